Background: an optimization exercise with open tools, aiming at small area and few clock cycles. Do not read the settings as production practice.
RTL that was checked went through simulation tests only; none was proved equivalent to the original.
The runs stand in the order in which they began. Some may have run side by side, so a run need not build on the results above it, and the first need not be the original design.
The series may have gaps, and a smaller design here may also do less where the tests do not look.
No functional check of the RTL was part of runs 3 to 8.
Power figures rest on the tool's default switching activity, not on a simulated workload.

**design/flow/run.sh**
```bash
#!/bin/bash
# synth_recipe.tcl (not shown) runs the flow's synth.tcl, then flattens the netlist and writes it again
# the make line also repeats each setting of config.mk as NAME=value (left out here)
make -C /OpenROAD-flow-scripts/flow DESIGN_CONFIG=/design/flow/config.mk WORK_HOME=/design/flow/orfs CLKGATE_MAP_FILE= SYNTH_SCRIPT=/design/flow/synth_recipe.tcl finish
```
**design/flow/config.mk**
```make
export PLATFORM = sky130hd
export DESIGN_NAME = ft_core
export DESIGN_NICKNAME = ft_core
export VERILOG_FILES = /design/flow/design.v
export SDC_FILE = /design/flow/constraint.sdc
export NUM_CORES = 4
export LEC_CHECK = 0
export CAP_MARGIN = 20
export CORE_MARGIN = 2
export CORE_UTILIZATION = 40
export SLEW_MARGIN = 20
```
**design/flow/constraint.sdc**
```tcl
create_clock -name core_clock -period 10.0 [get_ports {clk}]
set_input_delay 2.0000 -clock core_clock [delete_from_list [all_inputs] [get_ports {clk}]]
set_output_delay 2.0000 -clock core_clock [all_outputs]
set_load 0.01 [all_outputs]
```
**design/flow/design.v**
```verilog
module ft_core #(
    parameter RX_CAP      = 64,    
    parameter TX_CAP      = 40,    
    parameter PID_CONTROL = 8'h00,
    parameter PID_DATA    = 8'h01
) (
    input  wire        clk,
    input  wire        rst,           
    input  wire [31:0] now_us,        
    input  wire        lrx_valid,
    input  wire [7:0]  lrx_data,
    output wire        lrx_ready,
    input  wire [7:0]  host_max,
    output wire        hrx_valid,
    output wire [7:0]  hrx_data,
    output wire        hrx_last,
    output wire        hrx_empty,
    output wire [31:0] hrx_ts,
    input  wire        hrx_ready,
    input  wire        hwr_valid,
    input  wire [7:0]  hwr_data,
    input  wire        hwr_last,
    input  wire        hwr_empty,
    output wire        hwr_ready,
    output wire        wr_done,
    output wire [1:0]  wr_status,
    output wire        ltx_valid,
    output wire [7:0]  ltx_data,
    input  wire        ltx_ready
);
    localparam [7:0] FLAG    = 8'h7E;
    localparam [7:0] ESC     = 8'h7D;
    localparam [7:0] ESC_XOR = 8'h20;
    localparam BSQ_MIN_INTERVAL_US = 10000;
    localparam TX_PAY = TX_CAP - 3;              
    localparam LEN_W  = $clog2(RX_CAP + 2);      
    localparam IDX_W  = $clog2(RX_CAP);
    localparam TXI_W  = $clog2(TX_PAY + 1);
    localparam [1:0] ST_SEND = 2'd0, ST_BSQ = 2'd1, ST_HOLD = 2'd2, ST_BADPARAM = 2'd3;
    reg [15:0] cap;
    reg        bsq_valid;
    reg [31:0] bsq_time;
    localparam [1:0] RX_OUTSIDE = 2'd0, RX_INSIDE = 2'd1, RX_ESCAPED = 2'd2, RX_DELIVER = 2'd3;
    reg [1:0]       rx_state;
    reg [LEN_W-1:0] rx_len;
    reg [31:0]      rx_ts;
    reg [7:0]       rx_buf [0:RX_CAP-1];
    reg [IDX_W-1:0] rd_idx;
    wire rx_take = lrx_valid && lrx_ready;
    wire [7:0] app_byte = (rx_state == RX_ESCAPED) ? (lrx_data ^ ESC_XOR) : lrx_data;
    wire       app_en   = rx_take &&
                          ((rx_state == RX_ESCAPED) ||
                           (rx_state == RX_INSIDE && lrx_data != FLAG && lrx_data != ESC));
    wire       close_en = rx_take && rx_state == RX_INSIDE && lrx_data == FLAG && rx_len != 0;
    wire frame_fits = (rx_len <= RX_CAP) && ({{(16-LEN_W){1'b0}}, rx_len} <= {8'd0, host_max});
    wire is_bsn     = frame_fits && rx_buf[0] == PID_CONTROL && rx_len == 3;
    wire is_data    = frame_fits && rx_buf[0] == PID_DATA;
    assign lrx_ready = (rx_state != RX_DELIVER);
    always @(posedge clk) begin
        if (rst) begin
            rx_state <= RX_OUTSIDE;
            rx_len   <= 0;
            rd_idx   <= 0;
        end else begin
            case (rx_state)
                RX_OUTSIDE: begin
                    if (rx_take && lrx_data == FLAG) begin
                        rx_len   <= 0;
                        rx_ts    <= now_us;
                        rx_state <= RX_INSIDE;
                    end
                end
                RX_INSIDE: begin
                    if (rx_take) begin
                        if (lrx_data == ESC) begin
                            rx_state <= RX_ESCAPED;
                        end else if (lrx_data == FLAG) begin
                            if (rx_len == 0) begin
                                rx_ts <= now_us;         
                            end else if (is_data) begin
                                rx_state <= RX_DELIVER;
                                rd_idx   <= 1;
                            end else begin
                                rx_state <= RX_OUTSIDE;
                                rx_len   <= 0;
                            end
                        end else if (rx_len != RX_CAP + 1) begin
                            rx_len <= rx_len + 1'b1;
                        end
                    end
                end
                RX_ESCAPED: begin
                    if (rx_take) begin
                        rx_state <= RX_INSIDE;
                        if (rx_len != RX_CAP + 1)
                            rx_len <= rx_len + 1'b1;
                    end
                end
                RX_DELIVER: begin
                    if (hrx_ready) begin
                        if (hrx_last) begin
                            rx_state <= RX_OUTSIDE;
                            rx_len   <= 0;
                        end else begin
                            rd_idx <= rd_idx + 1'b1;
                        end
                    end
                end
            endcase
        end
    end
    always @(posedge clk) begin
        if (!rst && app_en && rx_len < RX_CAP)
            rx_buf[rx_len[IDX_W-1:0]] <= app_byte;
    end
    assign hrx_valid = (rx_state == RX_DELIVER);
    assign hrx_data  = rx_buf[rd_idx];
    assign hrx_empty = (rx_len == 1);
    assign hrx_last  = (rx_len == 1) || ({{(LEN_W-IDX_W){1'b0}}, rd_idx} == rx_len - 1'b1);
    assign hrx_ts    = rx_ts;
    localparam [2:0] TX_LOAD = 3'd0, TX_DECIDE = 3'd1, TX_SEND = 3'd2, TX_BSQ = 3'd3;
    reg [2:0]       tx_state;
    reg [7:0]       tx_buf [0:TX_PAY-1];
    reg [8:0]       tx_n;          
    reg [9:0]       enc_len;       
    reg [2:0]       snd_phase;     
    reg [TXI_W-1:0] snd_idx;
    reg             snd_esc;       
    reg [1:0]       bsq_idx;
    wire wr_take  = hwr_valid && hwr_ready;
    wire wr_special = (hwr_data == FLAG) || (hwr_data == ESC);
    wire [31:0] elapsed  = now_us - bsq_time;
    wire        too_big  = enc_len > TX_CAP;
    wire        can_send = cap >= {6'd0, enc_len};
    wire        bsq_due  = !bsq_valid || elapsed >= BSQ_MIN_INTERVAL_US;
    assign hwr_ready = (tx_state == TX_LOAD);
    assign wr_done   = (tx_state == TX_DECIDE);
    assign wr_status = too_big  ? ST_BADPARAM :
                       can_send ? ST_SEND :
                       bsq_due  ? ST_BSQ : ST_HOLD;
    always @(posedge clk) begin
        if (rst) begin
            tx_state  <= TX_LOAD;
            tx_n      <= 0;
            enc_len   <= 3;
            snd_phase <= 0;
            snd_idx   <= 0;
            snd_esc   <= 1'b0;
            bsq_idx   <= 0;
        end else begin
            case (tx_state)
                TX_LOAD: begin
                    if (wr_take) begin
                        if (!hwr_empty) begin
                            if (tx_n < TX_PAY)
                                tx_buf[tx_n[TXI_W-1:0]] <= hwr_data;
                            if (tx_n != 9'h1FF)
                                tx_n <= tx_n + 1'b1;
                            if (enc_len < 10'h3FE)
                                enc_len <= enc_len + (wr_special ? 10'd2 : 10'd1);
                        end
                        if (hwr_last)
                            tx_state <= TX_DECIDE;
                    end
                end
                TX_DECIDE: begin
                    snd_phase <= 0;
                    snd_idx   <= 0;
                    snd_esc   <= 1'b0;
                    bsq_idx   <= 0;
                    case (wr_status)
                        ST_SEND: tx_state <= TX_SEND;
                        ST_BSQ:  tx_state <= TX_BSQ;
                        default: begin
                            tx_state <= TX_LOAD;
                            tx_n     <= 0;
                            enc_len  <= 3;
                        end
                    endcase
                end
                TX_SEND: begin
                    if (ltx_ready) begin
                        case (snd_phase)
                            3'd0: snd_phase <= 1;
                            3'd1: snd_phase <= (tx_n == 0) ? 3'd3 : 3'd2;
                            3'd2: begin
                                if (!snd_esc && (tx_buf[snd_idx] == FLAG || tx_buf[snd_idx] == ESC)) begin
                                    snd_esc <= 1'b1;
                                end else begin
                                    snd_esc <= 1'b0;
                                    if ({{(9-TXI_W){1'b0}}, snd_idx} == tx_n - 1'b1)
                                        snd_phase <= 3;
                                    else
                                        snd_idx <= snd_idx + 1'b1;
                                end
                            end
                            default: begin
                                tx_state <= TX_LOAD;
                                tx_n     <= 0;
                                enc_len  <= 3;
                            end
                        endcase
                    end
                end
                TX_BSQ: begin
                    if (ltx_ready) begin
                        if (bsq_idx == 2) begin
                            tx_state <= TX_LOAD;
                            tx_n     <= 0;
                            enc_len  <= 3;
                        end else begin
                            bsq_idx <= bsq_idx + 1'b1;
                        end
                    end
                end
                default: tx_state <= TX_LOAD;
            endcase
        end
    end
    reg [7:0] snd_byte;
    always @(*) begin
        case (snd_phase)
            3'd0:    snd_byte = FLAG;
            3'd1:    snd_byte = PID_DATA;
            3'd2:    snd_byte = snd_esc ? (tx_buf[snd_idx] ^ ESC_XOR) :
                                (tx_buf[snd_idx] == FLAG || tx_buf[snd_idx] == ESC) ? ESC :
                                tx_buf[snd_idx];
            default: snd_byte = FLAG;
        endcase
    end
    assign ltx_valid = (tx_state == TX_SEND) || (tx_state == TX_BSQ);
    assign ltx_data  = (tx_state == TX_BSQ) ? ((bsq_idx == 1) ? PID_CONTROL : FLAG) : snd_byte;
    always @(posedge clk) begin
        if (rst) begin
            cap       <= 16'd0;
            bsq_valid <= 1'b0;
        end else begin
            if (tx_state == TX_DECIDE && wr_status == ST_SEND)
                cap <= 16'd0;
            if (tx_state == TX_DECIDE && wr_status == ST_BSQ) begin
                bsq_valid <= 1'b1;
                bsq_time  <= now_us;
            end
            if (close_en && is_bsn)
                cap <= {rx_buf[2], rx_buf[1]};
        end
    end
endmodule
```
==> reports/metrics.yaml, run 1 <==
outcome: "finished clean"
layout_common_cells: "edfxtp_1, mux4_2, nor2_1"
syn_inst: 2347
clkSlewWorstSetupHoldPaths_ps: 60
hold_viol: 0
ys_seq_area_frac: 0.686
overflow: 0
grt_usage: 0.184
busiest_layer: "met2"
skew_ps: 19.6
wire_per_inst_um: 24.6
numPortBuffers: 120
dr.first_iter.drc_count: 1984
finalMaxSlewViolations: 0
min-delay-path-class: "flip-flop to flip-flop"
cts_repair_resize_count: 0
critical_path_required_ps: 8000
gp_congestion: 0.880
avgSynthCellArea_sq_um: 17.2
boundaryPins: 121
vias_per_cell: 5.71
die_h_um: 322
grt_pass1_vias: 22600
drive_gt1_frac: 0.199
n_antenna_cell: 0
grt_pass1_wl_mm: 144
rsz0062_at_grt: "false"
synthArstFlopShare: 0
finalSetupViolations: 0
p_leak_nw: 14.5
post_cts_buffers: 0
relSlewSlack: 0.326
grt_max_degree: 121
final_common_cell: "edfxtp_1"
reg2reg_depth: 12
grt_use_met3: 0.0319
cts_buffers: 98
end_kind: "output port"
path_class: "input pin to output port"
synth_ff_type: "edfxtp_1"
final_cells: 3878
maxCapViolCount: 0
syn_nets: 2485
synth_seq_cells: 948
fin_tns_setup_ps: 0
cts_hold_buf: 0
finalCritPeriodShare: 0.853
start_util: 0.403
worst_ep_arrival_time_ps: 6530
core-area_sq_um: 100000
tritoncts: "done"
synthesis.area_sq_um: 40400
rows: 116
cp_max_fo: 3
finalWirelength_mm: 95.2
start_kind: "input pin"
clock_latency_ps: 680
antenna_found_initial: 1
synth_warnings: 1
met1_usage: 0.251
first_pass_iters: 8
clock-sinks: 948
die_w_um: 322
cts-htree-levels: 3
period_needed_ps: 8530
die-area_sq_um: 104000
clockBufferDepth: 3
met2_usage: 0.303
powerDensity_nw_per_um2: 188
dp.cells: 3694
clock-root-buffer: "clkbuf_16"
holdPathStages: 2
syn_to_final_growth_pct: 15.1
vdd_drop_max_mv: 0.153
drc: 0
max_freq_mhz: 117
ys_types: 88
post-dp-hpwl_mm: 61.5
vias: 22100
synth_edf_count: 872
fin_nets: 2635
worst_pin_slew_ps: 1010
ant_nets: 0
-- critical path: stages --
cell             delay [ps]
clkdlybuf4s50_1         450
inv_1                    70
ha_1                    160
inv_1                    50
fa_1                    370
nand3_1                 130
a211oi_1                100
a211oi_2                500
o21ai_0                 220
nor3_1                  270
o32ai_1                 140
or4_4                   560
nor4_1                  730
nand2b_1                120
nand2_1                  90
clkdlybuf4s50_1         530
-- stage by stage --
step	cell area, sq um	total power [W]	setup slack [ps]	hold slack (ps)	utilization
finish	46500	0.00872	1470	462	0.464
global route	46500	0.00900	1160	498	0.464
CTS	46500	0.00880	1470	465	0.464
detailed placement	43100	0.00508	1500	456	0.431
global placement	43100	0.00507	1520	442	0.430
floorplan	40400	0.00485	3350	426	-
-- power breakdown --
group	internal (W)	leakage [nW]	total [W]	switching, W
Combinational	0.000204	4.47	0.000626	0.000423
Clock	0.00217	1.62	0.00372	0.00155
Sequential	0.00436	8.46	0.00438	0.0000207
Total	0.00673	14.5	0.00872	0.00199
-- Yosys cell counts, types with 13 or more instances --
cell type  instances  area share
edfxtp_1         872        0.65
mux4_2           257        0.14
nor2_1           173       0.016
nand2_1           98      0.0091
inv_1             93      0.0086
dfxtp_1           76       0.038
ha_1              72       0.022
clkbuf_1          71      0.0066
a21oi_1           69      0.0085
nand3_1           48      0.0059
o21ai_0           46      0.0057
nor3_1            40      0.0050
nand4_1           28      0.0043
mux2i_1           25      0.0062
xnor2_1           25      0.0054
buf_1             21      0.0020
a21o_1            20      0.0037
a22oi_1           20      0.0037
or3_1             19      0.0029
buf_2             17      0.0021
a31oi_1           14      0.0022
xor2_1            14      0.0030
nor4_1            13      0.0020
-- flip-flops by register name, summed over array words and instances (netlist names), named ones only --
name,cells
snd_phase,2
cap,16
tx_state,2
snd_idx,6
bsq_valid,1
bsq_time,32
rx_state,2
rx_len,7
rd_idx,6
rx_ts,32
bsq_idx,2
tx_n,9
rx_buf,512
tx_buf,296
enc_len,10
snd_esc,1
-- cell type report --
class                   instances  area (sq um)
clock buffers                 125          2720
clock inverters                58           611
fillers                      8420         53700
inverters                      95           357
multi-input cells            1188         11900
flip-flops and latches        948         27700
well taps                    1298          1620
repair buffers                166          1540
-- cell families after synthesis --
kind of cell	count (synthesis)	synth area share
multiplexers	286	0.151
flip-flops	948	0.686
buffers and inverters	211	0.0211
AO/OA/AOI/OAI	292	0.0512
AND/OR/NAND/NOR	497	0.0596
XOR/XNOR	39	0.00845
adder cells (fa/ha/maj)	74	0.0233
-- final timing paths --
kind                                      to  slack (ps)        start
worst max-delay path            wr_status[1]        1470    now_us[0]
worst min-delay path               bsq_valid         460    bsq_valid
worst max register to register       tx_n[1]        5290  bsq_time[4]
worst min register to register     bsq_valid         460    bsq_valid
-- layer usage --
layer / part of all wire / vias to the layer above
met4: 0.027 / 2
met2: 0.49 / 714
met3: 0.056 / 157
li1: - / 9767
met1: 0.43 / 11500
met5: 0.00014 / -
Testbench counts, summed over its fixed seeds: cycles 172,539.
==> inputs of run 2 (changes only) <==
==> design/flow/design.v (replaced) <==
module ft_core #(
    parameter RX_CAP      = 64,    
    parameter TX_CAP      = 40,    
    parameter PID_CONTROL = 8'h00,
    parameter PID_DATA    = 8'h01
) (
    input  wire        clk,
    input  wire        rst,           
    input  wire [31:0] now_us,        
    input  wire        lrx_valid,
    input  wire [7:0]  lrx_data,
    output wire        lrx_ready,
    input  wire [7:0]  host_max,
    output wire        hrx_valid,
    output wire [7:0]  hrx_data,
    output wire        hrx_last,
    output wire        hrx_empty,
    output wire [31:0] hrx_ts,
    input  wire        hrx_ready,
    input  wire        hwr_valid,
    input  wire [7:0]  hwr_data,
    input  wire        hwr_last,
    input  wire        hwr_empty,
    output wire        hwr_ready,
    output wire        wr_done,
    output wire [1:0]  wr_status,
    output wire        ltx_valid,
    output wire [7:0]  ltx_data,
    input  wire        ltx_ready
);
    localparam [7:0] FLAG    = 8'h7E;
    localparam [7:0] ESC     = 8'h7D;
    localparam [7:0] ESC_XOR = 8'h20;
    localparam BSQ_MIN_INTERVAL_US = 10000;
    localparam TX_PAY = TX_CAP - 3;              
    localparam [1:0] ST_SEND = 2'd0, ST_BSQ = 2'd1, ST_HOLD = 2'd2, ST_BADPARAM = 2'd3;
    reg [15:0] cap;
    reg        bsq_valid;
    reg [31:0] bsq_time;
    localparam [1:0] RX_OUTSIDE = 2'd0, RX_INSIDE = 2'd1, RX_ESCAPED = 2'd2;
    reg [1:0]  rx_state;
    reg [6:0]  rx_len;         
    reg        k_data;         
    reg        k_ctl;          
    reg [31:0] rx_ts;          
    reg [7:0]  rx_mem [0:63];  
    reg [6:0]  fb;             
    reg        q_v, q_empty;
    reg [31:0] q_ts;
    reg        dv, dv_empty;
    reg [5:0]  dv_end;
    reg [31:0] dv_ts;
    reg [6:0]  rd;             
    wire is_flag  = (lrx_data == FLAG);
    wire is_esc   = (lrx_data == ESC);
    wire app      = (rx_state == RX_ESCAPED) ||
                    (rx_state == RX_INSIDE && !is_flag && !is_esc);
    wire [7:0] app_byte = (rx_state == RX_ESCAPED) ? (lrx_data ^ ESC_XOR) : lrx_data;
    wire close    = (rx_state == RX_INSIDE) && is_flag && (rx_len != 0);
    wire fits     = (rx_len <= RX_CAP) && ({1'b0, rx_len} <= host_max);
    wire deliver  = close && fits && k_data;
    wire bsn      = close && fits && k_ctl && (rx_len == 3);
    wire store    = app && k_data && (rx_len != 0) && (rx_len < RX_CAP);
    wire [6:0] wa = fb + rx_len;
    wire dv_fin   = hrx_ready && hrx_last;
    wire q_move   = q_v && (!dv || dv_fin);
    wire full     = (wa[5:0] == rd[5:0]) && (wa[6] != rd[6]);
    assign lrx_ready = !((deliver && q_v && !q_move) || (store && full));
    wire rx_take = lrx_valid && lrx_ready && !rst;
    always @(posedge clk) begin
        if (rst) begin
            rx_state <= RX_OUTSIDE;
            rx_len   <= 0;
        end else if (rx_take) begin
            case (rx_state)
                RX_OUTSIDE: begin
                    if (is_flag) rx_state <= RX_INSIDE;
                end
                RX_INSIDE: begin
                    if (is_esc) begin
                        rx_state <= RX_ESCAPED;
                    end else if (is_flag) begin
                        if (rx_len != 0) begin
                            rx_state <= RX_OUTSIDE;
                            rx_len   <= 0;
                        end
                    end else if (rx_len != RX_CAP + 1) begin
                        rx_len <= rx_len + 1'b1;
                    end
                end
                default: begin
                    rx_state <= RX_INSIDE;
                    if (rx_len != RX_CAP + 1)
                        rx_len <= rx_len + 1'b1;
                end
            endcase
        end
    end
    always @(posedge clk) begin
        if (rx_take) begin
            if (is_flag && (rx_state == RX_OUTSIDE || (rx_state == RX_INSIDE && rx_len == 0)))
                rx_ts <= now_us;
            else if (app && rx_len != 0 && !k_data)
                rx_ts[15:0] <= {rx_ts[7:0], app_byte};
            if (app && rx_len == 0) begin
                k_data <= (app_byte == PID_DATA);
                k_ctl  <= (app_byte == PID_CONTROL);
            end
            if (store)
                rx_mem[wa[5:0]] <= app_byte;
        end
    end
    always @(posedge clk) begin
        if (rst) begin
            q_v <= 1'b0;
            dv  <= 1'b0;
            rd  <= 7'd0;
            fb  <= 7'h7F;
        end else begin
            if (dv && hrx_ready) begin
                if (!dv_empty) rd <= rd + 1'b1;
                if (hrx_last)  dv <= 1'b0;
            end
            if (q_move) begin
                dv       <= 1'b1;
                dv_empty <= q_empty;
                dv_ts    <= q_ts;
                dv_end   <= fb[5:0];
                q_v      <= 1'b0;
            end
            if (rx_take && deliver) begin
                q_v     <= 1'b1;
                q_empty <= (rx_len == 1);
                q_ts    <= rx_ts;
                fb      <= fb + rx_len - 1'b1;
            end
        end
    end
    assign hrx_valid = dv;
    assign hrx_data  = rx_mem[rd[5:0]];
    assign hrx_empty = dv_empty;
    assign hrx_last  = dv_empty || (rd[5:0] == dv_end);
    assign hrx_ts    = dv_ts;
    reg [7:0] tx_mem [0:TX_PAY-1];
    reg [5:0] wp, rp, base;      
    reg       wpp, rpp, basep;   
    reg [5:0] enc_len;           
    reg       ld_done;           
    reg       sa;                
    reg [1:0] sph;               
    reg       spid;              
    reg       sesc;              
    wire tx_full   = (wp == rp) && (wpp != rpp);
    assign hwr_ready = !ld_done && !(tx_full && enc_len < TX_CAP);
    wire wr_take    = hwr_valid && hwr_ready && !rst;
    wire wr_special = (hwr_data == FLAG) || (hwr_data == ESC);
    wire [7:0] tb_byte = tx_mem[rp];
    wire       tb_spec = (tb_byte == FLAG) || (tb_byte == ESC);
    wire       s_fin   = ltx_ready && (sph == 2'd3);
    wire [31:0] elapsed  = now_us - bsq_time;
    wire        too_big  = enc_len > TX_CAP;
    wire        can_send = cap >= {10'd0, enc_len};
    wire        bsq_due  = !bsq_valid || elapsed >= BSQ_MIN_INTERVAL_US;
    assign wr_done   = ld_done && (!sa || s_fin);
    assign wr_status = too_big  ? ST_BADPARAM :
                       can_send ? ST_SEND :
                       bsq_due  ? ST_BSQ : ST_HOLD;
    wire [5:0] wp_inc = (wp == TX_PAY - 1) ? 6'd0 : wp + 1'b1;
    wire [5:0] rp_inc = (rp == TX_PAY - 1) ? 6'd0 : rp + 1'b1;
    always @(posedge clk) begin
        if (wr_take && !hwr_empty && enc_len < TX_CAP)
            tx_mem[wp] <= hwr_data;
    end
    always @(posedge clk) begin
        if (rst) begin
            wp <= 0; wpp <= 1'b0;
            rp <= 0; rpp <= 1'b0;
            base <= 0; basep <= 1'b0;
            enc_len <= 3;
            ld_done <= 1'b0;
            sa <= 1'b0;
            sph <= 0;
            sesc <= 1'b0;
        end else begin
            if (wr_take) begin
                if (!hwr_empty) begin
                    if (enc_len < TX_CAP) begin
                        wp <= wp_inc;
                        if (wp == TX_PAY - 1) wpp <= !wpp;
                    end
                    if (enc_len <= TX_CAP)
                        enc_len <= enc_len + (wr_special ? 6'd2 : 6'd1);
                end
                if (hwr_last)
                    ld_done <= 1'b1;
            end
            if (sa && ltx_ready) begin
                case (sph)
                    2'd0: sph <= 2'd1;
                    2'd1: sph <= (rp == base && rpp == basep) ? 2'd3 : 2'd2;
                    2'd2: begin
                        if (!sesc && tb_spec) begin
                            sesc <= 1'b1;
                        end else begin
                            sesc <= 1'b0;
                            rp   <= rp_inc;
                            if (rp == TX_PAY - 1) rpp <= !rpp;
                            if (rp_inc == base) sph <= 2'd3;
                        end
                    end
                    default: sa <= 1'b0;
                endcase
            end
            if (wr_done) begin
                ld_done <= 1'b0;
                enc_len <= 3;
                case (wr_status)
                    ST_SEND: begin
                        sa <= 1'b1; sph <= 2'd0; spid <= 1'b1;
                        base <= wp; basep <= wpp;
                    end
                    ST_BSQ: begin
                        sa <= 1'b1; sph <= 2'd0; spid <= 1'b0;
                        wp <= base; wpp <= basep;
                    end
                    default: begin
                        wp <= base; wpp <= basep;
                    end
                endcase
            end
        end
    end
    assign ltx_valid = sa;
    assign ltx_data  = (sph == 2'd1) ? {7'd0, spid} :
                       (sph == 2'd2) ? (sesc ? (tb_byte ^ ESC_XOR) : tb_spec ? ESC : tb_byte) :
                       FLAG;
    always @(posedge clk) begin
        if (rst) begin
            cap       <= 16'd0;
            bsq_valid <= 1'b0;
        end else begin
            if (wr_done && wr_status == ST_SEND)
                cap <= 16'd0;
            if (wr_done && wr_status == ST_BSQ) begin
                bsq_valid <= 1'b1;
                bsq_time  <= now_us;
            end
            if (rx_take && bsn)
                cap <= {rx_ts[7:0], rx_ts[15:8]};
        end
    end
endmodule
==> run 2 against run 1 <==
  * Final cell count up 8.0%
  * Combinational power fell by 55%
  * Register-to-register slack worse by 320 ps
  * Count of clock-buffer cells in the layout shrank 4
  * Setup slack lost 23 ps
  * Via count is 6.2% higher
  * Total power increased by 4.1%
  * Clock power rose by 9.4%
  * Critical path depth is 4 lower
  * Area after synthesis rose by 6.8%
  * Sequential power up 7.8%
  * Flip-flop and latch count increased by 85
  * Critical path type unchanged
  * Largest power group unchanged
==> reports/metrics.yaml, run 2 <==
outcome: "finished clean"  # unchanged
cts_buffers: 106  # was 98
ant_nets: 0  # unchanged
vias: 23500  # was 22100
fin_nets: 2821  # was 2635
avgSynthCellArea_sq_um: 17.0  # was 17.2 sq um
grt_pass1_vias: 24000  # was 22600
synthMostInstantiatedCell: "edfxtp_1"  # unchanged
cts-htree-levels: 3  # unchanged
start_util: 0.403  # about the same
cts_hold_buf: 0  # unchanged
clock_latency_ps: 710  # was 680 ps
rsz0062_at_grt: "false"  # unchanged
synth.largest_area_cell: "edfxtp_1"  # unchanged
clockBufferDepth: 3  # unchanged
final_common_cell: "edfxtp_1"  # unchanged
finalWirelength_mm: 105  # was 95.2 mm
ys_types: 80  # was 88
synth_ff_type: "edfxtp_1"  # unchanged
powerDensity_nw_per_um2: 183  # was 188 nW/um^2
die_h_um: 332  # was 322 um
post_cts_buffers: 0  # unchanged
p_leak_nw: 15.9  # was 14.5 nW
period_needed_ps: 8550  # was 8530 ps
grt_pass1_wl_mm: 156  # was 144 mm
die-area_sq_um: 111000  # was 104000 sq um
syn_inst: 2541  # was 2347
finalCritPeriodShare: 0.855  # was 0.853
rows: 120  # was 116
worst_pin_slew_ps: 1060  # was 1010 ps
hold_viol: 0  # unchanged
largest_register_ffs: 512  # unchanged
vdd_drop_max_mv: 0.155  # was 0.153 mV
cp_max_fo: 7  # was 3
grt_max_degree: 121  # unchanged
synthArstFlopShare: 0  # unchanged
drc: 0  # unchanged
critical_path_required_ps: 8000  # about the same
boundaryPins: 121  # unchanged
clkSlewWorstSetupHoldPaths_ps: 60  # about the same
grt_usage: 0.189  # was 0.184
clock-root-buffer: "clkbuf_16"  # unchanged
preCtsSetupSlack_ps: 1590  # was 1500 ps
start_kind: "input pin"  # unchanged
yosysTopAreaCellShare: 0.659  # was 0.648
tritoncts: "done"  # unchanged
skew_ps: 42.9  # was 19.6 ps
layout_common_cells: "edfxtp_1, mux4_2, nor2_1"  # unchanged
finalWorstSetupSlack_ps: 1450  # was 1470 ps
worst_ep_arrival_time_ps: 6550  # was 6530 ps
relSlewSlack: 0.276  # was 0.326
numPortBuffers: 120  # unchanged
path_class: "input pin to output port"  # unchanged
overflow: 0  # unchanged
vias_per_cell: 5.61  # was 5.71
synthesis.area_sq_um: 43200  # was 40400 sq um
fin_tns_setup_ps: 0  # unchanged
max_freq_mhz: 117  # about the same
core-area_sq_um: 107000  # was 100000 sq um
end_kind: "output port"  # unchanged
min-delay-path-class: "flip-flop to flip-flop"  # unchanged
post-dp-hpwl_mm: 69.0  # was 61.5 mm
gp_congestion: 0.882  # was 0.880
yosys-top-cells-count: "edfxtp_1, mux4_2, nor2_1"  # unchanged
synth_warnings: 1  # unchanged
antenna_found_initial: 4  # was 1
wire_per_inst_um: 25.0  # was 24.6 um
dr.first_iter.drc_count: 2215  # was 1984
ys_seq_area_frac: 0.699  # was 0.686
clock-sinks: 1033  # was 948
first_pass_iters: 6  # was 8
n_fill_cell: 9104  # was 8420
drive_gt1_frac: 0.179  # was 0.199
syn_nets: 2669  # was 2485
cts_repair_resize_count: 0  # unchanged
yosys-top-cells-area: "edfxtp_1, mux4_2, dfxtp_1, nor2_1, ha_1"  # was edfxtp_1, mux4_2, dfxtp_1, ha_1, nor2_1
maxCapViolCount: 0  # unchanged
synth_seq_cells: 1033  # was 948
finalSetupViolations: 0  # unchanged
syn_to_final_growth_pct: 14.8  # was 15.1%
synth_edf_count: 947  # was 872
finalMaxSlewViolations: 0  # unchanged
die_w_um: 332  # was 322 um
run 2: cell families (layout without fill, tap and decap cells):
family,after synthesis,count (layout),synth area share
DFF,1033,1033,0.699
and+or+nand+nor,580,580,0.0644
AOI/OAI and AO/OA,311,311,0.0483
muxes,278,278,0.135
buffers and inverters,199,441,0.0185
xor gates and xnor gates,76,76,0.0164
adders and majority gates,64,64,0.0191
other,0,4,0
run 2: worst paths after layout:
check             startpoint            end  slack [ps]  depth (start not counted)
setup / recovery   now_us[4]   wr_status[0]        1450                         12
hold / removal       q_ts[9]       dv_ts[9]         380                          0
setup reg to reg   rx_len[0]  rx_mem[54][3]        4970                         11
hold reg to reg      q_ts[9]       dv_ts[9]         380                          0
run 2: power by group:
part / leakage [nW] / switching (W) / internal, W
clock network: 1.76 / 0.00169 / 0.00238
logic: 4.89 / 0.000192 / 0.0000907
registers: 9.22 / 0.00000950 / 0.00471
run 2: area by class of cell:
class / instances / area [sq um] / area share
repair buffers: 154 / 1430 / 0.0289
well taps: 1403 / 1760 / 0.0354
flip-flops and latches: 1033 / 30200 / 0.609
inverters: 89 / 335 / 0.00677
clock inverters: 77 / 856 / 0.0173
clock buffers: 121 / 2770 / 0.0559
multi-input cells: 1309 / 12200 / 0.247
diodes: 4 / 10.0 / 0.000202
run 2: critical path, cell delays in order:
cell and delay [ps]:
clkdlybuf4s50_1 460, ha_1 430, a21o_1 230, a221o_1 270, nand4_1 190, a2111oi_0 950
o21ai_0 250, a2111oi_0 530, and4b_1 280, and3b_1 210, o21ai_0 180, clkdlybuf4s50_1 550
run 2: through the flow:
stage	utilization	instances	hold slack, ps	cell area (sq um)	total power [W]
floorplan	-	2541	400	43200	0.00495
global route	0.463	4188	394	49500	0.00936
global placement	0.429	3987	402	45900	0.00509
CTS	0.463	4185	382	49500	0.00916
detailed placement	0.429	3987	405	45900	0.00510
finish	0.463	4190	383	49600	0.00908
run 2: per-layer routing:
layer  track usage  part of all wire
met5             0                 0
met4        0.0569             0.025
met3        0.0266             0.050
met2         0.313              0.49
met1         0.260              0.44
Testbench counts for the RTL of run 2, summed over its fixed seeds: cycles 119,235.
==> inputs of run 3 (changes only) <==
--- a/design/flow/design.v
+++ b/design/flow/design.v
@@ -34,7 +34,7 @@
     localparam BSQ_MIN_INTERVAL_US = 10000;
     localparam TX_PAY = TX_CAP - 3;              
     localparam [1:0] ST_SEND = 2'd0, ST_BSQ = 2'd1, ST_HOLD = 2'd2, ST_BADPARAM = 2'd3;
-    reg [15:0] cap;
+    reg [5:0]  cap;
     reg        bsq_valid;
     reg [31:0] bsq_time;
     localparam [1:0] RX_OUTSIDE = 2'd0, RX_INSIDE = 2'd1, RX_ESCAPED = 2'd2;
@@ -159,7 +159,7 @@
     wire       s_fin   = ltx_ready && (sph == 2'd3);
     wire [31:0] elapsed  = now_us - bsq_time;
     wire        too_big  = enc_len > TX_CAP;
-    wire        can_send = cap >= {10'd0, enc_len};
+    wire        can_send = cap >= enc_len;
     wire        bsq_due  = !bsq_valid || elapsed >= BSQ_MIN_INTERVAL_US;
     assign wr_done   = ld_done && (!sa || s_fin);
     assign wr_status = too_big  ? ST_BADPARAM :
@@ -236,17 +236,17 @@
                        FLAG;
     always @(posedge clk) begin
         if (rst) begin
-            cap       <= 16'd0;
+            cap       <= 6'd0;
             bsq_valid <= 1'b0;
         end else begin
             if (wr_done && wr_status == ST_SEND)
-                cap <= 16'd0;
+                cap <= 6'd0;
             if (wr_done && wr_status == ST_BSQ) begin
                 bsq_valid <= 1'b1;
                 bsq_time  <= now_us;
             end
             if (rx_take && bsn)
-                cap <= {rx_ts[7:0], rx_ts[15:8]};
+                cap <= (rx_ts[7:0] != 0 || rx_ts[15:14] != 0) ? 6'd63 : rx_ts[13:8];
         end
     end
 endmodule
--- a/design/flow/config.mk
+++ b/design/flow/config.mk
@@ -8,4 +8,7 @@
 export CAP_MARGIN = 20
 export CORE_MARGIN = 2
 export CORE_UTILIZATION = 40
+export CTS_BUF_LIST = sky130_fd_sc_hd__clkbuf_8
+export CTS_CLUSTER_DIAMETER = 50
+export CTS_CLUSTER_SIZE = 16
 export SLEW_MARGIN = 20
==> run 3 against run 2 <==
  * Still clean
  * Hold slack improved by 28 ps
  * Register-to-register slack better by 100 ps
  * Setup slack gained 51 ps
  * Synthesized cell count fell by 3.9%
  * Area after synthesis is 1.2% lower
  * Final area fell by 3.7%
  * Count of clock-buffer cells in the layout shrank 14
  * Wire length down 4.2%
  * Sequential power down 0.8%
  * Utilization decreased by 1.1 points
  * Critical endpoint unchanged
  * Highest routed layer unchanged
==> reports/metrics.yaml, run 3 <==
skew_ps: 44.0  # was 42.9 ps
synth_warnings: 1  # unchanged
yosysTopAreaCellShare: 0.667  # was 0.659
routed-wl-met2_mm: 48.0  # was 51.4 mm
cts_buffers: 103  # was 106
synthesis.area_sq_um: 42600  # was 43200 sq um
numPortBuffers: 120  # unchanged
ys_seq_area_frac: 0.703  # was 0.699
synth_ff_type: "edfxtp_1"  # unchanged
fin_total_pwr_w: 0.00778  # was 0.00908 W
vias: 22800  # was 23500
synthArstFlopShare: 0  # unchanged
grt_pass1_vias: 23300  # was 24000
cts_hold_buf: 0  # unchanged
synth_seq_cells: 1023  # was 1033
ant_nets: 0  # unchanged
max_freq_mhz: 118  # was 117 MHz
syn_inst: 2441  # was 2541
finalSetupViolations: 0  # unchanged
met3_length_mm: 5.05  # was 5.22 mm
reg2reg_depth: 11  # unchanged
start_kind: "input pin"  # unchanged
grt_pass1_wl_mm: 150  # was 156 mm
antenna_found_initial: 3  # was 4
cts_repair_resize_count: 0  # unchanged
maxCapViolCount: 0  # unchanged
clockBufferDepth: 3  # unchanged
yosys-top-cells-area: "edfxtp_1, mux4_2, dfxtp_1, nor2_1, ha_1"  # unchanged
syn_to_final_growth_pct: 11.9  # was 14.8%
post_cts_buffers: 0  # unchanged
die-area_sq_um: 109000  # was 111000 sq um
start_util: 0.404  # was 0.403
clkSlewWorstSetupHoldPaths_ps: 80  # was 60 ps
die_w_um: 331  # was 332 um
finalCritPeriodShare: 0.850  # was 0.855
finalWirelength_mm: 101  # was 105 mm
grt_usage: 0.185  # was 0.189
worst-r2r-setup-slack_ps: 5070  # was 4970 ps
gp_congestion: 0.850  # was 0.882
syn_nets: 2569  # was 2669
end_kind: "output port"  # unchanged
drc: 0  # unchanged
powerDensity_nw_per_um2: 163  # was 183 nW/um^2
wl_met1_mm: 44.7  # was 45.6 mm
wire_per_inst_um: 24.7  # was 25.0 um
boundaryPins: 121  # unchanged
clock_latency_ps: 770  # was 710 ps
synth_edf_count: 947  # unchanged
layout_common_cells: "edfxtp_1, mux4_2, nor2_1"  # unchanged
n_fill_cell: 9006  # was 9104
r2r_start: "rx_len[0]"  # unchanged
drive_gt1_frac: 0.187  # was 0.179
final_common_cell: "edfxtp_1"  # unchanged
hold_viol: 0  # unchanged
top_layer_used: "met4"  # unchanged
grt_max_degree: 81  # was 121
cts-htree-levels: 3  # unchanged
fin_tns_setup_ps: 0  # unchanged
yosys-top-cells-count: "edfxtp_1, mux4_2, nor2_1"  # unchanged
clock-root-buffer: "clkbuf_8"  # was clkbuf_16
crit_start: "now_us[0]"  # was now_us[4]
outcome: "finished clean"  # unchanged
first_pass_iters: 5  # was 6
overflow: 0  # unchanged
worst_pin_slew_ps: 1110  # was 1060 ps
finalMaxSlewViolations: 0  # unchanged
clock-sinks: 1023  # was 1033
synthMostInstantiatedCell: "edfxtp_1"  # unchanged
path_class: "input pin to output port"  # unchanged
worst_ep_arrival_time_ps: 6500  # was 6550 ps
min-delay-path-class: "flip-flop to flip-flop"  # unchanged
core-area_sq_um: 106000  # was 107000 sq um
vias_per_cell: 5.59  # was 5.61
critical_path_required_ps: 8000  # about the same
largest_register_ffs: 512  # unchanged
dr.first_iter.drc_count: 2139  # was 2215
post-dp-hpwl_mm: 65.9  # was 69.0 mm
fin_nets: 2725  # was 2821
vdd_drop_max_mv: 0.125  # was 0.155 mV
ys_types: 83  # was 80
rsz0062_at_grt: "false"  # unchanged
worstReg2RegEnd: "rx_mem[3][2]"  # was rx_mem[54][3]
die_h_um: 331  # was 332 um
cp_max_fo: 5  # was 7
relSlewSlack: 0.255  # was 0.276
tritoncts: "done"  # unchanged
avgSynthCellArea_sq_um: 17.5  # was 17.0 sq um
rows: 119  # was 120
synth.largest_area_cell: "edfxtp_1"  # unchanged
crit_path_end: "wr_status[0]"  # unchanged
period_needed_ps: 8500  # was 8550 ps
p_leak_nw: 15.0  # was 15.9 nW
[run 3: cell types whose count changed after synthesis, sizes merged, moves of 8 or more]
cell    before  now
a21oi       90   77
a22oi        5   22
clkbuf      74   65
dfxtp       86   76
inv         89   70
mux2         8   19
nand2      121   89
nand4       32   22
nor2       208  216
o21a        18    9
o21ai       58   49
or2         17    2
[run 3: cell families after synthesis]
kind of cell | count (synthesis) | synth area share
flops | 1023 | 0.703
simple gates | 520 | 0.0576
compound gates | 293 | 0.0466
mux | 286 | 0.139
buf+inv | 174 | 0.0170
xor+xnor | 81 | 0.0176
fa+ha+maj | 64 | 0.0193
[run 3: metal layers]
layer,up-vias,track usage
li1,10100,-
met5,-,0
met4,0,0.0540
met3,158,0.0304
met1,11900,0.260
met2,660,0.299
[run 3: layout make-up]
class / count / area (sq um) / area share
Multi-Input combinational cell: 1244 / 12000 / 0.252
Sequential cell: 1023 / 30000 / 0.628
Tap cell: 1391 / 1740 / 0.0365
Antenna cell: 6 / 15.0 / 0.000315
Clock inverter: 80 / 766 / 0.0161
Timing Repair Buffer: 155 / 1470 / 0.0308
Inverter: 70 / 264 / 0.00553
Clock buffer: 107 / 1470 / 0.0309
[run 3: through the flow]
step                instance area, sq um  cells  worst slack, ps   util  hold slack (ps)
finish                             47700   4076             1500  0.452              411
global route                       47700   4075             1210  0.452              427
CTS                                47600   4068             1420  0.451              420
detailed placement                 45400   3881             1440  0.430              405
global placement                   45400   3881             1490  0.430              402
floorplan                          42600   2441             3190      -              400
[run 3: worst min-delay path by stage]
stage / end / from / cells after the start
detailed placement: dv_ts[16] / q_ts[16] / 0
CTS: dv_ts[10] / q_ts[10] / 0
floorplan: dv_empty / q_empty / 0
global placement: q_ts[27] / rx_ts[27] / 0
finish: dv_ts[10] / q_ts[10] / 0
global route: dv_ts[10] / q_ts[10] / 0
[run 3: power by group]
part           internal [W]  switching [W]
Clock               0.00125        0.00158
Sequential          0.00467      0.0000116
Combinational     0.0000873       0.000182
[run 3: critical path: stages]
cell and delay, ps:
clkdlybuf4s50_1 440, inv_1 70, ha_1 170, inv_1 60
fa_1 400, a21o_1 230, a221oi_2 460, o21bai_1 160
xor2_1 140, nand2_1 80, o311ai_0 880, nand2_1 90
and4_1 270, o21ai_0 410, clkdlybuf4s50_1 630
==> inputs of run 4 (changes only) <==
--- a/design/flow/config.mk
+++ b/design/flow/config.mk
@@ -8,7 +8,7 @@
 export CAP_MARGIN = 20
 export CORE_MARGIN = 2
 export CORE_UTILIZATION = 40
-export CTS_BUF_LIST = sky130_fd_sc_hd__clkbuf_8
-export CTS_CLUSTER_DIAMETER = 50
-export CTS_CLUSTER_SIZE = 16
+export CTS_BUF_LIST = sky130_fd_sc_hd__clkbuf_16
+export CTS_CLUSTER_DIAMETER = 80
+export CTS_CLUSTER_SIZE = 30
 export SLEW_MARGIN = 20
==> run 4 against run 3 <==
  * Register-to-register slack lost 30 ps
  * Maximum frequency is essentially flat
  * Flip-flop and latch count is the same
  * Non-clock buffer count is the same
  * Critical path type unchanged
  * Setup slack gained 3.1 ps
  * Sequential power is essentially flat
  * Combinational power is essentially flat
  * Final area shrank 1.6%
  * Wire length shrank 1.4%
  * Total power shrank 6.7%
==> reports/metrics.yaml, run 4 <==
rows: 119  # unchanged
synth_ff_type: "edfxtp_1"  # unchanged
fin_nets: 2668  # was 2725
critical_path_required_ps: 8000  # about the same
grt_usage: 0.182  # was 0.185
worst_pin_slew_ps: 1110  # about the same
synth_seq_cells: 1023  # unchanged
antenna_found_initial: 2  # was 3
die-area_sq_um: 109000  # unchanged
post-dp-hpwl_mm: 65.9  # unchanged
first_pass_iters: 7  # was 5
drc: 0  # unchanged
outcome: "finished clean"  # unchanged
worst_ep_arrival_time_ps: 6500  # about the same
period_needed_ps: 8500  # about the same
min-delay-path-class: "flip-flop to flip-flop"  # unchanged
crit_start: "now_us[0]"  # unchanged
die_w_um: 331  # unchanged
ys_types: 83  # unchanged
fin_total_pwr_w: 0.00726  # was 0.00778 W
yosys-top-cells-area: "edfxtp_1, mux4_2, dfxtp_1, nor2_1, ha_1"  # unchanged
dr.first_iter.drc_count: 2054  # was 2139
preCtsSetupSlack_ps: 1440  # unchanged
cts_repair_resize_count: 0  # unchanged
tritoncts: "done"  # unchanged
finalSetupViolations: 0  # unchanged
start_kind: "input pin"  # unchanged
clock-sinks: 1023  # unchanged
numPortBuffers: 120  # unchanged
grt_pass1_vias: 22600  # was 23300
ys_seq_area_frac: 0.703  # unchanged
vdd_drop_max_mv: 0.155  # was 0.125 mV
layout_common_cells: "edfxtp_1, mux4_2, nor2_1"  # unchanged
final_common_cell: "edfxtp_1"  # unchanged
skew_ps: 38.0  # was 44.0 ps
worst-r2r-setup-slack_ps: 5040  # was 5070 ps
max_freq_mhz: 118  # about the same
yosysTopAreaCellShare: 0.667  # unchanged
wire_per_inst_um: 25.0  # was 24.7 um
final_core_util: 0.445  # was 0.452
syn_to_final_growth_pct: 10.1  # was 11.9%
finalMaxSlewViolations: 0  # unchanged
synthMostInstantiatedCell: "edfxtp_1"  # unchanged
ant_nets: 0  # unchanged
end_kind: "output port"  # unchanged
maxCapViolCount: 0  # unchanged
finalWirelength_mm: 99.1  # was 101 mm
synth_warnings: 1  # unchanged
synth.largest_area_cell: "edfxtp_1"  # unchanged
relSlewSlack: 0.254  # was 0.255
vias: 22300  # was 22800
boundaryPins: 121  # unchanged
yosys-top-cells-count: "edfxtp_1, mux4_2, nor2_1"  # unchanged
clock-root-buffer: "clkbuf_16"  # was clkbuf_8
overflow: 0  # unchanged
clock_latency_ps: 670  # was 770 ps
rsz0062_at_grt: "false"  # unchanged
min_from: "rx_ts[23]"  # was q_ts[10]
cts-htree-levels: 2  # was 3
path_class: "input pin to output port"  # unchanged
syn_nets: 2569  # unchanged
start_util: 0.404  # unchanged
fin_tns_setup_ps: 0  # unchanged
hold_viol: 0  # unchanged
place_area_sq_um: 45400  # unchanged
synth_edf_count: 947  # unchanged
grt_pass1_wl_mm: 148  # was 150 mm
clkSlewWorstSetupHoldPaths_ps: 100  # was 80 ps
syn_inst: 2441  # unchanged
core-area_sq_um: 106000  # unchanged
cts_hold_buf: 0  # unchanged
finalWorstSetupSlack_ps: 1500  # about the same
finalCritPeriodShare: 0.850  # about the same
cp_max_fo: 5  # unchanged
post_cts_buffers: 0  # unchanged
cts_buffers: 46  # was 103
synthArstFlopShare: 0  # unchanged
vias_per_cell: 5.63  # was 5.59
r2r_start: "rx_len[0]"  # unchanged
grt_max_degree: 81  # unchanged
synthesis.area_sq_um: 42600  # unchanged
clockBufferDepth: 3  # unchanged
p_leak_nw: 14.6  # was 15.0 nW
drive_gt1_frac: 0.155  # was 0.187
powerDensity_nw_per_um2: 154  # was 163 nW/um^2
design_area_sq_um: 47000  # was 47700 sq um
die_h_um: 331  # unchanged
avgSynthCellArea_sq_um: 17.5  # unchanged
gp_congestion: 0.850  # unchanged
largest_register_ffs: 512  # unchanged
-- run 4: logic make-up after synthesis --
logic type	synth area share
buffers and inverters	0.0170
and+or+nand+nor	0.0576
AOI/OAI and AO/OA	0.0466
DFF	0.703
muxes	0.139
xor gates and xnor gates	0.0176
adders and majority gates	0.0193
-- run 4: path summary, 6_finish.rpt --
check / endpoint / cells past startpoint
worst min-delay path: q_ts[23] / 0
worst max-delay path: wr_status[0] / 15
worst min register to register: q_ts[23] / 0
worst max register to register: rx_mem[2][4] / 11
-- run 4: cell type report --
| cell class | instances | area [sq um] |
|---|---|---|
| Antenna cell | 1 | 2.50 |
| Clock buffer | 47 | 1180 |
| Clock inverter | 35 | 329 |
| Fill cell | 9042 | 58600 |
| Inverter | 70 | 264 |
| Multi-Input combinational cell | 1244 | 12000 |
| Sequential cell | 1023 | 30000 |
| Tap cell | 1391 | 1740 |
| Timing Repair Buffer | 155 | 1470 |
-- run 4: per-stage QoR --
stage               std cells  hold slack [ps]
finish                   3966              410
global route             3966              404
CTS                      3963              411
detailed placement       3881              405
global placement         3881              402
floorplan                2441              400
-- run 4: routing by layer --
metal,up-vias,part of all wire,track usage,routed length [um]
met5,-,0,0,0
met4,0,0.023,0.0450,2320
met3,109,0.051,0.0259,5050
met2,629,0.48,0.298,47700
met1,11600,0.44,0.258,44000
li1,9945,-,-,-
-- run 4: critical path: stages --
cell             delay, ps
clkdlybuf4s50_1        440
inv_1                   70
ha_1                   160
inv_1                   60
fa_1                   400
a21o_1                 230
a221oi_2               450
o21bai_1               160
xor2_1                 140
nand2_1                 80
o311ai_0               880
nand2_1                 90
and4_1                 270
o21ai_0                430
clkdlybuf4s50_1        640
-- run 4: power breakdown --
| part | switching [W] | internal [W] | total (W) |
|---|---|---|---|
| clock network | 0.00137 | 0.000937 | 0.00231 |
| registers | 0.0000115 | 0.00467 | 0.00468 |
| logic | 0.000183 | 0.0000874 | 0.000271 |
==> inputs of run 5 (changes only) <==
--- a/design/flow/design.v
+++ b/design/flow/design.v
@@ -157,10 +157,24 @@
     wire [7:0] tb_byte = tx_mem[rp];
     wire       tb_spec = (tb_byte == FLAG) || (tb_byte == ESC);
     wire       s_fin   = ltx_ready && (sph == 2'd3);
-    wire [31:0] elapsed  = now_us - bsq_time;
+    wire [32:0] bw;
+    wire [31:0] el;
+    reg         el_b_r;        
+    reg         el_lo_ge_r;    
+    assign bw[0] = 1'b0;
+    genvar gi;
+    generate for (gi = 0; gi < 32; gi = gi + 1) begin : g_sub
+        wire bin = (gi == 16) ? el_b_r : bw[gi];
+        assign el[gi]    = now_us[gi] ^ bsq_time[gi] ^ bin;
+        assign bw[gi+1]  = (~now_us[gi] & bsq_time[gi]) | (~(now_us[gi] ^ bsq_time[gi]) & bin);
+    end endgenerate
+    always @(posedge clk) begin
+        el_b_r     <= bw[16];
+        el_lo_ge_r <= el[15:0] >= BSQ_MIN_INTERVAL_US;
+    end
     wire        too_big  = enc_len > TX_CAP;
     wire        can_send = cap >= enc_len;
-    wire        bsq_due  = !bsq_valid || elapsed >= BSQ_MIN_INTERVAL_US;
+    wire        bsq_due  = !bsq_valid || el[31:16] != 0 || el_lo_ge_r;
     assign wr_done   = ld_done && (!sa || s_fin);
     assign wr_status = too_big  ? ST_BADPARAM :
                        can_send ? ST_SEND :
--- a/design/flow/config.mk
+++ b/design/flow/config.mk
@@ -7,8 +7,8 @@
 export LEC_CHECK = 0
 export CAP_MARGIN = 20
 export CORE_MARGIN = 2
-export CORE_UTILIZATION = 40
+export CORE_UTILIZATION = 60
 export CTS_BUF_LIST = sky130_fd_sc_hd__clkbuf_16
-export CTS_CLUSTER_DIAMETER = 80
-export CTS_CLUSTER_SIZE = 30
+export CTS_CLUSTER_DIAMETER = 60
+export CTS_CLUSTER_SIZE = 40
 export SLEW_MARGIN = 20
==> run 5 against run 4 <==
  * Now fails the layout checks on setup timing
  * Synthesized cell count decreased by 5.9%
  * Register-to-register slack got worse by 2200 ps
  * Clock skew is 7.8 ps lower
  * Combinational power decreased by 31%
  * Non-clock buffer count grew 39
  * Setup slack got worse by 1700 ps
  * Hold slack gained 15 ps
  * Critical path depth is 8 higher
  * Final area down 1.4%
  * Largest power group unchanged
==> reports/metrics.yaml, run 5 <==
powerDensity_nw_per_um2: 165  # was 154 nW/um^2
synth.largest_area_cell: "edfxtp_1"  # unchanged
period_needed_ps: 10200  # was 8500 ps
skew_ps: 30.2  # was 38.0 ps
die_h_um: 268  # was 331 um
syn_nets: 2425  # was 2569
regArea_sq_um: 30000  # about the same
numPortBuffers: 120  # unchanged
syn_inst: 2298  # was 2441
die_w_um: 268  # was 331 um
worst_ep_arrival_time_ps: 8200  # was 6500 ps
n_antenna_cell: 0  # was 1
worst_pin_slew_ps: 1110  # about the same
check-failures: "setup timing"
crit_path_frequent_cell: "fa_2"
dr.first_iter.drc_count: 2044  # was 2054
cp.buffers_inverters: 4  # unchanged
clock-sinks: 1025  # was 1023
end_kind: "output port"  # unchanged
worst-r2r-setup-slack_ps: 2860  # was 5040 ps
crit_slowest_cell: "fa_2"  # was o311ai_0
holdPathStages: 0  # unchanged
crit_chain: "buf_8 > fa_2 > inv_2 > fa_2 > fa_2 > fa_2 > fa_2 > fa_2 > fa_2 > fa_2 > fa_2 > fa_2 > fa_2 > fa_2 > fa_2 > fa_2 > fa_2 > xor2_2 > xnor2_1 > nand3_2 > o21a_1 > inv_2 > buf_6"  # was clkdlybuf4s50_1 > inv_1 > ha_1 > inv_1 > fa_1 > a21o_1 > a221oi_2 > o21bai_1 > xor2_1 > nand2_1 > o311ai_0 > nand2_1 > and4_1 > o21ai_0 > clkdlybuf4s50_1
syn_to_final_growth_pct: 11.1  # was 10.1%
gp_congestion: 0.891  # was 0.850
synthesis.area_sq_um: 41700  # was 42600 sq um
final_common_cell: "edfxtp_1"  # unchanged
vias: 21200  # was 22300
grt_usage: 0.258  # was 0.182
drive_gt1_frac: 0.182  # was 0.155
grt_max_degree: 96  # was 81
antenna_found_initial: 0  # was 2
min-delay-path-class: "flip-flop to flip-flop"  # unchanged
rsz0062_at_grt: "true"  # was false
finalSetupViolations: 2  # was 0
final_cells: 3423  # was 3966
post-dp-hpwl_mm: 57.8  # was 65.9 mm
layout_common_cells: "edfxtp_1, mux4_2, nor2_1"  # unchanged
min_to: "dv_ts[17]"  # was q_ts[23]
maxCapViolCount: 0  # unchanged
die-area_sq_um: 71600  # was 109000 sq um
wire_per_inst_um: 26.4  # was 25.0 um
cts_buffers: 56  # was 46
clockBufferDepth: 3  # unchanged
boundaryPins: 121  # unchanged
tritoncts: "done"  # unchanged
final_core_util: 0.674  # was 0.445
start_util: 0.607  # was 0.404
rows: 96  # was 119
multiInputGateArea_sq_um: 11000  # was 12000 sq um
grt_pass1_vias: 21500  # was 22600
synth_ff_type: "edfxtp_1"  # unchanged
p_leak_nw: 14.4  # was 14.6 nW
cp_top_family: "adder cells"  # was compound AO/OA/AOI/OAI gates
vdd_drop_max_mv: 0.220  # was 0.155 mV
yosys-top-cells-count: "edfxtp_1, mux4_2, nor2_1"  # unchanged
fin_total_pwr_w: 0.00764  # was 0.00726 W
finalMaxSlewViolations: 0  # unchanged
hold_viol: 0  # unchanged
synthArstFlopShare: 0  # unchanged
finalWorstSetupSlack_ps: -204  # was 1500 ps
ant_nets: 0  # unchanged
max_stage_delay_ps: 410  # was 880 ps
outcome: "finished with violations"  # was finished clean
critical_path_required_ps: 8000  # about the same
cts-htree-levels: 2  # unchanged
cts_hold_buf: 0  # unchanged
fin_nets: 2571  # was 2668
path_class: "input pin to output port"  # unchanged
finalWirelength_mm: 90.4  # was 99.1 mm
clock-root-buffer: "clkbuf_16"  # unchanged
n_fill_cell: 4668  # was 9042
drc: 0  # unchanged
reg2reg_depth: 25  # was 11
cp_max_fo: 3  # was 5
core-area_sq_um: 68700  # was 106000 sq um
grt_pass1_wl_mm: 137  # was 148 mm
ys_types: 76  # was 83
synth_edf_count: 947  # unchanged
synth_warnings: 1  # unchanged
min_from: "q_ts[17]"  # was rx_ts[23]
avgSynthCellArea_sq_um: 18.1  # was 17.5 sq um
largest_register_ffs: 512  # unchanged
dp.cells: 3315  # was 3881
yosys-top-cells-area: "edfxtp_1, mux4_2, dfxtp_1, mux2i_1, fa_1"  # was edfxtp_1, mux4_2, dfxtp_1, nor2_1, ha_1
ys_seq_area_frac: 0.720  # was 0.703
vias_per_cell: 6.20  # was 5.63
clkSlewWorstSetupHoldPaths_ps: 90  # was 100 ps
relSlewSlack: 0.256  # was 0.254
start_kind: "input pin"  # unchanged
synth_seq_cells: 1025  # was 1023
clock_latency_ps: 660  # was 670 ps
r2r_start: "bsq_time[16]"  # was rx_len[0]
synthMostInstantiatedCell: "edfxtp_1"  # unchanged
overflow: 0  # unchanged
crit_cells: 23  # was 15
yosysTopAreaCellShare: 0.682  # was 0.667
max_freq_mhz: 98.0  # was 118 MHz
worstReg2RegEnd: "sa"  # was rx_mem[2][4]
finalCritPeriodShare: 1.02  # was 0.850
first_pass_iters: 6  # was 7
## run 5: cell count changes after synthesis, sizes merged, moves of 16 or more
cell   delta
a21oi    -27
a22o     +17
a22oi    -16
fa       +29
ha       -30
mux2i    +95
mux4     -56
nand2    -17
nor2     -70
nor3     +20
o21ai    -29
## run 5: kinds of logic (layout without fill, tap and decap cells)
logic type,after synthesis,after routing,share of synthesized area
fa+ha+maj,63,63,0.0247
buf+inv,188,382,0.0197
compound gates,212,212,0.0364
xor+xnor,65,65,0.0144
mux,326,326,0.135
flops,1025,1025,0.720
simple gates,419,419,0.0496
## run 5: how the worst max path moves through the flow
stage                           from           end  slack, ps
after floorplan           now_us[16]  wr_status[1]          4
final                     now_us[16]  wr_status[1]       -200
after CTS                 now_us[16]  wr_status[1]       -240
after global placement    now_us[16]  wr_status[1]      -1300
after global routing      now_us[16]  wr_status[1]       -430
after detailed placement  now_us[16]  wr_status[1]      -1450
## run 5: where the power goes
| part | internal [W] | switching [W] | leakage [nW] |
|---|---|---|---|
| logic | 0.0000626 | 0.000125 | 4.22 |
| registers | 0.00467 | 0.00000799 | 9.14 |
| clock network | 0.00125 | 0.00152 | 1.02 |
## run 5: cell type report
| type | instances | area share |
|---|---|---|
| clock buffers | 57 | 0.0308 |
| clock inverters | 49 | 0.0139 |
| inverters | 82 | 0.00668 |
| multi-input cells | 1085 | 0.237 |
| flip-flops and latches | 1025 | 0.648 |
| well taps | 931 | 0.0252 |
| repair buffers | 194 | 0.0377 |
## run 5: stage by stage
step / hold slack, ps / setup slack, ps / TNS (ps) / instance area, sq um
detailed placement: 405 / -1450 / -2800 / 44100
global route: 430 / -431 / -764 / 46300
finish: 425 / -204 / -313 / 46300
global placement: 402 / -1300 / -2500 / 44100
CTS: 426 / -243 / -379 / 46300
floorplan: 400 / 4.43 / 0 / 41700
## run 5: metal layers
metal | share of wire | track usage
met1 | 0.42 | 0.367
met2 | 0.50 | 0.433
met3 | 0.049 | 0.0273
met4 | 0.028 | 0.0726
met5 | 0 | 0
## run 5: repair_timing
action,4_1_cts,5_1_grt
endpoints found under the setup margin,2,2
setup buffers,2,0
gates cloned,0,0
pin swaps,9,2
resized for setup,34,1
==> inputs of run 6 (changes only) <==
--- a/design/flow/config.mk
+++ b/design/flow/config.mk
@@ -10,5 +10,5 @@
 export CORE_UTILIZATION = 60
 export CTS_BUF_LIST = sky130_fd_sc_hd__clkbuf_16
 export CTS_CLUSTER_DIAMETER = 60
-export CTS_CLUSTER_SIZE = 40
+export CTS_CLUSTER_SIZE = 30
 export SLEW_MARGIN = 20
==> run 6 against run 5 <==
  * Global-route usage unchanged
  * Highest routed layer unchanged
  * Maximum frequency barely moved
  * Area after synthesis did not move
  * Register-to-register slack about the same
  * Die area did not move
  * Sequential power about the same
  * Sequential share of layout area grew 0.070 points
  * First-iteration DRC count decreased by 4.1%
  * Still fails the layout checks on setup timing
==> reports/metrics.yaml, run 6 <==
outcome: "finished with violations"  # unchanged
check-failures: "setup timing"    # unchanged
synth_simple_gate_area_frac: 0.0496  # unchanged
worst_ep_arrival_time_ps: 8210  # was 8200 ps
critical_path_required_ps: 8000  # about the same
yosys-top-cells-area: "edfxtp_1, mux4_2, dfxtp_1, mux2i_1, fa_1"  # unchanged
worst-r2r-setup-slack_ps: 2850  # was 2860 ps
finalWorstSetupSlack_ps: -212  # was -204 ps
avgSynthCellArea_sq_um: 18.1  # unchanged
design_area_sq_um: 46200  # was 46300 sq um
synthArstFlopShare: 0  # unchanged
syn_nets: 2425  # unchanged
boundaryPins: 121  # unchanged
synth_edf_count: 947  # unchanged
drive_gt1_frac: 0.182  # unchanged
yosysTopAreaCellShare: 0.682  # unchanged
start_util: 0.607  # unchanged
synthAdderAreaFrac: 0.0247  # unchanged
relSlewSlack: 0.249  # was 0.256
layout_common_cells: "edfxtp_1, mux4_2, nor2_1"  # unchanged
die_h_um: 268  # unchanged
clockBufferDepth: 3  # unchanged
finalSetupViolations: 2  # unchanged
p_comb_frac: 0.025  # about the same
vias_per_cell: 6.21  # was 6.20
grt_usage: 0.258  # unchanged
grt_pass1_wl_mm: 136  # was 137 mm
antenna_found_initial: 0  # unchanged
hold_slack_ps: 425  # about the same
clkSlewWorstSetupHoldPaths_ps: 90  # about the same
synth_ff_type: "edfxtp_1"  # unchanged
rows: 96  # unchanged
finalMaxSlewViolations: 0  # unchanged
wire_per_inst_um: 26.5  # was 26.4 um
regArea_sq_um: 30000  # unchanged
ys_types: 76  # unchanged
overflow: 0  # unchanged
synthesis.area_sq_um: 41700  # unchanged
synth.largest_area_cell: "edfxtp_1"  # unchanged
grt_max_degree: 96  # unchanged
maxCapViolCount: 0  # unchanged
syn_to_final_growth_pct: 11.0  # was 11.1%
synth_compound_area_frac: 0.0364  # unchanged
synthMostInstantiatedCell: "edfxtp_1"  # unchanged
end_kind: "output port"  # unchanged
finalWirelength_mm: 90.5  # was 90.4 mm
synthMuxAreaShare: 0.135  # unchanged
die-area_sq_um: 71600  # unchanged
switchingPower_w: 0.00164  # was 0.00165 W
dr.first_iter.drc_count: 1961  # was 2044
synth_warnings: 1  # unchanged
drc: 0  # unchanged
first_pass_iters: 5  # was 6
core-area_sq_um: 68700  # unchanged
start_kind: "input pin"  # unchanged
rsz0062_at_grt: "true"  # unchanged
min-delay-path-class: "flip-flop to flip-flop"  # unchanged
ant_nets: 0  # unchanged
synthXorXnorAreaFrac: 0.0144  # unchanged
ys_seq_area_frac: 0.720  # unchanged
cts-htree-levels: 2  # unchanged
place_area_sq_um: 44100  # unchanged
max_freq_mhz: 97.9  # was 98.0 MHz
power.internal_w: 0.00595  # was 0.00598 W
syn_inst: 2298  # unchanged
synth_seq_cells: 1025  # unchanged
cp_max_fo: 3  # unchanged
cts_buffers: 57  # was 56
largest_register_ffs: 512  # unchanged
tritoncts: "done"  # unchanged
n_antenna_cell: 0  # unchanged
multiInputGateArea_sq_um: 11000  # unchanged
vias: 21300  # was 21200
pwr-share-seq: 0.617  # was 0.613
hold_viol: 0  # unchanged
vdd_drop_max_mv: 0.221  # was 0.220 mV
period_needed_ps: 10210  # was 10200 ps
die_w_um: 268  # unchanged
n_fill_cell: 4674  # was 4668
synth_comb_area_leader: "multiplexers"  # unchanged
path_class: "input pin to output port"  # unchanged
fin_nets: 2572  # was 2571
clock-sinks: 1025  # unchanged
clock_power_share: 0.359  # was 0.362
clock_latency_ps: 650  # was 660 ps
post-dp-hpwl_mm: 57.8  # unchanged
p_leak_nw: 14.4  # about the same
yosys-top-cells-count: "edfxtp_1, mux4_2, nor2_1"  # unchanged
grt_pass1_vias: 21400  # was 21500
numPortBuffers: 120  # unchanged
gp_congestion: 0.891  # unchanged
finalCritPeriodShare: 1.02  # about the same
clock-root-buffer: "clkbuf_16"  # unchanged
powerDensity_nw_per_um2: 164  # was 165 nW/um^2
worst_pin_slew_ps: 1120  # was 1110 ps
final_common_cell: "edfxtp_1"  # unchanged
p_sw_frac: 0.216  # about the same
skew_ps: 31.1  # was 30.2 ps
## run 6: cell counts after synthesis
Identical to the previous run, type by type.
## run 6: path summary, 6_finish.rpt
check | cells past startpoint | startpoint | endpoint
max reg2reg | 25 | bsq_time[16] | sa
max | 23 | now_us[16] | wr_status[1]
min | 0 | q_ts[8] | dv_ts[8]
min reg2reg | 0 | q_ts[8] | dv_ts[8]
## run 6: worst max-delay path: stages
cell and delay [ps]:
buf_8 80, fa_2 190, inv_2 40, fa_2 330
fa_2 350, fa_2 350, fa_2 380, fa_2 350
fa_2 340, fa_2 350, fa_2 350, fa_2 370
fa_2 370, fa_2 380, fa_2 410, fa_2 350
fa_2 360, xor2_2 150, xnor2_1 160, nand3_2 150
o21a_1 220, inv_2 70, buf_6 100
## run 6: power by group through the flow
stage / sequential [W] / clock [W] / combinational (W)
6_report: 0.00468 / 0.00272 / 0.000187
5_1_grt: 0.00468 / 0.00291 / 0.000205
4_1_cts: 0.00468 / 0.00276 / 0.000188
3_5_place_dp: 0.00478 / 0 / 0.000185
3_3_place_gp: 0.00478 / 0 / 0.000176
2_1_floorplan: 0.00478 / 0 / 0.0000652
## run 6: per-layer routing
layer,track usage,part of all wire
met5,0,0
met4,0.0670,0.026
met3,0.0297,0.052
met2,0.433,0.50
met1,0.368,0.42
## run 6: kinds of logic after synthesis
logic type | Yosys count
compound gates | 212
xor+xnor | 65
fa+ha+maj | 63
buf+inv | 188
flops | 1025
mux | 326
simple gates | 419
## run 6: metrics by stage
stage	cells	power, W	setup WS, ps	TNS (ps)	utilization
floorplan	2298	0.00484	4.43	0	-
global placement	3315	0.00496	-1300	-2500	0.642
detailed placement	3315	0.00497	-1450	-2800	0.643
CTS	3423	0.00764	-243	-379	0.673
global route	3423	0.00780	-431	-764	0.673
finish	3423	0.00759	-212	-323	0.673
## run 6: repair_timing
| action | CTS | global route |
|---|---|---|
| setup buffers | 2 | 0 |
| pin swaps | 9 | 2 |
| gates cloned | 0 | 0 |
| gates resized for setup | 34 | 1 |
| hold buffers | 0 | 0 |
| setup endpoints to repair | 2 | 2 |
## run 6: final cells by class
| class | count | area share |
|---|---|---|
| Sequential cell | 1025 | 0.649 |
| Clock buffer | 57 | 0.0308 |
| Inverter | 82 | 0.00668 |
| Tap cell | 931 | 0.0252 |
| Clock inverter | 49 | 0.0128 |
| Timing Repair Buffer | 194 | 0.0377 |
| Multi-Input combinational cell | 1085 | 0.238 |
==> inputs of run 7 (changes only) <==
--- a/design/flow/design.v
+++ b/design/flow/design.v
@@ -159,22 +159,23 @@
     wire       s_fin   = ltx_ready && (sph == 2'd3);
     wire [32:0] bw;
     wire [31:0] el;
+    localparam  EL_LO = 18;    
     reg         el_b_r;        
     reg         el_lo_ge_r;    
     assign bw[0] = 1'b0;
     genvar gi;
     generate for (gi = 0; gi < 32; gi = gi + 1) begin : g_sub
-        wire bin = (gi == 16) ? el_b_r : bw[gi];
+        wire bin = (gi == EL_LO) ? el_b_r : bw[gi];
         assign el[gi]    = now_us[gi] ^ bsq_time[gi] ^ bin;
         assign bw[gi+1]  = (~now_us[gi] & bsq_time[gi]) | (~(now_us[gi] ^ bsq_time[gi]) & bin);
     end endgenerate
     always @(posedge clk) begin
-        el_b_r     <= bw[16];
-        el_lo_ge_r <= el[15:0] >= BSQ_MIN_INTERVAL_US;
+        el_b_r     <= bw[EL_LO];
+        el_lo_ge_r <= el[EL_LO-1:0] >= BSQ_MIN_INTERVAL_US;
     end
     wire        too_big  = enc_len > TX_CAP;
     wire        can_send = cap >= enc_len;
-    wire        bsq_due  = !bsq_valid || el[31:16] != 0 || el_lo_ge_r;
+    wire        bsq_due  = !bsq_valid || el[31:EL_LO] != 0 || el_lo_ge_r;
     assign wr_done   = ld_done && (!sa || s_fin);
     assign wr_status = too_big  ? ST_BADPARAM :
                        can_send ? ST_SEND :
--- a/design/flow/config.mk
+++ b/design/flow/config.mk
@@ -7,8 +7,8 @@
 export LEC_CHECK = 0
 export CAP_MARGIN = 20
 export CORE_MARGIN = 2
-export CORE_UTILIZATION = 60
+export CORE_UTILIZATION = 55
 export CTS_BUF_LIST = sky130_fd_sc_hd__clkbuf_16
-export CTS_CLUSTER_DIAMETER = 60
+export CTS_CLUSTER_DIAMETER = 80
 export CTS_CLUSTER_SIZE = 30
 export SLEW_MARGIN = 20
==> run 7 against run 6 <==
  * Now clean on timing, DRC and antenna
  * Maximum frequency is 5.0% higher
  * Setup slack better by 480 ps
  * Sequential power hardly changed
  * Clock power is 15% lower
  * Total power is 5.6% lower
  * Critical path depth is 3 lower
  * Die area is 8.7% higher
  * Hold slack better by 2.5 ps
  * Final area is 2.0% lower
  * Largest power group unchanged
==> reports/metrics.yaml, run 7 <==
fin_nets: 2478  # was 2572
largest_register_ffs: 512  # unchanged
post-dp-hpwl_mm: 59.5  # was 57.8 mm
clock-root-buffer: "clkbuf_16"  # unchanged
clock_power_share: 0.321  # was 0.359
dr.first_iter.drc_count: 1951  # was 1961
cts_hold_buf: 0  # unchanged
vias: 20700  # was 21300
yosys-top-cells-count: "edfxtp_1, mux4_2, nor2_1"  # unchanged
avgSynthCellArea_sq_um: 18.5  # was 18.1 sq um
layout_common_cells: "edfxtp_1, mux4_2, nor2_1"  # unchanged
crit_start: "now_us[19]"  # was now_us[16]
start_util: 0.557  # was 0.607
synthArstFlopShare: 0  # unchanged
fin_total_pwr_w: 0.00717  # was 0.00759 W
worst-r2r-setup-slack_ps: 3420  # was 2850 ps
n_fill_cell: 5339  # was 4674
syn_to_final_growth_pct: 9.03  # was 11.0%
cts-htree-levels: 2  # unchanged
die_h_um: 279  # was 268 um
vdd_drop_max_mv: 0.163  # was 0.221 mV
synthXorXnorAreaFrac: 0.0147  # was 0.0144
power.internal_w: 0.00569  # was 0.00595 W
period_needed_ps: 9730  # was 10210 ps
tritoncts: "done"  # unchanged
synthMostInstantiatedCell: "edfxtp_1"  # unchanged
boundaryPins: 121  # unchanged
synthAdderAreaFrac: 0.0247  # about the same
crit_path_end: "wr_status[1]"  # unchanged
drc: 0  # unchanged
worstReg2RegEnd: "bsq_time[10]"  # was sa
synth_simple_gate_area_frac: 0.0498  # was 0.0496
die_w_um: 279  # was 268 um
yosysTopAreaCellShare: 0.684  # was 0.682
ant_nets: 0  # unchanged
start_kind: "input pin"  # unchanged
grt_pass1_vias: 21100  # was 21400
grt_usage: 0.241  # was 0.258
final_common_cell: "edfxtp_1"  # unchanged
end_kind: "output port"  # unchanged
drive_gt1_frac: 0.168  # was 0.182
finalMaxSlewViolations: 0  # unchanged
p_comb_frac: 0.026  # was 0.025
syn_nets: 2374  # was 2425
synthesis.area_sq_um: 41600  # was 41700 sq um
ys_types: 77  # was 76
pwr-share-seq: 0.653  # was 0.617
clock_latency_ps: 630  # was 650 ps
reg2reg_depth: 23  # was 25
path_class: "input pin to output port"  # unchanged
finalCritPeriodShare: 0.973  # was 1.02
place_area_sq_um: 43800  # was 44100 sq um
synth.largest_area_cell: "edfxtp_1"  # unchanged
cp_max_fo: 2  # was 3
clock-sinks: 1025  # unchanged
p_leak_nw: 14.1  # was 14.4 nW
hold_viol: 0  # unchanged
synth_ff_type: "edfxtp_1"  # unchanged
synth_edf_count: 947  # unchanged
ys_seq_area_frac: 0.722  # was 0.720
syn_inst: 2247  # was 2298
skew_ps: 26.6  # was 31.1 ps
yosys-top-cells-area: "edfxtp_1, mux4_2, dfxtp_1, nor2_1, fa_1"  # was edfxtp_1, mux4_2, dfxtp_1, mux2i_1, fa_1
synth_compound_area_frac: 0.0281  # was 0.0364
synth_warnings: 1  # unchanged
cts_buffers: 45  # was 57
switchingPower_w: 0.00148  # was 0.00164 W
clockBufferDepth: 3  # unchanged
p_sw_frac: 0.207  # was 0.216
rsz0062_at_grt: "false"  # was true
synthMuxAreaShare: 0.142  # was 0.135
synth_comb_area_leader: "multiplexers"  # unchanged
numPortBuffers: 120  # unchanged
clkSlewWorstSetupHoldPaths_ps: 100  # was 90 ps
antenna_found_initial: 0  # unchanged
vias_per_cell: 6.16  # was 6.21
rows: 100  # was 96
grt_pass1_wl_mm: 138  # was 136 mm
dp.cells: 3273  # was 3315
worst_pin_slew_ps: 1120  # about the same
grt_max_degree: 87  # was 96
max_freq_mhz: 103  # was 97.9 MHz
gp_congestion: 0.849  # was 0.891
r2r_start: "bsq_time[18]"  # was bsq_time[16]
design_area_sq_um: 45300  # was 46200 sq um
min-delay-path-class: "flip-flop to flip-flop"  # unchanged
critical_path_required_ps: 8000  # about the same
first_pass_iters: 5  # unchanged
core-area_sq_um: 74700  # was 68700 sq um
wire_per_inst_um: 27.6  # was 26.5 um
overflow: 0  # unchanged
n_antenna_cell: 0  # unchanged
powerDensity_nw_per_um2: 158  # was 164 nW/um^2
die-area_sq_um: 77800  # was 71600 sq um
maxCapViolCount: 0  # unchanged
synth_seq_cells: 1025  # unchanged
worst_ep_arrival_time_ps: 7730  # was 8210 ps
finalWirelength_mm: 92.6  # was 90.5 mm
final_cells: 3352  # was 3423
relSlewSlack: 0.257  # was 0.249
finalSetupViolations: 0  # was 2
outcome: "finished clean"  # was finished with violations
==> run 7: how the worst min path moves through the flow <==
stage / startpoint / endpoint / slack (ps) / cells after the start
2_1_floorplan: q_empty / dv_empty / 400 / 0
3_3_place_gp: rx_ts[20] / q_ts[20] / 400 / 0
3_5_place_dp: q_ts[13] / dv_ts[13] / 400 / 0
4_1_cts: q_ts[13] / dv_ts[13] / 430 / 0
5_1_grt: q_ts[27] / dv_ts[27] / 440 / 0
6_report: q_ts[13] / dv_ts[13] / 430 / 0
==> run 7: metal layers <==
| metal | track usage | wire, um |
|---|---|---|
| met3 | 0.0250 | 4140 |
| met2 | 0.401 | 46500 |
| met1 | 0.346 | 39900 |
| met5 | 0 | 0 |
| met4 | 0.0598 | 2170 |
==> run 7: through the flow <==
stage | worst slack (ps) | utilization | setup TNS [ps] | hold slack, ps
2_1_floorplan | 9.95 | - | 0 | 400
3_3_place_gp | -946 | 0.586 | -1710 | 402
3_5_place_dp | -957 | 0.586 | -1710 | 405
4_1_cts | 17.8 | 0.607 | 0 | 428
5_1_grt | 26.2 | 0.607 | 0 | 437
6_report | 270 | 0.607 | 0 | 428
==> run 7: timing repair <==
item                                   in CTS  in global routing
setup buffers                               0                  0
pin swaps                                   2                  2
resized for setup                          19                  6
endpoints found under the hold margin       0                  0
setup endpoints to repair                   2                  2
==> run 7: logic make-up after synthesis <==
group / count (synthesis)
adder cells (fa/ha/maj): 63
flip-flops: 1025
AO/OA/AOI/OAI: 163
buffers and inverters: 186
multiplexers: 307
XOR/XNOR: 65
AND/OR/NAND/NOR: 438
==> run 7: layout make-up <==
| class | count | area [sq um] | share of cell area |
|---|---|---|---|
| Tap cell | 969 | 1210 | 0.0267 |
| Sequential cell | 1025 | 30000 | 0.662 |
| Clock inverter | 32 | 305 | 0.00673 |
| Inverter | 86 | 323 | 0.00712 |
| Timing Repair Buffer | 157 | 1450 | 0.0319 |
| Multi-Input combinational cell | 1036 | 10900 | 0.239 |
| Clock buffer | 47 | 1180 | 0.0259 |
==> run 7: power groups by stage <==
stage,Clock (W),Combinational [W],Sequential (W)
floorplan,0,0.0000622,0.00478
global placement,0,0.000179,0.00478
detailed placement,0,0.000185,0.00478
CTS,0.00236,0.000187,0.00468
global route,0.00249,0.000202,0.00468
finish,0.00230,0.000184,0.00468
==> run 7: critical path: stages <==
cell	delay, ps
clkdlybuf4s50_1	480
inv_1	60
fa_2	390
fa_2	350
fa_2	360
fa_2	350
fa_2	350
fa_2	350
fa_2	350
fa_2	350
fa_2	350
fa_2	340
fa_1	380
fa_1	490
nand3_1	90
nor4_2	130
nand2_1	120
and2_4	180
a21oi_4	120
buf_6	130
==> inputs of run 8 (changes only) <==
--- a/design/flow/config.mk
+++ b/design/flow/config.mk
@@ -7,7 +7,7 @@
 export LEC_CHECK = 0
 export CAP_MARGIN = 20
 export CORE_MARGIN = 2
-export CORE_UTILIZATION = 55
+export CORE_UTILIZATION = 40
 export CTS_BUF_LIST = sky130_fd_sc_hd__clkbuf_16
 export CTS_CLUSTER_DIAMETER = 80
 export CTS_CLUSTER_SIZE = 30
==> run 8 against run 7 <==
  * Register-to-register slack worse by 20 ps
  * Count of clock-buffer cells in the layout is 1 higher
  * Largest cell class unchanged
  * Final area is 1.2% higher
  * Area after synthesis stayed put
  * Flip-flop and latch count stayed put
  * Total power hardly changed
  * Setup slack worse by 35 ps
  * Critical path depth stayed put
  * Clock power hardly changed
  * Still clean on timing, DRC and antenna
  * Clock skew is 16 ps higher
  * Global-route usage is 6.7 points lower
==> reports/metrics.yaml, run 8 <==
synth_ff_type: "edfxtp_1"  # unchanged
ys_seq_area_frac: 0.722  # unchanged
gp_congestion: 0.843  # was 0.849
worstReg2RegEnd: "bsq_time[1]"  # was bsq_time[10]
ys_types: 77  # unchanged
hold_slack_ps: 417  # was 428 ps
rows: 118  # was 100
relSlewSlack: 0.303  # was 0.257
wl_met1_mm: 41.0  # was 39.9 mm
boundaryPins: 121  # unchanged
largest_register_ffs: 512  # unchanged
finalCritPeriodShare: 0.976  # was 0.973
overflow: 0  # unchanged
r2r_start: "bsq_time[18]"  # unchanged
outcome: "finished clean"  # unchanged
end_kind: "output port"  # unchanged
cts-htree-levels: 2  # unchanged
p_leak_nw: 14.1  # about the same
drive_gt1_frac: 0.168  # about the same
start_util: 0.402  # was 0.557
path_class: "input pin to output port"  # unchanged
holdPathStages: 0  # unchanged
first_pass_iters: 5  # unchanged
synthesis.area_sq_um: 41600  # unchanged
cts_buffers: 45  # unchanged
cp_max_fo: 2  # unchanged
preCtsSetupSlack_ps: -1100  # was -957 ps
start_kind: "input pin"  # unchanged
synthMostInstantiatedCell: "edfxtp_1"  # unchanged
rsz0062_at_grt: "false"  # unchanged
finalMaxSlewViolations: 0  # unchanged
post_cts_buffers: 0  # unchanged
clock-sinks: 1025  # unchanged
skew_ps: 42.2  # was 26.6 ps
finalWorstSetupSlack_ps: 235  # was 270 ps
vdd_drop_max_mv: 0.107  # was 0.163 mV
drc: 0  # unchanged
synth_warnings: 1  # unchanged
place_area_sq_um: 44300  # was 43800 sq um
critical_path_required_ps: 8000  # about the same
finalWirelength_mm: 93.3  # was 92.6 mm
n_fill_cell: 8830  # was 5339
reg2reg_depth: 22  # was 23
synth.largest_area_cell: "edfxtp_1"  # unchanged
tritoncts: "done"  # unchanged
grt_usage: 0.174  # was 0.241
cts_hold_buf: 0  # unchanged
grt_pass1_vias: 21100  # about the same
clkSlewWorstSetupHoldPaths_ps: 110  # was 100 ps
fin_total_pwr_w: 0.00717  # about the same
syn_nets: 2374  # unchanged
syn_inst: 2247  # unchanged
worst_pin_slew_ps: 1040  # was 1120 ps
ant_nets: 0  # unchanged
synth_edf_count: 947  # unchanged
met3_length_mm: 5.15  # was 4.14 mm
numPortBuffers: 120  # unchanged
post-dp-hpwl_mm: 59.8  # was 59.5 mm
die_w_um: 326  # was 279 um
layout_common_cells: "edfxtp_1, mux4_2, nor2_1"  # unchanged
yosysTopAreaCellShare: 0.684  # unchanged
die-area_sq_um: 107000  # was 77800 sq um
min-delay-path-class: "flip-flop to flip-flop"  # unchanged
powerDensity_nw_per_um2: 156  # was 158 nW/um^2
period_needed_ps: 9760  # was 9730 ps
die_h_um: 326  # was 279 um
vias: 20600  # was 20700
max_freq_mhz: 102  # was 103 MHz
synth_seq_cells: 1025  # unchanged
yosys-top-cells-area: "edfxtp_1, mux4_2, dfxtp_1, nor2_1, fa_1"  # unchanged
avgSynthCellArea_sq_um: 18.5  # unchanged
grt_pass1_wl_mm: 139  # was 138 mm
syn_to_final_growth_pct: 10.4  # was 9.03%
antenna_found_initial: 0  # unchanged
finalSetupViolations: 0  # unchanged
fin_nets: 2481  # was 2478
clock_latency_ps: 650  # was 630 ps
clockBufferDepth: 3  # unchanged
vias_per_cell: 5.47  # was 6.16
yosys-top-cells-count: "edfxtp_1, mux4_2, nor2_1"  # unchanged
clock-root-buffer: "clkbuf_16"  # unchanged
wire_per_inst_um: 24.8  # was 27.6 um
grt_max_degree: 121  # was 87
dr.first_iter.drc_count: 2378  # was 1951
maxCapViolCount: 0  # unchanged
min_from: "q_ts[6]"  # was q_ts[13]
top_layer_used: "met4"  # unchanged
min_to: "dv_ts[6]"  # was dv_ts[13]
hold_viol: 0  # unchanged
core-area_sq_um: 103000  # was 74700 sq um
design_area_sq_um: 45900  # was 45300 sq um
final_common_cell: "edfxtp_1"  # unchanged
worst_ep_arrival_time_ps: 7760  # was 7730 ps
routed-wl-met2_mm: 45.2  # was 46.5 mm
worst-r2r-setup-slack_ps: 3400  # was 3420 ps
synthArstFlopShare: 0  # unchanged
run 8: what timing repair did:
item / CTS / global route
gates cloned: 0 / 0
resized for setup: 20 / 4
pin swaps: 3 / 3
endpoints found under the setup margin: 2 / 2
run 8: where the power goes:
| group | leakage [nW] | switching [W] | internal, W |
|---|---|---|---|
| logic | 4.22 | 0.000122 | 0.0000608 |
| clock network | 0.739 | 0.00136 | 0.000943 |
| registers | 9.14 | 0.00000728 | 0.00467 |
| total | 14.1 | 0.00149 | 0.00568 |
run 8: worst max-delay path by stage:
stage / startpoint / end / slack (ps) / cells after the start
2_1_floorplan: now_us[18] / bsq_time[0] / 10 / 20
3_3_place_gp: now_us[18] / wr_status[1] / -980 / 21
3_5_place_dp: now_us[18] / wr_status[1] / -1100 / 21
4_1_cts: now_us[19] / wr_status[1] / 20 / 20
5_1_grt: now_us[19] / wr_status[1] / 10 / 20
6_report: now_us[19] / wr_status[1] / 240 / 20
run 8: per-stage QoR:
| stage | TNS, ps | utilization | std cells |
|---|---|---|---|
| after floorplan | 0 | - | 2247 |
| after detailed placement | -1870 | 0.429 | 3686 |
| after global placement | -1660 | 0.429 | 3686 |
| final | 0 | 0.444 | 3761 |
| after global routing | 0 | 0.444 | 3760 |
| after CTS | 0 | 0.444 | 3759 |
run 8: area by class of cell:
type                            instances  area [sq um]  area share
Antenna cell                            1          2.50   0.0000545
Clock buffer                           48          1200      0.0262
Clock inverter                         25           275     0.00600
Inverter                               86           324     0.00706
Multi-Input combinational cell       1036         10900       0.236
Sequential cell                      1025         30000       0.654
Tap cell                             1380          1730      0.0376
Timing Repair Buffer                  160          1490      0.0324
run 8: logic make-up (layout without fill, tap and decap cells):
family,after synthesis,in the layout,share of synthesized area
xor+xnor,65,65,0.0147
simple gates,438,438,0.0498
compound gates,163,163,0.0281
fa+ha+maj,63,63,0.0247
flops,1025,1025,0.722
other cells,0,1,0
buf+inv,186,319,0.0190
mux,307,307,0.142
run 8: critical path: stages:
cell and delay (ps):
clkdlybuf4s50_1 480, inv_1 60, fa_2 350, fa_2 410, fa_2 360, fa_2 350
fa_2 340, fa_2 350, fa_2 350, fa_2 350, fa_2 360, fa_2 350
fa_2 340, fa_1 480, nand3_1 90, nor4_2 180, nand2_1 130, and2_4 190
a21oi_4 130, buf_6 120
run 8: per-layer routing:
metal | track usage | up-vias
met3 | 0.0260 | 107
met2 | 0.282 | 571
met4 | 0.0419 | 0
met1 | 0.249 | 10800
met5 | 0 | -
li1 | - | 9070
==> inputs of run 9 (changes only) <==
--- a/design/flow/design.v
+++ b/design/flow/design.v
@@ -157,25 +157,28 @@
     wire [7:0] tb_byte = tx_mem[rp];
     wire       tb_spec = (tb_byte == FLAG) || (tb_byte == ESC);
     wire       s_fin   = ltx_ready && (sph == 2'd3);
-    wire [32:0] bw;
-    wire [31:0] el;
-    localparam  EL_LO = 18;    
-    reg         el_b_r;        
-    reg         el_lo_ge_r;    
+    localparam  EL_LO = 14;
+    wire [EL_LO:0]   bw;
+    wire [EL_LO-1:0] el_lo;
     assign bw[0] = 1'b0;
     genvar gi;
-    generate for (gi = 0; gi < 32; gi = gi + 1) begin : g_sub
-        wire bin = (gi == EL_LO) ? el_b_r : bw[gi];
-        assign el[gi]    = now_us[gi] ^ bsq_time[gi] ^ bin;
-        assign bw[gi+1]  = (~now_us[gi] & bsq_time[gi]) | (~(now_us[gi] ^ bsq_time[gi]) & bin);
+    generate for (gi = 0; gi < EL_LO; gi = gi + 1) begin : g_sub
+        assign el_lo[gi] = now_us[gi] ^ bsq_time[gi] ^ bw[gi];
+        assign bw[gi+1]  = (~now_us[gi] & bsq_time[gi]) | (~(now_us[gi] ^ bsq_time[gi]) & bw[gi]);
     end endgenerate
-    always @(posedge clk) begin
-        el_b_r     <= bw[EL_LO];
-        el_lo_ge_r <= el[EL_LO-1:0] >= BSQ_MIN_INTERVAL_US;
-    end
+    wire [31-EL_LO:0] el_d = now_us[31:EL_LO] ^ bsq_time[31:EL_LO];
+    wire [31-EL_LO:0] el_t;    
+    assign el_t[0] = 1'b1;
+    generate for (gi = 1; gi <= 31 - EL_LO; gi = gi + 1) begin : g_inc
+        assign el_t[gi] = el_t[gi-1] & bsq_time[EL_LO+gi-1];
+    end endgenerate
+    wire el_hi_zero = bw[EL_LO] ? (el_d == el_t) : (el_d == 0);
+    reg  bsq_due_r;
+    always @(posedge clk)
+        bsq_due_r <= !bsq_valid || !el_hi_zero || (el_lo >= BSQ_MIN_INTERVAL_US);
     wire        too_big  = enc_len > TX_CAP;
     wire        can_send = cap >= enc_len;
-    wire        bsq_due  = !bsq_valid || el[31:EL_LO] != 0 || el_lo_ge_r;
+    wire        bsq_due  = bsq_due_r;
     assign wr_done   = ld_done && (!sa || s_fin);
     assign wr_status = too_big  ? ST_BADPARAM :
                        can_send ? ST_SEND :
--- a/design/flow/config.mk
+++ b/design/flow/config.mk
@@ -7,7 +7,7 @@
 export LEC_CHECK = 0
 export CAP_MARGIN = 20
 export CORE_MARGIN = 2
-export CORE_UTILIZATION = 40
+export CORE_UTILIZATION = 55
 export CTS_BUF_LIST = sky130_fd_sc_hd__clkbuf_16
 export CTS_CLUSTER_DIAMETER = 80
 export CTS_CLUSTER_SIZE = 30
==> run 9 against run 8 <==
  * Still clean on timing, DRC and antenna
  * Setup slack gained 2400 ps
  * Largest cell class unchanged
  * Largest power group unchanged
  * Maximum frequency grew 33%
  * Clock skew shrank 19 ps
  * Critical path depth grew 5
==> reports/metrics.yaml, run 9 <==
path_class: "input pin to flip-flop"  # was input pin to output port
grt_usage: 0.245  # was 0.174
cp_max_fo: 2  # unchanged
vias: 21400  # was 20600
p_comb_frac: 0.032  # was 0.026
finalWorstSetupSlack_ps: 2630  # was 235 ps
post-dp-hpwl_mm: 61.4  # was 59.8 mm
rows: 100  # was 118
drive_gt1_frac: 0.140  # was 0.168
power.internal_w: 0.00567  # was 0.00568 W
maxCapViolCount: 0  # unchanged
clockBufferDepth: 3  # unchanged
die-area_sq_um: 78100  # was 107000 sq um
rsz0062_at_grt: "false"  # unchanged
yosysTopAreaCellShare: 0.682  # was 0.684
antenna_found_initial: 0  # unchanged
yosys-top-cells-area: "edfxtp_1, mux4_2, dfxtp_1, mux2i_1, nor2_1"  # was edfxtp_1, mux4_2, dfxtp_1, nor2_1, fa_1
layout_common_cells: "edfxtp_1, mux4_2, nor2_1"  # unchanged
syn_to_final_growth_pct: 8.75  # was 10.4%
reg2reg_depth: 23  # was 22
numPortBuffers: 120  # unchanged
fin_nets: 2568  # was 2481
dp.cells: 3381  # was 3686
end_kind: "flip-flop"  # was output port
drc: 0  # unchanged
overflow: 0  # unchanged
grt_pass1_wl_mm: 141  # was 139 mm
switchingPower_w: 0.00150  # was 0.00149 W
crit_slowest_cell: "a2111oi_0"  # was clkdlybuf4s50_1
vias_per_cell: 6.20  # was 5.47
hold_viol: 0  # unchanged
die_h_um: 279  # was 326 um
worst_pin_slew_ps: 1050  # was 1040 ps
start_util: 0.558  # was 0.402
ys_seq_area_frac: 0.719  # was 0.722
grt_pass1_vias: 21500  # was 21100
wire_per_inst_um: 27.6  # was 24.8 um
final_cells: 3453  # was 3761
finalCritPeriodShare: 0.737  # was 0.976
synthMostInstantiatedCell: "edfxtp_1"  # unchanged
vdd_drop_max_mv: 0.205  # was 0.107 mV
crit_path_frequent_cell: "fa_1"  # was fa_2
worst_ep_arrival_time_ps: 7900  # was 7760 ps
synth.largest_area_cell: "edfxtp_1"  # unchanged
avgSynthCellArea_sq_um: 17.7  # was 18.5 sq um
fin_tns_setup_ps: 0  # unchanged
boundaryPins: 121  # unchanged
met1_usage: 0.353  # was 0.249
cts_buffers: 44  # was 45
synth_edf_count: 947  # unchanged
max_freq_mhz: 136  # was 102 MHz
cts_hold_buf: 0  # unchanged
pwr-share-seq: 0.654  # was 0.653
busiest_layer: "met2"  # unchanged
syn_nets: 2467  # was 2374
clkSlewWorstSetupHoldPaths_ps: 120  # was 110 ps
holdPathStages: 0  # unchanged
synthesis.area_sq_um: 41700  # was 41600 sq um
met2_usage: 0.405  # was 0.282
ys_types: 87  # was 77
synth_ff_type: "edfxtp_1"  # unchanged
powerDensity_nw_per_um2: 158  # was 156 nW/um^2
syn_inst: 2357  # was 2247
clock_latency_ps: 630  # was 650 ps
core-area_sq_um: 74800  # was 103000 sq um
finalSetupViolations: 0  # unchanged
clock_power_share: 0.314  # was 0.322
tritoncts: "done"  # unchanged
clock-sinks: 1024  # was 1025
skew_ps: 23.4  # was 42.2 ps
grt_max_degree: 87  # was 121
start_kind: "input pin"  # unchanged
period_needed_ps: 7370  # was 9760 ps
first_pass_iters: 5  # unchanged
dr.first_iter.drc_count: 2161  # was 2378
p_leak_nw: 13.8  # was 14.1 nW
post_cts_buffers: 0  # unchanged
outcome: "finished clean"  # unchanged
final_common_cell: "edfxtp_1"  # unchanged
grt_use_met3: 0.0308  # was 0.0260
preCtsSetupSlack_ps: 1960  # was -1100 ps
ant_nets: 0  # unchanged
clock-root-buffer: "clkbuf_16"  # unchanged
n_antenna_cell: 0  # was 1
relSlewSlack: 0.298  # was 0.303
largest_register_ffs: 512  # unchanged
finalMaxSlewViolations: 0  # unchanged
critical_path_required_ps: 10530  # was 8000 ps
die_w_um: 279  # was 326 um
cts_repair_resize_count: 0  # was 20
finalWirelength_mm: 95.2  # was 93.3 mm
min-delay-path-class: "flip-flop to flip-flop"  # unchanged
synth_seq_cells: 1024  # was 1025
max_stage_delay_ps: 510  # was 480 ps
p_sw_frac: 0.210  # was 0.208
cts-htree-levels: 2  # unchanged
gp_congestion: 0.857  # was 0.843
synthArstFlopShare: 0  # unchanged
yosys-top-cells-count: "edfxtp_1, mux4_2, nor2_1"  # unchanged
synth_warnings: 1  # unchanged
[run 9: cell count changes after synthesis, moves of 10 or more]
cell / previous run / this run
mux2i_1: 52 / 89
nand2_1: 67 / 104
inv_1: 86 / 60
o21ai_0: 15 / 41
mux2_2: 33 / 11
xnor2_1: 33 / 55
nand3_1: 32 / 50
a22oi_1: 10 / 27
fa_1: 32 / 15
mux4_2: 218 / 202
a21oi_1: 43 / 55
nand2b_1: 7 / 17
[run 9: layout make-up]
class                   count  area (sq um)
fillers                  5525         29400
repair buffers            153          1420
flip-flops and latches   1024         30000
multi-input cells        1172         11100
well taps                 969          1210
inverters                  63           238
clock inverters            26           275
clock buffers              46          1150
[run 9: metrics by stage]
step / total power [W] / hold slack [ps] / cell area (sq um) / util
2_1_floorplan: 0.00488 / 400 / 41700 / -
3_3_place_gp: 0.00501 / 401 / 43900 / 0.587
3_5_place_dp: 0.00502 / 405 / 43900 / 0.587
4_1_cts: 0.00721 / 419 / 45400 / 0.606
5_1_grt: 0.00737 / 422 / 45400 / 0.606
6_report: 0.00717 / 415 / 45400 / 0.606
[run 9: cells by family after synthesis]
kind of cell,count (synthesis),share of synthesized area
buffers and inverters,161,0.0166
AND/OR/NAND/NOR,507,0.0585
multiplexers,302,0.133
AO/OA/AOI/OAI,235,0.0384
adder cells (fa/ha/maj),46,0.0165
XOR/XNOR,82,0.0181
flip-flops,1024,0.719
[run 9: power groups by stage]
stage,clock (W),combinational [W],sequential (W)
after floorplan,0,0.0000936,0.00478
after global placement,0,0.000223,0.00478
after detailed placement,0,0.000231,0.00479
after CTS,0.00229,0.000231,0.00469
after global routing,0.00243,0.000250,0.00469
final,0.00226,0.000229,0.00469
[run 9: final timing paths]
kind	from	to	slack, ps
setup / recovery	now_us[0]	bsq_due_r	2630
hold / removal	rx_ts[29]	q_ts[29]	420
setup reg to reg	bsq_time[0]	bsq_due_r	4170
hold reg to reg	rx_ts[29]	q_ts[29]	420
[run 9: routing by layer]
metal | vias to the layer above | wire length, um
met5 | - | 0
met4 | 0 | 2080
met3 | 107 | 4900
met2 | 641 | 47100
met1 | 11200 | 41000
li1 | 9468 | -
[run 9: worst max-delay path: cells and delay by family]
family          cells  cell delay (ps)
buf+inv             6              770
compound gates      3              880
fa+ha+maj          14             4030
simple gates        2              210
Testbench counts for the RTL of run 9, summed over its fixed seeds: cycles 119,235.
==> inputs of run 10 (changes only) <==
==> design/flow/flow/run.sh (new file) <==
#!/bin/bash
# The standard layout (standard.sh, unchanged synthesis, floorplan,
# power grid and routing) with two changes:
#  - port buffers use the smallest buffer cell, buf_1;
#  - clock tree synthesis with clkbuf_16 only, larger sink clusters and no
#    dummy loads.
# The full output of the tools goes to standard.log in this folder.
export BUFFER_PORTS_ARGS="-buffer_cell sky130_fd_sc_hd__buf_1"
export CTS_ARGS="-sink_clustering_enable -repair_clock_nets -buf_list sky130_fd_sc_hd__clkbuf_16 -sink_clustering_size 30 -sink_clustering_max_diameter 80 -dont_use_dummy_load"
bash standard.sh > standard.log 2>&1
==> design/flow/standard.sh (new file) <==
#!/bin/bash
# synth_recipe.tcl (not shown) runs the flow's synth.tcl, then flattens the netlist and writes it again
# the make line also repeats each setting of config.mk as NAME=value (left out here)
make -C /OpenROAD-flow-scripts/flow DESIGN_CONFIG=/design/flow/config.mk WORK_HOME=/design/flow/orfs CLKGATE_MAP_FILE= SYNTH_SCRIPT=/design/flow/synth_recipe.tcl "${@:-finish}"
==> design/flow/config.mk (replaced) <==
export PLATFORM = sky130hd
export DESIGN_NAME = ft_core
export DESIGN_NICKNAME = ft_core
export VERILOG_FILES = /design/flow/design.v
export SDC_FILE = /design/flow/constraint.sdc
export NUM_CORES = 4
export LEC_CHECK = 0
export CAP_MARGIN = 20
export CORE_MARGIN = 2
export CORE_UTILIZATION = 40
export SLEW_MARGIN = 20
removed: design/flow/run.sh
==> run 10 against run 9 <==
  * Die area increased by 37%
  * Wire length down 0.56%
  * Sequential share of layout area rose by 0.73 points
  * Final cell count is 11% higher
  * Via count increased by 0.73%
  * Synthesized cell count is the same
==> reports/metrics.yaml, run 10 <==
outcome: "finished clean"  # unchanged
tritoncts: "done"  # unchanged
hold_viol: 0  # unchanged
syn_inst: 2357  # unchanged
rsz0062_at_grt: "false"  # unchanged
dr.first_iter.drc_count: 2056  # was 2161
finalWirelength_mm: 94.6  # was 95.2 mm
relSlewSlack: 0.270  # was 0.298
powerDensity_nw_per_um2: 154  # was 158 nW/um^2
worst_ep_arrival_time_ps: 7390  # was 7900 ps
synth_seq_cells: 1024  # unchanged
final_common_cell: "edfxtp_1"  # unchanged
worst-r2r-setup-slack_ps: 4330  # was 4170 ps
clock-sinks: 1024  # unchanged
die-area_sq_um: 107000  # was 78100 sq um
die_h_um: 327  # was 279 um
path_class: "input pin to flip-flop"  # unchanged
syn_nets: 2467  # unchanged
final_core_util: 0.434  # was 0.606
grt_usage: 0.175  # was 0.245
yosys-top-cells-count: "edfxtp_1, mux4_2, nor2_1"  # unchanged
reg2reg_depth: 23  # unchanged
drive_gt1_frac: 0.135  # was 0.140
grt_pass1_vias: 21800  # was 21500
max_stage_delay_ps: 480  # was 510 ps
post_cts_buffers: 0  # unchanged
cts_hold_buf: 0  # unchanged
critical_path_required_ps: 10510  # was 10530 ps
yosys-top-cells-area: "edfxtp_1, mux4_2, dfxtp_1, mux2i_1, nor2_1"  # unchanged
synth_ff_type: "edfxtp_1"  # unchanged
grt_max_degree: 84  # was 87
ant_nets: 0  # unchanged
core-area_sq_um: 103000  # was 74800 sq um
synthArstFlopShare: 0  # unchanged
finalSetupViolations: 0  # unchanged
p_leak_nw: 13.4  # was 13.8 nW
boundaryPins: 121  # unchanged
layout_common_cells: "edfxtp_1, mux4_2, nor2_1"  # unchanged
switchingPower_w: 0.00139  # was 0.00150 W
post-dp-hpwl_mm: 62.5  # was 61.4 mm
skew_ps: 52.3  # was 23.4 ps
cts-htree-levels: 2  # unchanged
clockBufferDepth: 3  # unchanged
holdPathStages: 0  # unchanged
antenna_found_initial: 1  # was 0
drc: 0  # unchanged
synthesis.area_sq_um: 41700  # unchanged
overflow: 0  # unchanged
synth.largest_area_cell: "edfxtp_1"  # unchanged
clock-root-buffer: "clkbuf_16"  # unchanged
end_kind: "flip-flop"  # unchanged
worst_pin_slew_ps: 1090  # was 1050 ps
die_w_um: 327  # was 279 um
synth_warnings: 1  # unchanged
finalMaxSlewViolations: 0  # unchanged
first_pass_iters: 5  # unchanged
n_antenna_cell: 0  # unchanged
crit_slowest_cell: "fa_1"  # was a2111oi_0
largest_register_ffs: 512  # unchanged
cts_buffers: 44  # unchanged
ys_types: 87  # unchanged
start_util: 0.403  # was 0.558
numPortBuffers: 120  # unchanged
max_freq_mhz: 145  # was 136 MHz
min_from: "q_ts[6]"  # was rx_ts[29]
period_needed_ps: 6880  # was 7370 ps
min_to: "dv_ts[6]"  # was q_ts[29]
wire_per_inst_um: 24.7  # was 27.6 um
synth_edf_count: 947  # unchanged
start_kind: "input pin"  # unchanged
ys_seq_area_frac: 0.719  # unchanged
r2r_start: "bsq_time[0]"  # unchanged
fin_tns_setup_ps: 0  # unchanged
pwr-share-seq: 0.678  # was 0.654
cp_max_fo: 2  # unchanged
syn_to_final_growth_pct: 7.57  # was 8.75%
gp_congestion: 0.843  # was 0.857
vias_per_cell: 5.62  # was 6.20
avgSynthCellArea_sq_um: 17.7  # unchanged
clock_latency_ps: 620  # was 630 ps
clock_power_share: 0.291  # was 0.314
fin_nets: 2570  # was 2568
cts_repair_resize_count: 0  # unchanged
yosysTopAreaCellShare: 0.682  # unchanged
finalCritPeriodShare: 0.688  # was 0.737
worstReg2RegEnd: "bsq_due_r"  # unchanged
power.internal_w: 0.00552  # was 0.00567 W
maxCapViolCount: 0  # unchanged
rows: 118  # was 100
clkSlewWorstSetupHoldPaths_ps: 110  # was 120 ps
min-delay-path-class: "flip-flop to flip-flop"  # unchanged
grt_pass1_wl_mm: 141  # unchanged
p_sw_frac: 0.201  # was 0.210
p_comb_frac: 0.030  # was 0.032
crit_path_frequent_cell: "fa_1"  # unchanged
vias: 21600  # was 21400
vdd_drop_max_mv: 0.146  # was 0.205 mV
synthMostInstantiatedCell: "edfxtp_1"  # unchanged
run 10: routing by layer:
metal / up-vias / routed length, um / track usage
met2: 732 / 46800 / 0.294
met1: 11300 / 40000 / 0.243
met4: 2 / 2130 / 0.0420
met5: - / 17 / 0
li1: 9444 / - / -
met3: 120 / 5700 / 0.0218
run 10: power by group through the flow:
stage	combinational, W	sequential, W	clock (W)
after detailed placement	0.000211	0.00479	0
after CTS	0.000212	0.00469	0.00207
after floorplan	0.0000936	0.00478	0
after global routing	0.000232	0.00469	0.00218
after global placement	0.000203	0.00478	0
final	0.000210	0.00469	0.00201
run 10: worst max-delay path by stage:
stage                         start  cells after the start  slack (ps)        end
after global placement    now_us[0]                     25        2560  bsq_due_r
after detailed placement  now_us[0]                     25        2460  bsq_due_r
after CTS                 now_us[0]                     25        3160  bsq_due_r
after global routing      now_us[0]                     25        2900  bsq_due_r
after floorplan           now_us[0]                     24        3000  bsq_due_r
final                     now_us[0]                     25        3120  bsq_due_r
run 10: critical path, delay by kind of cell:
kind	cells	cell delay, ps
AOI/OAI and AO/OA	3	850
adders and majority gates	14	3930
buffers and inverters	6	400
and+or+nand+nor	2	220
run 10: cell type report:
| cell class | count | area [sq um] |
|---|---|---|
| Tap cell | 1380 | 1730 |
| Multi-Input combinational cell | 1172 | 11100 |
| Timing Repair Buffer | 155 | 739 |
| Fill cell | 9008 | 58600 |
| Inverter | 63 | 236 |
| Clock buffer | 44 | 1100 |
| Sequential cell | 1024 | 30000 |
run 10: kinds of logic (layout without fill, tap and decap cells):
group | count (synthesis) | count (layout) | share of synthesized area
xor+xnor | 82 | 82 | 0.0181
fa+ha+maj | 46 | 46 | 0.0165
compound gates | 235 | 235 | 0.0384
mux | 302 | 302 | 0.133
buf+inv | 161 | 262 | 0.0166
flops | 1024 | 1024 | 0.719
simple gates | 507 | 507 | 0.0585
run 10: per-stage QoR:
step / cells / cell area, sq um / power (W) / setup slack [ps] / hold WS, ps
after CTS: 3838 / 44900 / 0.00697 / 3160 / 420
after global routing: 3838 / 44900 / 0.00711 / 2900 / 423
after floorplan: 2357 / 41700 / 0.00488 / 3000 / 400
after global placement: 3794 / 43800 / 0.00499 / 2560 / 401
after detailed placement: 3794 / 43800 / 0.00500 / 2460 / 405
final: 3838 / 44900 / 0.00691 / 3120 / 412
==> inputs of run 11 (changes only) <==
--- a/design/flow/design.v
+++ b/design/flow/design.v
@@ -150,6 +150,7 @@
     reg [1:0] sph;               
     reg       spid;              
     reg       sesc;              
+    reg       pb;                
     wire tx_full   = (wp == rp) && (wpp != rpp);
     assign hwr_ready = !ld_done && !(tx_full && enc_len < TX_CAP);
     wire wr_take    = hwr_valid && hwr_ready && !rst;
@@ -179,7 +180,9 @@
     wire        too_big  = enc_len > TX_CAP;
     wire        can_send = cap >= enc_len;
     wire        bsq_due  = bsq_due_r;
-    assign wr_done   = ld_done && (!sa || s_fin);
+    wire quiet   = too_big || (!can_send && !bsq_due);
+    wire is_bsq  = !too_big && !can_send && bsq_due;
+    assign wr_done   = ld_done && (quiet || (!pb && (is_bsq || !sa || s_fin)));
     assign wr_status = too_big  ? ST_BADPARAM :
                        can_send ? ST_SEND :
                        bsq_due  ? ST_BSQ : ST_HOLD;
@@ -199,6 +202,7 @@
             sa <= 1'b0;
             sph <= 0;
             sesc <= 1'b0;
+            pb <= 1'b0;
         end else begin
             if (wr_take) begin
                 if (!hwr_empty) begin
@@ -226,7 +230,12 @@
                             if (rp_inc == base) sph <= 2'd3;
                         end
                     end
-                    default: sa <= 1'b0;
+                    default: begin
+                        sa <= pb;
+                        sph <= 2'd0;
+                        spid <= 1'b0;
+                        pb <= 1'b0;
+                    end
                 endcase
             end
             if (wr_done) begin
@@ -238,7 +247,11 @@
                         base <= wp; basep <= wpp;
                     end
                     ST_BSQ: begin
-                        sa <= 1'b1; sph <= 2'd0; spid <= 1'b0;
+                        if (sa && !s_fin) begin
+                            pb <= 1'b1;
+                        end else begin
+                            sa <= 1'b1; sph <= 2'd0; spid <= 1'b0;
+                        end
                         wp <= base; wpp <= basep;
                     end
                     default: begin
==> design/flow/run.sh (new file) <==
#!/bin/bash
# synth_recipe.tcl (not shown) runs the flow's synth.tcl, then flattens the netlist and writes it again
# the make line also repeats each setting of config.mk as NAME=value (left out here)
make -C /OpenROAD-flow-scripts/flow DESIGN_CONFIG=/design/flow/config.mk WORK_HOME=/design/flow/orfs CLKGATE_MAP_FILE= SYNTH_SCRIPT=/design/flow/synth_recipe.tcl finish
--- a/design/flow/config.mk
+++ b/design/flow/config.mk
@@ -7,5 +7,8 @@
 export LEC_CHECK = 0
 export CAP_MARGIN = 20
 export CORE_MARGIN = 2
-export CORE_UTILIZATION = 40
+export CORE_UTILIZATION = 55
+export CTS_BUF_LIST = sky130_fd_sc_hd__clkbuf_16
+export CTS_CLUSTER_DIAMETER = 80
+export CTS_CLUSTER_SIZE = 30
 export SLEW_MARGIN = 20
removed: design/flow/flow/run.sh
removed: design/flow/standard.sh
==> run 11 against run 10 <==
  * Sequential share of layout area decreased by 0.83 points
  * Via count down 3.8%
  * Final cell count is 12% lower
  * Wire length is 4.0% lower
  * Critical endpoint is now ltx_data[0]
  * Largest cell class unchanged
==> reports/metrics.yaml, run 11 <==
period_needed_ps: 7280  # was 6880 ps
clockBufferDepth: 3  # unchanged
yosys-top-cells-area: "edfxtp_1, mux4_2, dfxtp_1, mux2i_1, nor2_1"  # unchanged
path_class: "flip-flop to output port"  # was input pin to flip-flop
first_pass_iters: 8  # was 5
grt_pass1_wl_mm: 136  # was 141 mm
synthesis.area_sq_um: 41700  # about the same
yosysTopAreaCellShare: 0.682  # about the same
clkSlewWorstSetupHoldPaths_ps: 100  # was 110 ps
ys_seq_area_frac: 0.719  # about the same
regArea_sq_um: 30000  # about the same
r2r_start: "bsq_time[0]"  # unchanged
die-area_sq_um: 78100  # was 107000 sq um
ant_nets: 0  # unchanged
end_kind: "output port"  # was flip-flop
core-area_sq_um: 74800  # was 103000 sq um
syn_inst: 2275  # was 2357
post-dp-hpwl_mm: 59.3  # was 62.5 mm
synth_warnings: 1  # unchanged
synthArstFlopShare: 0  # unchanged
vias: 20800  # was 21600
powerDensity_nw_per_um2: 159  # was 154 nW/um^2
reg2reg_depth: 20  # was 23
finalMaxSlewViolations: 0  # unchanged
vias_per_cell: 6.15  # was 5.62
maxCapViolCount: 0  # unchanged
overflow: 0  # unchanged
critical_path_required_ps: 8000  # was 10510 ps
syn_to_final_growth_pct: 9.00  # was 7.57%
cts_buffers: 46  # was 44
hold_viol: 0  # unchanged
clock-sinks: 1025  # was 1024
post_cts_buffers: 0  # unchanged
wire_per_inst_um: 26.9  # was 24.7 um
vdd_drop_max_mv: 0.191  # was 0.146 mV
worstReg2RegEnd: "bsq_due_r"  # unchanged
synth.largest_area_cell: "edfxtp_1"  # unchanged
gp_congestion: 0.826  # was 0.843
rsz0062_at_grt: "false"  # unchanged
cts_hold_buf: 0  # unchanged
n_antenna_cell: 0  # unchanged
max_stage_delay_ps: 760  # was 480 ps
outcome: "finished clean"  # unchanged
cts-htree-levels: 2  # unchanged
start_util: 0.558  # was 0.403
synthMostInstantiatedCell: "edfxtp_1"  # unchanged
start_kind: "flip-flop"  # was input pin
worst_pin_slew_ps: 1030  # was 1090 ps
fin_tns_setup_ps: 0  # unchanged
dr.first_iter.drc_count: 1883  # was 2056
rows: 100  # was 118
grt_max_degree: 129  # was 84
synth_seq_cells: 1025  # was 1024
clock-root-buffer: "clkbuf_16"  # unchanged
finalWirelength_mm: 90.9  # was 94.6 mm
worst-r2r-setup-slack_ps: 4880  # was 4330 ps
crit_chain: "buf_4 > mux2i_1 > a22oi_1 > a21oi_1 > nor4_1 > mux2i_1 > and4bb_2 > nand4_1 > nand2_1 > a22o_1 > clkdlybuf4s50_1"
max_freq_mhz: 137  # was 145 MHz
drc: 0  # unchanged
synth_edf_count: 947  # unchanged
skew_ps: 31.6  # was 52.3 ps
dp.cells: 3300  # was 3794
design_area_sq_um: 45500  # was 44900 sq um
min-delay-path-class: "flip-flop to flip-flop"  # unchanged
antenna_found_initial: 0  # was 1
crit_path_frequent_cell: "mux2i_1"  # was fa_1
final_core_util: 0.608  # was 0.434
crit_slowest_cell: "dfxtp_4"  # was fa_1
p_leak_nw: 13.9  # was 13.4 nW
n_fill_cell: 5477  # was 9008
place_area_sq_um: 43900  # was 43800 sq um
drive_gt1_frac: 0.164  # was 0.135
die_h_um: 279  # was 327 um
fin_nets: 2496  # was 2570
grt_pass1_vias: 20900  # was 21800
relSlewSlack: 0.313  # was 0.270
multiInputGateArea_sq_um: 11100  # about the same
tritoncts: "done"  # unchanged
crit_path_end: "ltx_data[0]"  # was bsq_due_r
layout_common_cells: "edfxtp_1, mux4_2, nor2_1"  # unchanged
syn_nets: 2390  # was 2467
synth_ff_type: "edfxtp_1"  # unchanged
grt_usage: 0.234  # was 0.175
final_cells: 3377  # was 3838
numPortBuffers: 120  # unchanged
ys_types: 82  # was 87
cp_max_fo: 33  # was 2
yosys-top-cells-count: "edfxtp_1, mux4_2, nor2_1"  # unchanged
finalSetupViolations: 0  # unchanged
final_common_cell: "edfxtp_1"  # unchanged
clock_latency_ps: 640  # was 620 ps
largest_register_ffs: 512  # unchanged
avgSynthCellArea_sq_um: 18.3  # was 17.7 sq um
die_w_um: 279  # was 327 um
finalCritPeriodShare: 0.728  # was 0.688
cts_repair_resize_count: 0  # unchanged
worst_ep_arrival_time_ps: 5280  # was 7390 ps
boundaryPins: 121  # unchanged
==> run 11: changes by cell type after synthesis, sizes merged, moves of 11 or more <==
cell / change
o21a: -11
mux2i: -14
o21ai: -24
mux4: +23
nand2: -34
==> run 11: layout make-up <==
cell class              instances  share of cell area
clock inverters                28             0.00658
inverters                      58             0.00479
clock buffers                  47              0.0259
multi-input cells            1091               0.243
flip-flops and latches       1025               0.660
well taps                     969              0.0267
repair buffers                159              0.0330
==> run 11: worst min-delay path by stage <==
stage	cells past startpoint	start	endpoint	slack [ps]
5_1_grt	0	q_ts[25]	dv_ts[25]	440
3_3_place_gp	0	q_ts[25]	dv_ts[25]	400
3_5_place_dp	0	q_ts[21]	dv_ts[21]	400
6_report	1	bsq_valid	bsq_due_r	420
4_1_cts	0	q_ts[18]	dv_ts[18]	430
2_1_floorplan	1	bsq_valid	bsq_due_r	370
==> run 11: worst max-delay path: cells and delay by family (launching register included) <==
kind / cells / cell delay, ps
mux: 2 / 420
simple gates: 4 / 1730
flops: 1 / 760
buf+inv: 2 / 1150
compound gates: 3 / 530
==> run 11: layer usage <==
layer,vias to the layer above,wire length (um),GRT usage
li1,9219,-,-
met1,10900,38900,0.337
met2,581,45700,0.393
met3,87,4550,0.0271
met4,0,1720,0.0507
met5,-,0,0
==> run 11: cell families after synthesis <==
kind of cell,share of synthesized area
flops,0.719
simple gates,0.0529
mux,0.145
compound gates,0.0299
buf+inv,0.0164
xor+xnor,0.0188
fa+ha+maj,0.0180
==> run 11: power breakdown <==
group          total [W]  switching, W  internal (W)
clock network    0.00230       0.00136      0.000938
registers        0.00469     0.0000127       0.00468
logic           0.000221      0.000150     0.0000712
total            0.00721       0.00152       0.00569
==> run 11: stage by stage <==
step	total power [W]	worst slack [ps]	hold WS, ps
after detailed placement	0.00501	2660	405
after global routing	0.00742	2520	439
final	0.00721	2720	421
after floorplan	0.00487	3480	374
after global placement	0.00500	2770	401
after CTS	0.00726	2700	430
Testbench counts for the RTL of run 11, summed over its fixed seeds: cycles 118,286.
==> inputs of run 12 (changes only) <==
==> design/flow/flow/run.sh (new file) <==
#!/bin/bash
# The standard layout (standard.sh, unchanged synthesis, floorplan,
# power grid and routing) with two changes:
#  - port buffers use the smallest buffer cell, buf_1;
#  - clock tree synthesis with clkbuf_16 only, larger sink clusters and no
#    dummy loads.
# The full output of the tools goes to standard.log in this folder.
export BUFFER_PORTS_ARGS="-buffer_cell sky130_fd_sc_hd__buf_1"
export CTS_ARGS="-sink_clustering_enable -repair_clock_nets -buf_list sky130_fd_sc_hd__clkbuf_16 -sink_clustering_size 30 -sink_clustering_max_diameter 80 -dont_use_dummy_load"
bash standard.sh > standard.log 2>&1
==> design/flow/standard.sh (new file) <==
#!/bin/bash
# synth_recipe.tcl (not shown) runs the flow's synth.tcl, then flattens the netlist and writes it again
# the make line also repeats each setting of config.mk as NAME=value (left out here)
make -C /OpenROAD-flow-scripts/flow DESIGN_CONFIG=/design/flow/config.mk WORK_HOME=/design/flow/orfs CLKGATE_MAP_FILE= SYNTH_SCRIPT=/design/flow/synth_recipe.tcl "${@:-finish}"
==> design/flow/config.mk (replaced) <==
export PLATFORM = sky130hd
export DESIGN_NAME = ft_core
export DESIGN_NICKNAME = ft_core
export VERILOG_FILES = /design/flow/design.v
export SDC_FILE = /design/flow/constraint.sdc
export NUM_CORES = 4
export LEC_CHECK = 0
export CAP_MARGIN = 20
export CORE_MARGIN = 2
export CORE_UTILIZATION = 40
export SLEW_MARGIN = 20
removed: design/flow/run.sh
==> run 12 against run 11 <==
  * Wire length rose by 3.7%
  * Largest power group unchanged
  * Setup slack improved by 210 ps
  * Highest routed layer is now met5
  * Die area is 37% higher
  * First-iteration DRC count rose by 9.6%
  * Still clean
  * Register-to-register slack improved by 70 ps
  * Synthesized cell count stayed put
  * Maximum frequency is 3.0% higher
  * Hold slack lost 8.8 ps
  * Count of clock-buffer cells in the layout is 1 lower
==> reports/metrics.yaml, run 12 <==
outcome: "finished clean"  # unchanged
drc: 0  # unchanged
synth_seq_cells: 1025  # unchanged
numPortBuffers: 120  # unchanged
ant_nets: 0  # unchanged
start_util: 0.403  # was 0.558
cp_max_fo: 51  # was 33
yosys-top-cells-count: "edfxtp_1, mux4_2, nor2_1"  # unchanged
tritoncts: "done"  # unchanged
cts_repair_resize_count: 0  # unchanged
die_w_um: 327  # was 279 um
p_leak_nw: 13.4  # was 13.9 nW
relSlewSlack: 0.309  # was 0.313
core-area_sq_um: 103000  # was 74800 sq um
finalCritPeriodShare: 0.707  # was 0.728
worst_ep_arrival_time_ps: 5070  # was 5280 ps
syn_to_final_growth_pct: 7.75  # was 9.00%
yosys-top-cells-area: "edfxtp_1, mux4_2, dfxtp_1, mux2i_1, nor2_1"  # unchanged
path_class: "flip-flop to output port"  # unchanged
yosysTopAreaCellShare: 0.682  # unchanged
synthMostInstantiatedCell: "edfxtp_1"  # unchanged
crit_path_end: "ltx_data[0]"  # unchanged
crit_path_frequent_cell: "nand2_1"  # was mux2i_1
p_comb_frac: 0.029  # was 0.031
cp.buffers_inverters: 2  # unchanged
period_needed_ps: 7070  # was 7280 ps
r2r_start: "bsq_time[0]"  # unchanged
layout_common_cells: "edfxtp_1, mux4_2, nor2_1"  # unchanged
critical_path_required_ps: 8000  # about the same
holdPathStages: 1  # unchanged
die-area_sq_um: 107000  # was 78100 sq um
post_cts_buffers: 0  # unchanged
crit_chain: "buf_4 > mux4_2 > mux2i_1 > nand2_1 > a32oi_1 > xor2_1 > nand4_1 > nand2_1 > a22o_1 > buf_1"  # was buf_4 > mux2i_1 > a22oi_1 > a21oi_1 > nor4_1 > mux2i_1 > and4bb_2 > nand4_1 > nand2_1 > a22o_1 > clkdlybuf4s50_1
post-dp-hpwl_mm: 61.3  # was 59.3 mm
worstReg2RegEnd: "bsq_due_r"  # unchanged
grt_pass1_vias: 21300  # was 20900
antenna_found_initial: 2  # was 0
drive_gt1_frac: 0.155  # was 0.164
synth.largest_area_cell: "edfxtp_1"  # unchanged
synth_ff_type: "edfxtp_1"  # unchanged
hold_slack_ps: 412  # was 421 ps
grt_usage: 0.175  # was 0.234
clock-sinks: 1025  # unchanged
clock_latency_ps: 650  # was 640 ps
dr.first_iter.drc_count: 2063  # was 1883
first_pass_iters: 5  # was 8
largest_register_ffs: 512  # unchanged
finalWorstSetupSlack_ps: 2930  # was 2720 ps
synthesis.area_sq_um: 41700  # unchanged
vdd_drop_max_mv: 0.206  # was 0.191 mV
finalSetupViolations: 0  # unchanged
clkSlewWorstSetupHoldPaths_ps: 100  # about the same
max_stage_delay_ps: 830  # was 760 ps
crit_slowest_cell: "buf_4"  # was dfxtp_4
synth_warnings: 1  # unchanged
ys_types: 82  # unchanged
final_cells: 3755  # was 3377
max_freq_mhz: 142  # was 137 MHz
min_from: "bsq_valid"  # unchanged
worst_pin_slew_ps: 1030  # about the same
fin_tns_setup_ps: 0  # unchanged
die_h_um: 327  # was 279 um
fin_total_pwr_w: 0.00696  # was 0.00721 W
p_sw_frac: 0.202  # was 0.211
final_common_cell: "edfxtp_1"  # unchanged
ys_seq_area_frac: 0.719  # unchanged
dp.cells: 3705  # was 3300
cts_buffers: 46  # unchanged
rsz0062_at_grt: "false"  # unchanged
reg2reg_depth: 20  # unchanged
rows: 118  # was 100
wire_per_inst_um: 25.1  # was 26.9 um
pwr-share-seq: 0.673  # was 0.651
vias_per_cell: 5.57  # was 6.15
maxCapViolCount: 0  # unchanged
finalWirelength_mm: 94.2  # was 90.9 mm
n_fill_cell: 8959  # was 5477
vias: 20900  # was 20800
clock_power_share: 0.297  # was 0.319
finalMaxSlewViolations: 0  # unchanged
avgSynthCellArea_sq_um: 18.3  # unchanged
worst-r2r-setup-slack_ps: 4950  # was 4880 ps
hold_viol: 0  # unchanged
cts_hold_buf: 0  # unchanged
synthArstFlopShare: 0  # unchanged
grt_pass1_wl_mm: 140  # was 136 mm
skew_ps: 60.1  # was 31.6 ps
start_kind: "flip-flop"  # unchanged
syn_inst: 2275  # unchanged
clock-root-buffer: "clkbuf_16"  # unchanged
overflow: 0  # unchanged
powerDensity_nw_per_um2: 155  # was 159 nW/um^2
preCtsSetupSlack_ps: 3050  # was 2660 ps
cp_top_family: "buffers and inverters"  # was simple AND/OR/NAND/NOR gates
boundaryPins: 121  # unchanged
switchingPower_w: 0.00141  # was 0.00152 W
cts-htree-levels: 2  # unchanged
fin_nets: 2491  # was 2496
power.internal_w: 0.00556  # was 0.00569 W
gp_congestion: 0.841  # was 0.826
syn_nets: 2390  # unchanged
clockBufferDepth: 3  # unchanged
synth_edf_count: 947  # unchanged
grt_max_degree: 119  # was 129
min-delay-path-class: "flip-flop to flip-flop"  # unchanged
end_kind: "output port"  # unchanged
crit_cells: 10  # was 11
==> run 12: final cells by class <==
type	instances	area [sq um]	area share
Inverter	58	219	0.00487
Sequential cell	1025	30000	0.668
Timing Repair Buffer	154	774	0.0172
Tap cell	1380	1730	0.0384
Multi-Input combinational cell	1091	11100	0.246
Clock buffer	46	1150	0.0256
Antenna cell	1	2.50	0.0000557
==> run 12: worst min path at each step <==
stage                     slack, ps   endpoint
after global placement          400   q_ts[25]
final                           410  bsq_due_r
after floorplan                 370  bsq_due_r
after global routing            430   q_ts[23]
after CTS                       410   q_ts[23]
after detailed placement        400   q_ts[16]
==> run 12: power groups by stage <==
| stage | sequential, W | combinational [W] | clock [W] |
|---|---|---|---|
| 6_report | 0.00469 | 0.000205 | 0.00207 |
| 5_1_grt | 0.00469 | 0.000226 | 0.00226 |
| 4_1_cts | 0.00469 | 0.000207 | 0.00212 |
| 3_5_place_dp | 0.00479 | 0.000207 | 0 |
| 3_3_place_gp | 0.00479 | 0.000198 | 0 |
| 2_1_floorplan | 0.00478 | 0.0000897 | 0 |
==> run 12: cells by family after synthesis <==
| kind of cell | Yosys count | share of synthesized area |
|---|---|---|
| AOI/OAI and AO/OA | 181 | 0.0299 |
| xor gates and xnor gates | 86 | 0.0188 |
| adders and majority gates | 51 | 0.0180 |
| buffers and inverters | 159 | 0.0164 |
| DFF | 1025 | 0.719 |
| muxes | 320 | 0.145 |
| and+or+nand+nor | 453 | 0.0529 |
==> run 12: routing by layer <==
layer  part of all wire  global-route usage  vias up
li1                   -                   -     9178
met2               0.50               0.295      619
met5            0.00014                   0        -
met1               0.43               0.244    11000
met3              0.054              0.0226       92
met4              0.017              0.0362        2
==> run 12: worst register-to-register path, delay by kind of cell, from the launching register on <==
kind	cells	cell delay [ps]
compound gates	1	150
simple gates	1	280
flops	1	390
buf+inv	4	250
fa+ha+maj	14	3900
==> run 12: stage by stage <==
stage / area, sq um / util
final: 44900 / 0.434
after global routing: 44900 / 0.434
after CTS: 44900 / 0.434
after detailed placement: 43700 / 0.422
after global placement: 43700 / 0.422
after floorplan: 41700 / -
==> inputs of run 13 (changes only) <==
--- a/design/flow/design.v
+++ b/design/flow/design.v
@@ -137,7 +137,14 @@
         end
     end
     assign hrx_valid = dv;
-    assign hrx_data  = rx_mem[rd[5:0]];
+    reg [7:0] hrx_rd;
+    always @(*) begin : rdmux
+        integer k;
+        hrx_rd = 8'd0;
+        for (k = 0; k < 64; k = k + 1)
+            hrx_rd = hrx_rd | (rx_mem[k] & {8{rd[5:0] == k[5:0]}});
+    end
+    assign hrx_data  = hrx_rd;
     assign hrx_empty = dv_empty;
     assign hrx_last  = dv_empty || (rd[5:0] == dv_end);
     assign hrx_ts    = dv_ts;
==> run 13 against run 12 <==
  * Via count up 17%
  * Synthesized cell count up 7.8%
  * Die area down 2.7%
  * Wire length up 44%
  * Final cell count up 5.9%
  * Maximum frequency up 4.5%
  * Flip-flop and latch count down 6
  * Critical path depth down 2
  * Non-clock buffer count up 42
  * Setup slack better by 300 ps
==> reports/metrics.yaml, run 13 <==
grt_usage: 0.259  # was 0.175
clock-sinks: 1019  # was 1025
first_pass_iters: 6  # was 5
start_kind: "flip-flop"  # unchanged
grt_max_degree: 68  # was 119
reg2reg_depth: 23  # was 20
wire_per_inst_um: 34.1  # was 25.1 um
synth.largest_area_cell: "edfxtp_1"  # unchanged
finalCritPeriodShare: 0.676  # was 0.707
clkSlewWorstSetupHoldPaths_ps: 110  # was 100 ps
critical_path_required_ps: 8000  # about the same
fin_nets: 2737  # was 2491
gp_congestion: 1.04  # was 0.841
worstReg2RegEnd: "bsq_due_r"  # unchanged
synthesis.area_sq_um: 40600  # was 41700 sq um
clockBufferDepth: 3  # unchanged
vias: 24500  # was 20900
p_leak_nw: 13.6  # was 13.4 nW
grt_pass1_wl_mm: 188  # was 140 mm
yosys-top-cells-area: "edfxtp_1, mux4_2, dfxtp_1, a221oi_1, a22o_1"  # was edfxtp_1, mux4_2, dfxtp_1, mux2i_1, nor2_1
syn_to_final_growth_pct: 8.90  # was 7.75%
design_area_sq_um: 44200  # was 44900 sq um
synth_warnings: 1  # unchanged
synth_ff_type: "edfxtp_1"  # unchanged
start_util: 0.404  # was 0.403
r2r_start: "bsq_time[0]"  # unchanged
numPortBuffers: 120  # unchanged
maxCapViolCount: 0  # unchanged
relSlewSlack: 0.188  # was 0.309
holdPathStages: 0  # was 1
cp_max_fo: 17  # was 51
drc: 0  # unchanged
synth_seq_cells: 1019  # was 1025
cts_repair_resize_count: 0  # unchanged
yosys-top-cells-count: "edfxtp_1, nor2_1, a221oi_1"  # was edfxtp_1, mux4_2, nor2_1
skew_ps: 69.9  # was 60.1 ps
tritoncts: "done"  # unchanged
cts-htree-levels: 2  # unchanged
cts_buffers: 46  # unchanged
rows: 116  # was 118
synthMostInstantiatedCell: "edfxtp_1"  # unchanged
finalMaxSlewViolations: 0  # unchanged
clock-root-buffer: "clkbuf_16"  # unchanged
cts_hold_buf: 0  # unchanged
die_h_um: 322  # was 327 um
finalSetupViolations: 0  # unchanged
yosysTopAreaCellShare: 0.701  # was 0.682
drive_gt1_frac: 0.106  # was 0.155
place_area_sq_um: 42900  # was 43700 sq um
synth_edf_count: 947  # unchanged
outcome: "finished clean"  # unchanged
boundaryPins: 121  # unchanged
max_freq_mhz: 148  # was 142 MHz
post-dp-hpwl_mm: 93.6  # was 61.3 mm
synthArstFlopShare: 0  # unchanged
n_fill_cell: 8765  # was 8959
ys_types: 82  # unchanged
period_needed_ps: 6760  # was 7070 ps
ant_nets: 0  # unchanged
layout_common_cells: "edfxtp_1, nor2_1, a221oi_1"  # was edfxtp_1, mux4_2, nor2_1
powerDensity_nw_per_um2: 158  # was 155 nW/um^2
min-delay-path-class: "flip-flop to flip-flop"  # unchanged
end_kind: "output port"  # unchanged
path_class: "flip-flop to output port"  # unchanged
die_w_um: 322  # was 327 um
finalWirelength_mm: 136  # was 94.2 mm
grt_pass1_vias: 23600  # was 21300
crit_start: "rd[4]"
vias_per_cell: 6.17  # was 5.57
regArea_sq_um: 29900  # was 30000 sq um
core-area_sq_um: 100000  # was 103000 sq um
avgSynthCellArea_sq_um: 16.5  # was 18.3 sq um
worst_pin_slew_ps: 1190  # was 1030 ps
min_from: "q_ts[15]"  # was bsq_valid
dr.first_iter.drc_count: 3230  # was 2063
multiInputGateArea_sq_um: 10100  # was 11100 sq um
min_to: "dv_ts[15]"  # was bsq_due_r
vdd_drop_max_mv: 0.120  # was 0.206 mV
antenna_found_initial: 6  # was 2
worst-r2r-setup-slack_ps: 4890  # was 4950 ps
post_cts_buffers: 0  # unchanged
clock_latency_ps: 670  # was 650 ps
ys_seq_area_frac: 0.737  # was 0.719
overflow: 0  # unchanged
worst_ep_arrival_time_ps: 4760  # was 5070 ps
final_common_cell: "edfxtp_1"  # unchanged
fin_tns_setup_ps: 0  # unchanged
hold_viol: 0  # unchanged
rsz0062_at_grt: "false"  # unchanged
largest_register_ffs: 512  # unchanged
die-area_sq_um: 104000  # was 107000 sq um
syn_nets: 2571  # was 2390
syn_inst: 2453  # was 2275
run 13: cell types whose count changed after synthesis, moves of 16 or more:
cell | previous run | this run
mux4_2 | 225 | 66
a221oi_1 | 1 | 117
a22o_1 | 2 | 116
mux2i_1 | 75 | 10
nor3_1 | 17 | 70
nand2_1 | 69 | 99
nand4_1 | 15 | 45
nor2_1 | 193 | 214
o22ai_1 | 3 | 23
buf_1 | 18 | 2
inv_1 | 58 | 74
xor2_1 | 27 | 43
run 13: how the worst max path moves through the flow:
stage,to,slack [ps],depth (start not counted)
floorplan,rx_ts[16],3160,12
global placement,bsq_due_r,3100,25
detailed placement,bsq_due_r,2970,25
CTS,ltx_data[0],3270,10
global route,lrx_ready,2980,10
finish,hrx_data[7],3240,8
run 13: final cells by class:
cell class                 instances  share of cell area
tap                             1357              0.0384
inverter                          74             0.00632
timing repair buffer             196              0.0233
multi-input combinational       1282               0.229
antenna                            4            0.000227
clock buffer                      46              0.0261
sequential                      1019               0.677
run 13: through the flow:
stage | instances | setup WS, ps | hold WS, ps | util | total power (W)
detailed placement | 3926 | 2970 | 405 | 0.427 | 0.00496
global route | 3976 | 2980 | 393 | 0.440 | 0.00714
global placement | 3925 | 3100 | 402 | 0.427 | 0.00495
finish | 3978 | 3240 | 391 | 0.440 | 0.00697
CTS | 3972 | 3270 | 391 | 0.439 | 0.00700
floorplan | 2453 | 3160 | 385 | - | 0.00484
run 13: where the power goes:
group | total (W) | internal (W) | switching, W
Combinational | 0.000193 | 0.0000481 | 0.000145
Sequential | 0.00467 | 0.00465 | 0.0000126
Clock | 0.00211 | 0.000826 | 0.00128
Total | 0.00697 | 0.00553 | 0.00144
run 13: kinds of logic after synthesis:
kind of cell | Yosys count | synth area share
AOI/OAI and AO/OA | 437 | 0.0848
xor gates and xnor gates | 91 | 0.0200
adders and majority gates | 54 | 0.0194
buffers and inverters | 152 | 0.0176
DFF | 1019 | 0.737
muxes | 107 | 0.0507
and+or+nand+nor | 593 | 0.0706
run 13: critical path, stage by stage (launching register included):
cell and delay, ps:
dfxtp_1 430, nand2_1 700, nor2_1 290, buf_4 280
a22o_1 190, a221oi_1 890, nand4_1 480, or4_1 670
buf_1 160
run 13: routing by layer:
layer / up-vias / routed length, um / global-route usage
li1: 10100 / - / -
met1: 12800 / 54200 / 0.353
met2: 1350 / 60700 / 0.394
met3: 306 / 11900 / 0.0453
met4: 6 / 8900 / 0.146
met5: - / 32 / 0
Testbench counts for the RTL of run 13, summed over its fixed seeds: cycles 118,286.
==> inputs of run 14 (changes only) <==
--- a/design/flow/design.v
+++ b/design/flow/design.v
@@ -137,14 +137,16 @@
         end
     end
     assign hrx_valid = dv;
-    reg [7:0] hrx_rd;
+    reg [7:0] hrx_grp [0:3];
     always @(*) begin : rdmux
-        integer k;
-        hrx_rd = 8'd0;
-        for (k = 0; k < 64; k = k + 1)
-            hrx_rd = hrx_rd | (rx_mem[k] & {8{rd[5:0] == k[5:0]}});
-    end
-    assign hrx_data  = hrx_rd;
+        integer g, k;
+        for (g = 0; g < 4; g = g + 1) begin
+            hrx_grp[g] = 8'd0;
+            for (k = 0; k < 16; k = k + 1)
+                hrx_grp[g] = hrx_grp[g] | (rx_mem[g*16+k] & {8{rd[3:0] == k[3:0]}});
+        end
+    end
+    assign hrx_data  = hrx_grp[rd[5:4]];
     assign hrx_empty = dv_empty;
     assign hrx_last  = dv_empty || (rd[5:0] == dv_end);
     assign hrx_ts    = dv_ts;
@@ -162,7 +164,17 @@
     assign hwr_ready = !ld_done && !(tx_full && enc_len < TX_CAP);
     wire wr_take    = hwr_valid && hwr_ready && !rst;
     wire wr_special = (hwr_data == FLAG) || (hwr_data == ESC);
-    wire [7:0] tb_byte = tx_mem[rp];
+    reg [7:0] tb_grp [0:9];
+    always @(*) begin : tbmux
+        integer g, k;
+        for (g = 0; g < 10; g = g + 1) begin
+            tb_grp[g] = 8'd0;
+            for (k = 0; k < 4; k = k + 1)
+                if (g*4+k < TX_PAY)
+                    tb_grp[g] = tb_grp[g] | (tx_mem[g*4+k] & {8{rp[1:0] == k[1:0]}});
+        end
+    end
+    wire [7:0] tb_byte = tb_grp[rp[5:2]];
     wire       tb_spec = (tb_byte == FLAG) || (tb_byte == ESC);
     wire       s_fin   = ltx_ready && (sph == 2'd3);
     localparam  EL_LO = 14;
==> run 14 against run 13 <==
  * Combinational power fell by 4%
  * Flip-flop and latch count is 6 lower
  * Critical path depth increased by 6
  * Maximum frequency down 0.98%
  * Total power decreased by 1.7%
  * Area after synthesis shrank 1.1%
  * Die area shrank 1.1%
  * Wire length down 22%
  * Hold slack better by 23 ps
  * First-iteration DRC count fell by 11%
  * Sequential share of layout area is 0.82 points higher
  * Final area is 1.6% lower
==> reports/metrics.yaml, run 14 <==
period_needed_ps: 6830  # was 6760 ps
synth_seq_cells: 1013  # was 1019
largest_register_ffs: 512  # unchanged
path_class: "flip-flop to output port"  # unchanged
end_kind: "output port"  # unchanged
post-dp-hpwl_mm: 66.0  # was 93.6 mm
gp_congestion: 0.858  # was 1.04
place_area_sq_um: 42300  # was 42900 sq um
post_cts_buffers: 0  # unchanged
critical_path_required_ps: 8000  # about the same
regArea_sq_um: 29800  # was 29900 sq um
cts_buffers: 44  # was 46
top_layer_used: "met4"  # was met5
die_w_um: 321  # was 322 um
multiInputGateArea_sq_um: 9700  # was 10100 sq um
met3_length_mm: 8.01  # was 11.9 mm
finalMaxSlewViolations: 0  # unchanged
synth_ff_type: "edfxtp_1"  # unchanged
clock_latency_ps: 620  # was 670 ps
grt_pass1_wl_mm: 156  # was 188 mm
rsz0062_at_grt: "false"  # unchanged
routed-wl-met2_mm: 51.1  # was 60.7 mm
ant_nets: 0  # unchanged
tritoncts: "done"  # unchanged
finalWirelength_mm: 106  # was 136 mm
syn_to_final_growth_pct: 8.34  # was 8.90%
final_common_cell: "edfxtp_1"  # unchanged
antenna_found_initial: 0  # was 6
core-area_sq_um: 99700  # was 100000 sq um
start_util: 0.402  # was 0.404
first_pass_iters: 5  # was 6
vdd_drop_max_mv: 0.110  # was 0.120 mV
powerDensity_nw_per_um2: 158  # about the same
drc: 0  # unchanged
layout_common_cells: "edfxtp_1, a22oi_1, nor2_1"  # was edfxtp_1, nor2_1, a221oi_1
grt_usage: 0.201  # was 0.259
avgSynthCellArea_sq_um: 15.5  # was 16.5 sq um
synth.largest_area_cell: "edfxtp_1"  # unchanged
cts_repair_resize_count: 0  # unchanged
maxCapViolCount: 0  # unchanged
syn_nets: 2706  # was 2571
drive_gt1_frac: 0.0768  # was 0.106
synthMostInstantiatedCell: "edfxtp_1"  # unchanged
grt_pass1_vias: 23100  # was 23600
start_kind: "flip-flop"  # unchanged
synthArstFlopShare: 0  # unchanged
skew_ps: 60.5  # was 69.9 ps
finalCritPeriodShare: 0.683  # was 0.676
clkSlewWorstSetupHoldPaths_ps: 100  # was 110 ps
fin_tns_setup_ps: 0  # unchanged
worst_pin_slew_ps: 1090  # was 1190 ps
boundaryPins: 121  # unchanged
finalSetupViolations: 0  # unchanged
clock-sinks: 1013  # was 1019
overflow: 0  # unchanged
worst_ep_arrival_time_ps: 4830  # was 4760 ps
ys_seq_area_frac: 0.742  # was 0.737
wire_per_inst_um: 26.6  # was 34.1 um
yosys-top-cells-area: "edfxtp_1, dfxtp_1, a22oi_1, a22o_1, a221oi_1"  # was edfxtp_1, mux4_2, dfxtp_1, a221oi_1, a22o_1
p_leak_nw: 13.4  # was 13.6 nW
design_area_sq_um: 43400  # was 44200 sq um
synthesis.area_sq_um: 40100  # was 40600 sq um
cts_hold_buf: 0  # unchanged
max_freq_mhz: 146  # was 148 MHz
yosys-top-cells-count: "edfxtp_1, a22oi_1, nor2_1"  # was edfxtp_1, nor2_1, a221oi_1
wl_met1_mm: 44.2  # was 54.2 mm
die-area_sq_um: 103000  # was 104000 sq um
synth_edf_count: 947  # unchanged
numPortBuffers: 120  # unchanged
rows: 116  # unchanged
relSlewSlack: 0.268  # was 0.188
fin_nets: 2791  # was 2737
synth_warnings: 3  # was 1
clockBufferDepth: 3  # unchanged
n_fill_cell: 8668  # was 8765
outcome: "finished clean"  # unchanged
die_h_um: 321  # was 322 um
vias_per_cell: 5.98  # was 6.17
hold_viol: 0  # unchanged
n_antenna_cell: 0  # was 4
grt_max_degree: 73  # was 68
vias: 23700  # was 24500
dr.first_iter.drc_count: 2869  # was 3230
cts-htree-levels: 2  # unchanged
cp_max_fo: 48  # was 17
syn_inst: 2586  # was 2453
yosysTopAreaCellShare: 0.709  # was 0.701
clock-root-buffer: "clkbuf_16"  # unchanged
min-delay-path-class: "flip-flop to flip-flop"  # unchanged
ys_types: 84  # was 82
## run 14: cell types whose count changed in the layout (fill, tap and decap cells not counted), moves of 11 or more
cell      before  now
mux2_2        23   10
nor2_1       212  160
xor2_1        43   26
mux4_2        66    0
a22oi_1       24  161
a222oi_1       0   13
nor3_1        45   30
nand2_1       99   82
and2_1         7   18
a21oi_1       44   93
o21ai_0       24   39
a221oi_1     117  106
nand3_1       44   59
## run 14: cell type report
cell class	count	share of cell area
timing repair buffer	189	0.0232
clock buffer	44	0.0253
tap	1298	0.0374
multi-input combinational	1355	0.223
inverter	68	0.00588
sequential	1013	0.685
## run 14: cell families (layout without fill, tap and decap cells)
logic type	after synthesis	count (layout)	share of synthesized area
AND/OR/NAND/NOR	546	546	0.0689
AO/OA/AOI/OAI	641	641	0.120
buffers and inverters	218	301	0.0220
multiplexers	26	26	0.00680
adder cells (fa/ha/maj)	56	56	0.0203
flip-flops	1013	1013	0.742
XOR/XNOR	86	86	0.0195
## run 14: power breakdown
part	switching (W)	total [W]	internal, W
Sequential	0.0000128	0.00464	0.00463
Clock	0.00122	0.00202	0.000792
Combinational	0.000139	0.000186	0.0000477
Total	0.00138	0.00685	0.00547
## run 14: worst max-delay path, cell delays in order, from the launching register on
cell	delay, ps
dfxtp_1	540
inv_1	120
ha_2	180
buf_4	230
buf_4	340
a22o_1	280
a221oi_1	310
o22ai_1	210
nor3_1	590
a22oi_1	190
nor4_1	280
and4_4	400
o21ai_0	90
o21ai_0	190
buf_1	170
## run 14: worst paths after layout
kind              slack, ps     endpoint  depth (start not counted)         from
setup reg to reg       4590    bsq_due_r                         23  bsq_time[0]
hold reg to reg         410     q_ts[17]                          0    rx_ts[17]
setup / recovery       3170  ltx_data[0]                         14        rp[1]
hold / removal          410     q_ts[17]                          0    rx_ts[17]
## run 14: per-layer routing
metal / vias to the layer above / GRT usage
met4: 0 / 0.0476
met2: 1079 / 0.328
met3: 128 / 0.0258
met1: 12100 / 0.286
li1: 10400 / -
met5: - / 0
## run 14: through the flow
| stage | hold slack [ps] | power (W) | std cells | utilization | setup slack, ps |
|---|---|---|---|---|---|
| global route | 433 | 0.00704 | 3967 | 0.436 | 2920 |
| detailed placement | 406 | 0.00493 | 3922 | 0.424 | 2800 |
| finish | 415 | 0.00685 | 3967 | 0.436 | 3170 |
| floorplan | 368 | 0.00481 | 2586 | - | 3350 |
| global placement | 402 | 0.00492 | 3917 | 0.423 | 2800 |
| CTS | 420 | 0.00688 | 3966 | 0.435 | 3170 |
Testbench counts for the RTL of run 14, summed over its fixed seeds: cycles 118,286.
==> inputs of run 15 (changes only) <==
--- a/design/flow/flow/run.sh
+++ b/design/flow/flow/run.sh
@@ -7,4 +7,5 @@
 # The full output of the tools goes to standard.log in this folder.
 export BUFFER_PORTS_ARGS="-buffer_cell sky130_fd_sc_hd__buf_1"
 export CTS_ARGS="-sink_clustering_enable -repair_clock_nets -buf_list sky130_fd_sc_hd__clkbuf_16 -sink_clustering_size 30 -sink_clustering_max_diameter 80 -dont_use_dummy_load"
+export RECOVER_POWER=100
 bash standard.sh > standard.log 2>&1
==> run 15 against run 14 <==
  * The layout now fails its checks (capacitance limit, slew limit)
  * Highest routed layer unchanged
  * Sequential share of layout area grew 0.73 points
  * Sequential power is essentially flat
  * Critical endpoint is now lrx_ready
  * First-iteration DRC count grew 2.1%
  * Critical path type is now input pin to output port
==> reports/metrics.yaml, run 15 <==
place_area_sq_um: 42300  # unchanged
fin_tns_setup_ps: 0  # unchanged
cp_max_fo: 35  # was 48
maxCapViolCount: 38  # was 0
post_cts_buffers: 0  # unchanged
finalSetupViolations: 0  # unchanged
rsz0062_at_grt: "false"  # unchanged
fin_nets: 2791  # unchanged
crit_slowest_cell: "clkbuf_1"  # was nor3_1
r2r_start: "bsq_time[0]"  # unchanged
gp_congestion: 0.858  # unchanged
ys_types: 84  # unchanged
syn_to_final_growth_pct: 7.19  # was 8.34%
clockBufferDepth: 3  # unchanged
die-area_sq_um: 103000  # unchanged
reg2reg_depth: 23  # unchanged
yosys-top-cells-count: "edfxtp_1, a22oi_1, nor2_1"  # unchanged
largest_register_ffs: 512  # unchanged
clock-root-buffer: "clkbuf_16"  # unchanged
tritoncts: "done"  # unchanged
crit_cells: 10  # was 14
die_h_um: 321  # unchanged
synthArstFlopShare: 0  # unchanged
n_antenna_cell: 0  # unchanged
grt_pass1_wl_mm: 156  # unchanged
critical_path_required_ps: 8000  # about the same
fin_total_pwr_w: 0.00684  # was 0.00685 W
crit_path_end: "lrx_ready"  # was ltx_data[0]
avgSynthCellArea_sq_um: 15.5  # unchanged
max_freq_mhz: 128  # was 146 MHz
yosysTopAreaCellShare: 0.709  # unchanged
final_core_util: 0.431  # was 0.436
first_pass_iters: 6  # was 5
post-dp-hpwl_mm: 66.0  # unchanged
ant_nets: 0  # unchanged
synth_seq_cells: 1013  # unchanged
relSlewSlack: -1.31  # was 0.268
cts_hold_buf: 0  # unchanged
path_class: "input pin to output port"  # was flip-flop to output port
worst_ep_arrival_time_ps: 5780  # was 4830 ps
core-area_sq_um: 99700  # unchanged
antenna_found_initial: 0  # unchanged
synth_warnings: 3  # unchanged
grt_max_degree: 73  # unchanged
vias: 23700  # about the same
period_needed_ps: 7780  # was 6830 ps
dp.cells: 3922  # unchanged
worst_pin_slew_ps: 3470  # was 1090 ps
crit_chain: "clkbuf_2 > clkbuf_1 > nand2b_1 > nor3b_1 > nand2_1 > nor3b_1 > o31ai_1 > o31ai_1 > inv_1 > buf_1"  # was inv_1 > ha_2 > buf_4 > buf_4 > a22o_1 > a221oi_1 > o22ai_1 > nor3_1 > a22oi_1 > nor4_1 > and4_4 > o21ai_0 > o21ai_0 > buf_1
hold_viol: 0  # unchanged
syn_inst: 2586  # unchanged
powerDensity_nw_per_um2: 159  # was 158 nW/um^2
max_stage_delay_ps: 1500  # was 590 ps
finalWirelength_mm: 106  # about the same
finalCritPeriodShare: 0.778  # was 0.683
start_util: 0.402  # unchanged
vdd_drop_max_mv: 0.111  # was 0.110 mV
grt_usage: 0.201  # unchanged
overflow: 0  # unchanged
clkSlewWorstSetupHoldPaths_ps: 90  # was 100 ps
synthesis.area_sq_um: 40100  # unchanged
numPortBuffers: 120  # unchanged
crit_start: "lrx_data[6]"  # was rp[1]
grt_pass1_vias: 23100  # unchanged
syn_nets: 2706  # unchanged
die_w_um: 321  # unchanged
synth_ff_type: "edfxtp_1"  # unchanged
clock-sinks: 1013  # unchanged
finalMaxSlewViolations: 1073  # was 0
vias_per_cell: 5.98  # about the same
dr.first_iter.drc_count: 2930  # was 2869
cts-htree-levels: 2  # unchanged
ys_seq_area_frac: 0.742  # unchanged
synth_edf_count: 947  # unchanged
layout_common_cells: "edfxtp_1, nor2_1, a22oi_1"  # was edfxtp_1, a22oi_1, nor2_1
skew_ps: 62.8  # was 60.5 ps
worstReg2RegEnd: "bsq_due_r"  # unchanged
start_kind: "input pin"  # was flip-flop
worst-r2r-setup-slack_ps: 4600  # was 4590 ps
cts_repair_resize_count: 0  # unchanged
final_cells: 3967  # unchanged
synthMostInstantiatedCell: "edfxtp_1"  # unchanged
rows: 116  # unchanged
min-delay-path-class: "flip-flop to flip-flop"  # unchanged
design_area_sq_um: 43000  # was 43400 sq um
check-failures: "capacitance limit, slew limit"
clock_latency_ps: 630  # was 620 ps
boundaryPins: 121  # unchanged
drc: 0  # unchanged
yosys-top-cells-area: "edfxtp_1, dfxtp_1, a22oi_1, a22o_1, a221oi_1"  # unchanged
cp.buffers_inverters: 4  # unchanged
cp_top_family: "buffers and inverters"  # was compound AO/OA/AOI/OAI gates
wire_per_inst_um: 26.6  # about the same
end_kind: "output port"  # unchanged
outcome: "finished with violations"  # was finished clean
drive_gt1_frac: 0.0420  # was 0.0768
synth.largest_area_cell: "edfxtp_1"  # unchanged
final_common_cell: "edfxtp_1"  # unchanged
cts_buffers: 44  # unchanged
p_leak_nw: 13.1  # was 13.4 nW
## run 15: cell counts after synthesis
Identical to the previous run, type by type.
## run 15: cell type report
| cell class | instances | area, sq um |
|---|---|---|
| Fill cell | 8757 | 56700 |
| Timing Repair Buffer | 189 | 822 |
| Inverter | 68 | 255 |
| Tap cell | 1298 | 1620 |
| Sequential cell | 1013 | 29800 |
| Multi-Input combinational cell | 1355 | 9420 |
| Clock buffer | 44 | 1100 |
## run 15: where the power goes
| group | total [W] | switching (W) | internal (W) |
|---|---|---|---|
| Sequential | 0.00465 | 0.0000127 | 0.00464 |
| Combinational | 0.000182 | 0.000138 | 0.0000439 |
| Clock | 0.00201 | 0.00122 | 0.000792 |
## run 15: metal layers
layer	track usage	vias to the layer above	share of wire
li1	-	10400	-
met1	0.286	12200	0.42
met2	0.328	1016	0.48
met3	0.0258	138	0.073
met4	0.0476	0	0.023
met5	0	-	0
## run 15: through the flow
step	hold slack [ps]	setup WS (ps)
after floorplan	368	3350
after global placement	402	2800
after detailed placement	406	2800
after CTS	420	3170
after global routing	433	1820
final	414	2220
## run 15: worst reg2reg max path: stages, from the launching register on
cell and delay (ps):
edfxtp_1 340, ha_1 150, fa_1 190, fa_1 190
fa_1 170, inv_1 50, fa_1 390, fa_1 380
inv_1 70, fa_1 160, inv_1 60, fa_1 390
fa_1 400, fa_1 400, fa_1 380, inv_1 80
fa_1 170, fa_1 180, fa_1 200, nand3_1 70
a2111oi_0 340, nand4_1 140, o31ai_1 270, nand3_1 90
## run 15: how the worst min path moves through the flow
stage               depth (start not counted)  startpoint         to
floorplan                                   1   bsq_valid  bsq_due_r
global placement                            0   rx_ts[31]   q_ts[31]
detailed placement                          0    q_ts[12]  dv_ts[12]
CTS                                         0   rx_ts[17]   q_ts[17]
global route                                0   rx_ts[17]   q_ts[17]
finish                                      0   rx_ts[17]   q_ts[17]
## run 15: cell families (layout without fill, tap and decap cells)
| kind of cell | after synthesis | count (layout) | share of synthesized area |
|---|---|---|---|
| xor+xnor | 86 | 86 | 0.0195 |
| buf+inv | 218 | 301 | 0.0220 |
| fa+ha+maj | 56 | 56 | 0.0203 |
| mux | 26 | 26 | 0.00680 |
| compound gates | 641 | 641 | 0.120 |
| flops | 1013 | 1013 | 0.742 |
| simple gates | 546 | 546 | 0.0689 |
==> inputs of run 16 (changes only) <==
--- a/design/flow/flow/run.sh
+++ b/design/flow/flow/run.sh
@@ -7,5 +7,4 @@
 # The full output of the tools goes to standard.log in this folder.
 export BUFFER_PORTS_ARGS="-buffer_cell sky130_fd_sc_hd__buf_1"
 export CTS_ARGS="-sink_clustering_enable -repair_clock_nets -buf_list sky130_fd_sc_hd__clkbuf_16 -sink_clustering_size 30 -sink_clustering_max_diameter 80 -dont_use_dummy_load"
-export RECOVER_POWER=100
 bash standard.sh > standard.log 2>&1
--- a/design/flow/config.mk
+++ b/design/flow/config.mk
@@ -8,4 +8,5 @@
 export CAP_MARGIN = 20
 export CORE_MARGIN = 2
 export CORE_UTILIZATION = 40
+export GPL_TIMING_DRIVEN = 0
 export SLEW_MARGIN = 20
==> run 16 against run 15 <==
  * Now clean on timing, DRC and antenna
  * Flip-flop and latch count unchanged
  * Register-to-register slack lost 140 ps
  * Die area unchanged
  * Largest power group unchanged
  * Setup slack improved by 350 ps
  * First-iteration DRC count up 18%
==> reports/metrics.yaml, run 16 <==
outcome: "finished clean"  # was finished with violations
worst-r2r-setup-slack_ps: 4460  # was 4600 ps
tritoncts: "done"  # unchanged
rsz0062_at_grt: "false"  # unchanged
min_to: "bsq_due_r"  # was q_ts[17]
fin_tns_setup_ps: 0  # unchanged
layout_common_cells: "edfxtp_1, a22oi_1, nor2_1"  # was edfxtp_1, nor2_1, a22oi_1
synth_seq_cells: 1013  # unchanged
first_pass_iters: 9  # was 6
grt_pass1_wl_mm: 169  # was 156 mm
grt_usage: 0.224  # was 0.201
ys_seq_area_frac: 0.742  # unchanged
vias: 25100  # was 23700
yosys-top-cells-area: "edfxtp_1, dfxtp_1, a22oi_1, a22o_1, a221oi_1"  # unchanged
dr.first_iter.drc_count: 3450  # was 2930
holdPathStages: 1  # was 0
crit_chain: "inv_1 > ha_1 > buf_2 > buf_2 > buf_2 > buf_1 > a221oi_1 > o22ai_1 > a2111oi_0 > a22oi_1 > and4_4 > buf_2 > o21a_1 > nor2_1 > buf_1"  # was clkbuf_2 > clkbuf_1 > nand2b_1 > nor3b_1 > nand2_1 > nor3b_1 > o31ai_1 > o31ai_1 > inv_1 > buf_1
synth_edf_count: 947  # unchanged
overflow: 0  # unchanged
largest_register_ffs: 512  # unchanged
yosysTopAreaCellShare: 0.709  # unchanged
crit_slowest_cell: "a2111oi_0"  # was clkbuf_1
fin_nets: 2930  # was 2791
antenna_found_initial: 2  # was 0
synthMostInstantiatedCell: "edfxtp_1"  # unchanged
hold_viol: 0  # unchanged
final_cells: 4106  # was 3967
die_h_um: 321  # unchanged
crit_start: "rp[0]"  # was lrx_data[6]
start_kind: "flip-flop"  # was input pin
ant_nets: 0  # unchanged
yosys-top-cells-count: "edfxtp_1, a22oi_1, nor2_1"  # unchanged
boundaryPins: 121  # unchanged
cp_max_fo: 10  # was 35
max_stage_delay_ps: 850  # was 1500 ps
worstReg2RegEnd: "bsq_due_r"  # unchanged
relSlewSlack: 0.153  # was -1.31
wire_per_inst_um: 28.7  # was 26.6 um
post-dp-hpwl_mm: 79.2  # was 66.0 mm
r2r_start: "bsq_time[0]"  # unchanged
end_kind: "output port"  # unchanged
clockBufferDepth: 3  # unchanged
clock-root-buffer: "clkbuf_16"  # unchanged
synthArstFlopShare: 0  # unchanged
n_antenna_cell: 0  # unchanged
synth_ff_type: "edfxtp_1"  # unchanged
clock-sinks: 1013  # unchanged
dp.cells: 4060  # was 3922
numPortBuffers: 120  # unchanged
core-area_sq_um: 99700  # unchanged
regArea_sq_um: 29800  # unchanged
syn_inst: 2586  # unchanged
multiInputGateArea_sq_um: 9690  # was 9420 sq um
syn_to_final_growth_pct: 9.99  # was 7.19%
avgSynthCellArea_sq_um: 15.5  # unchanged
crit_path_frequent_cell: "buf_2"
grt_pass1_vias: 24500  # was 23100
max_freq_mhz: 135  # was 128 MHz
cts-htree-levels: 2  # unchanged
reg2reg_depth: 23  # unchanged
clock_latency_ps: 660  # was 630 ps
skew_ps: 80.1  # was 62.8 ps
vias_per_cell: 6.10  # was 5.98
p_leak_nw: 13.6  # was 13.1 nW
finalWorstSetupSlack_ps: 2570  # was 2220 ps
worst_ep_arrival_time_ps: 5430  # was 5780 ps
period_needed_ps: 7430  # was 7780 ps
syn_nets: 2706  # unchanged
synth_warnings: 3  # unchanged
finalMaxSlewViolations: 0  # was 1073
preCtsSetupSlack_ps: 2540  # was 2800 ps
worst_pin_slew_ps: 1270  # was 3470 ps
die-area_sq_um: 103000  # unchanged
cts_repair_resize_count: 0  # unchanged
clkSlewWorstSetupHoldPaths_ps: 100  # was 90 ps
synthesis.area_sq_um: 40100  # unchanged
finalCritPeriodShare: 0.743  # was 0.778
rows: 116  # unchanged
drive_gt1_frac: 0.0833  # was 0.0420
hold_slack_ps: 411  # was 414 ps
maxCapViolCount: 0  # was 38
cts_buffers: 43  # was 44
ys_types: 84  # unchanged
min-delay-path-class: "flip-flop to flip-flop"  # unchanged
critical_path_required_ps: 8000  # about the same
cts_hold_buf: 0  # unchanged
vdd_drop_max_mv: 0.109  # was 0.111 mV
n_fill_cell: 8615  # was 8757
gp_congestion: 0.900  # was 0.858
finalSetupViolations: 0  # unchanged
die_w_um: 321  # unchanged
synth.largest_area_cell: "edfxtp_1"  # unchanged
grt_max_degree: 47  # was 73
path_class: "flip-flop to output port"  # was input pin to output port
post_cts_buffers: 0  # unchanged
final_common_cell: "edfxtp_1"  # unchanged
min_from: "bsq_valid"  # was rx_ts[17]
drc: 0  # unchanged
powerDensity_nw_per_um2: 155  # was 159 nW/um^2
finalWirelength_mm: 118  # was 106 mm
start_util: 0.402  # unchanged
[run 16: cell counts after synthesis]
No cell type changed its count.
[run 16: worst max path at each step]
stage	slack [ps]	end	depth (start not counted)
floorplan	3350	bsq_due_r	24
global placement	570	rx_mem[53][3]	11
detailed placement	2540	bsq_due_r	25
CTS	2610	ltx_data[1]	15
global route	2350	ltx_data[1]	15
finish	2570	ltx_data[1]	15
[run 16: metrics by stage]
step / cell area (sq um) / power [W] / utilization
global route: 44100 / 0.00701 / 0.442
CTS: 44100 / 0.00687 / 0.442
floorplan: 40100 / 0.00481 / -
global placement: 42200 / 0.00491 / 0.423
finish: 44100 / 0.00685 / 0.442
detailed placement: 43000 / 0.00493 / 0.431
[run 16: routing by layer]
metal	routed length [um]	vias up	GRT usage
li1	-	10700	-
met1	47400	12600	0.314
met2	53700	1466	0.349
met3	11900	265	0.0403
met4	4800	4	0.0858
met5	23	-	0
[run 16: cells by family (layout without fill, tap and decap cells)]
kind of cell | after synthesis | after routing | share of synthesized area
AOI/OAI and AO/OA | 641 | 641 | 0.120
xor gates and xnor gates | 86 | 86 | 0.0195
adders and majority gates | 56 | 56 | 0.0203
buffers and inverters | 218 | 440 | 0.0220
DFF | 1013 | 1013 | 0.742
muxes | 26 | 26 | 0.00680
and+or+nand+nor | 546 | 546 | 0.0689
[run 16: area by class of cell]
type | instances | share of cell area
sequential | 1013 | 0.675
multi-input combinational | 1355 | 0.220
tap | 1298 | 0.0368
clock buffer | 43 | 0.0244
timing repair buffer | 179 | 0.0244
buffer | 150 | 0.0142
inverter | 68 | 0.00579
[run 16: worst max-delay path, delay by kind of cell (launching register included)]
| family | cells | cell delay, ps |
|---|---|---|
| adders and majority gates | 1 | 240 |
| AOI/OAI and AO/OA | 5 | 1940 |
| DFF | 1 | 520 |
| buffers and inverters | 7 | 1750 |
| and+or+nand+nor | 2 | 380 |
[run 16: power by group]
part           switching (W)  internal (W)
combinational       0.000139     0.0000536
sequential         0.0000103       0.00463
clock                0.00124      0.000776

## static timing again, ports no longer ideal
The results above use ideal ports. As a check the final layouts listed here were re-extracted and re-timed, cells and wires unchanged.
Step 1 assumes that a clkbuf_16 drives the clock port and a buf_2 every other input.
Step 2 also shifts input and output timing later by t, the mid clock arrival at the registers, as if the neighbouring blocks saw the same clock.
Three values: ideal ports, drivers, drivers and shift; two values: the first two.
| run | shift t [ns] | slack for setup (ns) | clock arrival spread, ns | worst register clock-pin slew, ns |
|---|---|---|---|---|
| run 1 | 0.736 | 1.474 / 1.447 / 1.447 | 0.029 / 0.029 | 0.07 / 0.07 |
| run 2 | 0.750 | 1.451 / 1.411 / 1.411 | 0.043 / 0.043 | 0.07 / 0.07 |
| run 3 | 0.818 | 1.501 / 1.478 / 1.478 | 0.048 / 0.048 | 0.10 / 0.10 |
| run 4 | 0.709 | 1.504 / 1.481 / 1.481 | 0.048 / 0.048 | 0.12 / 0.12 |
| run 5 | 0.705 | -0.204 / -0.259 / -0.259 | 0.030 / 0.030 | 0.12 / 0.12 |
| run 6 | 0.701 | -0.212 / -0.267 / -0.267 | 0.032 / 0.032 | 0.11 / 0.11 |
| run 7 | 0.693 | 0.270 / 0.242 / 0.242 | 0.034 / 0.034 | 0.12 / 0.12 |
| run 8 | 0.700 | 0.235 / 0.207 / 0.207 | 0.061 / 0.061 | 0.12 / 0.12 |
| run 9 | 0.688 | 2.630 / 2.670 / 1.982 | 0.028 / 0.028 | 0.12 / 0.12 |
| run 10 | 0.672 | 3.117 / 3.160 / 2.487 | 0.071 / 0.071 | 0.11 / 0.11 |
| run 11 | 0.688 | 2.720 / 2.653 / 2.688 | 0.031 / 0.031 | 0.11 / 0.11 |
| run 12 | 0.682 | 2.935 / 2.871 / 3.117 | 0.071 / 0.071 | 0.12 / 0.12 |
| run 13 | 0.706 | 3.238 / 3.171 / 3.043 | 0.084 / 0.083 | 0.12 / 0.12 |
| run 14 | 0.675 | 3.171 / 3.103 / 2.743 | 0.086 / 0.087 | 0.11 / 0.11 |
| run 15 | 0.675 | 2.216 / 2.190 / 1.793 | 0.089 / 0.089 | 0.12 / 0.12 |
| run 16 | 0.688 | 2.570 / 2.507 / 2.598 | 0.080 / 0.081 | 0.12 / 0.12 |
For run 9, which loses most, drivers alone change the setup slack by +0.040 ns; drivers and shift together by -0.648 ns.
